What follows belongs to an exercise in optimizing a design on an open flow for small area, a short achievable clock period and few clock cycles; a production flow would make more cautious choices. At most, simulation tests tie the RTL to the original design; equivalence was not proved. Order is by start time. A run may have started before the one above it ended, and the first run may already hold edits. Not every run is shown, and edits may drop behaviour that the tests do not exercise. The RTL of runs 2 to 6, 9, 10, 14 and 15 was laid out without a check of its function.

File: flow/run.sh
#!/bin/bash
# synth_recipe.tcl (not shown) runs the flow's synth.tcl, then flattens the netlist and writes it again
# the make line also repeats each setting of config.mk as NAME=value (left out here)
make -C /OpenROAD-flow-scripts/flow DESIGN_CONFIG=/design/flow/config.mk WORK_HOME=/design/flow/orfs CLKGATE_MAP_FILE= SYNTH_SCRIPT=/design/flow/synth_recipe.tcl finish
File: flow/config.mk
export PLATFORM = sky130hd
export DESIGN_NAME = ulz_decomp
export DESIGN_NICKNAME = ulz_decomp
export VERILOG_FILES = /design/flow/design.v
export SDC_FILE = /design/flow/constraint.sdc
export NUM_CORES = 4
export LEC_CHECK = 0
export CAP_MARGIN = 20
export CORE_MARGIN = 2
export CORE_UTILIZATION = 40
export SLEW_MARGIN = 20
File: flow/constraint.sdc
create_clock -name core_clock -period 10.0 [get_ports {clk}]
set_input_delay 2.0000 -clock core_clock [delete_from_list [all_inputs] [get_ports {clk}]]
set_output_delay 2.0000 -clock core_clock [all_outputs]
set_load 0.01 [all_outputs]
File: flow/design.v
module ulz_decomp (
    input  wire        clk,
    input  wire        rst,         
    input  wire        start,       
    input  wire [15:0] in_len,      
    input  wire [15:0] out_cap,     
    output wire        ready,
    output reg         done,        
    output reg         ok,          
    output reg  [15:0] result,      
    output reg         in_re,
    output reg  [15:0] in_addr,
    input  wire [7:0]  in_rdata,
    output reg         out_we,
    output reg  [15:0] out_waddr,
    output reg  [7:0]  out_wdata,
    output reg         out_re,
    output reg  [15:0] out_raddr,
    input  wire [7:0]  out_rdata
);
    localparam S_IDLE    = 4'd0;
    localparam S_HDR_RD  = 4'd1;    
    localparam S_HDR_WT  = 4'd2;    
    localparam S_ZGET    = 4'd3;    
    localparam S_PULL    = 4'd4;    
    localparam S_ZFIELD  = 4'd5;    
    localparam S_ESC_RD  = 4'd6;    
    localparam S_ESC_WT  = 4'd7;    
    localparam S_TOKEN   = 4'd8;    
    localparam S_LIT_RD  = 4'd9;    
    localparam S_LIT_WR  = 4'd10;   
    localparam S_REF_RD  = 4'd11;   
    localparam S_REF_WR  = 4'd12;   
    localparam S_NEXTLIT = 4'd13;   
    localparam S_FAIL    = 4'd14;
    localparam S_OK      = 4'd15;
    localparam T_LIT = 2'd0;
    localparam T_LEN = 2'd1;
    localparam T_OFF = 2'd2;
    localparam F_TAG   = 2'd0;      
    localparam F_EXTRA = 2'd1;      
    reg [3:0]  state;
    reg [15:0] head;                
    reg [15:0] tail;                
    reg [7:0]  acc;                 
    reg [3:0]  nacc;                
    reg [2:0]  hdr_i;
    reg [31:0] hdr_val;
    reg [31:0] size;                
    reg [31:0] o;                   
    reg [1:0]  tok;
    reg [1:0]  field;
    reg [4:0]  nbits;               
    reg [3:0]  bitpos;              
    reg [15:0] fval;                
    reg [2:0]  tag;                 
    reg [1:0]  esc_i;
    reg [31:0] zval;                
    reg [31:0] len_m2;              
    reg [31:0] cnt;                 
    reg [31:0] off;                 
    wire [15:0] avail  = tail - head;                   
    wire [31:0] room   = size - o;                      
    wire [32:0] ref_len = {1'b0, len_m2} + 33'd2;
    wire [32:0] ref_off = {1'b0, zval} + 33'd1;
    wire [31:0] hdr_next = hdr_val | ({25'd0, in_rdata[6:0]} << (7 * hdr_i));
    assign ready = (state == S_IDLE);
    always @(*) begin
        in_re     = 1'b0;
        in_addr   = head;
        out_we    = 1'b0;
        out_waddr = o[15:0];
        out_wdata = in_rdata;
        out_re    = 1'b0;
        out_raddr = o[15:0] - off[15:0];
        case (state)
        S_HDR_RD, S_ESC_RD, S_LIT_RD:
            in_re = (avail != 16'd0);
        S_ZGET: begin
            in_re   = (nacc == 4'd0) && (avail != 16'd0);
            in_addr = tail - 16'd1;
        end
        S_LIT_WR:
            out_we = 1'b1;
        S_REF_RD:
            out_re = 1'b1;
        S_REF_WR: begin
            out_we    = 1'b1;
            out_wdata = out_rdata;
        end
        default: ;
        endcase
    end
    always @(posedge clk) begin
        if (rst) begin
            state    <= S_IDLE;
            done     <= 1'b0;
            ok       <= 1'b0;
            result   <= 16'd0;
        end else begin
            done   <= 1'b0;
            case (state)
            S_IDLE: begin
                if (start) begin
                    head    <= 16'd0;
                    tail    <= in_len;
                    acc     <= 8'd0;
                    nacc    <= 4'd0;
                    hdr_i   <= 3'd0;
                    hdr_val <= 32'd0;
                    o       <= 32'd0;
                    state   <= S_HDR_RD;
                end
            end
            S_HDR_RD: begin
                if (avail == 16'd0) begin
                    state <= S_FAIL;
                end else begin
                    head    <= head + 16'd1;
                    state   <= S_HDR_WT;
                end
            end
            S_HDR_WT: begin
                if (hdr_i == 3'd4 && in_rdata[7:4] != 4'd0) begin
                    state <= S_FAIL;
                end else if (!in_rdata[7]) begin
                    size <= hdr_next;
                    if (hdr_next > {16'd0, out_cap})
                        state <= S_FAIL;
                    else if (hdr_next == 32'd0)
                        state <= S_OK;
                    else begin
                        tok   <= T_LIT;
                        state <= S_NEXTLIT;
                    end
                end else begin
                    hdr_val <= hdr_next;
                    hdr_i   <= hdr_i + 3'd1;
                    state   <= S_HDR_RD;
                end
            end
            S_NEXTLIT: begin
                if (o == size) begin
                    state <= S_OK;
                end else begin
                    field  <= F_TAG;
                    nbits  <= 5'd3;
                    bitpos <= 4'd0;
                    fval   <= 16'd0;
                    state  <= S_ZGET;
                end
            end
            S_ZGET: begin
                if (nacc == 4'd0) begin
                    if (avail == 16'd0) begin
                        state <= S_FAIL;
                    end else begin
                        tail    <= tail - 16'd1;
                        state   <= S_PULL;
                    end
                end else begin
                    fval[bitpos] <= acc[0];
                    acc    <= acc >> 1;
                    nacc   <= nacc - 4'd1;
                    bitpos <= bitpos + 4'd1;
                    nbits  <= nbits - 5'd1;
                    if (nbits == 5'd1)
                        state <= S_ZFIELD;
                end
            end
            S_PULL: begin
                acc   <= in_rdata;
                nacc  <= 4'd8;
                state <= S_ZGET;
            end
            S_ZFIELD: begin
                if (field == F_TAG) begin
                    tag <= fval[2:0];
                    if (!fval[0]) begin
                        zval  <= {30'd0, fval[2:1]};
                        state <= S_TOKEN;
                    end else begin
                        field  <= F_EXTRA;
                        bitpos <= 4'd0;
                        fval   <= 16'd0;
                        state  <= S_ZGET;
                        if (!fval[1])
                            nbits <= 5'd3;
                        else if (!fval[2])
                            nbits <= 5'd8;
                        else
                            nbits <= 5'd16;
                    end
                end else begin
                    if (!tag[1]) begin
                        zval  <= {28'd0, fval[2:0], tag[2]} + 32'd4;
                        state <= S_TOKEN;
                    end else if (!tag[2]) begin
                        zval  <= {24'd0, fval[7:0]} + 32'd20;
                        state <= S_TOKEN;
                    end else if (fval != 16'hFFFF) begin
                        zval  <= {16'd0, fval} + 32'd276;
                        state <= S_TOKEN;
                    end else begin
                        if (avail < 16'd4) begin
                            state <= S_FAIL;
                        end else begin
                            esc_i <= 2'd0;
                            zval  <= 32'd0;
                            state <= S_ESC_RD;
                        end
                    end
                end
            end
            S_ESC_RD: begin
                head    <= head + 16'd1;
                state   <= S_ESC_WT;
            end
            S_ESC_WT: begin
                zval[8*esc_i +: 8] <= in_rdata;
                esc_i <= esc_i + 2'd1;
                if (esc_i == 2'd3)
                    state <= S_TOKEN;
                else
                    state <= S_ESC_RD;
            end
            S_TOKEN: begin
                case (tok)
                T_LIT: begin
                    if (zval > room || zval > {16'd0, avail}) begin
                        state <= S_FAIL;
                    end else if (zval == 32'd0) begin
                        tok   <= T_LEN;
                        state <= S_NEXTLIT;
                    end else begin
                        cnt   <= zval;
                        state <= S_LIT_RD;
                    end
                end
                T_LEN: begin
                    len_m2 <= zval;
                    tok    <= T_OFF;
                    field  <= F_TAG;
                    nbits  <= 5'd3;
                    bitpos <= 4'd0;
                    fval   <= 16'd0;
                    state  <= S_ZGET;
                end
                default: begin
                    if (ref_off > {1'b0, o} || ref_len > {1'b0, room}) begin
                        state <= S_FAIL;
                    end else begin
                        off   <= ref_off[31:0];
                        cnt   <= ref_len[31:0];
                        state <= S_REF_RD;
                    end
                end
                endcase
            end
            S_LIT_RD: begin
                head    <= head + 16'd1;
                state   <= S_LIT_WR;
            end
            S_LIT_WR: begin
                o         <= o + 32'd1;
                cnt       <= cnt - 32'd1;
                if (cnt == 32'd1) begin
                    tok   <= T_LEN;
                    state <= S_NEXTLIT;
                end else begin
                    state <= S_LIT_RD;
                end
            end
            S_REF_RD: begin
                state     <= S_REF_WR;
            end
            S_REF_WR: begin
                o         <= o + 32'd1;
                cnt       <= cnt - 32'd1;
                if (cnt == 32'd1) begin
                    tok   <= T_LIT;
                    state <= S_NEXTLIT;
                end else begin
                    state <= S_REF_RD;
                end
            end
            S_FAIL: begin
                done   <= 1'b1;
                ok     <= 1'b0;
                result <= 16'd0;
                state  <= S_IDLE;
            end
            S_OK: begin
                done   <= 1'b1;
                ok     <= 1'b1;
                result <= size[15:0];
                state  <= S_IDLE;
            end
            default: state <= S_IDLE;
            endcase
        end
    end
endmodule
==> results.ini, run 1 <==
[timing]
setup_tns_ns=0
maxSlewViolCount=0
fin_skew_ns=0.0195
fmax_mhz=147
relSlewSlack_pct=19.6
rsz0062_at_grt=false
period_needed_ns=6.78
hold_viol=0
worst_pin_slew_ns=1.20
final-setup-viol-count=0
finalCritPeriodShare_pct=67.8

[floorplanning]
initial_core_util_pct=40.3
fp.dieW_um=242
core_area_mm2=0.0561
rows=87
die_area_mm2=0.0583
die_h_um=242
io_pins=129

[drt]
remaining_drc_errors=0
via_per_inst=5.74
num_vias=19000
drtAntennaViolNets=0
wl_um=68200
drt_iter0_drc=1586
wl_per_cell_um=20.6
dr.pass1.iters=5

[clock_network]
numClockSinks=309
cts_tree=built
cts_resized=0
cts_max_level=2
cts-root-buf=clkbuf_16
clkLatencyLatePin_ns=0.58
clk_pin_slew_ns=0.06
postCtsSetupRepairBufs=0
cts_buffers=39
cts_buffer_depth=3
hold_buffers=0

[status]
run_status=timing/DRC/antenna clean

[worst_setup_path]
cp-end-kind=flop
crit_type=reg -> reg
path_common_cell=a21oi_1
cp_slowest_cell=nor4_1
cp-start-kind=flop
crit_path_max_fanout=17
max_stage_delay_ns=0.53
crit_buf_inv=2
worstPathRequired_ns=10.33
path_delay_family=compound AO/OA/AOI/OAI gates
arrival_ns=7.11
rrSetupSlack_ns=3.22

[job]
cap_violations=0

[yosys]
synth-seq-area-share_pct=40.1
netlist.area_leader.share_pct=38.2
synth_edf_count=287
synth_cell_types=76
ys_top_cells_by_area=edfxtp_1, ha_1, xnor2_1
synth.largest_area_cell=edfxtp_1
ys_ff_latch=309
synthCells=2412
synth_nets=2678
synthArstFlopShare_pct=0
syn_avg_cell_area_um2=9.36
syn_area_mm2=0.0226
yosys_warnings=1
ys.flop_type=edfxtp_1

[cells_and_area]
antenna_cells=0
fin_nets=2789
drive_gt1_share_pct=5.36
area_growth_pct=16.1

[grt]
grt-ovfl-total=0
antenna_found_initial=0
grt_max_degree=71
first_global_vias=18400
grt_pass1_wl_um=105000
track_usage_pct=22.8

[placed_design]
routabilityCongestion=0.925
port_buffers=128
dp_hpwl_um=52300

[worst_hold_path]
holdCritPathClass=reg -> reg

==> stage by stage <==
step                      utilization [%]  cell area [um^2]  instances  setup slack [ns]  hold slack (ns)
after global routing                 46.7             26200       3310              2.74            0.495
after CTS                            46.6             26100       3308              3.07            0.458
after global placement               44.0             24700       3236              3.40            0.445
after floorplan                         -             22600       2412              2.62            0.424
final                                46.7             26200       3310              3.22            0.455
after detailed placement             44.0             24700       3236              3.21            0.444
==> Yosys cell counts (17+ instances only) <==
| cell | n |
|---|---|
| o211ai_1 | 19 |
| a21oi_1 | 155 |
| inv_1 | 167 |
| o21ai_0 | 84 |
| edfxtp_1 | 287 |
| a21o_1 | 43 |
| clkbuf_1 | 64 |
| a211oi_1 | 18 |
| buf_4 | 17 |
| a22o_1 | 34 |
| xor2_1 | 65 |
| o21a_1 | 21 |
| mux2i_1 | 20 |
| nor3_1 | 80 |
| and3_1 | 39 |
| nand4_1 | 58 |
| nand3_1 | 84 |
| ha_1 | 212 |
| dfxtp_1 | 22 |
| nor2_1 | 275 |
| nand2_1 | 168 |
| xnor2_1 | 140 |
| nor2b_1 | 31 |
| nor4_1 | 36 |
| nand2b_1 | 27 |
| a22oi_1 | 30 |
==> cell usage in the layout (no fill, tap or decap), types with 10 or more instances in the layout <==
cell type / n
nor2_1: 274
buf_4: 26
a22oi_1: 30
a21o_1: 43
or3_1: 16
a31oi_1: 14
o31ai_1: 13
xor2_1: 65
nor2b_1: 31
o21bai_1: 11
a22o_1: 34
o21ai_1: 10
nand4_1: 58
o211ai_1: 19
a211oi_1: 17
a21oi_1: 152
xnor2_1: 140
inv_1: 167
bufinv_16: 10
clkbuf_16: 39
nor4_1: 34
dfxtp_1: 22
o21a_1: 21
clkdlybuf4s50_1: 128
mux2i_1: 20
and2_1: 11
a21boi_0: 13
and3_1: 39
ha_1: 212
edfxtp_1: 287
nand2b_1: 27
o21ai_0: 83
nor3_1: 76
nand3_1: 84
nand2_1: 168
==> final cells by class <==
type	count	area, um^2
well taps	756	946
clock buffers	43	991
repair buffers	156	1530
flip-flops and latches	309	9060
fillers	5330	29900
inverters	171	642
multi-input cells	1846	12600
clock inverters	29	449
==> layer usage <==
layer | vias to the layer above | track usage, % | share of wire (%)
met5 | - | 0 | 0
met4 | 0 | 8.60 | 3.6
met3 | 142 | 3.47 | 5.8
met2 | 562 | 36.9 | 46
met1 | 9239 | 30.9 | 45
li1 | 9045 | - | -
==> sequential cells by signal, indices dropped and copies added, names as in the netlist, 32 cells and up <==
register and flops:
hdr_val 32, cnt 32, o 32, size 32
len_m2 32, zval 32
==> cell families after synthesis <==
group                      synth area share, %
and+or+nand+nor                           18.8
AOI/OAI and AO/OA                         15.2
DFF                                       40.1
buffers and inverters                     4.56
adders and majority gates                 12.0
xor gates and xnor gates                  7.96
muxes                                     1.34
==> worst paths after layout <==
| check | start | endpoint | cells after the start |
|---|---|---|---|
| setup / recovery | o[0] | cnt[5] | 25 |
| hold / removal | ok | ok | 1 |
| setup reg to reg | o[0] | cnt[5] | 25 |
| hold reg to reg | ok | ok | 1 |
Testbench counts, summed over its fixed seeds: cycles 629,425.
Power of run 1 is not shown: the default activity estimate is doubtful for this run.
==> inputs of run 2 (changes only) <==
==> flow/design.v (replaced) <==
module ulz_decomp (
    input  wire        clk,
    input  wire        rst,         
    input  wire        start,       
    input  wire [15:0] in_len,      
    input  wire [15:0] out_cap,     
    output wire        ready,
    output reg         done,        
    output wire        ok,          
    output wire [15:0] result,      
    output wire        in_re,
    output wire [15:0] in_addr,
    input  wire [7:0]  in_rdata,
    output wire        out_we,
    output wire [15:0] out_waddr,
    output wire [7:0]  out_wdata,
    output wire        out_re,
    output wire [15:0] out_raddr,
    input  wire [7:0]  out_rdata
);
    localparam S_IDLE = 4'd0;
    localparam S_INIT = 4'd1;    
    localparam S_HRD  = 4'd2;    
    localparam S_HW1  = 4'd3;    
    localparam S_HW2  = 4'd4;    
    localparam S_CAP  = 4'd5;    
    localparam S_VC   = 4'd6;    
    localparam S_C2   = 4'd7;    
    localparam S_LIT  = 4'd8;    
    localparam S_VA   = 4'd9;    
    localparam S_VB   = 4'd10;   
    localparam S_R1   = 4'd11;   
    localparam S_REF  = 4'd12;   
    localparam S_FIN  = 4'd13;   
    localparam S_ESC  = 4'd14;   
    reg [3:0]  state;
    reg        okr;
    reg [15:0] head;             
    reg [15:0] avail;            
    reg [15:0] fa;               
    reg [2:0]  hdr_i;
    reg        hbig;             
    reg [15:0] size;
    reg [15:0] rp;               
    reg [15:0] o;                
    reg [15:0] endp;             
    reg        endhi;            
    reg [15:0] src;              
    reg        offbad;           
    reg        fwd1, fwd2;       
    reg        fin;              
    reg [2:0]  ec;
    reg [1:0]  ret;              
    reg [25:0] bb;               
    reg [4:0]  bn;               
    reg        fp;               
    reg        ibv;              
    reg [7:0]  ib;               
    reg        vvalid;
    reg [16:0] vval;             
    reg        vbig;             
    reg        vesc;             
    reg [1:0]  vm;               
    reg        r1, r1lit;        
    reg        wv;               
    reg [7:0]  wd, wd2;          
    wire st_lit_rd = (state == S_C2) || (state == S_LIT);
    wire st_ref_rd = (state == S_R1) || (state == S_REF);
    wire cons_port = (state == S_INIT) || (state == S_HRD) || st_lit_rd ||
                     ((state == S_ESC) && !ec[2]);
    wire vzero = (vval == 17'd0) && !vbig;
    wire take = vvalid && !vesc &&
                   (((state == S_VC) && vzero) || (state == S_VA) || (state == S_VB)) ||
                   (state == S_C2);
    wire [2:0] t  = bb[2:0];
    wire cA = !t[0];
    wire cB = (t[1:0] == 2'b01);
    wire cC = (t == 3'b011);
    wire cD = (t == 3'b111);
    wire [4:0] k = cA ? 5'd3 : cB ? 5'd6 : cC ? 5'd11 : 5'd19;
    wire have = (bn >= k);
    wire active = (state != S_IDLE);
    wire dec = active && (!vvalid || take) && have;
    wire [2:0] lr = bn[2:0];
    wire [1:0] m  = cA ? {1'b0, lr < 3'd3} :
                    cB ? {1'b0, lr < 3'd6} :
                    cC ? ((lr < 3'd3) ? 2'd2 : 2'd1) :
                         ((lr < 3'd3) ? 2'd3 : 2'd2);
    wire [16:0] valA = {15'd0, t[2:1]};
    wire [16:0] valB = {12'd0, ({1'b0, bb[5:3], t[2]} + 5'd4)};
    wire [16:0] valC = {8'd0, ({1'b0, bb[10:3]} + 9'd20)};
    wire [16:0] valD = {1'b0, bb[18:3]} + 17'd276;
    wire        escD = (bb[18:3] == 16'hFFFF);
    wire [25:0] bb_app = bb | (ibv ? ({18'd0, ib} << bn) : 26'd0);
    wire [4:0]  bn_app = bn + (ibv ? 5'd8 : 5'd0);
    wire fill = active && !cons_port &&
                ({1'b0, bn} + (fp ? 6'd8 : 6'd0) + (ibv ? 6'd8 : 6'd0) <= 6'd18);
    always @(posedge clk) begin
        ib  <= in_rdata;
        ibv <= fp;
        fp  <= fill;
        if (fill)
            fa <= fa - 16'd1;
        if (dec) begin
            bb <= cA ? (bb_app >> 3) : cB ? (bb_app >> 6) : cC ? (bb_app >> 11) : (bb_app >> 19);
            bn <= bn_app - k;
        end else begin
            bb <= bb_app;
            bn <= bn_app;
        end
        if (dec) begin
            vvalid <= 1'b1;
            vval   <= cA ? valA : cB ? valB : cC ? valC : valD;
            vbig   <= 1'b0;
            vesc   <= cD && escD;
            vm     <= m;
        end else begin
            if (take)
                vvalid <= 1'b0;
            if ((state == S_VC || state == S_VA || state == S_VB) && vvalid)
                vm <= 2'd0;
            if (state == S_ESC) begin
                case (ec)
                3'd2: vval[7:0]  <= ib;
                3'd3: begin vval[16:8] <= {1'b0, ib}; vbig <= 1'b0; end
                3'd4: vbig <= (ib != 8'd0);
                3'd5: begin vbig <= vbig | (ib != 8'd0); vesc <= 1'b0; end
                default: ;
                endcase
            end
        end
        if (state == S_IDLE) begin
            fa     <= in_len;
            bn     <= 5'd0;
            bb     <= 26'd0;
            vvalid <= 1'b0;
            ibv    <= 1'b0;
        end else if (state == S_INIT) begin
            fa     <= fa - 16'd1;
        end
    end
    wire [15:0] rp_inc = rp + 16'd1;
    wire        av_lt_m = (avail < {14'd0, vm});
    wire [15:0] av_m    = avail - {14'd0, vm};
    wire [17:0] sum_c   = {2'b0, rp} + {1'b0, vval};              
    wire [17:0] sum_a   = {2'b0, rp} + {1'b0, vval} + 18'd1;      
    wire [17:0] sum_b   = {1'b0, 1'b0, rp} + {1'b0, ~vval};       
    wire [17:0] av_c    = {2'b0, avail} - {1'b0, vval};           
    wire        lit_bad = av_c[17] || vbig || endhi || (endp > size);
    wire        ref_bad = offbad || endhi || (endp >= size);
    wire        h_last  = !ib[7] || (hdr_i == 3'd4);
    wire        h_bad   = (hdr_i == 3'd4) && (ib[7:4] != 4'd0);
    wire fin_l = ({endhi, endp} == {1'b0, size});
    wire fin_r = ({endhi, endp} + 17'd1 == {1'b0, size});
    reg go_fail, go_ok;
    always @(*) begin
        go_fail = 1'b0;
        go_ok   = 1'b0;
        case (state)
        S_INIT, S_HRD: go_fail = (avail == 16'd0);
        S_HW2:         go_fail = h_bad;
        S_CAP: begin
            go_fail = hbig || (size > endp);
            go_ok   = !go_fail && (size == 16'd0);
        end
        S_VC, S_VA, S_VB: go_fail = vvalid && av_lt_m;
        S_C2:  go_fail = lit_bad;
        S_R1:  go_fail = ref_bad;
        S_ESC: go_fail = (ec == 3'd0) && (avail < 16'd4);
        S_FIN: go_ok   = !r1;
        default: ;
        endcase
    end
    always @(posedge clk) begin
        if (rst) begin
            state <= S_IDLE;
            done  <= 1'b0;
            r1    <= 1'b0;
            wv    <= 1'b0;
        end else begin
            done <= 1'b0;
            r1   <= (st_lit_rd || st_ref_rd) && !go_fail;
            wv   <= r1 && !go_fail;
            if (go_fail || go_ok) begin
                state <= S_IDLE;
                done  <= 1'b1;
                okr   <= go_ok;
            end else begin
                case (state)
                S_IDLE: if (start) state <= S_INIT;
                S_INIT, S_HRD: state <= S_HW1;
                S_HW1: state <= S_HW2;
                S_HW2: state <= h_last ? S_CAP : S_HRD;
                S_CAP: state <= S_VC;
                S_VC: if (vvalid) state <= vesc ? S_ESC : vzero ? S_VA : S_C2;
                S_C2: if (rp_inc == endp) state <= fin_l ? S_FIN : S_VA;
                      else state <= S_LIT;
                S_LIT: if (rp_inc == endp) state <= fin ? S_FIN : S_VA;
                S_VA: if (vvalid) state <= vesc ? S_ESC : S_VB;
                S_VB: if (vvalid) state <= vesc ? S_ESC : S_R1;
                S_R1: if (rp == endp) state <= fin_r ? S_FIN : S_VC;
                      else state <= S_REF;
                S_REF: if (rp == endp) state <= fin ? S_FIN : S_VC;
                S_FIN: ;
                S_ESC: if (ec == 3'd5) state <= (ret == 2'd0) ? S_VC : (ret == 2'd1) ? S_VA : S_VB;
                default: state <= S_IDLE;
                endcase
            end
        end
    end
    always @(posedge clk) begin
        if (r1) begin
            wd  <= r1lit ? in_rdata : fwd1 ? wd : fwd2 ? wd2 : out_rdata;
            wd2 <= wd;
        end
        r1lit <= st_lit_rd;
        if (wv)
            o <= o + 16'd1;
        case (state)
        S_IDLE: begin
            avail <= in_len;
            endp  <= out_cap;
            head  <= 16'd0;
            hdr_i <= 3'd0;
            hbig  <= 1'b0;
            rp    <= 16'd0;
            o     <= 16'd0;
        end
        S_INIT, S_HRD: begin
            if (state == S_INIT)
                size <= 16'd0;
            head  <= head + 16'd1;
            avail <= avail - 16'd1;
        end
        S_HW2: begin
            hdr_i <= hdr_i + 3'd1;
            case (hdr_i)
            3'd0: size[6:0]   <= ib[6:0];
            3'd1: size[13:7]  <= ib[6:0];
            3'd2: begin size[15:14] <= ib[1:0]; hbig <= hbig | (ib[6:2] != 5'd0); end
            3'd3: hbig <= hbig | (ib[6:0] != 7'd0);
            default: hbig <= hbig | (ib[3:0] != 4'd0);
            endcase
        end
        S_VC, S_VA, S_VB: if (vvalid) begin
            avail <= av_m;
            ret   <= (state == S_VC) ? 2'd0 : (state == S_VA) ? 2'd1 : 2'd2;
            ec    <= 3'd0;
            if (state == S_VC) begin
                endp  <= sum_c[15:0];
                endhi <= sum_c[17:16] != 2'd0;
            end else if (state == S_VA) begin
                endp  <= sum_a[15:0];
                endhi <= (sum_a[17:16] != 2'd0) || vbig;
            end else begin
                src    <= sum_b[15:0];
                offbad <= !sum_b[17] || vbig;
                fwd1   <= (vval == 17'd0);
                fwd2   <= (vval == 17'd1);
            end
        end
        S_C2: begin
            avail <= av_c[15:0];
            fin   <= fin_l;
            head  <= head + 16'd1;
            rp    <= rp_inc;
        end
        S_LIT: begin
            head  <= head + 16'd1;
            rp    <= rp_inc;
        end
        S_R1: begin
            fin   <= fin_r;
            src   <= src + 16'd1;
            rp    <= rp_inc;
        end
        S_REF: begin
            src   <= src + 16'd1;
            rp    <= rp_inc;
        end
        S_ESC: begin
            ec <= ec + 3'd1;
            if (ec == 3'd0)
                avail <= avail - 16'd4;
            if (!ec[2])
                head <= head + 16'd1;
        end
        default: ;
        endcase
    end
    assign ready     = (state == S_IDLE);
    assign ok        = okr;
    assign result    = okr ? size : 16'd0;
    assign in_re     = cons_port || fill;
    assign in_addr   = cons_port ? head : fa;
    assign out_re    = st_ref_rd;
    assign out_raddr = src;
    assign out_we    = wv;
    assign out_waddr = o;
    assign out_wdata = wd;
endmodule
==> run 2 against run 1 <==
  * Sequential share of layout area fell by 3.9 points
  * Largest cell class unchanged
  * Core utilization up 0.33 points
  * Clock skew increased by 0.030 ns
  * Non-clock buffer count decreased by 11
  * Maximum frequency increased by 11%
  * Area after synthesis fell by 22%
  * Final cell count fell by 20%
  * First-iteration DRC count is 8.1% higher
  * Global-route usage is 2.1 points higher
  * Die area shrank 22%
  * Via count fell by 18%
  * Critical path depth is 20 lower
==> results.ini, run 2 <==
[cells_and_area]
antenna_cells=0
utilization_pct=47.1
layout_commonest_cell=nor2_1
stdcell_count=2659
largest_register_ff_count=26
area_growth_pct=16.0
final_cell_mix=nor2_1, edfxtp_1, nand2_1
reg_top3=bb (26), vval (17)
drive_gt1_share_pct=6.65
regMostFlops=bb
fin_nets=2206

[drt]
num_vias=15600
wl_per_cell_um=21.5
drtAntennaViolNets=0
via_per_inst=5.86
dr.pass1.iters=6
drt_iter0_drc=1714
remaining_drc_errors=0
wl_um=57200

[floorplanning]
rows=76
io_pins=129
core_area_mm2=0.0432
die_area_mm2=0.0455
initial_core_util_pct=40.6
die_h_um=213
fp.dieW_um=213

[timing]
setup_tns_ns=0
worst_pin_slew_ns=0.979
whs_ns=0.458
relSlewSlack_pct=34.1
finalCritPeriodShare_pct=61.1
hold_viol=0
period_needed_ns=6.11
fmax_mhz=164
rsz0062_at_grt=false
fin_skew_ns=0.0493
maxSlewViolCount=0
final-setup-viol-count=0

[clock_network]
clkLatencyLatePin_ns=0.60
cts_tree=built
postCtsSetupRepairBufs=0
hold_buffers=0
cts_buffers=28
numClockSinks=230
cts_resized=0
clk_pin_slew_ns=0.06
cts_buffer_depth=3
cts-root-buf=clkbuf_16
cts_max_level=1

[yosys]
syn_area_mm2=0.0175
synth_edf_count=163
yosys-top-cells-count=nor2_1, edfxtp_1, nand2_1
ys_top_cells_by_area=edfxtp_1, dfxtp_1, ha_1
synthCells=1966
synth.largest_area_cell=edfxtp_1
ys_ff_latch=230
netlist.area_leader.share_pct=27.9
synthArstFlopShare_pct=0
syn_avg_cell_area_um2=8.91
ys.flop_type=edfxtp_1
yosys_warnings=1
synth_cell_types=109
yosysMostFrequentCell=nor2_1
synth_nets=2118
synth-seq-area-share_pct=35.6

[job]
cap_violations=0

[grt]
grt_pass1_wl_um=87200
grt_max_degree=55
grt-ovfl-total=0
first_global_vias=14800
antenna_found_initial=2
track_usage_pct=24.9

[worst_setup_path]
cp-end-kind=output port
crit_type=reg -> out
cp-start-kind=flop
crit_path_max_fanout=25
startpoint=state[1]
timing.rr.start=state[1]
worstPathRequired_ns=8.00
arrival_ns=4.11

[placed_design]
dpl.cell_count=2609
routabilityCongestion=0.959
port_buffers=128
dp_hpwl_um=44000

[worst_hold_path]
holdCritPathClass=reg -> reg
hold_start=wd[2]

[status]
run_status=timing/DRC/antenna clean

## run 2: cells by family after synthesis
kind of cell               synth area share [%]
buffers and inverters                      4.30
muxes                                      3.48
DFF                                        35.6
AOI/OAI and AO/OA                          19.1
adders and majority gates                  7.43
xor gates and xnor gates                   8.70
and+or+nand+nor                            21.4
## run 2: stage by stage
stage	worst slack, ns	area [um^2]
after global routing	3.67	20300
after CTS	3.92	20300
after floorplan	5.88	17500
final	3.89	20300
after detailed placement	4.52	19300
after global placement	4.59	19300
## run 2: path summary, 6_finish.rpt
path / to / slack (ns) / depth (start not counted)
hold / removal: wd2[2] / 0.46 / 0
hold reg to reg: wd2[2] / 0.46 / 0
setup / recovery: out_re / 3.89 / 5
setup reg to reg: rp[9] / 5.61 / 7
## run 2: area by class of cell
cell class                      count  area [um^2]
Tap cell                          585          732
Inverter                           99          372
Multi-Input combinational cell   1550        10600
Fill cell                        4179        22900
Timing Repair Buffer              145         1410
Sequential cell                   230         6240
Clock buffer                       34          797
Clock inverter                     16          209
## run 2: metal layers
layer	wire (um)	vias up	part of all wire (%)	GRT usage, %
met2	25400	615	44	39.6
met3	3910	111	6.8	3.46
li1	-	7394	-	-
met4	2490	0	4.3	9.53
met5	0	-	0	0
met1	25400	7450	44	34.4
## run 2: critical path, cell delays in order, from the launching register on
cell and delay, ns:
dfxtp_1 0.94, nor2_1 0.38, and2_1 0.30, o21ai_2 0.60, clkinv_1 0.66, clkdlybuf4s50_1 0.64
Power of run 2 is not shown: the default activity estimate is doubtful for this run.
==> inputs of run 3 (changes only) <==
==> flow/design.v (replaced) <==
module ulz_decomp (
    input  wire        clk,
    input  wire        rst,         
    input  wire        start,       
    input  wire [15:0] in_len,      
    input  wire [15:0] out_cap,     
    output wire        ready,
    output reg         done,        
    output wire        ok,          
    output wire [15:0] result,      
    output wire        in_re,
    output wire [15:0] in_addr,
    input  wire [7:0]  in_rdata,
    output wire        out_we,
    output wire [15:0] out_waddr,
    output wire [7:0]  out_wdata,
    output wire        out_re,
    output wire [15:0] out_raddr,
    input  wire [7:0]  out_rdata
);
    localparam I_IDLE = 0;
    localparam I_INIT = 1;    
    localparam I_HRD  = 2;    
    localparam I_HW1  = 3;    
    localparam I_HW2  = 4;    
    localparam I_CAP  = 5;    
    localparam I_VC   = 6;    
    localparam I_C2   = 7;    
    localparam I_LIT  = 8;    
    localparam I_VA   = 9;    
    localparam I_VB   = 10;   
    localparam I_R1   = 11;   
    localparam I_REF  = 12;   
    localparam I_FIN  = 13;   
    localparam I_ESC  = 14;   
    localparam NS     = 15;
    reg [NS-1:0] st;
    reg          okr;
    wire s_idle = st[I_IDLE];
    wire s_init = st[I_INIT];
    wire s_hrd  = st[I_HRD];
    wire s_hw1  = st[I_HW1];
    wire s_hw2  = st[I_HW2];
    wire s_cap  = st[I_CAP];
    wire s_vc   = st[I_VC];
    wire s_c2   = st[I_C2];
    wire s_lit  = st[I_LIT];
    wire s_va   = st[I_VA];
    wire s_vb   = st[I_VB];
    wire s_r1   = st[I_R1];
    wire s_ref  = st[I_REF];
    wire s_fin  = st[I_FIN];
    wire s_esc  = st[I_ESC];
    reg [15:0] head;             
    reg [15:0] avail;            
    reg [15:0] fa;               
    reg [2:0]  cnt;
    reg        hbig;             
    reg [15:0] size;
    reg [15:0] rp;               
    reg [15:0] o;                
    reg [15:0] endp;             
    reg        endhi;            
    reg [15:0] src;              
    reg        offbad;           
    reg        fwd1, fwd2;       
    reg        fin;              
    reg [1:0]  ret;              
    reg [25:0] bb;               
    reg [4:0]  bn;               
    reg        fp;               
    reg        ibv;              
    reg [7:0]  ib;               
    reg        vvalid;
    reg [16:0] vval;             
    reg        vbig;             
    reg        vesc;             
    reg        vz;               
    reg [1:0]  vm;               
    reg        r1, r1lit;        
    reg        wv;               
    reg [7:0]  wd, wd2;          
    wire st_lit_rd = s_c2 | s_lit;
    wire st_ref_rd = s_r1 | s_ref;
    wire cons_port = s_init | s_hrd | st_lit_rd | (s_esc & !cnt[2]);
    wire s_v       = s_vc | s_va | s_vb;
    wire take = (vvalid & !vesc & ((s_vc & vz) | s_va | s_vb)) | s_c2;
    wire [2:0] t  = bb[2:0];
    wire cA = !t[0];
    wire cB = (t[1:0] == 2'b01);
    wire cC = (t == 3'b011);
    wire have = cA ? (bn >= 5'd3) : cB ? (bn >= 5'd6) : cC ? (bn >= 5'd11) : (bn >= 5'd19);
    wire [4:0] k = cA ? 5'd3 : cB ? 5'd6 : cC ? 5'd11 : 5'd19;
    wire dec = !s_idle & (!vvalid | take) & have;
    wire [2:0] lr = bn[2:0];
    wire [1:0] m  = cA ? {1'b0, lr < 3'd3} :
                    cB ? {1'b0, lr < 3'd6} :
                    cC ? ((lr < 3'd3) ? 2'd2 : 2'd1) :
                         ((lr < 3'd3) ? 2'd3 : 2'd2);
    wire [16:0] valA = {15'd0, t[2:1]};
    wire [16:0] valB = {12'd0, ({1'b0, bb[5:3], t[2]} + 5'd4)};
    wire [16:0] valC = {8'd0, ({1'b0, bb[10:3]} + 9'd20)};
    wire [16:0] valD = {1'b0, bb[18:3]} + 17'd276;
    wire        escD = (bb[18:3] == 16'hFFFF);
    wire [25:0] bb_app = bb | (ibv ? ({18'd0, ib} << bn) : 26'd0);
    wire [4:0]  bn_app = bn + {1'b0, ibv, 3'b000};
    wire fill = !s_idle & !cons_port &
                ((!fp & !ibv) ? (bn <= 5'd18) : (fp & ibv) ? (bn <= 5'd2) : (bn <= 5'd10));
    always @(posedge clk) begin
        ib  <= in_rdata;
        ibv <= fp & !s_idle;
        fp  <= fill;
        if (s_idle)
            fa <= in_len;
        else if (s_init || fill)
            fa <= fa - 16'd1;
        if (s_idle) begin
            bb <= 26'd0;
            bn <= 5'd0;
        end else if (dec) begin
            bb <= cA ? (bb_app >> 3) : cB ? (bb_app >> 6) : cC ? (bb_app >> 11) : (bb_app >> 19);
            bn <= bn_app - k;
        end else begin
            bb <= bb_app;
            bn <= bn_app;
        end
        if (s_idle) begin
            vvalid <= 1'b0;
        end else if (dec) begin
            vvalid <= 1'b1;
            vval   <= cA ? valA : cB ? valB : cC ? valC : valD;
            vbig   <= 1'b0;
            vesc   <= !cA & !cB & !cC & escD;
            vz     <= cA & (t[2:1] == 2'b00);
            vm     <= m;
        end else begin
            if (take)
                vvalid <= 1'b0;
            if (s_v && vvalid)
                vm <= 2'd0;
            if (s_esc) begin
                case (cnt)
                3'd2: vval[7:0] <= ib;
                3'd3: begin vval[16:8] <= {1'b0, ib}; vbig <= 1'b0; end
                3'd4: vbig <= (ib != 8'd0);
                3'd5: begin
                    vesc <= 1'b0;
                    vz   <= (vval[15:0] == 16'd0) && !vbig && (ib == 8'd0);
                    vbig <= vbig | (ib != 8'd0);
                end
                default: ;
                endcase
            end
        end
    end
    wire [15:0] rp_inc = rp + 16'd1;
    wire [16:0] avx = ({17{s_v}} & {15'd0, vm}) | ({17{s_c2}} & vval) |
                      {14'd0, s_esc, 1'b0, s_init | s_hrd};
    wire [17:0] av_d   = {2'b0, avail} - {1'b0, avx};
    wire        av_bad = av_d[17];
    wire [16:0] addb = s_vb ? ~vval : vval;
    wire [17:0] add1 = {2'b0, rp} + {1'b0, addb} + {17'd0, s_va};
    wire [17:0] sub2 = {2'b0, size} + {1'b0, ~endhi, ~endp} + {17'd0, s_c2};
    wire        sub2_c = sub2[17];
    wire        sub2_z = (sub2[16:0] == 17'd0);
    wire        h_last  = !ib[7] || cnt[2];
    wire        h_bad   = cnt[2] && (ib[7:4] != 4'd0);
    wire last_lit = (rp_inc == endp);
    wire last_ref = (rp == endp);
    wire go_fail = ((s_init | s_hrd) & av_bad) |
                   (s_hw2 & h_bad) |
                   (s_cap & (hbig | sub2_c)) |
                   (s_v & vvalid & av_bad) |
                   (s_c2 & (av_bad | vbig | endhi | !sub2_c)) |
                   (s_r1 & (offbad | endhi | !sub2_c)) |
                   (s_esc & (cnt == 3'd0) & av_bad);
    wire go_ok   = (s_cap & !hbig & !sub2_c & (size == 16'd0)) |
                   (s_fin & !r1);
    wire esc_go   = s_v & vvalid & vesc;
    wire esc_back = s_esc & (cnt == 3'd5);
    wire [NS-1:0] nx;
    assign nx[I_IDLE] = (s_idle & !start) | go_fail | go_ok;
    assign nx[I_INIT] = s_idle & start;
    assign nx[I_HRD]  = s_hw2 & !h_last & !go_fail;
    assign nx[I_HW1]  = (s_init | s_hrd) & !go_fail;
    assign nx[I_HW2]  = s_hw1;
    assign nx[I_CAP]  = s_hw2 & h_last & !go_fail;
    assign nx[I_VC]   = (s_cap & !go_fail & !go_ok) |
                        (s_vc & !vvalid) |
                        (s_r1 & !go_fail & last_ref & !sub2_z) |
                        (s_ref & last_ref & !fin) |
                        (esc_back & (ret == 2'd0));
    assign nx[I_C2]   = s_vc & vvalid & !vesc & !vz & !go_fail;
    assign nx[I_LIT]  = (s_c2 & !go_fail & !last_lit) | (s_lit & !last_lit);
    assign nx[I_VA]   = (s_vc & vvalid & !vesc & vz & !go_fail) |
                        (s_va & !vvalid) |
                        (s_c2 & !go_fail & last_lit & !sub2_z) |
                        (s_lit & last_lit & !fin) |
                        (esc_back & (ret == 2'd1));
    assign nx[I_VB]   = (s_va & vvalid & !vesc & !go_fail) |
                        (s_vb & !vvalid) |
                        (esc_back & (ret == 2'd2));
    assign nx[I_R1]   = s_vb & vvalid & !vesc & !go_fail;
    assign nx[I_REF]  = (s_r1 & !go_fail & !last_ref) | (s_ref & !last_ref);
    assign nx[I_FIN]  = (s_c2 & !go_fail & last_lit & sub2_z) |
                        (s_lit & last_lit & fin) |
                        (s_r1 & !go_fail & last_ref & sub2_z) |
                        (s_ref & last_ref & fin) |
                        (s_fin & r1);
    assign nx[I_ESC]  = (esc_go & !go_fail) | (s_esc & !esc_back & !go_fail);
    always @(posedge clk) begin
        if (rst) begin
            st   <= {{(NS-1){1'b0}}, 1'b1};
            done <= 1'b0;
            r1   <= 1'b0;
            wv   <= 1'b0;
        end else begin
            st   <= nx;
            done <= go_fail | go_ok;
            r1   <= (st_lit_rd | st_ref_rd) & !go_fail;
            wv   <= r1 & !go_fail;
        end
    end
    always @(posedge clk) begin
        if (go_fail | go_ok)
            okr <= go_ok;
        if (r1) begin
            wd  <= r1lit ? in_rdata : fwd1 ? wd : fwd2 ? wd2 : out_rdata;
            wd2 <= wd;
        end
        r1lit <= st_lit_rd;
        if (s_idle)
            o <= 16'd0;
        else if (wv)
            o <= o + 16'd1;
        if (s_idle)
            head <= 16'd0;
        else if (cons_port)
            head <= head + 16'd1;
        if (s_idle)
            avail <= in_len;
        else if (s_init | s_hrd | (s_v & vvalid) | s_c2 | (s_esc & (cnt == 3'd0)))
            avail <= av_d[15:0];
        if (s_idle)
            rp <= 16'd0;
        else if (st_lit_rd | st_ref_rd)
            rp <= rp_inc;
        if (s_idle | esc_go)
            cnt <= 3'd0;
        else if (s_hw2 | s_esc)
            cnt <= cnt + 3'd1;
        if (s_init)
            size <= 16'd0;
        else if (s_hw2) begin
            case (cnt)
            3'd0: size[6:0]   <= ib[6:0];
            3'd1: size[13:7]  <= ib[6:0];
            3'd2: size[15:14] <= ib[1:0];
            default: ;
            endcase
        end
        if (s_idle)
            hbig <= 1'b0;
        else if (s_hw2)
            hbig <= hbig | (cnt == 3'd2 && ib[6:2] != 5'd0) |
                           (cnt == 3'd3 && ib[6:0] != 7'd0) |
                           (cnt == 3'd4 && ib[3:0] != 4'd0);
        if (s_idle) begin
            endp  <= out_cap;
            endhi <= 1'b0;
        end else if ((s_vc | s_va) & vvalid) begin
            endp  <= add1[15:0];
            endhi <= (add1[17:16] != 2'd0) | vbig;
        end
        if (s_vb & vvalid) begin
            src    <= add1[15:0];
            offbad <= !add1[17] | vbig;
            fwd1   <= vz;
            fwd2   <= (vval == 17'd1);
        end else if (st_ref_rd)
            src <= src + 16'd1;
        if (s_c2 | s_r1)
            fin <= sub2_z;
        if (esc_go)
            ret <= {s_vb, s_va};
    end
    assign ready     = s_idle;
    assign ok        = okr;
    assign result    = okr ? size : 16'd0;
    assign in_re     = cons_port | fill;
    assign in_addr   = cons_port ? head : fa;
    assign out_re    = st_ref_rd;
    assign out_raddr = src;
    assign out_we    = wv;
    assign out_waddr = o;
    assign out_wdata = wd;
endmodule
==> run 3 against run 2 <==
  * Routed wire length decreased by 23%
  * Still clean
  * Critical path depth increased by 1
  * Sequential share of layout area increased by 2.6 points
  * Via count decreased by 16%
==> results.ini, run 3 <==
[status]
run_status=timing/DRC/antenna clean

[clock_network]
clkLatencyLatePin_ns=0.55
cts_buffers=28
cts-root-buf=clkbuf_16
cts_tree=built
numClockSinks=239
postCtsSetupRepairBufs=0
cts_buffer_depth=3
cts_max_level=1
clk_pin_slew_ns=0.06
hold_buffers=0
cts_resized=0

[worst_setup_path]
worstPathRequired_ns=8.00
cp_slowest_cell=dfxtp_1
cp-end-kind=output port
timing.rr.start=st[7]
crit_type=reg -> out
startpoint=st[7]
cp_cell_sequence=inv_1 -> nand2_1 -> or3_1 -> nor3_1 -> or2_2 -> clkdlybuf4s50_1
cp-start-kind=flop
arrival_ns=3.81
path_delay_family=simple AND/OR/NAND/NOR gates
crit_path_max_fanout=27
crit_buf_inv=2
max_stage_delay_ns=0.95

[floorplanning]
initial_core_util_pct=40.7
fp.dieW_um=198
core_area_mm2=0.0368
die_area_mm2=0.0390
rows=70
die_h_um=198
io_pins=129

[grt]
grt-ovfl-total=0
grt-busiest-layer=met2
antenna_found_initial=0
first_global_vias=12500
grt_pass1_wl_um=69200
met3_usage_pct=2.80
grt_max_degree=74
use_met1_pct=30.5
track_usage_pct=22.2
use_met2_pct=36.5

[drt]
num_vias=13200
drtAntennaViolNets=0
wl_per_cell_um=19.1
drt_iter0_drc=1062
via_per_inst=5.70
wl_um=44100
remaining_drc_errors=0
dr.pass1.iters=6

[yosys]
synth_xor_xnor_area_share_pct=8.83
ys.flop_type=dfxtp_1
yosys-top-cells-count=nand2_1, nor2_1, dfxtp_1, o21ai_0, a21oi_1
synth_nets=1851
synth-seq-area-share_pct=39.2
synth.largest_area_cell=edfxtp_1
synthArstFlopShare_pct=0
muxShareOfSynthArea_pct=3.63
synth-compound-area-share_pct=17.9
ys_top_cells_by_area=edfxtp_1, dfxtp_1, ha_1
syn_area_mm2=0.0150
synth_edf_count=109
netlist.area_leader.share_pct=21.8
synthAdderAreaFrac_pct=6.08
synth_cell_types=86
syn_avg_cell_area_um2=8.66
synthSimpleGateAreaFrac_pct=20.7
ys_ff_latch=239
yosys_warnings=1
yosysMostFrequentCell=nand2_1
synth_comb_area_leader=simple AND/OR/NAND/NOR gates
synthCells=1731

[cells_and_area]
reg_top3=bb (26), vval (17)
fin_nets=1939
regMostFlops=bb
antenna_cells=0
largest_register_ff_count=26
area_growth_pct=17.7
drive_gt1_share_pct=5.76
layout_commonest_cell=nand2_1
final_cell_mix=nand2_1, nor2_1, dfxtp_1
utilization_pct=48.0

[timing]
final-setup-viol-count=0
rsz0062_at_grt=false
hold_viol=0
period_needed_ns=5.81
maxSlewViolCount=0
fmax_mhz=172
worst_pin_slew_ns=1.08
fin_skew_ns=0.0144
setup_tns_ns=0
relSlewSlack_pct=28.2
finalCritPeriodShare_pct=58.1

[worst_hold_path]
holdCritPathClass=reg -> reg
hold_start=st[3]

[placed_design]
port_buffers=128
routabilityCongestion=0.927
dp_hpwl_um=32800

[job]
cap_violations=0

==> run 3: cell types whose count changed after synthesis, moves of 19 or more <==
cell | before | now
dfxtp_1 | 67 | 130
edfxtp_1 | 163 | 109
nand2_1 | 159 | 204
nor2_1 | 192 | 153
ha_1 | 96 | 64
inv_1 | 96 | 64
xnor2_1 | 99 | 68
nand3_1 | 55 | 74
==> run 3: cell families after synthesis <==
kind of cell,after synthesis
simple gates,645
buf+inv,147
compound gates,430
mux,49
flops,239
xor+xnor,151
fa+ha+maj,70
==> run 3: worst paths after layout <==
| check | to | slack [ns] | depth (start not counted) |
|---|---|---|---|
| worst max-delay path | in_re | 4.19 | 6 |
| worst min-delay path | st[4] | 0.44 | 1 |
| worst max register to register | fin | 5.49 | 10 |
| worst min register to register | st[4] | 0.44 | 1 |
==> run 3: area by class of cell <==
cell class                      instances  area [um^2]
Timing Repair Buffer                  139         1360
Multi-Input combinational cell       1345         8560
Clock buffer                           34          776
Fill cell                            3551        19100
Inverter                               66          248
Sequential cell                       239         5880
Clock inverter                         18          233
Tap cell                              468          586
==> run 3: metrics by stage <==
step                instance area [um^2]  setup slack [ns]  hold slack [ns]  cells
floorplan                          15000              6.17            0.414   1731
global placement                   16600              4.83            0.435   2257
detailed placement                 16600              4.73            0.428   2257
CTS                                17600              4.15            0.444   2309
global route                       17600              3.94            0.452   2309
finish                             17600              4.19            0.442   2309
==> run 3: per-layer routing <==
metal	vias up	wire, um
met3	86	2400
met2	416	20200
met4	0	1300
met5	-	0
met1	6202	20200
li1	6450	-
Power of run 3 is not shown: the default activity estimate is doubtful for this run.
==> inputs of run 4 (changes only) <==
--- a/flow/config.mk
+++ b/flow/config.mk
@@ -5,7 +5,9 @@
 export SDC_FILE = /design/flow/constraint.sdc
 export NUM_CORES = 4
 export LEC_CHECK = 0
+export ABC_CLOCK_PERIOD_IN_PS = 4000
 export CAP_MARGIN = 20
 export CORE_MARGIN = 2
 export CORE_UTILIZATION = 40
+export SETUP_SLACK_MARGIN = 5
 export SLEW_MARGIN = 20
==> run 4 against run 3 <==
  * Clock skew is 0.0011 ns higher
  * Largest cell class unchanged
  * Maximum frequency increased by 19%
  * Sequential cell count stayed put
  * Via count increased by 0.24%
  * Clock-buffer cell count is the same
  * Synthesized cell count unchanged
  * Critical path depth fell by 1
==> results.ini, run 4 <==
[status]
run_status=timing/DRC/antenna clean

[clock_network]
cts_buffers=28
cts_max_level=1
cts-root-buf=clkbuf_16
hold_buffers=0
clkLatencyLatePin_ns=0.55
cts_tree=built
clk_pin_slew_ns=0.06
cts_buffer_depth=3
numClockSinks=239

[grt]
track_usage_pct=22.4
first_global_vias=12600
grt_pass1_wl_um=69600
grt_max_degree=74
grt-ovfl-total=0
antenna_found_initial=0

[drt]
num_vias=13200
remaining_drc_errors=0
drtAntennaViolNets=0
wl_um=44500
drt_iter0_drc=1109
via_per_inst=5.71
wl_per_cell_um=19.3
dr.pass1.iters=5

[timing]
maxSlewViolCount=0
hold_viol=0
relSlewSlack_pct=31.0
setup_tns_ns=0
fmax_mhz=204
worst_pin_slew_ns=1.03
period_needed_ns=4.89
rsz0062_at_grt=false
finalCritPeriodShare_pct=48.9
final-setup-viol-count=0
fin_skew_ns=0.0155

[worst_setup_path]
rr_worst_depth=10
rrSetupSlack_ns=5.85
cp_slowest_cell=or3_2
timing.rr.start=st[7]
worstPathRequired_ns=8.00
cp_cell_sequence=inv_1 -> nand2_2 -> or3_2 -> mux2_2 -> clkdlybuf4s50_1
cp-start-kind=flop
crit_type=reg -> out
cp-end-kind=output port
startpoint=st[7]
r2r_end=fin
crit_path_max_fanout=27
crit_path_end=in_addr[9]
max_stage_delay_ns=0.68
arrival_ns=2.89

[cells_and_area]
final.fill_count=3544
antenna_cells=0
area_growth_pct=18.0
final_cell_mix=nand2_1, nor2_1, o21ai_0, clkdlybuf4s50_1, dfxtp_1
largest_register_ff_count=26
utilization_pct=48.1
regMostFlops=bb
drive_gt1_share_pct=6.29
stdcell_area_mm2=0.0177
fin_nets=1941
final-seq-area_mm2=0.00589
stdcell_count=2311
reg_top3=bb (26), vval (17)
multi_input_area_mm2=0.00857
layout_commonest_cell=nand2_1

[placed_design]
dp_hpwl_um=32800
dpl.cell_count=2257
routabilityCongestion=0.927
postPlaceCellArea_mm2=0.0166
port_buffers=128

[yosys]
yosysMostFrequentCell=nand2_1
ys_ff_latch=239
synth-seq-area-share_pct=39.2
yosys_warnings=1
synth_cell_types=86
syn_area_mm2=0.0150
ys.flop_type=dfxtp_1
synthCells=1731
synthArstFlopShare_pct=0
netlist.area_leader.share_pct=21.8
synth_edf_count=109
synth_nets=1851
synth.largest_area_cell=edfxtp_1
ys_top_cells_by_area=edfxtp_1, dfxtp_1, ha_1
syn_avg_cell_area_um2=8.66
yosys-top-cells-count=nand2_1, nor2_1, dfxtp_1, o21ai_0, a21oi_1

[floorplanning]
io_pins=129
rows=70
initial_core_util_pct=40.7
die_area_mm2=0.0390
core_area_mm2=0.0368
fp.dieW_um=198
die_h_um=198

[job]
cap_violations=0

[worst_hold_path]
min_path_cells=1
holdCritPathClass=reg -> reg

run 4: stage by stage:
step                worst slack (ns)  hold WS [ns]
floorplan                       6.17         0.414
global placement                4.83         0.435
detailed placement              4.73         0.428
CTS                             5.01         0.444
global route                    5.01         0.452
finish                          5.11         0.442
run 4: cell type report:
cell class | instances | share of cell area [%]
multi-input combinational | 1346 | 48.5
inverter | 66 | 1.41
clock inverter | 18 | 1.32
timing repair buffer | 140 | 7.82
tap | 468 | 3.31
clock buffer | 34 | 4.39
sequential | 239 | 33.3
run 4: how the worst min path moves through the flow:
stage	from	end	slack (ns)
final	st[3]	st[4]	0.44
after CTS	st[3]	st[4]	0.44
after global routing	st[3]	st[4]	0.45
after floorplan	st[3]	st[4]	0.41
after global placement	st[3]	st[4]	0.44
after detailed placement	st[3]	st[4]	0.43
run 4: logic make-up (layout without fill, tap and decap cells):
kind of cell    after synthesis  after routing  share of synthesized area [%]
buf+inv                     147            258                           3.73
xor+xnor                    151            151                           8.83
compound gates              430            430                           17.9
simple gates                645            646                           20.7
flops                       239            239                           39.2
mux                          49             49                           3.63
fa+ha+maj                    70             70                           6.08
run 4: routing by layer:
layer / vias to the layer above / part of all wire (%) / GRT usage [%]
met2: 430 / 46 / 36.6
met4: 0 / 3.1 / 7.07
met3: 77 / 5.5 / 2.90
met5: - / 0 / 0
li1: 6448 / - / -
met1: 6230 / 46 / 30.7
run 4: timing repair:
action,CTS,global route
pin swaps,1,0
resized for setup,7,4
setup endpoints to repair,17,6
gates cloned,1,0
setup buffers,1,0
run 4: critical path: cells and delay by family, from the launching register on:
family,cells,cell delay [ns]
buffers and inverters,2,0.73
multiplexers,1,0.28
AND/OR/NAND/NOR,2,0.85
flip-flops,1,0.48
Power of run 4 is not shown: the default activity estimate is doubtful for this run.
==> inputs of run 5 (changes only) <==
==> flow/flow/run.sh (new file) <==
#!/bin/bash
set -euo pipefail
sed -e 's/SETUP_SLACK_MARGIN=[0-9.]*/SETUP_SLACK_MARGIN=7/' standard.sh > standard_margin.sh
bash standard_margin.sh > standard_margin.log 2>&1
==> flow/standard.sh (new file) <==
#!/bin/bash
# synth_recipe.tcl (not shown) runs the flow's synth.tcl, then flattens the netlist and writes it again
# the make line also repeats each setting of config.mk as NAME=value (left out here)
make -C /OpenROAD-flow-scripts/flow DESIGN_CONFIG=/design/flow/config.mk WORK_HOME=/design/flow/orfs CLKGATE_MAP_FILE= SYNTH_SCRIPT=/design/flow/synth_recipe.tcl "${@:-finish}"
--- a/flow/config.mk
+++ b/flow/config.mk
@@ -5,7 +5,6 @@
 export SDC_FILE = /design/flow/constraint.sdc
 export NUM_CORES = 4
 export LEC_CHECK = 0
-export ABC_CLOCK_PERIOD_IN_PS = 4000
 export CAP_MARGIN = 20
 export CORE_MARGIN = 2
 export CORE_UTILIZATION = 40
removed: flow/run.sh
==> run 5 against run 4 <==
  * Largest cell class unchanged
  * Maximum frequency rose by 15%
  * Core utilization is 5.2 points higher
  * Setup slack gained 0.64 ns
  * Still clean on timing, DRC and antenna
==> results.ini, run 5 <==
[timing]
fmax_mhz=235
period_needed_ns=4.25
relSlewSlack_pct=41.8
setup_tns_ns=0
final-setup-viol-count=0
finalCritPeriodShare_pct=42.5
fin_skew_ns=0.0180
worst_pin_slew_ns=0.867
hold_viol=0
maxSlewViolCount=0
rsz0062_at_grt=true

[floorplanning]
io_pins=129
initial_core_util_pct=40.7
die_area_mm2=0.0390
core_area_mm2=0.0368
fp.dieW_um=198
rows=70
die_h_um=198

[drt]
num_vias=14000
drtAntennaViolNets=0
wl_per_cell_um=19.9
remaining_drc_errors=0
dr.pass1.iters=5
via_per_inst=5.75
drt_iter0_drc=1049
wl_um=48600

[grt]
grt_pass1_wl_um=74400
antenna_found_initial=0
first_global_vias=13300
grt_max_degree=82
grt-ovfl-total=0
track_usage_pct=23.9

[clock_network]
cts_buffer_depth=3
cts_max_level=1
cts-root-buf=clkbuf_16
clk_pin_slew_ns=0.06
clkLatencyLatePin_ns=0.55
hold_buffers=0
cts_buffers=28
cts_tree=built
numClockSinks=239

[yosys]
syn_area_mm2=0.0150
synthCells=1731
synth_edf_count=109
synth.largest_area_cell=edfxtp_1
ys.flop_type=dfxtp_1
syn_avg_cell_area_um2=8.66
yosysMostFrequentCell=nand2_1
synth-seq-area-share_pct=39.2
ys_top_cells_by_area=edfxtp_1, dfxtp_1, ha_1
synth_nets=1851
netlist.area_leader.share_pct=21.8
synthArstFlopShare_pct=0
synth_cell_types=86
yosys-top-cells-count=nand2_1, nor2_1, dfxtp_1, o21ai_0, a21oi_1
ys_ff_latch=239
yosys_warnings=1

[worst_setup_path]
cp-start-kind=flop
crit_buf_inv=3
arrival_ns=2.25
cp_slowest_cell=or3_4
cp-end-kind=output port
worstPathRequired_ns=8.00
timing.rr.start=endp[0]
crit_type=reg -> out
cp_cell_sequence=or2_4 -> or3_4 -> buf_12 -> buf_16 -> mux2_4 -> buf_6
path_delay_family=simple AND/OR/NAND/NOR gates
r2r_end=fin
rrSetupSlack_ns=6.68
crit_path_max_fanout=5
rr_worst_depth=10
max_stage_delay_ns=0.42

[placed_design]
dp_hpwl_um=33000
routabilityCongestion=0.935
port_buffers=128

[cells_and_area]
layout_commonest_cell=nand2_1
final.fill_count=3321
reg_top3=bb (26), vval (17)
antenna_cells=0
final_cell_mix=nand2_1, nor2_1, edfxtp_1, buf_4, o21ai_0
fin_nets=2070
regMostFlops=bb
area_growth_pct=30.8
drive_gt1_share_pct=23.3
largest_register_ff_count=26

[worst_hold_path]
min_path_cells=0
hold_start=wd[6]
whs_endpoint=wd2[6]
holdCritPathClass=reg -> reg

[status]
run_status=timing/DRC/antenna clean

[job]
cap_violations=0

run 5: repair_timing:
item / CTS / global route
resized for setup: 472 / 121
gates cloned: 6 / 1
pin swaps: 44 / 57
setup buffers: 82 / 42
setup endpoints to repair: 205 / 147
run 5: kinds of logic (layout without fill, tap and decap cells):
kind of cell | count (synthesis) | in the layout | share of synthesized area, %
xor gates and xnor gates | 151 | 151 | 8.83
DFF | 239 | 239 | 39.2
AOI/OAI and AO/OA | 430 | 430 | 17.9
buffers and inverters | 147 | 385 | 3.73
muxes | 49 | 49 | 3.63
and+or+nand+nor | 645 | 648 | 20.7
adders and majority gates | 70 | 70 | 6.08
run 5: how the worst max path moves through the flow:
stage                     start     endpoint  depth (start not counted)
final                     st[1]  in_addr[12]                          6
after global routing      bn[0]        in_re                          7
after CTS                 st[1]  in_addr[12]                          6
after detailed placement  st[7]        in_re                          6
after global placement    st[7]        in_re                          6
after floorplan           st[1]  in_addr[10]                          6
run 5: final cells by class:
cell class	count	area (um^2)	area share [%]
inverter	66	254	1.30
clock buffer	34	774	3.95
tap	468	586	2.99
clock inverter	18	223	1.14
timing repair buffer	267	2510	12.8
sequential	239	5970	30.4
multi-input combinational	1348	9280	47.3
run 5: routing by layer:
layer / vias to the layer above / wire length [um] / track usage, %
li1: 6709 / - / -
met1: 6782 / 21300 / 32.3
met2: 461 / 23300 / 40.0
met3: 85 / 2650 / 2.71
met4: 0 / 1400 / 7.16
met5: - / 0 / 0
run 5: stage by stage:
| stage | worst slack [ns] | std cells | instance area (um^2) | utilization, % | hold slack (ns) |
|---|---|---|---|---|---|
| 2_1_floorplan | 6.41 | 1731 | 15100 | - | 0.414 |
| 3_3_place_gp | 4.89 | 2257 | 16700 | 45.3 | 0.440 |
| 3_5_place_dp | 4.79 | 2257 | 16700 | 45.3 | 0.436 |
| 4_1_cts | 5.67 | 2397 | 18800 | 51.0 | 0.446 |
| 5_1_grt | 5.69 | 2440 | 19600 | 53.3 | 0.455 |
| 6_report | 5.75 | 2440 | 19600 | 53.3 | 0.445 |
Power of run 5 is not shown: the default activity estimate is doubtful for this run.
==> inputs of run 6 (changes only) <==
--- a/flow/design.v
+++ b/flow/design.v
@@ -77,14 +77,23 @@
     reg        vesc;             
     reg        vz;               
     reg [1:0]  vm;               
+    reg        ire;              
+    reg [15:0] ia;               
+    reg        fq;               
+    reg        ore;              
+    reg        pf;               
     reg        r1, r1lit;        
     reg        wv;               
     reg [7:0]  wd, wd2;          
     wire st_lit_rd = s_c2 | s_lit;
     wire st_ref_rd = s_r1 | s_ref;
     wire cons_port = s_init | s_hrd | st_lit_rd | (s_esc & !cnt[2]);
-    wire s_v       = s_vc | s_va | s_vb;
-    wire take = (vvalid & !vesc & ((s_vc & vz) | s_va | s_vb)) | s_c2;
+    wire mC  = s_ref & last_ref & !fin;
+    wire mA  = s_lit & last_lit & !fin;
+    wire vcx = s_vc | mC;
+    wire vax = (s_va & !fin) | mA;
+    wire s_v = vcx | vax | s_vb;
+    wire take = (vvalid & !vesc & ((vcx & vz) | vax | s_vb)) | s_c2;
     wire [2:0] t  = bb[2:0];
     wire cA = !t[0];
     wire cB = (t[1:0] == 2'b01);
@@ -104,62 +113,16 @@
     wire        escD = (bb[18:3] == 16'hFFFF);
     wire [25:0] bb_app = bb | (ibv ? ({18'd0, ib} << bn) : 26'd0);
     wire [4:0]  bn_app = bn + {1'b0, ibv, 3'b000};
-    wire fill = !s_idle & !cons_port &
-                ((!fp & !ibv) ? (bn <= 5'd18) : (fp & ibv) ? (bn <= 5'd2) : (bn <= 5'd10));
-    always @(posedge clk) begin
-        ib  <= in_rdata;
-        ibv <= fp & !s_idle;
-        fp  <= fill;
-        if (s_idle)
-            fa <= in_len;
-        else if (s_init || fill)
-            fa <= fa - 16'd1;
-        if (s_idle) begin
-            bb <= 26'd0;
-            bn <= 5'd0;
-        end else if (dec) begin
-            bb <= cA ? (bb_app >> 3) : cB ? (bb_app >> 6) : cC ? (bb_app >> 11) : (bb_app >> 19);
-            bn <= bn_app - k;
-        end else begin
-            bb <= bb_app;
-            bn <= bn_app;
-        end
-        if (s_idle) begin
-            vvalid <= 1'b0;
-        end else if (dec) begin
-            vvalid <= 1'b1;
-            vval   <= cA ? valA : cB ? valB : cC ? valC : valD;
-            vbig   <= 1'b0;
-            vesc   <= !cA & !cB & !cC & escD;
-            vz     <= cA & (t[2:1] == 2'b00);
-            vm     <= m;
-        end else begin
-            if (take)
-                vvalid <= 1'b0;
-            if (s_v && vvalid)
-                vm <= 2'd0;
-            if (s_esc) begin
-                case (cnt)
-                3'd2: vval[7:0] <= ib;
-                3'd3: begin vval[16:8] <= {1'b0, ib}; vbig <= 1'b0; end
-                3'd4: vbig <= (ib != 8'd0);
-                3'd5: begin
-                    vesc <= 1'b0;
-                    vz   <= (vval[15:0] == 16'd0) && !vbig && (ib == 8'd0);
-                    vbig <= vbig | (ib != 8'd0);
-                end
-                default: ;
-                endcase
-            end
-        end
-    end
+    wire [15:0] head_nx = s_idle ? 16'd0 : cons_port ? head + 16'd1 : head;
+    wire [15:0] fa_nx   = s_idle ? in_len : (s_init | fq) ? fa - 16'd1 : fa;
     wire [15:0] rp_inc = rp + 16'd1;
     wire [16:0] avx = ({17{s_v}} & {15'd0, vm}) | ({17{s_c2}} & vval) |
                       {14'd0, s_esc, 1'b0, s_init | s_hrd};
     wire [17:0] av_d   = {2'b0, avail} - {1'b0, avx};
     wire        av_bad = av_d[17];
     wire [16:0] addb = s_vb ? ~vval : vval;
-    wire [17:0] add1 = {2'b0, rp} + {1'b0, addb} + {17'd0, s_va};
+    wire [15:0] adda = (mC | mA) ? endp : rp;      
+    wire [17:0] add1 = {2'b0, adda} + {1'b0, addb} + {17'd0, vax | mC};
     wire [17:0] sub2 = {2'b0, size} + {1'b0, ~endhi, ~endp} + {17'd0, s_c2};
     wire        sub2_c = sub2[17];
     wire        sub2_z = (sub2[16:0] == 17'd0);
@@ -167,15 +130,17 @@
     wire        h_bad   = cnt[2] && (ib[7:4] != 4'd0);
     wire last_lit = (rp_inc == endp);
     wire last_ref = (rp == endp);
-    wire go_fail = ((s_init | s_hrd) & av_bad) |
+    wire slow_bad = (s_cap & (hbig | sub2_c)) |
+                    (s_c2 & (av_bad | vbig | endhi | !sub2_c)) |
+                    (s_r1 & (offbad | endhi | !sub2_c));
+    wire av_lt_m = (avail[15:2] == 14'd0) && (avail[1:0] < vm);
+    wire go_fail = pf |
+                   ((s_init | s_hrd) & (avail == 16'd0)) |
                    (s_hw2 & h_bad) |
-                   (s_cap & (hbig | sub2_c)) |
-                   (s_v & vvalid & av_bad) |
-                   (s_c2 & (av_bad | vbig | endhi | !sub2_c)) |
-                   (s_r1 & (offbad | endhi | !sub2_c)) |
-                   (s_esc & (cnt == 3'd0) & av_bad);
-    wire go_ok   = (s_cap & !hbig & !sub2_c & (size == 16'd0)) |
-                   (s_fin & !r1);
+                   (s_v & vvalid & av_lt_m) |
+                   (s_esc & (cnt == 3'd0) & (avail < 16'd4));
+    wire go_ok   = (s_cap & !hbig & (size == 16'd0)) |
+                   (s_fin & !r1 & !pf);
     wire esc_go   = s_v & vvalid & vesc;
     wire esc_back = s_esc & (cnt == 3'd5);
     wire [NS-1:0] nx;
@@ -186,36 +151,36 @@
     assign nx[I_HW2]  = s_hw1;
     assign nx[I_CAP]  = s_hw2 & h_last & !go_fail;
     assign nx[I_VC]   = (s_cap & !go_fail & !go_ok) |
-                        (s_vc & !vvalid) |
-                        (s_r1 & !go_fail & last_ref & !sub2_z) |
-                        (s_ref & last_ref & !fin) |
+                        (vcx & !vvalid & !go_fail) |
                         (esc_back & (ret == 2'd0));
-    assign nx[I_C2]   = s_vc & vvalid & !vesc & !vz & !go_fail;
-    assign nx[I_LIT]  = (s_c2 & !go_fail & !last_lit) | (s_lit & !last_lit);
-    assign nx[I_VA]   = (s_vc & vvalid & !vesc & vz & !go_fail) |
-                        (s_va & !vvalid) |
-                        (s_c2 & !go_fail & last_lit & !sub2_z) |
-                        (s_lit & last_lit & !fin) |
+    assign nx[I_C2]   = vcx & vvalid & !vesc & !vz & !go_fail;
+    assign nx[I_LIT]  = ((s_c2 | s_lit) & !last_lit & !go_fail);
+    assign nx[I_VA]   = (vcx & vvalid & !vesc & vz & !go_fail) |
+                        (vax & !vvalid & !go_fail) |
+                        (s_c2 & last_lit & !go_fail) |
                         (esc_back & (ret == 2'd1));
-    assign nx[I_VB]   = (s_va & vvalid & !vesc & !go_fail) |
-                        (s_vb & !vvalid) |
+    assign nx[I_VB]   = (vax & vvalid & !vesc & !go_fail) |
+                        (s_vb & !vvalid & !go_fail) |
                         (esc_back & (ret == 2'd2));
     assign nx[I_R1]   = s_vb & vvalid & !vesc & !go_fail;
-    assign nx[I_REF]  = (s_r1 & !go_fail & !last_ref) | (s_ref & !last_ref);
-    assign nx[I_FIN]  = (s_c2 & !go_fail & last_lit & sub2_z) |
-                        (s_lit & last_lit & fin) |
-                        (s_r1 & !go_fail & last_ref & sub2_z) |
-                        (s_ref & last_ref & fin) |
-                        (s_fin & r1);
+    assign nx[I_REF]  = (s_r1 | (s_ref & !last_ref)) & !go_fail;
+    assign nx[I_FIN]  = ((s_lit & last_lit & fin) |
+                         (s_va & fin) |
+                         (s_ref & last_ref & fin) |
+                         (s_fin & r1)) & !go_fail;
     assign nx[I_ESC]  = (esc_go & !go_fail) | (s_esc & !esc_back & !go_fail);
     always @(posedge clk) begin
         if (rst) begin
             st   <= {{(NS-1){1'b0}}, 1'b1};
+            ore  <= 1'b0;
+            pf   <= 1'b0;
             done <= 1'b0;
             r1   <= 1'b0;
             wv   <= 1'b0;
         end else begin
             st   <= nx;
+            ore  <= nx[I_R1] | nx[I_REF];
+            pf   <= slow_bad & !go_fail;
             done <= go_fail | go_ok;
             r1   <= (st_lit_rd | st_ref_rd) & !go_fail;
             wv   <= r1 & !go_fail;
@@ -233,10 +198,7 @@
             o <= 16'd0;
         else if (wv)
             o <= o + 16'd1;
-        if (s_idle)
-            head <= 16'd0;
-        else if (cons_port)
-            head <= head + 16'd1;
+        head <= head_nx;
         if (s_idle)
             avail <= in_len;
         else if (s_init | s_hrd | (s_v & vvalid) | s_c2 | (s_esc & (cnt == 3'd0)))
@@ -249,7 +211,7 @@
             cnt <= 3'd0;
         else if (s_hw2 | s_esc)
             cnt <= cnt + 3'd1;
-        if (s_init)
+        if (s_init | go_fail)
             size <= 16'd0;
         else if (s_hw2) begin
             case (cnt)
@@ -268,7 +230,7 @@
         if (s_idle) begin
             endp  <= out_cap;
             endhi <= 1'b0;
-        end else if ((s_vc | s_va) & vvalid) begin
+        end else if ((vcx | vax) & vvalid) begin
             endp  <= add1[15:0];
             endhi <= (add1[17:16] != 2'd0) | vbig;
         end
@@ -279,17 +241,74 @@
             fwd2   <= (vval == 17'd1);
         end else if (st_ref_rd)
             src <= src + 16'd1;
-        if (s_c2 | s_r1)
+        if (s_idle)
+            fin <= 1'b0;
+        else if (s_c2 | s_r1)
             fin <= sub2_z;
         if (esc_go)
-            ret <= {s_vb, s_va};
+            ret <= {s_vb, vax};
+    end
+    wire cons_nx = (s_idle & start) | (s_hw2 & !h_last) |
+                   (vcx & vvalid & !vesc & !vz) |
+                   ((s_c2 | s_lit) & !last_lit) |
+                   esc_go | (s_esc & (cnt < 3'd3));
+    wire [1:0] pend = {1'b0, fq} + {1'b0, fp} + {1'b0, ibv};
+    wire fill_nx = !s_idle & !cons_nx &
+                   ((pend == 2'd0) ? (bn <= 5'd18) : (pend == 2'd1) ? (bn <= 5'd10) :
+                    (pend == 2'd2) ? (bn <= 5'd2) : 1'b0);
+    always @(posedge clk) begin
+        ib  <= in_rdata;
+        ibv <= fp & !s_idle;
+        fp  <= fq & !s_idle;
+        fq  <= fill_nx;
+        ire <= cons_nx | fill_nx;
+        ia  <= cons_nx ? head_nx : fa_nx;
+        fa  <= fa_nx;
+        if (s_idle) begin
+            bb <= 26'd0;
+            bn <= 5'd0;
+        end else if (dec) begin
+            bb <= cA ? (bb_app >> 3) : cB ? (bb_app >> 6) : cC ? (bb_app >> 11) : (bb_app >> 19);
+            bn <= bn_app - k;
+        end else begin
+            bb <= bb_app;
+            bn <= bn_app;
+        end
+        if (s_idle) begin
+            vvalid <= 1'b0;
+        end else if (dec) begin
+            vvalid <= 1'b1;
+            vval   <= cA ? valA : cB ? valB : cC ? valC : valD;
+            vbig   <= 1'b0;
+            vesc   <= !cA & !cB & !cC & escD;
+            vz     <= cA & (t[2:1] == 2'b00);
+            vm     <= m;
+        end else begin
+            if (take)
+                vvalid <= 1'b0;
+            if (s_v && vvalid)
+                vm <= 2'd0;
+            if (s_esc) begin
+                case (cnt)
+                3'd2: vval[7:0] <= ib;
+                3'd3: begin vval[16:8] <= {1'b0, ib}; vbig <= 1'b0; end
+                3'd4: vbig <= (ib != 8'd0);
+                3'd5: begin
+                    vesc <= 1'b0;
+                    vz   <= (vval[15:0] == 16'd0) && !vbig && (ib == 8'd0);
+                    vbig <= vbig | (ib != 8'd0);
+                end
+                default: ;
+                endcase
+            end
+        end
     end
     assign ready     = s_idle;
     assign ok        = okr;
-    assign result    = okr ? size : 16'd0;
-    assign in_re     = cons_port | fill;
-    assign in_addr   = cons_port ? head : fa;
-    assign out_re    = st_ref_rd;
+    assign result    = size;
+    assign in_re     = ire;
+    assign in_addr   = ia;
+    assign out_re    = ore;
     assign out_raddr = src;
     assign out_we    = wv;
     assign out_waddr = o;
==> run 6 against run 5 <==
  * Via count is 0.72% lower
  * Still clean on timing, DRC and antenna
  * Routed wire length is 2.3% higher
  * Clock skew is 0.0042 ns higher
  * Non-clock buffer count is 2 higher
  * Synthesized cell count is 0.52% lower
  * First-iteration DRC count is 7.8% higher
==> results.ini, run 6 <==
[status]
run_status=timing/DRC/antenna clean

[floorplanning]
rows=72
die_area_mm2=0.0405
die_h_um=201
io_pins=129
initial_core_util_pct=40.4
core_area_mm2=0.0386
fp.dieW_um=201

[worst_setup_path]
rr_worst_depth=18
worstPathRequired_ns=10.29
crit_path_max_fanout=7
r2r_end=src[12]
cp-end-kind=flop
timing.rr.start=rp[1]
arrival_ns=4.73
rrSetupSlack_ns=5.56
crit_type=reg -> reg
cp-start-kind=flop

[grt]
antenna_found_initial=0
grt-ovfl-total=0
first_global_vias=13700
grt_max_degree=76
track_usage_pct=23.6
grt_pass1_wl_um=76700

[yosys]
synth-seq-area-share_pct=39.2
synth_comb_area_leader=simple AND/OR/NAND/NOR gates
synth_xor_xnor_area_share_pct=8.55
ys.flop_type=dfxtp_1
muxShareOfSynthArea_pct=6.66
yosys-top-cells-count=nand2_1, dfxtp_1, nor2_1
synthAdderAreaFrac_pct=6.00
ys_top_cells_by_area=dfxtp_1, edfxtp_1, ha_1
synth.largest_area_cell=dfxtp_1
synth_nets=1844
synth_edf_count=92
synth-compound-area-share_pct=17.2
yosys_warnings=1
synth_cell_types=91
synthCells=1722
syn_avg_cell_area_um2=9.04
syn_area_mm2=0.0156
netlist.area_leader.share_pct=21.5
ys_ff_latch=259
synthArstFlopShare_pct=0
yosysMostFrequentCell=nand2_1
synthSimpleGateAreaFrac_pct=18.3

[placed_design]
dp_hpwl_um=33400
routabilityCongestion=0.919
port_buffers=128
dpl.cell_count=2291

[worst_hold_path]
whs_endpoint=st[4]
hold_start=st[3]
min_path_cells=1
holdCritPathClass=reg -> reg

[drt]
remaining_drc_errors=0
wl_per_cell_um=20.0
wl_um=49700
num_vias=13900
dr.pass1.iters=5
drtAntennaViolNets=0
via_per_inst=5.62
drt_iter0_drc=1131

[job]
cap_violations=0

[cells_and_area]
reg_top3=bb (26), vval (17)
fin_nets=2061
stdcell_count=2481
final_cell_mix=nand2_1, nor2_1, buf_4
layout_commonest_cell=nand2_1
largest_register_ff_count=26
area_growth_pct=31.0
antenna_cells=0
regMostFlops=bb
drive_gt1_share_pct=25.7

[clock_network]
clkLatencyLatePin_ns=0.57
cts_buffer_depth=3
hold_buffers=0
cts_max_level=1
cts_tree=built
cts_buffers=31
cts-root-buf=clkbuf_16
numClockSinks=259
clk_pin_slew_ns=0.06

[timing]
fin_skew_ns=0.0222
final-setup-viol-count=0
finalCritPeriodShare_pct=44.4
worst_pin_slew_ns=1.12
setup_tns_ns=0
fmax_mhz=225
period_needed_ns=4.44
relSlewSlack_pct=25.2
maxSlewViolCount=0
whs_ns=0.449
hold_viol=0
rsz0062_at_grt=true

run 6: cell count changes after synthesis, moves of 12 or more:
| cell | change |
|---|---|
| a21oi_1 | -26 |
| and2_1 | -15 |
| buf_2 | +14 |
| dfxtp_1 | +37 |
| edfxtp_1 | -17 |
| mux2_1 | +14 |
| mux2i_1 | +20 |
| nand2_1 | -26 |
| nand3_1 | -28 |
| nor4_1 | +12 |
| o21ai_0 | -16 |
| o22ai_1 | -15 |
run 6: logic make-up after synthesis:
logic type      Yosys count
compound gates          410
buf+inv                 151
xor+xnor                152
fa+ha+maj                71
mux                      92
flops                   259
simple gates            587
run 6: through the flow:
step | utilization, % | instance area [um^2] | setup WS [ns]
2_1_floorplan | - | 15800 | 5.66
3_3_place_gp | 45.1 | 17400 | 4.68
3_5_place_dp | 45.1 | 17400 | 4.56
4_1_cts | 51.1 | 19700 | 5.40
5_1_grt | 52.9 | 20400 | 5.40
6_report | 52.9 | 20400 | 5.56
run 6: worst max-delay path by stage:
stage,startpoint,to,slack [ns],depth (start not counted)
final,rp[1],src[12],5.56,18
after floorplan,rp[2],src[14],5.66,21
after CTS,rp[0],endp[15],5.40,19
after global placement,rp[6],src[14],4.68,17
after detailed placement,rp[6],endp[14],4.56,17
after global routing,rp[1],endp[14],5.40,19
run 6: critical path: stages, from the launching register on:
cell and delay (ns):
dfxtp_4 0.36, buf_6 0.12, and4_4 0.26, nor3b_4 0.27, a32oi_2 0.16, a211oi_4 0.26
nand4_4 0.16, o21ai_2 0.19, and2_4 0.25, mux2i_4 0.25, fa_2 0.24, fa_2 0.21
nor2b_1 0.06, o31a_1 0.28, o221a_4 0.24, a221o_1 0.35, a21oi_1 0.20, xor2_1 0.23
o21ai_0 0.09
run 6: layout make-up:
type	instances	area (um^2)
fill	3601	18200
multi-input combinational	1315	9770
sequential	259	6270
timing repair buffer	269	2450
clock buffer	51	977
tap	518	648
inverter	63	236
clock inverter	6	38.8
run 6: routing by layer:
metal  global-route usage, %  up-vias  part of all wire (%)
li1                        -     6682                     -
met1                    31.7     6760                    44
met2                    39.6      409                    48
met3                    2.74       85                   5.1
met4                    7.93        0                   2.9
met5                       0        -                     0
run 6: what timing repair did:
| item | in CTS | in global routing |
|---|---|---|
| setup buffers | 89 | 37 |
| gates resized for setup | 543 | 90 |
| endpoints found under the setup margin | 300 | 271 |
| pin swaps | 57 | 42 |
| cloned | 4 | 3 |
Power of run 6 is not shown: the default activity estimate is doubtful for this run.
==> inputs of run 7 (changes only) <==
--- a/flow/design.v
+++ b/flow/design.v
@@ -88,12 +88,8 @@
     wire st_lit_rd = s_c2 | s_lit;
     wire st_ref_rd = s_r1 | s_ref;
     wire cons_port = s_init | s_hrd | st_lit_rd | (s_esc & !cnt[2]);
-    wire mC  = s_ref & last_ref & !fin;
-    wire mA  = s_lit & last_lit & !fin;
-    wire vcx = s_vc | mC;
-    wire vax = (s_va & !fin) | mA;
-    wire s_v = vcx | vax | s_vb;
-    wire take = (vvalid & !vesc & ((vcx & vz) | vax | s_vb)) | s_c2;
+    wire s_v       = s_vc | s_va | s_vb;
+    wire take = (vvalid & !vesc & ((s_vc & vz) | (s_va & !fin) | s_vb)) | s_c2;
     wire [2:0] t  = bb[2:0];
     wire cA = !t[0];
     wire cB = (t[1:0] == 2'b01);
@@ -121,8 +117,7 @@
     wire [17:0] av_d   = {2'b0, avail} - {1'b0, avx};
     wire        av_bad = av_d[17];
     wire [16:0] addb = s_vb ? ~vval : vval;
-    wire [15:0] adda = (mC | mA) ? endp : rp;      
-    wire [17:0] add1 = {2'b0, adda} + {1'b0, addb} + {17'd0, vax | mC};
+    wire [17:0] add1 = {2'b0, rp} + {1'b0, addb} + {17'd0, s_va};
     wire [17:0] sub2 = {2'b0, size} + {1'b0, ~endhi, ~endp} + {17'd0, s_c2};
     wire        sub2_c = sub2[17];
     wire        sub2_z = (sub2[16:0] == 17'd0);
@@ -137,11 +132,11 @@
     wire go_fail = pf |
                    ((s_init | s_hrd) & (avail == 16'd0)) |
                    (s_hw2 & h_bad) |
-                   (s_v & vvalid & av_lt_m) |
+                   (s_v & vvalid & !(s_va & fin) & av_lt_m) |
                    (s_esc & (cnt == 3'd0) & (avail < 16'd4));
     wire go_ok   = (s_cap & !hbig & (size == 16'd0)) |
                    (s_fin & !r1 & !pf);
-    wire esc_go   = s_v & vvalid & vesc;
+    wire esc_go   = s_v & vvalid & vesc & !(s_va & fin);
     wire esc_back = s_esc & (cnt == 3'd5);
     wire [NS-1:0] nx;
     assign nx[I_IDLE] = (s_idle & !start) | go_fail | go_ok;
@@ -151,15 +146,17 @@
     assign nx[I_HW2]  = s_hw1;
     assign nx[I_CAP]  = s_hw2 & h_last & !go_fail;
     assign nx[I_VC]   = (s_cap & !go_fail & !go_ok) |
-                        (vcx & !vvalid & !go_fail) |
+                        (s_vc & !vvalid & !go_fail) |
+                        (s_ref & last_ref & !fin & !go_fail) |
                         (esc_back & (ret == 2'd0));
-    assign nx[I_C2]   = vcx & vvalid & !vesc & !vz & !go_fail;
+    assign nx[I_C2]   = s_vc & vvalid & !vesc & !vz & !go_fail;
     assign nx[I_LIT]  = ((s_c2 | s_lit) & !last_lit & !go_fail);
-    assign nx[I_VA]   = (vcx & vvalid & !vesc & vz & !go_fail) |
-                        (vax & !vvalid & !go_fail) |
+    assign nx[I_VA]   = (s_vc & vvalid & !vesc & vz & !go_fail) |
+                        (s_va & !vvalid & !fin & !go_fail) |
                         (s_c2 & last_lit & !go_fail) |
+                        (s_lit & last_lit & !fin & !go_fail) |
                         (esc_back & (ret == 2'd1));
-    assign nx[I_VB]   = (vax & vvalid & !vesc & !go_fail) |
+    assign nx[I_VB]   = (s_va & vvalid & !fin & !vesc & !go_fail) |
                         (s_vb & !vvalid & !go_fail) |
                         (esc_back & (ret == 2'd2));
     assign nx[I_R1]   = s_vb & vvalid & !vesc & !go_fail;
@@ -201,7 +198,7 @@
         head <= head_nx;
         if (s_idle)
             avail <= in_len;
-        else if (s_init | s_hrd | (s_v & vvalid) | s_c2 | (s_esc & (cnt == 3'd0)))
+        else if (s_init | s_hrd | (s_v & vvalid & !(s_va & fin)) | s_c2 | (s_esc & (cnt == 3'd0)))
             avail <= av_d[15:0];
         if (s_idle)
             rp <= 16'd0;
@@ -230,7 +227,7 @@
         if (s_idle) begin
             endp  <= out_cap;
             endhi <= 1'b0;
-        end else if ((vcx | vax) & vvalid) begin
+        end else if ((s_vc | s_va) & vvalid) begin
             endp  <= add1[15:0];
             endhi <= (add1[17:16] != 2'd0) | vbig;
         end
@@ -246,10 +243,10 @@
         else if (s_c2 | s_r1)
             fin <= sub2_z;
         if (esc_go)
-            ret <= {s_vb, vax};
+            ret <= {s_vb, s_va};
     end
     wire cons_nx = (s_idle & start) | (s_hw2 & !h_last) |
-                   (vcx & vvalid & !vesc & !vz) |
+                   (s_vc & vvalid & !vesc & !vz) |
                    ((s_c2 | s_lit) & !last_lit) |
                    esc_go | (s_esc & (cnt < 3'd3));
     wire [1:0] pend = {1'b0, fq} + {1'b0, fp} + {1'b0, ibv};
==> flow/run.sh (new file) <==
#!/bin/bash
# synth_recipe.tcl (not shown) runs the flow's synth.tcl, then flattens the netlist and writes it again
# the make line also repeats each setting of config.mk as NAME=value (left out here)
make -C /OpenROAD-flow-scripts/flow DESIGN_CONFIG=/design/flow/config.mk WORK_HOME=/design/flow/orfs CLKGATE_MAP_FILE= SYNTH_SCRIPT=/design/flow/synth_recipe.tcl finish
removed: flow/flow/run.sh
removed: flow/standard.sh
==> run 7 against run 6 <==
  * Clock-buffer cell count fell by 11
  * Sequential cell count is the same
  * Highest routed layer unchanged
  * Final cell count down 6.1%
  * Setup slack improved by 0.45 ns
  * Clock skew shrank 0.0082 ns
==> results.ini, run 7 <==
[placed_design]
preCtsSetupSlack_ns=5.81
dp_hpwl_um=33900
postPlaceCellArea_mm2=0.0169
port_buffers=128
routabilityCongestion=0.948

[yosys]
netlist.area_leader.share_pct=21.9
yosys_warnings=1
synth-seq-area-share_pct=40.0
yosys-top-cells-count=nand2_1, dfxtp_1, nor2_1
synthCells=1707
syn_avg_cell_area_um2=8.94
synth_cell_types=84
synth_nets=1829
synth.largest_area_cell=dfxtp_1
ys_top_cells_by_area=dfxtp_1, edfxtp_1, ha_1
synth_edf_count=92
ys.flop_type=dfxtp_1
synthArstFlopShare_pct=0
ys_ff_latch=259
yosysMostFrequentCell=nand2_1
syn_area_mm2=0.0153

[cells_and_area]
largest_register_ff_count=26
final.fill_count=3638
drive_gt1_share_pct=6.05
fin_nets=1920
regMostFlops=bb
antenna_cells=0
area_growth_pct=17.4
stdcell_area_mm2=0.0179
layout_commonest_cell=nand2_1
final_cell_mix=nand2_1, dfxtp_1, nor2_1
reg_top3=bb (26), vval (17)
utilization_pct=47.7

[clock_network]
cts-root-buf=clkbuf_16
postCtsSetupRepairBufs=0
cts_buffers=29
cts_buffer_depth=3
clkLatencyLatePin_ns=0.57
hold_buffers=0
numClockSinks=259
cts_tree=built
cts_max_level=1
cts_resized=0
clk_pin_slew_ns=0.06

[timing]
maxSlewViolCount=0
fin_skew_ns=0.0139
period_needed_ns=4.00
fmax_mhz=250
relSlewSlack_pct=32.6
rsz0062_at_grt=false
final-setup-viol-count=0
postLayoutSetupSlackWorst_ns=6.00
worst_pin_slew_ns=1.01
finalCritPeriodShare_pct=40.0
setup_tns_ns=0
hold_viol=0

[grt]
grt-ovfl-total=0
first_global_vias=13000
grt_pass1_wl_um=71300
antenna_found_initial=0
grt_max_degree=77
track_usage_pct=22.9

[drt]
dr.pass1.iters=5
wl_per_cell_um=19.5
drtAntennaViolNets=0
drt_iter0_drc=1005
wl_um=45500
remaining_drc_errors=0
num_vias=13100
via_per_inst=5.64

[floorplanning]
core_area_mm2=0.0376
rows=71
die_h_um=199
fp.dieW_um=199
initial_core_util_pct=40.6
die_area_mm2=0.0397
io_pins=129

[worst_setup_path]
cp-end-kind=flop
cp-start-kind=flop
crit_type=reg -> reg
crit_path_max_fanout=22
worstPathRequired_ns=10.27
arrival_ns=4.27

[status]
run_status=timing/DRC/antenna clean

[worst_hold_path]
holdCritPathClass=reg -> reg

[job]
cap_violations=0

-- run 7: cell count changes in the layout (fill, tap and decap cells not counted), moves of 28 or more --
cell             before  now
buf_2                28    0
buf_4               116   11
buf_6                66    0
clkdlybuf4s50_1      49  128
dfxtp_1             102  166
dfxtp_2              32    0
dfxtp_4              33    1
o21ai_0              80  125
o21ai_1              36    2
-- run 7: final timing paths --
kind,startpoint,to,slack (ns),cells past startpoint
hold reg to reg,st[3],st[4],0.45,1
setup / recovery,st[10],src[13],6.00,9
setup reg to reg,st[10],src[13],6.00,9
hold / removal,st[3],st[4],0.45,1
-- run 7: metal layers --
metal	track usage (%)	part of all wire (%)
met5	0	0
met4	8.04	3.2
met3	3.63	5.3
met2	38.6	48
met1	29.7	44
-- run 7: final cells by class --
type                            instances  area [um^2]  share of cell area [%]
Clock inverter                         12          164                   0.915
Tap cell                              511          639                    3.57
Sequential cell                       259         6110                    34.1
Clock buffer                           40          822                    4.59
Multi-Input combinational cell       1303         8570                    47.8
Inverter                               66          248                    1.38
Timing Repair Buffer                  139         1360                    7.61
-- run 7: logic make-up after synthesis --
group           count (synthesis)  synth area share, %
simple gates                  609                 19.7
flops                         259                 40.0
xor+xnor                      153                 8.78
fa+ha+maj                      71                 6.12
buf+inv                       145                 3.83
mux                            53                 4.35
compound gates                417                 17.2
-- run 7: through the flow --
stage          hold slack, ns  cells
2_1_floorplan           0.414   1707
3_3_place_gp            0.428   2278
3_5_place_dp            0.429   2278
4_1_cts                 0.452   2330
5_1_grt                 0.472   2330
6_report                0.449   2330
-- run 7: critical path, stage by stage (launching register included) --
cell      delay, ns
dfxtp_1        0.95
xor2_1         0.18
fa_1           0.44
a211oi_1       0.36
nor3_1         0.14
o41ai_1        0.64
a21oi_1        0.21
a311oi_1       0.45
xor2_1         0.22
o21ai_0        0.10
Testbench counts for the RTL of run 7, summed over its fixed seeds: cycles 266,038.
Power of run 7 is not shown: the default activity estimate is doubtful for this run.
==> inputs of run 8 (changes only) <==
==> flow/flow/run.sh (new file) <==
#!/bin/bash
set -euo pipefail
sed -e 's/SETUP_SLACK_MARGIN=[0-9.]*/SETUP_SLACK_MARGIN=7/' standard.sh > standard_margin.sh
bash standard_margin.sh > standard_margin.log 2>&1
==> flow/standard.sh (new file) <==
#!/bin/bash
# synth_recipe.tcl (not shown) runs the flow's synth.tcl, then flattens the netlist and writes it again
# the make line also repeats each setting of config.mk as NAME=value (left out here)
make -C /OpenROAD-flow-scripts/flow DESIGN_CONFIG=/design/flow/config.mk WORK_HOME=/design/flow/orfs CLKGATE_MAP_FILE= SYNTH_SCRIPT=/design/flow/synth_recipe.tcl "${@:-finish}"
removed: flow/run.sh
==> run 8 against run 7 <==
  * Clock skew down 0.0020 ns
  * Critical path type unchanged
  * Global-route usage up 0.69 points
  * Maximum frequency up 25%
  * Routed wire length up 5.0%
  * Register-to-register slack better by 0.79 ns
  * Hold slack worse by 0.0044 ns
  * Sequential share of layout area down 1.4 points
  * Critical endpoint is now fin
  * Clock-buffer cell count up 11
==> results.ini, run 8 <==
[grt]
grt-ovfl-total=0
grt_max_degree=77
grt_pass1_wl_um=73200
antenna_found_initial=0
first_global_vias=13100
track_usage_pct=23.6

[yosys]
yosys_warnings=1
ys_top_cells_by_area=dfxtp_1, edfxtp_1, ha_1
netlist.area_leader.share_pct=21.9
syn_avg_cell_area_um2=8.94
yosys-top-cells-count=nand2_1, dfxtp_1, nor2_1
synth-seq-area-share_pct=40.0
synthCells=1707
synth_edf_count=92
syn_area_mm2=0.0153
ys.flop_type=dfxtp_1
synth_cell_types=84
synthArstFlopShare_pct=0
synth_nets=1829
yosysMostFrequentCell=nand2_1
synth.largest_area_cell=dfxtp_1
ys_ff_latch=259

[worst_setup_path]
arrival_ns=3.72
startpoint=st[7]
cp-start-kind=flop
timing.rr.start=st[7]
crit_type=reg -> reg
rrSetupSlack_ns=6.79
cp-end-kind=flop
crit_path_max_fanout=2
worstPathRequired_ns=10.52

[placed_design]
routabilityCongestion=0.927
dp_hpwl_um=34300
port_buffers=128

[timing]
whs_ns=0.445
fmax_mhz=312
relSlewSlack_pct=31.1
fin_skew_ns=0.0119
worst_pin_slew_ns=1.02
rsz0062_at_grt=true
hold_viol=0
final-setup-viol-count=0
finalCritPeriodShare_pct=32.1
period_needed_ns=3.21
setup_tns_ns=0
maxSlewViolCount=0

[job]
cap_violations=0

[floorplanning]
fp.dieW_um=199
die_h_um=199
io_pins=129
die_area_mm2=0.0397
initial_core_util_pct=40.6
rows=71
core_area_mm2=0.0376

[drt]
wl_um=47800
num_vias=13600
drt_iter0_drc=797
wl_per_cell_um=19.7
drtAntennaViolNets=0
remaining_drc_errors=0
dr.pass1.iters=5
via_per_inst=5.60

[worst_hold_path]
holdCritPathClass=reg -> reg
hold_start=wd[5]

[cells_and_area]
antenna_cells=0
area_growth_pct=25.3
fin_nets=2010
regMostFlops=bb
drive_gt1_share_pct=20.6
final_cell_mix=nand2_1, nor2_1, o21ai_0
reg_top3=bb (26), vval (17)
layout_commonest_cell=nand2_1
largest_register_ff_count=26

[clock_network]
numClockSinks=259
cts-root-buf=clkbuf_16
cts_tree=built
cts_buffer_depth=3
clk_pin_slew_ns=0.06
cts_buffers=31
cts_max_level=1
clkLatencyLatePin_ns=0.59

[status]
run_status=timing/DRC/antenna clean

-- run 8: changes by cell type in the layout (fill, tap and decap cells not counted), moves of 30 or more --
cell             delta
buf_6              +50
dfxtp_1            -62
buf_2              +30
clkdlybuf4s50_1    -80
dfxtp_2            +36
buf_4              +83
-- run 8: metal layers --
layer	global-route usage, %	vias to the layer above	wire [um]	part of all wire, %
met5	0	-	0	0
met4	8.04	0	1580	3.3
met3	3.19	94	2340	4.9
met2	40.2	369	22900	48
met1	30.7	6544	20900	44
li1	-	6577	-	-
-- run 8: final cells by class --
cell class | count | area, um^2
fill | 3580 | 18500
multi-input combinational | 1303 | 8890
sequential | 259 | 6250
timing repair buffer | 227 | 1980
clock buffer | 51 | 1020
tap | 511 | 639
inverter | 66 | 251
clock inverter | 7 | 85.1
-- run 8: timing repair --
action,4_1_cts,5_1_grt
gates cloned,1,0
hold buffers,0,0
pin swaps,21,25
gates resized for setup,471,59
setup buffers,70,15
setup endpoints to repair,206,118
-- run 8: worst paths after layout --
kind / depth (start not counted) / to
worst max-delay path: 10 / fin
worst min-delay path: 0 / wd2[5]
worst max register to register: 10 / fin
worst min register to register: 0 / wd2[5]
-- run 8: through the flow --
| step | worst slack [ns] | instances | area (um^2) | util [%] |
|---|---|---|---|---|
| after floorplan | 6.99 | 1707 | 15300 | - |
| after global placement | 5.77 | 2280 | 17000 | 45.2 |
| after detailed placement | 5.71 | 2280 | 17000 | 45.2 |
| after CTS | 6.74 | 2409 | 18800 | 50.0 |
| after global routing | 6.70 | 2424 | 19100 | 50.9 |
| final | 6.79 | 2424 | 19100 | 50.9 |
-- run 8: critical path, stage by stage (launching register included) --
cell	delay, ns
dfxtp_4	0.36
buf_8	0.10
clkinvlp_4	0.08
fa_2	0.38
fa_2	0.53
nand4_1	0.18
a2111oi_4	0.27
nand4b_1	0.13
or4_1	0.49
or4_4	0.50
o21ai_2	0.12
-- run 8: logic make-up (layout without fill, tap and decap cells) --
family	count (synthesis)	count (layout)	synth area share, %
simple gates	609	609	19.7
compound gates	417	417	17.2
flops	259	259	40.0
xor+xnor	153	153	8.78
buf+inv	145	351	3.83
fa+ha+maj	71	71	6.12
mux	53	53	4.35
Power of run 8 is not shown: the default activity estimate is doubtful for this run.
==> inputs of run 9 (changes only) <==
--- a/flow/design.v
+++ b/flow/design.v
@@ -88,8 +88,12 @@
     wire st_lit_rd = s_c2 | s_lit;
     wire st_ref_rd = s_r1 | s_ref;
     wire cons_port = s_init | s_hrd | st_lit_rd | (s_esc & !cnt[2]);
-    wire s_v       = s_vc | s_va | s_vb;
-    wire take = (vvalid & !vesc & ((s_vc & vz) | (s_va & !fin) | s_vb)) | s_c2;
+    wire mC  = s_ref & last_ref & !fin;
+    wire mA  = s_lit & last_lit & !fin;
+    wire vcx = s_vc | mC;
+    wire vax = (s_va & !fin) | mA;
+    wire s_v = vcx | vax | s_vb;
+    wire take = (vvalid & !vesc & ((vcx & vz) | vax | s_vb)) | s_c2;
     wire [2:0] t  = bb[2:0];
     wire cA = !t[0];
     wire cB = (t[1:0] == 2'b01);
@@ -112,12 +116,14 @@
     wire [15:0] head_nx = s_idle ? 16'd0 : cons_port ? head + 16'd1 : head;
     wire [15:0] fa_nx   = s_idle ? in_len : (s_init | fq) ? fa - 16'd1 : fa;
     wire [15:0] rp_inc = rp + 16'd1;
-    wire [16:0] avx = ({17{s_v}} & {15'd0, vm}) | ({17{s_c2}} & vval) |
+    wire        s_cp = s_lit | s_ref;
+    wire [16:0] avx = ({17{s_vc | s_va | s_vb | s_cp}} & {15'd0, vm}) | ({17{s_c2}} & vval) |
                       {14'd0, s_esc, 1'b0, s_init | s_hrd};
     wire [17:0] av_d   = {2'b0, avail} - {1'b0, avx};
     wire        av_bad = av_d[17];
     wire [16:0] addb = s_vb ? ~vval : vval;
-    wire [17:0] add1 = {2'b0, rp} + {1'b0, addb} + {17'd0, s_va};
+    wire [15:0] adda = s_cp ? endp : rp;
+    wire [17:0] add1 = {2'b0, adda} + {1'b0, addb} + {17'd0, s_va | s_cp};
     wire [17:0] sub2 = {2'b0, size} + {1'b0, ~endhi, ~endp} + {17'd0, s_c2};
     wire        sub2_c = sub2[17];
     wire        sub2_z = (sub2[16:0] == 17'd0);
@@ -132,11 +138,11 @@
     wire go_fail = pf |
                    ((s_init | s_hrd) & (avail == 16'd0)) |
                    (s_hw2 & h_bad) |
-                   (s_v & vvalid & !(s_va & fin) & av_lt_m) |
+                   (s_v & vvalid & av_lt_m) |
                    (s_esc & (cnt == 3'd0) & (avail < 16'd4));
     wire go_ok   = (s_cap & !hbig & (size == 16'd0)) |
                    (s_fin & !r1 & !pf);
-    wire esc_go   = s_v & vvalid & vesc & !(s_va & fin);
+    wire esc_go   = s_v & vvalid & vesc;
     wire esc_back = s_esc & (cnt == 3'd5);
     wire [NS-1:0] nx;
     assign nx[I_IDLE] = (s_idle & !start) | go_fail | go_ok;
@@ -146,17 +152,15 @@
     assign nx[I_HW2]  = s_hw1;
     assign nx[I_CAP]  = s_hw2 & h_last & !go_fail;
     assign nx[I_VC]   = (s_cap & !go_fail & !go_ok) |
-                        (s_vc & !vvalid & !go_fail) |
-                        (s_ref & last_ref & !fin & !go_fail) |
+                        (vcx & !vvalid & !go_fail) |
                         (esc_back & (ret == 2'd0));
-    assign nx[I_C2]   = s_vc & vvalid & !vesc & !vz & !go_fail;
+    assign nx[I_C2]   = vcx & vvalid & !vesc & !vz & !go_fail;
     assign nx[I_LIT]  = ((s_c2 | s_lit) & !last_lit & !go_fail);
-    assign nx[I_VA]   = (s_vc & vvalid & !vesc & vz & !go_fail) |
-                        (s_va & !vvalid & !fin & !go_fail) |
+    assign nx[I_VA]   = (vcx & vvalid & !vesc & vz & !go_fail) |
+                        (vax & !vvalid & !go_fail) |
                         (s_c2 & last_lit & !go_fail) |
-                        (s_lit & last_lit & !fin & !go_fail) |
                         (esc_back & (ret == 2'd1));
-    assign nx[I_VB]   = (s_va & vvalid & !fin & !vesc & !go_fail) |
+    assign nx[I_VB]   = (vax & vvalid & !vesc & !go_fail) |
                         (s_vb & !vvalid & !go_fail) |
                         (esc_back & (ret == 2'd2));
     assign nx[I_R1]   = s_vb & vvalid & !vesc & !go_fail;
@@ -198,7 +202,7 @@
         head <= head_nx;
         if (s_idle)
             avail <= in_len;
-        else if (s_init | s_hrd | (s_v & vvalid & !(s_va & fin)) | s_c2 | (s_esc & (cnt == 3'd0)))
+        else if (s_init | s_hrd | (s_v & vvalid) | s_c2 | (s_esc & (cnt == 3'd0)))
             avail <= av_d[15:0];
         if (s_idle)
             rp <= 16'd0;
@@ -227,7 +231,7 @@
         if (s_idle) begin
             endp  <= out_cap;
             endhi <= 1'b0;
-        end else if ((s_vc | s_va) & vvalid) begin
+        end else if ((vcx | vax) & vvalid) begin
             endp  <= add1[15:0];
             endhi <= (add1[17:16] != 2'd0) | vbig;
         end
@@ -243,10 +247,10 @@
         else if (s_c2 | s_r1)
             fin <= sub2_z;
         if (esc_go)
-            ret <= {s_vb, s_va};
+            ret <= {s_vb, vax};
     end
     wire cons_nx = (s_idle & start) | (s_hw2 & !h_last) |
-                   (s_vc & vvalid & !vesc & !vz) |
+                   (vcx & vvalid & !vesc & !vz) |
                    ((s_c2 | s_lit) & !last_lit) |
                    esc_go | (s_esc & (cnt < 3'd3));
     wire [1:0] pend = {1'b0, fq} + {1'b0, fp} + {1'b0, ibv};
==> run 9 against run 8 <==
  * Still clean
  * First-iteration DRC count rose by 23%
  * Hold slack gained 0.0012 ns
  * Area after synthesis is 0.90% higher
  * Sequential share of layout area shrank 2.1 points
  * Global-route usage decreased by 0.16 points
  * Critical path type unchanged
  * Critical endpoint is now endhi
==> results.ini, run 9 <==
[timing]
worst_pin_slew_ns=1.11
postLayoutSetupSlackWorst_ns=6.74
rsz0062_at_grt=true
relSlewSlack_pct=25.9
fmax_mhz=306
setup_tns_ns=0
maxSlewViolCount=0
period_needed_ns=3.26
whs_ns=0.446
final-setup-viol-count=0
finalCritPeriodShare_pct=32.6
hold_viol=0
fin_skew_ns=0.0108

[placed_design]
routabilityCongestion=0.893
preCtsSetupSlack_ns=5.97
port_buffers=128
dp_hpwl_um=32800
dpl.cell_count=2295

[drt]
drt_iter0_drc=984
remaining_drc_errors=0
wl_per_cell_um=19.7
drtAntennaViolNets=0
via_per_inst=5.59
num_vias=14000
dr.pass1.iters=6
wl_um=49400

[worst_setup_path]
cp-end-kind=flop
arrival_ns=3.70
crit_path_max_fanout=5
worstPathRequired_ns=10.44
cp-start-kind=flop
crit_type=reg -> reg

[yosys]
synth_cell_types=87
ys_ff_latch=259
synthArstFlopShare_pct=0
syn_area_mm2=0.0154
synthCells=1734
synth.largest_area_cell=dfxtp_1
netlist.area_leader.share_pct=21.7
ys.flop_type=dfxtp_1
yosysMostFrequentCell=nand2_1
ys_top_cells_by_area=dfxtp_1, edfxtp_1, ha_1
synth_nets=1856
synth-seq-area-share_pct=39.7
synth_edf_count=92
syn_avg_cell_area_um2=8.88
yosys-top-cells-count=nand2_1, dfxtp_1, nor2_1
yosys_warnings=1

[floorplanning]
initial_core_util_pct=40.8
die_h_um=200
io_pins=129
rows=71
fp.dieW_um=200
core_area_mm2=0.0378
die_area_mm2=0.0401

[cells_and_area]
stdcell_count=2504
drive_gt1_share_pct=25.4
largest_register_ff_count=26
final.fill_count=3369
regMostFlops=bb
area_growth_pct=33.2
reg_top3=bb (26), vval (17)
layout_commonest_cell=nand2_1
fin_nets=2091
final_cell_mix=nand2_1, nor2_1, buf_4

[clock_network]
numClockSinks=259
cts-root-buf=clkbuf_16
clk_pin_slew_ns=0.06
cts_max_level=1
cts_buffer_depth=3
cts_tree=built
cts_buffers=30
clkLatencyLatePin_ns=0.58

[grt]
grt_pass1_wl_um=75600
first_global_vias=13700
grt_max_degree=123
grt-ovfl-total=0
antenna_found_initial=1
track_usage_pct=23.4

[worst_hold_path]
holdCritPathClass=reg -> reg

[job]
cap_violations=0

[status]
run_status=timing/DRC/antenna clean

==> run 9: changes by cell type after synthesis, sizes merged, moves of 13 or more <==
cell   previous run  this run
o21ai           127       140
mux2i            24        55
xor2             88        73
buf              13        29
nand3            60        42
nor3             32        68
a21oi           100        75
xnor2            65        82
==> run 9: path summary, 6_finish.rpt <==
path,from,end,slack (ns),depth (start not counted)
setup / recovery,st[12],endhi,6.74,15
hold / removal,st[3],st[4],0.45,1
setup reg to reg,st[12],endhi,6.74,15
hold reg to reg,st[3],st[4],0.45,1
==> run 9: kinds of logic (layout without fill, tap and decap cells) <==
| group | after synthesis | count (layout) | synth area share [%] |
|---|---|---|---|
| other | 0 | 1 | 0 |
| buffers and inverters | 164 | 420 | 4.27 |
| adders and majority gates | 71 | 71 | 6.06 |
| and+or+nand+nor | 617 | 618 | 19.4 |
| xor gates and xnor gates | 155 | 155 | 8.82 |
| DFF | 259 | 259 | 39.7 |
| muxes | 76 | 76 | 5.45 |
| AOI/OAI and AO/OA | 392 | 393 | 16.3 |
==> run 9: cell type report <==
cell class,instances,area [um^2],area share [%]
Antenna cell,1,2.50,0.0122
Clock buffer,41,876,4.27
Clock inverter,14,184,0.897
Inverter,75,285,1.39
Multi-Input combinational cell,1313,9450,46.1
Sequential cell,259,6270,30.6
Tap cell,511,639,3.12
Timing Repair Buffer,290,2800,13.7
==> run 9: worst max-delay path, stage by stage (launching register included) <==
cell      delay, ns
dfxtp_4        0.37
buf_6          0.11
nor2_4         0.04
buf_12         0.12
mux2i_4        0.18
fa_2           0.38
fa_2           0.39
nor2b_2        0.16
o21ai_2        0.10
a21oi_2        0.19
o211a_1        0.19
o31a_1         0.25
nor3_4         0.07
or4_4          0.42
nand3_2        0.09
a211oi_2       0.06
==> run 9: timing repair <==
| item | CTS | global route |
|---|---|---|
| setup buffers | 100 | 42 |
| setup endpoints to repair | 275 | 249 |
| resized for setup | 557 | 124 |
| hold buffers | 0 | 0 |
| cloned | 7 | 4 |
| endpoints found under the hold margin | 0 | 0 |
| pin swaps | 53 | 46 |
==> run 9: per-stage QoR <==
stage	utilization [%]	instance area, um^2
after floorplan	-	15500
after global placement	45.4	17100
after detailed placement	45.4	17100
after CTS	51.9	19600
after global routing	54.3	20500
final	54.3	20500
==> run 9: metal layers <==
| layer | vias to the layer above | wire length (um) | global-route usage (%) |
|---|---|---|---|
| met3 | 123 | 2180 | 3.22 |
| met4 | 0 | 2340 | 9.57 |
| met2 | 419 | 23600 | 39.6 |
| met1 | 6710 | 21300 | 30.1 |
| li1 | 6737 | - | - |
| met5 | - | 0 | 0 |
Power of run 9 is not shown: the default activity estimate is doubtful for this run.
==> inputs of run 10 (changes only) <==
--- a/flow/design.v
+++ b/flow/design.v
@@ -77,6 +77,8 @@
     reg        vesc;             
     reg        vz;               
     reg [1:0]  vm;               
+    reg        v1;               
+    reg        lastq;            
     reg        ire;              
     reg [15:0] ia;               
     reg        fq;               
@@ -88,8 +90,8 @@
     wire st_lit_rd = s_c2 | s_lit;
     wire st_ref_rd = s_r1 | s_ref;
     wire cons_port = s_init | s_hrd | st_lit_rd | (s_esc & !cnt[2]);
-    wire mC  = s_ref & last_ref & !fin;
-    wire mA  = s_lit & last_lit & !fin;
+    wire mC  = s_ref & lastq & !fin;
+    wire mA  = s_lit & lastq & !fin;
     wire vcx = s_vc | mC;
     wire vax = (s_va & !fin) | mA;
     wire s_v = vcx | vax | s_vb;
@@ -129,8 +131,9 @@
     wire        sub2_z = (sub2[16:0] == 17'd0);
     wire        h_last  = !ib[7] || cnt[2];
     wire        h_bad   = cnt[2] && (ib[7:4] != 4'd0);
-    wire last_lit = (rp_inc == endp);
-    wire last_ref = (rp == endp);
+    wire last_lit = lastq;
+    wire last_ref = lastq;
+    wire [15:0] rp_p2 = {rp[15:1] + 15'd1, rp[0]};
     wire slow_bad = (s_cap & (hbig | sub2_c)) |
                     (s_c2 & (av_bad | vbig | endhi | !sub2_c)) |
                     (s_r1 & (offbad | endhi | !sub2_c));
@@ -239,9 +242,10 @@
             src    <= add1[15:0];
             offbad <= !add1[17] | vbig;
             fwd1   <= vz;
-            fwd2   <= (vval == 17'd1);
+            fwd2   <= v1;
         end else if (st_ref_rd)
             src <= src + 16'd1;
+        lastq <= vcx ? v1 : st_lit_rd ? (rp_p2 == endp) : (rp_inc == endp);
         if (s_idle)
             fin <= 1'b0;
         else if (s_c2 | s_r1)
@@ -283,6 +287,7 @@
             vbig   <= 1'b0;
             vesc   <= !cA & !cB & !cC & escD;
             vz     <= cA & (t[2:1] == 2'b00);
+            v1     <= cA & (t[2:1] == 2'b01);
             vm     <= m;
         end else begin
             if (take)
@@ -291,13 +296,27 @@
                 vm <= 2'd0;
             if (s_esc) begin
                 case (cnt)
-                3'd2: vval[7:0] <= ib;
-                3'd3: begin vval[16:8] <= {1'b0, ib}; vbig <= 1'b0; end
-                3'd4: vbig <= (ib != 8'd0);
+                3'd2: begin
+                    vval[7:0] <= ib;
+                    vz <= (ib == 8'd0);
+                    v1 <= (ib == 8'd1);
+                end
+                3'd3: begin
+                    vval[16:8] <= {1'b0, ib};
+                    vbig <= 1'b0;
+                    vz <= vz & (ib == 8'd0);
+                    v1 <= v1 & (ib == 8'd0);
+                end
+                3'd4: begin
+                    vbig <= (ib != 8'd0);
+                    vz <= vz & (ib == 8'd0);
+                    v1 <= v1 & (ib == 8'd0);
+                end
                 3'd5: begin
                     vesc <= 1'b0;
-                    vz   <= (vval[15:0] == 16'd0) && !vbig && (ib == 8'd0);
                     vbig <= vbig | (ib != 8'd0);
+                    vz <= vz & (ib == 8'd0);
+                    v1 <= v1 & (ib == 8'd0);
                 end
                 default: ;
                 endcase
==> run 10 against run 9 <==
  * Still clean on timing, DRC and antenna
  * Non-clock buffer count shrank 45
  * Sequential share of layout area grew 2.1 points
  * Sequential cell count rose by 2
  * Core utilization is 3.3 points lower
  * Clock skew is 0.013 ns higher
  * Register-to-register slack improved by 0.03 ns
  * Synthesized cell count is 0.35% lower
  * Routed wire length down 3.4%
  * Cell area down 6.2%
  * Critical path type unchanged
  * Largest cell class unchanged
==> results.ini, run 10 <==
[timing]
setup_tns_ns=0
final-setup-viol-count=0
fmax_mhz=309
period_needed_ns=3.23
rsz0062_at_grt=true
fin_skew_ns=0.0237
maxSlewViolCount=0
hold_viol=0
finalCritPeriodShare_pct=32.3
relSlewSlack_pct=34.3
worst_pin_slew_ns=0.983

[clock_network]
clkLatencyLatePin_ns=0.58
numClockSinks=261
cts_buffer_depth=3
hold_buffers=0
cts_tree=built
cts_max_level=1
cts-root-buf=clkbuf_16
clk_pin_slew_ns=0.06
cts_buffers=31

[grt]
first_global_vias=13200
grt-ovfl-total=0
grt_pass1_wl_um=73600
antenna_found_initial=0
grt_max_degree=79
track_usage_pct=23.5

[floorplanning]
core_area_mm2=0.0377
die_area_mm2=0.0398
io_pins=129
die_h_um=199
fp.dieW_um=199
initial_core_util_pct=40.6
rows=71

[worst_setup_path]
cp-start-kind=flop
cp-end-kind=flop
rrSetupSlack_ns=6.77
crit_path_max_fanout=3
cp_slowest_cell=o41ai_4
cp_cell_sequence=or2_4 -> nor2_4 -> nand2_2 -> a22oi_2 -> ha_1 -> nor2b_4 -> o31a_1 -> o22a_1 -> a221oi_4 -> buf_4 -> o21ai_2 -> o41ai_4 -> nor4b_2 -> o31ai_2
worstPathRequired_ns=10.48
arrival_ns=3.71
crit_type=reg -> reg
max_stage_delay_ns=0.36

[yosys]
syn_avg_cell_area_um2=8.85
synth_edf_count=93
synth-seq-area-share_pct=40.3
synth.largest_area_cell=dfxtp_1
yosys_warnings=1
syn_area_mm2=0.0153
synth_xor_xnor_area_share_pct=8.82
synth_comb_area_leader=simple AND/OR/NAND/NOR gates
synth-compound-area-share_pct=17.1
ys_top_cells_by_area=dfxtp_1, edfxtp_1, ha_1
ys.flop_type=dfxtp_1
ys_ff_latch=261
synth_cell_types=80
synthArstFlopShare_pct=0
synthCells=1728
muxShareOfSynthArea_pct=4.72
yosysMostFrequentCell=nand2_1
yosys-top-cells-count=nand2_1, dfxtp_1, nor2_1
netlist.area_leader.share_pct=22.0
synthAdderAreaFrac_pct=6.19
synth_nets=1851
synthSimpleGateAreaFrac_pct=19.0

[cells_and_area]
area_growth_pct=25.8
final_cell_mix=nand2_1, nor2_1, o21ai_0
regMostFlops=bb
multi_input_area_mm2=0.00891
largest_register_ff_count=26
drive_gt1_share_pct=20.8
final.fill_count=3572
antenna_cells=0
fin_nets=2042
final-seq-area_mm2=0.00628
reg_top3=bb (26), vval (17)
layout_commonest_cell=nand2_1

[job]
cap_violations=0

[drt]
num_vias=13700
wl_um=47800
remaining_drc_errors=0
wl_per_cell_um=19.5
via_per_inst=5.56
drt_iter0_drc=1044
dr.pass1.iters=9
drtAntennaViolNets=0

[placed_design]
dp_hpwl_um=33400
routabilityCongestion=0.909
port_buffers=128

[status]
run_status=timing/DRC/antenna clean

[worst_hold_path]
holdCritPathClass=reg -> reg

run 10: final timing paths:
kind           from      to  cells past startpoint
max reg2reg  st[12]      pf                     14
max          st[12]      pf                     14
min reg2reg   wd[1]  wd2[1]                      0
min           wd[1]  wd2[1]                      0
run 10: cell type report:
class | count | share of cell area (%)
Sequential cell | 261 | 32.7
Multi-Input combinational cell | 1320 | 46.3
Clock buffer | 45 | 4.62
Tap cell | 511 | 3.32
Inverter | 60 | 1.19
Timing Repair Buffer | 245 | 11.4
Clock inverter | 13 | 0.462
run 10: routing by layer:
metal  part of all wire (%)  routed length (um)  track usage [%]  up-vias
met4                    3.3                1580             7.35        0
li1                       -                   -                -     6622
met5                      0                   0                0        -
met3                    5.2                2500             3.11       92
met2                     48               22900             40.3      404
met1                     44               20800             30.7     6544
run 10: worst max-delay path, delay by kind of cell, from the launching register on:
family	cells	cell delay [ns]
AO/OA/AOI/OAI	7	1.63
adder cells (fa/ha/maj)	1	0.26
buffers and inverters	1	0.18
AND/OR/NAND/NOR	5	0.73
flip-flops	1	0.34
run 10: repair_timing:
item / in CTS / in global routing
setup buffers: 81 / 24
setup endpoints to repair: 191 / 130
gates cloned: 4 / 0
pin swaps: 36 / 29
gates resized for setup: 501 / 42
run 10: through the flow:
step	setup slack (ns)	utilization [%]	cells	hold WS (ns)	instance area [um^2]
6_report	6.77	51.1	2455	0.449	19200
5_1_grt	6.65	51.1	2455	0.455	19200
4_1_cts	6.79	50.2	2431	0.450	18900
3_5_place_dp	5.80	45.1	2288	0.441	17000
3_3_place_gp	5.81	45.1	2288	0.424	17000
2_1_floorplan	6.80	-	1728	0.407	15400
run 10: logic make-up after synthesis:
group	count (synthesis)
and+or+nand+nor	611
AOI/OAI and AO/OA	419
DFF	261
xor gates and xnor gates	154
buffers and inverters	149
adders and majority gates	72
muxes	62
Power of run 10 is not shown: the default activity estimate is doubtful for this run.
==> inputs of run 11 (changes only) <==
--- a/flow/design.v
+++ b/flow/design.v
@@ -128,12 +128,23 @@
     wire [17:0] add1 = {2'b0, adda} + {1'b0, addb} + {17'd0, s_va | s_cp};
     wire [17:0] sub2 = {2'b0, size} + {1'b0, ~endhi, ~endp} + {17'd0, s_c2};
     wire        sub2_c = sub2[17];
-    wire        sub2_z = (sub2[16:0] == 17'd0);
+    wire [16:0] e17  = {endhi, endp};
+    wire [16:0] s17  = {1'b0, size};
+    wire [16:0] inc_s = e17 ^ 17'd1 ^ s17;
+    wire [16:0] inc_c = {((e17[15:0] & 16'd1) | ((e17[15:0] | 16'd1) & ~s17[15:0])), 1'b0};
+    wire        eq_l  = (e17 == s17);
+    wire        eq_r  = (inc_s == inc_c);
+    wire        sub2_z = s_c2 ? eq_l : eq_r;
     wire        h_last  = !ib[7] || cnt[2];
     wire        h_bad   = cnt[2] && (ib[7:4] != 4'd0);
     wire last_lit = lastq;
     wire last_ref = lastq;
-    wire [15:0] rp_p2 = {rp[15:1] + 15'd1, rp[0]};
+    wire [15:0] p1_s = rp ^ 16'd1 ^ endp;
+    wire [15:0] p1_c = {(rp[14:0] & 15'd1) | ((rp[14:0] | 15'd1) & ~endp[14:0]), 1'b0};
+    wire [15:0] p2_s = rp ^ 16'd2 ^ endp;
+    wire [15:0] p2_c = {(rp[14:0] & 15'd2) | ((rp[14:0] | 15'd2) & ~endp[14:0]), 1'b0};
+    wire        eq_p1 = (p1_s == p1_c);
+    wire        eq_p2 = (p2_s == p2_c);
     wire slow_bad = (s_cap & (hbig | sub2_c)) |
                     (s_c2 & (av_bad | vbig | endhi | !sub2_c)) |
                     (s_r1 & (offbad | endhi | !sub2_c));
@@ -245,7 +256,7 @@
             fwd2   <= v1;
         end else if (st_ref_rd)
             src <= src + 16'd1;
-        lastq <= vcx ? v1 : st_lit_rd ? (rp_p2 == endp) : (rp_inc == endp);
+        lastq <= vcx ? v1 : st_lit_rd ? eq_p2 : eq_p1;
         if (s_idle)
             fin <= 1'b0;
         else if (s_c2 | s_r1)
==> run 11 against run 10 <==
  * Critical endpoint is now out_raddr[10]
  * Area after synthesis is 1.5% lower
  * Synthesized cell count decreased by 3.6%
  * Highest routed layer unchanged
  * Critical path depth down 13
  * Core utilization is 0.35 points lower
  * First-iteration DRC count fell by 11%
  * Hold slack worse by 0.00082 ns
==> results.ini, run 11 <==
[floorplanning]
fp.dieW_um=198
io_pins=129
initial_core_util_pct=40.2
rows=71
core_area_mm2=0.0374
die_area_mm2=0.0392
die_h_um=198

[worst_hold_path]
holdCritPathClass=reg -> reg
hold_start=wd[0]

[job]
cap_violations=0

[yosys]
ys_ff_latch=261
synth_comb_area_leader=simple AND/OR/NAND/NOR gates
synth-seq-area-share_pct=40.9
synthArstFlopShare_pct=0
ys.flop_type=dfxtp_1
yosysMostFrequentCell=nand2_1
yosys_warnings=1
muxShareOfSynthArea_pct=4.05
synthAdderAreaFrac_pct=8.68
netlist.area_leader.share_pct=22.3
ys_top_cells_by_area=dfxtp_1, edfxtp_1, ha_1
synth_cell_types=78
synth.largest_area_cell=dfxtp_1
yosys-top-cells-count=nand2_1, dfxtp_1, nor2_1
synthCells=1666
synth_edf_count=93
syn_area_mm2=0.0151
synthSimpleGateAreaFrac_pct=18.2
synth_xor_xnor_area_share_pct=9.14
synth-compound-area-share_pct=15.2
syn_avg_cell_area_um2=9.03
synth_nets=1819

[cells_and_area]
regMostFlops=bb
drive_gt1_share_pct=21.0
layout_commonest_cell=nand2_1
stdcell_count=2385
antenna_cells=0
largest_register_ff_count=26
area_growth_pct=26.0
utilization_pct=50.7
stdcell_area_mm2=0.0190
fin_nets=2003
final_cell_mix=nand2_1, nor2_1, dfxtp_1
final.fill_count=3465
multi_input_area_mm2=0.00867
reg_top3=bb (26), vval (17)
final-seq-area_mm2=0.00630

[clock_network]
cts-root-buf=clkbuf_16
clkLatencyLatePin_ns=0.57
cts_tree=built
numClockSinks=261
hold_buffers=0
cts_max_level=1
cts_buffer_depth=3
cts_buffers=30
clk_pin_slew_ns=0.07

[worst_setup_path]
cp-end-kind=output port
startpoint=src[10]
crit_path_max_fanout=4
cp_cell_sequence=buf_2
max_stage_delay_ns=0.44
worstPathRequired_ns=8.00
crit_buf_inv=1
cp-start-kind=flop
crit_type=reg -> out
arrival_ns=1.18
timing.rr.start=st[8]
path_delay_family=flip-flops
cp_slowest_cell=edfxtp_1

[placed_design]
dpl.cell_count=2236
postPlaceCellArea_mm2=0.0167
port_buffers=128
routabilityCongestion=0.935
dp_hpwl_um=32000

[grt]
grt-ovfl-total=0
grt_max_degree=96
track_usage_pct=22.7
antenna_found_initial=0
grt_pass1_wl_um=70200
first_global_vias=12800

[status]
run_status=timing/DRC/antenna clean

[drt]
num_vias=12900
via_per_inst=5.43
wl_per_cell_um=18.9
drtAntennaViolNets=0
dr.pass1.iters=6
drt_iter0_drc=929
remaining_drc_errors=0
wl_um=45000

[timing]
finalCritPeriodShare_pct=31.8
worst_pin_slew_ns=0.942
final-setup-viol-count=0
fmax_mhz=314
fin_skew_ns=0.0104
period_needed_ns=3.18
rsz0062_at_grt=true
maxSlewViolCount=0
setup_tns_ns=0
relSlewSlack_pct=37.2
hold_viol=0

run 11: repair_timing:
action	CTS	global route
cloned	2	0
resized for setup	492	72
endpoints found under the hold margin	0	0
pin swaps	22	35
setup buffers	72	18
setup endpoints to repair	186	136
run 11: logic make-up (layout without fill, tap and decap cells):
family,count (synthesis),in the layout
fa+ha+maj,102,102
compound gates,370,370
buf+inv,146,354
flops,261,261
xor+xnor,157,157
mux,55,55
simple gates,575,575
run 11: metrics by stage:
step	setup WS (ns)	hold WS, ns
finish	6.82	0.448
detailed placement	5.89	0.428
global route	6.77	0.460
global placement	5.89	0.430
CTS	6.75	0.450
floorplan	6.85	0.414
run 11: area by class of cell:
cell class | instances | area share [%]
Clock buffer | 34 | 4.20
Clock inverter | 22 | 1.19
Inverter | 67 | 1.33
Multi-Input combinational cell | 1259 | 45.7
Sequential cell | 261 | 33.2
Tap cell | 511 | 3.37
Timing Repair Buffer | 231 | 11.0
run 11: final timing paths:
| check | endpoint | slack [ns] | cells after the start |
|---|---|---|---|
| setup reg to reg | endp[12] | 6.88 | 14 |
| hold / removal | wd2[0] | 0.45 | 0 |
| setup / recovery | out_raddr[10] | 6.82 | 1 |
| hold reg to reg | wd2[0] | 0.45 | 0 |
run 11: routing by layer:
| layer | global-route usage (%) | part of all wire, % | vias up |
|---|---|---|---|
| met1 | 30.3 | 45 | 6161 |
| li1 | - | - | 6310 |
| met2 | 38.5 | 47 | 387 |
| met4 | 6.54 | 3.0 | 0 |
| met5 | 0 | 0 | - |
| met3 | 2.78 | 5.0 | 88 |
Testbench counts for the RTL of run 11, summed over its fixed seeds: cycles 261,657.
Power of run 11 is not shown: the default activity estimate is doubtful for this run.
==> inputs of run 12 (changes only) <==
==> flow/flow/run.sh (replaced) <==
#!/bin/bash
set -euo pipefail
sed -e 's/SETUP_SLACK_MARGIN=[0-9.]*/SETUP_SLACK_MARGIN=6.8/' standard.sh > standard_margin.sh
bash standard_margin.sh > standard_margin.log 2>&1
--- a/flow/config.mk
+++ b/flow/config.mk
@@ -7,6 +7,6 @@
 export LEC_CHECK = 0
 export CAP_MARGIN = 20
 export CORE_MARGIN = 2
-export CORE_UTILIZATION = 40
+export CORE_UTILIZATION = 60
 export SETUP_SLACK_MARGIN = 5
 export SLEW_MARGIN = 20
==> run 12 against run 11 <==
  * Setup slack better by 0.0046 ns
  * Clock-buffer cell count is 11 higher
  * Critical path depth stayed put
  * Clock skew is 0.00054 ns higher
  * Sequential share of layout area is 1.9 points higher
  * Final cell count is 11% lower
  * Core utilization is 22 points higher
  * Via count is 0.50% lower
  * Cell area is 6.5% lower
  * Still clean
  * Maximum frequency is 0.15% higher
  * Non-clock buffer count is 63 lower
  * Register-to-register slack worse by 0.02 ns
==> results.ini, run 12 <==
[status]
run_status=timing/DRC/antenna clean

[worst_setup_path]
cp-start-kind=flop
arrival_ns=1.18
worstPathRequired_ns=8.00
path_delay_family=flip-flops
rrSetupSlack_ns=6.86
crit_type=reg -> out
cp-end-kind=output port
cp_slowest_cell=edfxtp_1
max_stage_delay_ns=0.38
rr_worst_depth=13
cp_cell_sequence=clkdlybuf4s15_1
crit_buf_inv=1
r2r_end=endp[12]
crit_path_max_fanout=2
timing.rr.start=st[12]

[grt]
track_usage_pct=31.0
antenna_found_initial=0
grt_pass1_wl_um=65500
grt-ovfl-total=0
grt_max_degree=70
first_global_vias=12400

[floorplanning]
core_area_mm2=0.0245
io_pins=129
die_h_um=162
fp.dieW_um=162
die_area_mm2=0.0264
rows=57
initial_core_util_pct=61.5

[timing]
period_needed_ns=3.18
fmax_mhz=315
hold_viol=0
setup_tns_ns=0
postLayoutSetupSlackWorst_ns=6.82
fin_skew_ns=0.0110
rsz0062_at_grt=true
relSlewSlack_pct=33.8
maxSlewViolCount=0
whs_ns=0.447
worst_pin_slew_ns=0.990
finalCritPeriodShare_pct=31.8
final-setup-viol-count=0

[cells_and_area]
layout_commonest_cell=nand2_1
multi_input_area_mm2=0.00843
final-seq-area_mm2=0.00623
antenna_cells=0
final_cell_mix=nand2_1, nor2_1, dfxtp_1
fin_nets=1939
reg_top3=bb (26), vval (17)
regMostFlops=bb
drive_gt1_share_pct=12.2
largest_register_ff_count=26
final.fill_count=1884
area_growth_pct=17.8

[worst_hold_path]
whs_endpoint=wd2[2]
hold_start=wd[2]
min_path_cells=0
holdCritPathClass=reg -> reg

[drt]
via_per_inst=6.04
remaining_drc_errors=0
num_vias=12900
wl_um=41200
wl_per_cell_um=19.3
dr.pass1.iters=6
drt_iter0_drc=1266
drtAntennaViolNets=0

[clock_network]
cts_tree=built
clk_pin_slew_ns=0.06
cts-root-buf=clkbuf_16
clkLatencyLatePin_ns=0.55
cts_max_level=1
hold_buffers=0
numClockSinks=261
cts_buffer_depth=3
cts_buffers=29

[yosys]
synth.largest_area_cell=dfxtp_1
syn_avg_cell_area_um2=9.03
synth_edf_count=93
yosys_warnings=1
synthArstFlopShare_pct=0
synth_nets=1819
ys_ff_latch=261
yosys-top-cells-count=nand2_1, dfxtp_1, nor2_1
syn_area_mm2=0.0151
ys.flop_type=dfxtp_1
yosysMostFrequentCell=nand2_1
netlist.area_leader.share_pct=22.3
synth-seq-area-share_pct=40.9
synthCells=1666
ys_top_cells_by_area=dfxtp_1, edfxtp_1, ha_1
synth_cell_types=78

[placed_design]
dp_hpwl_um=29400
port_buffers=128
preCtsSetupSlack_ns=5.99
routabilityCongestion=0.966

[job]
cap_violations=0

## run 12: changes by cell type in the layout (fill, tap and decap cells not counted), sizes merged, moves of 5 or more
cell,change
clkinv,-6
clkdlybuf4s15,+29
dlygate4sd2,+19
clkbuf,+26
buf,-127
clkinvlp,-5
## run 12: worst max-delay path by stage
stage | startpoint | to | slack (ns) | cells past startpoint
3_3_place_gp | start | ia[11] | 6.03 | 5
3_5_place_dp | start | ia[12] | 5.99 | 5
5_1_grt | st[12] | endhi | 6.72 | 14
4_1_cts | st[10] | avail[14] | 6.63 | 15
6_report | wd[0] | out_wdata[0] | 6.82 | 1
2_1_floorplan | start | ia[14] | 6.81 | 6
## run 12: timing repair
item	4_1_cts	5_1_grt
setup buffers	18	11
resized for setup	201	60
endpoints found under the hold margin	0	0
pin swaps	4	8
cloned	1	0
endpoints found under the setup margin	127	66
## run 12: cell families (layout without fill, tap and decap cells)
| kind of cell | Yosys count | count (layout) | share of synthesized area [%] |
|---|---|---|---|
| fa+ha+maj | 102 | 102 | 8.68 |
| simple gates | 575 | 575 | 18.2 |
| mux | 55 | 55 | 4.05 |
| flops | 261 | 261 | 40.9 |
| compound gates | 370 | 370 | 15.2 |
| buf+inv | 146 | 287 | 3.90 |
| xor+xnor | 157 | 157 | 9.14 |
## run 12: area by class of cell
cell class	instances	area share, %
Timing Repair Buffer	168	8.16
Tap cell	324	2.29
Inverter	67	1.42
Sequential cell	261	35.1
Clock buffer	45	5.14
Multi-Input combinational cell	1259	47.5
Clock inverter	7	0.339
## run 12: metrics by stage
step / cells / utilization (%) / instance area [um^2]
2_1_floorplan: 1666 / - / 15100
3_3_place_gp: 2049 / 67.4 / 16500
3_5_place_dp: 2049 / 67.4 / 16500
4_1_cts: 2120 / 72.1 / 17600
5_1_grt: 2131 / 72.5 / 17700
6_report: 2131 / 72.5 / 17700
## run 12: routing by layer
layer  up-vias  GRT usage (%)  part of all wire (%)
li1       6170              -                     -
met1      6150           42.0                    43
met2       479           52.8                    48
met3        82           3.49                   6.3
met4         0           8.93                   2.8
met5         -              0                     0
Power of run 12 is not shown: the default activity estimate is doubtful for this run.
==> inputs of run 13 (changes only) <==
--- a/flow/config.mk
+++ b/flow/config.mk
@@ -7,6 +7,6 @@
 export LEC_CHECK = 0
 export CAP_MARGIN = 20
 export CORE_MARGIN = 2
-export CORE_UTILIZATION = 60
+export CORE_UTILIZATION = 75
 export SETUP_SLACK_MARGIN = 5
 export SLEW_MARGIN = 20
==> run 13 against run 12 <==
  * Area after synthesis is the same
  * Critical path depth rose by 12
  * Hold slack worse by 0.0024 ns
  * Sequential cell count stayed put
  * Clock skew is 0.00080 ns higher
  * Critical path type is now reg -> reg
==> results.ini, run 13 <==
[yosys]
yosys_warnings=1
synth-seq-area-share_pct=40.9
ys_ff_latch=261
ys.flop_type=dfxtp_1
synth_cell_types=78
synth_edf_count=93
synthCells=1666
yosysMostFrequentCell=nand2_1
syn_area_mm2=0.0151
synth.largest_area_cell=dfxtp_1
synth_nets=1819
syn_avg_cell_area_um2=9.03
ys_top_cells_by_area=dfxtp_1, edfxtp_1, ha_1
yosys-top-cells-count=nand2_1, dfxtp_1, nor2_1
netlist.area_leader.share_pct=22.3
synthArstFlopShare_pct=0

[timing]
finalCritPeriodShare_pct=37.8
worst_pin_slew_ns=1.39
hold_viol=0
setup_tns_ns=0
relSlewSlack_pct=5.89
final-setup-viol-count=0
maxSlewViolCount=0
fin_skew_ns=0.0118
rsz0062_at_grt=true
fmax_mhz=265
period_needed_ns=3.78

[worst_hold_path]
whs_endpoint=wd2[2]
holdCritPathClass=reg -> reg
min_path_cells=0
hold_start=wd[2]

[drt]
drt_iter0_drc=2350
wl_um=52100
wl_per_cell_um=25.1
num_vias=14900
remaining_drc_errors=0
drtAntennaViolNets=0
dr.pass1.iters=10
via_per_inst=7.17

[worst_setup_path]
crit_type=reg -> reg
r2r_end=endp[9]
cp-end-kind=flop
worstPathRequired_ns=10.21
timing.rr.start=st[8]
arrival_ns=3.99
crit_path_max_fanout=4
rr_worst_depth=13
rrSetupSlack_ns=6.22
cp-start-kind=flop

[cells_and_area]
drive_gt1_share_pct=12.5
regMostFlops=bb
fin_nets=1941
final_cell_mix=nand2_1, nor2_1, dfxtp_1
antenna_cells=0
largest_register_ff_count=26
layout_commonest_cell=nand2_1
reg_top3=bb (26), vval (17)
area_growth_pct=17.1

[clock_network]
clk_pin_slew_ns=0.07
cts_max_level=1
cts-root-buf=clkbuf_16
cts_tree=built
hold_buffers=0
cts_buffer_depth=3
clkLatencyLatePin_ns=0.55
cts_buffers=27
numClockSinks=261

[floorplanning]
die_h_um=146
io_pins=129
rows=51
initial_core_util_pct=76.8
fp.dieW_um=146
die_area_mm2=0.0212
core_area_mm2=0.0196

[grt]
track_usage_pct=43.9
antenna_found_initial=0
grt_pass1_wl_um=75400
first_global_vias=14400
grt_max_degree=88
grt-ovfl-total=0

[placed_design]
port_buffers=128
dp_hpwl_um=30100
routabilityCongestion=1.02

[status]
run_status=timing/DRC/antenna clean

[job]
cap_violations=0

run 13: kinds of logic (layout without fill, tap and decap cells):
family,count (synthesis),count (layout),share of synthesized area [%]
buffers and inverters,146,286,3.90
AND/OR/NAND/NOR,575,577,18.2
XOR/XNOR,157,157,9.14
multiplexers,55,55,4.05
adder cells (fa/ha/maj),102,102,8.68
flip-flops,261,261,40.9
AO/OA/AOI/OAI,370,370,15.2
run 13: final cells by class:
class | count | area, um^2
multi-input cells | 1261 | 8480
flip-flops and latches | 261 | 6220
fillers | 849 | 1970
repair buffers | 170 | 1430
clock buffers | 39 | 803
well taps | 265 | 332
inverters | 67 | 251
clock inverters | 10 | 96.3
run 13: per-stage QoR:
stage	hold WS, ns	utilization [%]	instance area [um^2]	cells	setup slack, ns
global placement	0.421	83.7	16400	1989	6.06
global route	0.459	89.9	17600	2073	6.21
detailed placement	0.431	83.7	16400	1989	6.00
CTS	0.446	89.4	17500	2061	6.72
finish	0.445	89.9	17600	2073	6.22
floorplan	0.414	-	15100	1666	6.81
run 13: worst max-delay path: stages (launching register included):
cell,delay [ns]
dfxtp_2,0.38
nor2_4,0.20
buf_6,0.17
mux2i_4,0.31
inv_1,0.08
ha_1,0.28
nor2b_1,0.14
o31a_1,0.33
nor3_2,0.46
o21ai_1,0.23
a21o_1,0.23
a21oi_1,0.17
xor2_1,0.25
o21ai_0,0.21
run 13: how the worst max path moves through the flow:
| stage | slack [ns] | cells after the start | end | from |
|---|---|---|---|---|
| 6_report | 6.22 | 13 | endp[9] | st[8] |
| 3_5_place_dp | 6.00 | 15 | avail[14] | st[10] |
| 5_1_grt | 6.21 | 13 | endp[9] | st[8] |
| 2_1_floorplan | 6.81 | 6 | ia[14] | start |
| 4_1_cts | 6.72 | 15 | avail[14] | st[10] |
| 3_3_place_gp | 6.06 | 5 | ia[14] | start |
run 13: what timing repair did:
action / CTS / global route
pin swaps: 2 / 8
endpoints found under the setup margin: 161 / 78
setup buffers: 22 / 10
resized for setup: 181 / 71
cloned: 1 / 2
hold endpoints to repair: 0 / 0
run 13: routing by layer:
| layer | track usage, % | part of all wire [%] | vias to the layer above |
|---|---|---|---|
| met1 | 52.6 | 33 | 6803 |
| met4 | 26.1 | 8.2 | 0 |
| met3 | 8.24 | 13 | 454 |
| li1 | - | - | 6167 |
| met2 | 73.8 | 46 | 1433 |
| met5 | 0 | 0 | - |
Power of run 13 is not shown: the default activity estimate is doubtful for this run.
==> inputs of run 14 (changes only) <==
--- a/flow/design.v
+++ b/flow/design.v
@@ -249,13 +249,12 @@
             endp  <= add1[15:0];
             endhi <= (add1[17:16] != 2'd0) | vbig;
         end
-        if (s_vb & vvalid) begin
-            src    <= add1[15:0];
+        src <= s_vb ? add1[15:0] : src + 16'd1;
+        if (s_vb) begin
             offbad <= !add1[17] | vbig;
             fwd1   <= vz;
             fwd2   <= v1;
-        end else if (st_ref_rd)
-            src <= src + 16'd1;
+        end
         lastq <= vcx ? v1 : st_lit_rd ? eq_p2 : eq_p1;
         if (s_idle)
             fin <= 1'b0;
--- a/flow/config.mk
+++ b/flow/config.mk
@@ -7,6 +7,8 @@
 export LEC_CHECK = 0
 export CAP_MARGIN = 20
 export CORE_MARGIN = 2
-export CORE_UTILIZATION = 75
+export CORE_UTILIZATION = 60
+export CTS_CLUSTER_DIAMETER = 100
+export CTS_CLUSTER_SIZE = 22
 export SETUP_SLACK_MARGIN = 5
 export SLEW_MARGIN = 20
==> run 14 against run 13 <==
  * Synthesized cell count increased by 1.6%
  * Die area increased by 23%
  * Critical path type unchanged
  * Register-to-register slack improved by 0.51 ns
  * Routed wire length decreased by 20%
  * Core utilization decreased by 19 points
  * Clock skew increased by 0.015 ns
  * Via count decreased by 13%
  * Global-route usage decreased by 13 points
==> results.ini, run 14 <==
[status]
run_status=timing/DRC/antenna clean

[timing]
rsz0062_at_grt=true
fmax_mhz=305
finalCritPeriodShare_pct=32.7
relSlewSlack_pct=34.5
fin_skew_ns=0.0265
maxSlewViolCount=0
period_needed_ns=3.27
postLayoutSetupSlackWorst_ns=6.73
worst_pin_slew_ns=0.979
setup_tns_ns=0
final-setup-viol-count=0
hold_viol=0

[cells_and_area]
stdcell_area_mm2=0.0173
fin_nets=1950
largest_register_ff_count=26
reg_top3=bb (26), vval (17)
layout_commonest_cell=nand2_1
final_cell_mix=nand2_1, nor2_1, dfxtp_1
final.fill_count=1951
antenna_cells=0
utilization_pct=71.0
drive_gt1_share_pct=9.20
area_growth_pct=15.9
regMostFlops=bb

[yosys]
synth.largest_area_cell=dfxtp_1
synth_nets=1846
ys_top_cells_by_area=dfxtp_1, edfxtp_1, ha_1
yosys_warnings=1
yosysMostFrequentCell=nand2_1
syn_avg_cell_area_um2=8.82
yosys-top-cells-count=nand2_1, dfxtp_1, nor2_1
synth-seq-area-share_pct=40.2
netlist.area_leader.share_pct=24.7
synthArstFlopShare_pct=0
synthCells=1693
synth_edf_count=77
syn_area_mm2=0.0149
ys.flop_type=dfxtp_1
synth_cell_types=77
ys_ff_latch=261

[worst_hold_path]
whs_endpoint=wd2[7]
min_path_cells=0
hold_start=wd[7]
holdCritPathClass=reg -> reg

[placed_design]
postPlaceCellArea_mm2=0.0164
preCtsSetupSlack_ns=6.13
port_buffers=128
routabilityCongestion=0.950
dp_hpwl_um=29900

[worst_setup_path]
cp-end-kind=flop
worstPathRequired_ns=10.40
timing.rr.start=st[12]
crit_path_max_fanout=4
crit_type=reg -> reg
r2r_end=endhi
arrival_ns=3.67
rrSetupSlack_ns=6.73
cp-start-kind=flop
startpoint=st[12]
rr_worst_depth=12

[floorplanning]
rows=57
fp.dieW_um=162
die_h_um=162
die_area_mm2=0.0262
io_pins=129
initial_core_util_pct=61.2
core_area_mm2=0.0244

[drt]
drt_iter0_drc=1194
num_vias=12900
via_per_inst=6.07
dr.pass1.iters=5
wl_um=41500
wl_per_cell_um=19.5
remaining_drc_errors=0
drtAntennaViolNets=0

[clock_network]
hold_buffers=0
clkLatencyLatePin_ns=0.50
cts-root-buf=clkbuf_16
cts_tree=built
cts_buffers=15
cts_max_level=1
clk_pin_slew_ns=0.10
cts_buffer_depth=3
numClockSinks=261

[grt]
antenna_found_initial=0
grt_max_degree=57
first_global_vias=12200
grt_pass1_wl_um=64800
track_usage_pct=30.9
grt-ovfl-total=0

[job]
cap_violations=0

run 14: cell type report:
| class | count | area (um^2) | share of cell area (%) |
|---|---|---|---|
| inverter | 76 | 290 | 1.68 |
| timing repair buffer | 163 | 1570 | 9.04 |
| tap | 324 | 405 | 2.34 |
| multi-input combinational | 1280 | 8560 | 49.4 |
| sequential | 261 | 6070 | 35.1 |
| clock buffer | 24 | 419 | 2.42 |
run 14: per-stage QoR:
step,hold slack (ns),std cells
after floorplan,0.414,1693
after global placement,0.428,2077
after detailed placement,0.435,2077
after CTS,0.451,2116
after global routing,0.464,2128
final,0.451,2128
run 14: worst max-delay path, cell delays in order (launching register included):
cell and delay, ns:
dfxtp_4 0.37, or2_4 0.28, mux2i_2 0.16, fa_2 0.37
fa_2 0.39, nor2b_4 0.13, o31a_1 0.17, o21ai_2 0.11
a211oi_2 0.30, o41ai_2 0.14, a21o_1 0.18, or4_1 0.45
nor3b_1 0.14
run 14: how the worst max path moves through the flow:
stage                end  slack, ns  depth (start not counted)
2_1_floorplan  avail[14]       6.78                         17
3_3_place_gp      ia[11]       6.13                          4
3_5_place_dp      ia[13]       6.13                          4
4_1_cts            ready       6.60                          1
5_1_grt            endhi       6.62                         12
6_report           endhi       6.73                         12
run 14: logic make-up (layout without fill, tap and decap cells):
kind of cell / after synthesis / count (layout) / synth area share (%)
adders and majority gates: 102 / 102 / 8.75
xor gates and xnor gates: 154 / 154 / 9.04
and+or+nand+nor: 575 / 575 / 18.1
muxes: 50 / 50 / 3.63
buffers and inverters: 152 / 263 / 3.92
AOI/OAI and AO/OA: 399 / 399 / 16.4
DFF: 261 / 261 / 40.2
run 14: routing by layer:
layer / global-route usage (%) / wire length, um / up-vias
met5: 0 / 0 / -
met3: 3.86 / 3080 / 102
met2: 51.8 / 19400 / 556
li1: - / - / 6194
met1: 41.8 / 17700 / 6063
met4: 10.6 / 1360 / 0
run 14: timing repair:
item                       4_1_cts  5_1_grt
setup buffers                   13       11
resized for setup              130       55
cloned                           2        1
pin swaps                       10       21
setup endpoints to repair      133       70
Power of run 14 is not shown: the default activity estimate is doubtful for this run.
==> inputs of run 15 (changes only) <==
--- a/flow/config.mk
+++ b/flow/config.mk
@@ -12,3 +12,4 @@
 export CTS_CLUSTER_SIZE = 22
 export SETUP_SLACK_MARGIN = 5
 export SLEW_MARGIN = 20
+export TNS_END_PERCENT = 0
==> run 15 against run 14 <==
  * Still clean on timing, DRC and antenna
  * Core utilization down 0.67 points
  * Critical path depth down 11
  * Maximum frequency down 5.9%
  * Final cell count down 0.75%
  * Routed wire length down 1.0%
  * Register-to-register slack worse by 0.12 ns
  * First-iteration DRC count up 0.50%
==> results.ini, run 15 <==
[status]
run_status=timing/DRC/antenna clean

[grt]
grt_pass1_wl_um=64900
track_usage_pct=31.0
grt_max_degree=57
grt-ovfl-total=0
antenna_found_initial=1
first_global_vias=12300

[drt]
drtAntennaViolNets=0
wl_per_cell_um=19.5
via_per_inst=6.05
wl_um=41100
drt_iter0_drc=1200
num_vias=12800
dr.pass1.iters=5
remaining_drc_errors=0

[timing]
setup_tns_ns=0
final-setup-viol-count=0
finalCritPeriodShare_pct=34.8
relSlewSlack_pct=33.1
worst_pin_slew_ns=1.00
rsz0062_at_grt=true
period_needed_ns=3.48
fin_skew_ns=0.0178
hold_viol=0
maxSlewViolCount=0
fmax_mhz=287

[floorplanning]
core_area_mm2=0.0244
initial_core_util_pct=61.2
rows=57
fp.dieW_um=162
die_h_um=162
io_pins=129
die_area_mm2=0.0262

[worst_hold_path]
holdCritPathClass=reg -> reg
whs_endpoint=st[4]
min_path_cells=1
hold_start=st[3]

[cells_and_area]
area_growth_pct=14.9
layout_commonest_cell=nand2_1
antenna_cells=0
drive_gt1_share_pct=6.88
final.fill_count=1981
utilization_pct=70.3
final_cell_mix=nand2_1, dfxtp_1, nor2_1
reg_top3=bb (26), vval (17)
regMostFlops=bb
largest_register_ff_count=26
fin_nets=1932

[yosys]
yosysMostFrequentCell=nand2_1
synthCells=1693
yosys_warnings=1
ys.flop_type=dfxtp_1
synth_cell_types=77
netlist.area_leader.share_pct=24.7
syn_avg_cell_area_um2=8.82
yosys-top-cells-count=nand2_1, dfxtp_1, nor2_1
synth-seq-area-share_pct=40.2
synth_edf_count=77
synth.largest_area_cell=dfxtp_1
syn_area_mm2=0.0149
synth_nets=1846
synthArstFlopShare_pct=0
ys_ff_latch=261
ys_top_cells_by_area=dfxtp_1, edfxtp_1, ha_1

[worst_setup_path]
path_delay_family=buffers and inverters
worstPathRequired_ns=8.00
crit_type=reg -> out
crit_path_max_fanout=5
rr_worst_depth=12
crit_buf_inv=1
arrival_ns=1.48
timing.rr.start=st[8]
rrSetupSlack_ns=6.61
max_stage_delay_ns=0.57
cp-end-kind=output port
cp_slowest_cell=clkdlybuf4s50_1
cp-start-kind=flop
cp_cell_sequence=clkdlybuf4s50_1
r2r_end=endhi

[clock_network]
cts-root-buf=clkbuf_16
cts_max_level=1
cts_buffers=16
cts_buffer_depth=3
cts_tree=built
clk_pin_slew_ns=0.09
hold_buffers=0
clkLatencyLatePin_ns=0.52
numClockSinks=261

[placed_design]
port_buffers=128
routabilityCongestion=0.946
dp_hpwl_um=29900

[job]
cap_violations=0

## run 15: metrics by stage
stage          area (um^2)  hold WS (ns)  worst slack [ns]  instances
6_report             17100         0.458              6.52       2112
5_1_grt              17100         0.474              6.44       2112
4_1_cts              17000         0.455              6.53       2110
3_5_place_dp         16400         0.432              6.22       2078
3_3_place_gp         16400         0.425              6.12       2077
2_1_floorplan        15000         0.414              6.78       1693
## run 15: layer usage
metal | wire length, um | GRT usage (%)
met5 | 13 | 0
met4 | 1450 | 10.6
met3 | 2410 | 3.70
met2 | 19200 | 51.7
met1 | 18000 | 42.2
## run 15: final cells by class
| type | instances | area [um^2] | share of cell area [%] |
|---|---|---|---|
| clock inverters | 2 | 27.5 | 0.161 |
| repair buffers | 144 | 1470 | 8.58 |
| inverters | 76 | 289 | 1.69 |
| flip-flops and latches | 261 | 6050 | 35.3 |
| clock buffers | 25 | 465 | 2.71 |
| multi-input cells | 1280 | 8440 | 49.2 |
| well taps | 324 | 405 | 2.36 |
## run 15: worst max-delay path by stage
stage / startpoint / end / slack (ns) / cells past startpoint
CTS: size[11] / result[11] / 6.53 / 1
detailed placement: st[10] / avail[14] / 6.22 / 16
global placement: start / ia[13] / 6.12 / 4
global route: st[8] / endhi / 6.44 / 12
finish: size[3] / result[3] / 6.52 / 1
floorplan: st[10] / avail[14] / 6.78 / 17
## run 15: what timing repair did
action | 4_1_cts | 5_1_grt
gates cloned | 1 | 1
resized for setup | 43 | 16
setup buffers | 4 | 1
hold endpoints to repair | 0 | 0
pin swaps | 1 | 6
setup endpoints to repair | 125 | 166
## run 15: cells by family (layout without fill, tap and decap cells)
logic type / after synthesis / in the layout / synth area share (%)
simple gates: 575 / 575 / 18.1
compound gates: 399 / 399 / 16.4
flops: 261 / 261 / 40.2
xor+xnor: 154 / 154 / 9.04
buf+inv: 152 / 247 / 3.92
fa+ha+maj: 102 / 102 / 8.75
mux: 50 / 50 / 3.63
Power of run 15 is not shown: the default activity estimate is doubtful for this run.
==> inputs of run 16 (changes only) <==
--- a/flow/design.v
+++ b/flow/design.v
@@ -249,12 +249,13 @@
             endp  <= add1[15:0];
             endhi <= (add1[17:16] != 2'd0) | vbig;
         end
-        src <= s_vb ? add1[15:0] : src + 16'd1;
-        if (s_vb) begin
+        if (s_vb & vvalid) begin
+            src    <= add1[15:0];
             offbad <= !add1[17] | vbig;
             fwd1   <= vz;
             fwd2   <= v1;
-        end
+        end else if (st_ref_rd)
+            src <= src + 16'd1;
         lastq <= vcx ? v1 : st_lit_rd ? eq_p2 : eq_p1;
         if (s_idle)
             fin <= 1'b0;
--- a/flow/config.mk
+++ b/flow/config.mk
@@ -12,4 +12,3 @@
 export CTS_CLUSTER_SIZE = 22
 export SETUP_SLACK_MARGIN = 5
 export SLEW_MARGIN = 20
-export TNS_END_PERCENT = 0
==> run 16 against run 15 <==
  * Via count shrank 0.30%
  * Cell area rose by 0.56%
  * Register-to-register slack improved by 0.26 ns
  * Die area up 0.81%
  * Sequential share of layout area increased by 0.83 points
  * Clock-buffer cell count shrank 1
  * First-iteration DRC count up 8.4%
  * Final cell count decreased by 0.28%
==> results.ini, run 16 <==
[worst_setup_path]
arrival_ns=1.17
crit_type=reg -> out
path_delay_family=flip-flops
cp-start-kind=flop
rrSetupSlack_ns=6.87
cp_cell_sequence=clkdlybuf4s15_2
worstPathRequired_ns=8.00
cp-end-kind=output port
crit_buf_inv=1
crit_path_max_fanout=2
max_stage_delay_ns=0.43
cp_slowest_cell=edfxtp_1

[grt]
met3_usage_pct=3.36
use_met2_pct=51.6
grt-ovfl-total=0
track_usage_pct=30.4
grt-busiest-layer=met2
antenna_found_initial=0
grt_max_degree=70
grt_pass1_wl_um=64100
first_global_vias=12200
use_met1_pct=41.4

[floorplanning]
io_pins=129
die_area_mm2=0.0264
die_h_um=162
core_area_mm2=0.0245
rows=57
initial_core_util_pct=61.5
fp.dieW_um=162

[clock_network]
cts_buffer_depth=3
cts_tree=built
cts_max_level=1
clkLatencyLatePin_ns=0.49
cts-root-buf=clkbuf_16
clk_pin_slew_ns=0.09
numClockSinks=261
cts_buffers=15

[yosys]
synth_edf_count=93
yosys-top-cells-count=nand2_1, dfxtp_1, nor2_1
syn_area_mm2=0.0151
synthArstFlopShare_pct=0
yosys_warnings=1
synth_xor_xnor_area_share_pct=9.14
ys_top_cells_by_area=dfxtp_1, edfxtp_1, ha_1
synth_cell_types=78
synthSimpleGateAreaFrac_pct=18.2
synthAdderAreaFrac_pct=8.68
muxShareOfSynthArea_pct=4.05
yosysMostFrequentCell=nand2_1
synth_nets=1819
synthCells=1666
synth_comb_area_leader=simple AND/OR/NAND/NOR gates
ys.flop_type=dfxtp_1
synth-compound-area-share_pct=15.2
netlist.area_leader.share_pct=22.3
syn_avg_cell_area_um2=9.03
synth.largest_area_cell=dfxtp_1
ys_ff_latch=261
synth-seq-area-share_pct=40.9

[timing]
final-setup-viol-count=0
rsz0062_at_grt=true
relSlewSlack_pct=15.6
finalCritPeriodShare_pct=31.7
whs_ns=0.458
fin_skew_ns=0.0180
fmax_mhz=315
setup_tns_ns=0
worst_pin_slew_ns=1.25
period_needed_ns=3.17
maxSlewViolCount=0
hold_viol=0

[cells_and_area]
area_growth_pct=14.5
largest_register_ff_count=26
layout_commonest_cell=nand2_1
reg_top3=bb (26), vval (17)
final-seq-area_mm2=0.00623
final_cell_mix=nand2_1, nor2_1, dfxtp_1
drive_gt1_share_pct=9.43
antenna_cells=0
multi_input_area_mm2=0.00845
regMostFlops=bb
utilization_pct=70.5
fin_nets=1927
final.fill_count=1973

[drt]
remaining_drc_errors=0
dr.pass1.iters=6
num_vias=12700
via_per_inst=6.05
wl_per_cell_um=19.5
drt_iter0_drc=1301
wl_um=41000
drtAntennaViolNets=0

[job]
cap_violations=0

[status]
run_status=timing/DRC/antenna clean

[placed_design]
routabilityCongestion=0.966
port_buffers=128
dp_hpwl_um=29400

[worst_hold_path]
holdCritPathClass=reg -> reg

run 16: stage by stage:
step | instance area [um^2] | cells | setup slack [ns]
after global routing | 17200 | 2106 | 6.74
after detailed placement | 16500 | 2049 | 5.99
after global placement | 16500 | 2049 | 6.03
after floorplan | 15100 | 1666 | 6.81
final | 17200 | 2106 | 6.83
after CTS | 17100 | 2093 | 6.71
run 16: metal layers:
layer	share of wire (%)	wire length [um]
met1	43	17800
met2	48	19500
met3	5.9	2430
met4	3.0	1210
met5	0	0
run 16: repair_timing:
item | CTS | global route
setup buffers | 18 | 11
pin swaps | 5 | 7
gates resized for setup | 150 | 52
cloned | 1 | 2
setup endpoints to repair | 128 | 57
endpoints found under the hold margin | 0 | 0
hold buffers | 0 | 0
run 16: kinds of logic (layout without fill, tap and decap cells):
kind of cell    after synthesis  count (layout)
simple gates                575             577
compound gates              370             370
flops                       261             261
xor+xnor                    157             157
buf+inv                     146             260
fa+ha+maj                   102             102
mux                          55              55
run 16: final timing paths:
check                               endpoint  depth (start not counted)  startpoint
worst min-delay path                   st[4]                          1       st[3]
worst max-delay path            out_raddr[0]                          1      src[0]
worst min register to register         st[4]                          1       st[3]
worst max register to register         endhi                         14      st[12]
run 16: layout make-up:
class / count / area share, %
timing repair buffer: 168 / 8.67
inverter: 67 / 1.46
multi-input combinational: 1261 / 49.0
clock buffer: 24 / 2.37
clock inverter: 1 / 0.0290
sequential: 261 / 36.1
tap: 324 / 2.35
Testbench counts for the RTL of run 16, summed over its fixed seeds: cycles 261,657.
Power of run 16 is not shown: the default activity estimate is doubtful for this run.
==> inputs of run 17 (changes only) <==
==> flow/flow/run.sh (replaced) <==
#!/bin/bash
set -euo pipefail
sed -e 's/SETUP_SLACK_MARGIN=[0-9.]*/SETUP_SLACK_MARGIN=7.1/' standard.sh > standard_margin.sh
bash standard_margin.sh > standard_margin.log 2>&1
==> run 17 against run 16 <==
  * Largest cell class unchanged
  * Critical endpoint is now ok
  * Sequential cell count did not move
  * Core utilization rose by 3.3 points
  * Die area did not move
  * First-iteration DRC count rose by 2.5%
  * Register-to-register slack improved by 0.09 ns
  * Global-route usage rose by 1.2 points
  * Area after synthesis did not move
  * Maximum frequency rose by 3.0%
  * Clock skew rose by 0.0019 ns
  * Final cell count rose by 3.1%
  * Hold slack got worse by 0.012 ns
==> results.ini, run 17 <==
[status]
run_status=timing/DRC/antenna clean

[cells_and_area]
final_cell_mix=nand2_1, nor2_1, dfxtp_1
fin_nets=1992
reg_top3=bb (26), vval (17)
stdcell_area_mm2=0.0181
regMostFlops=bb
antenna_cells=0
largest_register_ff_count=26
area_growth_pct=20.0
drive_gt1_share_pct=19.1
layout_commonest_cell=nand2_1

[placed_design]
routabilityCongestion=0.972
postPlaceCellArea_mm2=0.0165
preCtsSetupSlack_ns=5.94
port_buffers=128
dp_hpwl_um=29200

[timing]
period_needed_ns=3.08
final-setup-viol-count=0
fmax_mhz=325
hold_viol=0
whs_ns=0.445
postLayoutSetupSlackWorst_ns=6.92
relSlewSlack_pct=37.9
rsz0062_at_grt=true
finalCritPeriodShare_pct=30.8
setup_tns_ns=0
fin_skew_ns=0.0199
worst_pin_slew_ns=0.931
maxSlewViolCount=0

[worst_setup_path]
worstPathRequired_ns=8.00
timing.rr.start=st[12]
crit_buf_inv=1
arrival_ns=1.08
startpoint=okr
cp-start-kind=flop
cp_slowest_cell=edfxtp_1
path_delay_family=flip-flops
crit_path_max_fanout=1
cp-end-kind=output port
max_stage_delay_ns=0.44
cp_cell_sequence=buf_6
crit_type=reg -> out

[clock_network]
clkLatencyLatePin_ns=0.49
clk_pin_slew_ns=0.10
cts_tree=built
cts_buffer_depth=3
hold_buffers=0
cts_max_level=1
cts_buffers=15
numClockSinks=261
cts-root-buf=clkbuf_16

[grt]
antenna_found_initial=0
first_global_vias=12700
grt_pass1_wl_um=67000
track_usage_pct=31.6
grt_max_degree=71
grt-ovfl-total=0

[yosys]
ys_ff_latch=261
synth_cell_types=78
synth-seq-area-share_pct=40.9
synthArstFlopShare_pct=0
synth_edf_count=93
ys_top_cells_by_area=dfxtp_1, edfxtp_1, ha_1
yosysMostFrequentCell=nand2_1
ys.flop_type=dfxtp_1
syn_avg_cell_area_um2=9.03
synthCells=1666
yosys-top-cells-count=nand2_1, dfxtp_1, nor2_1
netlist.area_leader.share_pct=22.3
synth.largest_area_cell=dfxtp_1
synth_nets=1819
syn_area_mm2=0.0151
yosys_warnings=1

[floorplanning]
io_pins=129
die_area_mm2=0.0264
rows=57
core_area_mm2=0.0245
fp.dieW_um=162
initial_core_util_pct=61.5
die_h_um=162

[drt]
wl_per_cell_um=19.6
wl_um=42600
num_vias=13200
remaining_drc_errors=0
via_per_inst=6.08
drt_iter0_drc=1334
dr.pass1.iters=6
drtAntennaViolNets=0

[worst_hold_path]
hold_start=st[3]
holdCritPathClass=reg -> reg

[job]
cap_violations=0

run 17: cell counts after synthesis:
Identical to the previous run, type by type.
run 17: worst paths after layout:
check | end | slack (ns) | cells after the start
worst min register to register | st[4] | 0.45 | 1
worst min-delay path | st[4] | 0.45 | 1
worst max-delay path | ok | 6.92 | 1
worst max register to register | avail[15] | 6.96 | 13
run 17: per-stage QoR:
step	cells	util (%)
6_report	2171	73.8
5_1_grt	2171	73.8
4_1_cts	2155	72.6
3_5_place_dp	2048	67.5
3_3_place_gp	2048	67.5
2_1_floorplan	1666	-
run 17: cell type report:
type | instances | area [um^2]
multi-input cells | 1261 | 8650
fillers | 1836 | 6410
flip-flops and latches | 261 | 6280
repair buffers | 233 | 2040
clock buffers | 25 | 423
well taps | 324 | 405
inverters | 67 | 251
run 17: cells by family after synthesis:
group / count (synthesis) / share of synthesized area [%]
multiplexers: 55 / 4.05
adder cells (fa/ha/maj): 102 / 8.68
AND/OR/NAND/NOR: 575 / 18.2
buffers and inverters: 146 / 3.90
flip-flops: 261 / 40.9
XOR/XNOR: 157 / 9.14
AO/OA/AOI/OAI: 370 / 15.2
run 17: layer usage:
layer | vias up | GRT usage (%) | share of wire (%)
met1 | 6263 | 43.0 | 43
met3 | 83 | 3.51 | 6.6
met4 | 0 | 9.01 | 2.6
li1 | 6263 | - | -
met2 | 582 | 53.7 | 48
met5 | - | 0 | 0
run 17: what timing repair did:
| action | in CTS | in global routing |
|---|---|---|
| setup buffers | 79 | 16 |
| resized for setup | 485 | 48 |
| gates cloned | 3 | 0 |
| endpoints found under the setup margin | 210 | 144 |
| pin swaps | 34 | 21 |
Power of run 17 is not shown: the default activity estimate is doubtful for this run.
==> inputs of run 18 (changes only) <==
==> flow/flow/run.sh (replaced) <==
#!/bin/bash
set -euo pipefail
sed -e 's/SETUP_SLACK_MARGIN=[0-9.]*/SETUP_SLACK_MARGIN=6.8/' standard.sh > standard_margin.sh
bash standard_margin.sh > standard_margin.log 2>&1
--- a/flow/config.mk
+++ b/flow/config.mk
@@ -7,8 +7,9 @@
 export LEC_CHECK = 0
 export CAP_MARGIN = 20
 export CORE_MARGIN = 2
-export CORE_UTILIZATION = 60
+export CORE_UTILIZATION = 65
 export CTS_CLUSTER_DIAMETER = 100
 export CTS_CLUSTER_SIZE = 22
+export PLACE_DENSITY = 0.7
 export SETUP_SLACK_MARGIN = 5
 export SLEW_MARGIN = 20
==> run 18 against run 17 <==
  * Clock skew grew 0.0025 ns
  * Area after synthesis stayed put
  * Cell area down 4.6%
  * First-iteration DRC count is 2.1% higher
  * Highest routed layer unchanged
  * Synthesized cell count is the same
  * Die area is 7.5% lower
  * Setup slack lost 0.087 ns
==> results.ini, run 18 <==
[yosys]
ys_ff_latch=261
syn_area_mm2=0.0151
synth_edf_count=93
synthCells=1666
synth_cell_types=78
ys_top_cells_by_area=dfxtp_1, edfxtp_1, ha_1
synth.largest_area_cell=dfxtp_1
synthAdderAreaFrac_pct=8.68
ys.flop_type=dfxtp_1
synth_comb_area_leader=simple AND/OR/NAND/NOR gates
syn_avg_cell_area_um2=9.03
synthSimpleGateAreaFrac_pct=18.2
muxShareOfSynthArea_pct=4.05
netlist.area_leader.share_pct=22.3
synth-compound-area-share_pct=15.2
yosys_warnings=1
yosys-top-cells-count=nand2_1, dfxtp_1, nor2_1
synth_nets=1819
synthArstFlopShare_pct=0
yosysMostFrequentCell=nand2_1
synth_xor_xnor_area_share_pct=9.14
synth-seq-area-share_pct=40.9

[worst_setup_path]
arrival_ns=1.17
rr_worst_depth=12
crit_type=reg -> out
cp-start-kind=flop
timing.rr.start=st[8]
cp-end-kind=output port
cp_cell_sequence=dlygate4sd2_1
crit_path_max_fanout=2
path_delay_family=flip-flops
crit_buf_inv=1
r2r_end=endp[11]
worstPathRequired_ns=8.00
cp_slowest_cell=edfxtp_1
rrSetupSlack_ns=6.88
max_stage_delay_ns=0.39

[grt]
first_global_vias=12200
track_usage_pct=32.7
grt_pass1_wl_um=63700
grt_max_degree=80
antenna_found_initial=0
grt-ovfl-total=0

[placed_design]
routabilityCongestion=1.03
port_buffers=128
dp_hpwl_um=29400

[clock_network]
clk_pin_slew_ns=0.10
clkLatencyLatePin_ns=0.50
hold_buffers=0
numClockSinks=261
cts_buffers=15
cts_buffer_depth=3
cts_tree=built
cts_max_level=1
cts-root-buf=clkbuf_16

[timing]
relSlewSlack_pct=8.54
rsz0062_at_grt=true
hold_viol=0
fmax_mhz=316
finalCritPeriodShare_pct=31.7
period_needed_ns=3.17
final-setup-viol-count=0
maxSlewViolCount=0
setup_tns_ns=0
fin_skew_ns=0.0224
whs_ns=0.452
worst_pin_slew_ns=1.35

[worst_hold_path]
whs_endpoint=wd2[5]
min_path_cells=0
holdCritPathClass=reg -> reg
hold_start=wd[5]

[cells_and_area]
regMostFlops=bb
area_growth_pct=14.4
layout_commonest_cell=nand2_1
largest_register_ff_count=26
antenna_cells=0
final_cell_mix=nand2_1, nor2_1, dfxtp_1
fin_nets=1925
drive_gt1_share_pct=9.39
reg_top3=bb (26), vval (17)
utilization_pct=75.8

[job]
cap_violations=0

[floorplanning]
rows=55
fp.dieW_um=156
die_h_um=156
io_pins=129
core_area_mm2=0.0227
initial_core_util_pct=66.3
die_area_mm2=0.0244

[drt]
drt_iter0_drc=1362
via_per_inst=6.23
drtAntennaViolNets=0
wl_per_cell_um=19.9
num_vias=12900
wl_um=41100
remaining_drc_errors=0
dr.pass1.iters=6

[status]
run_status=timing/DRC/antenna clean

run 18: kinds of logic after synthesis:
| logic type | count (synthesis) |
|---|---|
| buffers and inverters | 146 |
| muxes | 55 |
| DFF | 261 |
| adders and majority gates | 102 |
| and+or+nand+nor | 575 |
| AOI/OAI and AO/OA | 370 |
| xor gates and xnor gates | 157 |
run 18: metal layers:
layer / vias up / share of wire [%] / GRT usage [%]
met3: 78 / 6.7 / 3.44
met1: 6167 / 43 / 44.7
met4: 0 / 2.6 / 9.04
met2: 491 / 48 / 55.6
met5: - / 0 / 0
li1: 6127 / - / -
run 18: worst max path at each step:
stage	startpoint	to	slack, ns	cells after the start
finish	src[9]	out_raddr[9]	6.83	1
floorplan	start	ia[14]	6.81	6
detailed placement	start	ia[14]	6.03	5
CTS	st[7]	avail[14]	6.68	14
global placement	start	ia[14]	6.05	5
global route	st[7]	avail[14]	6.75	14
run 18: per-stage QoR:
stage	cells	instance area (um^2)	worst slack [ns]
final	2064	17200	6.83
after global routing	2064	17200	6.75
after detailed placement	2010	16400	6.03
after floorplan	1666	15100	6.81
after global placement	2010	16400	6.05
after CTS	2050	17000	6.68
run 18: cell type report:
type / instances / area, um^2
clock buffer: 24 / 420
fill: 1675 / 5490
multi-input combinational: 1261 / 8470
sequential: 261 / 6230
tap: 285 / 357
inverter: 67 / 251
timing repair buffer: 166 / 1500
run 18: repair_timing:
item | CTS | global route
setup buffers | 16 | 11
gates resized for setup | 138 | 56
pin swaps | 1 | 14
setup endpoints to repair | 134 | 62
gates cloned | 0 | 3
Power of run 18 is not shown: the default activity estimate is doubtful for this run.
==> inputs of run 19 (changes only) <==
--- a/flow/config.mk
+++ b/flow/config.mk
@@ -7,9 +7,9 @@
 export LEC_CHECK = 0
 export CAP_MARGIN = 20
 export CORE_MARGIN = 2
-export CORE_UTILIZATION = 65
+export CORE_UTILIZATION = 60
 export CTS_CLUSTER_DIAMETER = 100
 export CTS_CLUSTER_SIZE = 22
-export PLACE_DENSITY = 0.7
+export PLACE_DENSITY = 0.75
 export SETUP_SLACK_MARGIN = 5
 export SLEW_MARGIN = 20
==> run 19 against run 18 <==
  * Sequential cell count unchanged
  * Maximum frequency decreased by 0.42%
  * Hold slack got worse by 0.0078 ns
  * First-iteration DRC count decreased by 11%
  * Die area increased by 8.1%
  * Final cell count increased by 2.2%
  * Global-route usage decreased by 2.7 points
  * Largest cell class unchanged
==> results.ini, run 19 <==
[status]
run_status=timing/DRC/antenna clean

[yosys]
synthArstFlopShare_pct=0
syn_area_mm2=0.0151
ys_top_cells_by_area=dfxtp_1, edfxtp_1, ha_1
ys.flop_type=dfxtp_1
synth_cell_types=78
synth_nets=1819
synth.largest_area_cell=dfxtp_1
netlist.area_leader.share_pct=22.3
synthCells=1666
ys_ff_latch=261
synth_edf_count=93
yosysMostFrequentCell=nand2_1
synth-seq-area-share_pct=40.9
yosys-top-cells-count=nand2_1, dfxtp_1, nor2_1
syn_avg_cell_area_um2=9.03
yosys_warnings=1

[placed_design]
postPlaceCellArea_mm2=0.0165
port_buffers=128
routabilityCongestion=0.966
dp_hpwl_um=29400

[worst_setup_path]
path_delay_family=flip-flops
max_stage_delay_ns=0.39
crit_type=reg -> out
arrival_ns=1.18
worstPathRequired_ns=8.00
crit_path_max_fanout=5
cp_cell_sequence=clkdlybuf4s15_1
cp_slowest_cell=dfxtp_2
cp-start-kind=flop
crit_buf_inv=1
cp-end-kind=output port
rrSetupSlack_ns=6.88

[clock_network]
cts_buffer_depth=3
numClockSinks=261
clkLatencyLatePin_ns=0.50
cts_max_level=1
hold_buffers=0
cts-root-buf=clkbuf_16
cts_buffers=15
clk_pin_slew_ns=0.09
cts_tree=built

[floorplanning]
rows=57
initial_core_util_pct=61.5
die_area_mm2=0.0264
io_pins=129
die_h_um=162
core_area_mm2=0.0245
fp.dieW_um=162

[timing]
setup_tns_ns=0
rsz0062_at_grt=true
fmax_mhz=314
relSlewSlack_pct=15.0
final-setup-viol-count=0
worst_pin_slew_ns=1.26
period_needed_ns=3.18
finalCritPeriodShare_pct=31.8
fin_skew_ns=0.0226
maxSlewViolCount=0
hold_viol=0

[grt]
grt_max_degree=93
antenna_found_initial=1
grt_pass1_wl_um=63500
first_global_vias=12000
grt-ovfl-total=0
track_usage_pct=30.0

[cells_and_area]
fin_nets=1930
reg_top3=bb (26), vval (17)
stdcell_area_mm2=0.0173
area_growth_pct=15.1
layout_commonest_cell=nand2_1
final.fill_count=1927
regMostFlops=bb
drive_gt1_share_pct=9.30
largest_register_ff_count=26
final_cell_mix=nand2_1, nor2_1, dfxtp_1
multi_input_area_mm2=0.00844
final-seq-area_mm2=0.00622

[drt]
drt_iter0_drc=1218
drtAntennaViolNets=0
via_per_inst=6.06
remaining_drc_errors=0
num_vias=12800
wl_um=41100
wl_per_cell_um=19.5
dr.pass1.iters=5

[worst_hold_path]
holdCritPathClass=reg -> reg

[job]
cap_violations=0

## run 19: final timing paths
path / from / to / cells past startpoint
worst min-delay path: wd[3] / wd2[3] / 0
worst min register to register: wd[3] / wd2[3] / 0
worst max-delay path: size[14] / result[14] / 1
worst max register to register: st[12] / offbad / 12
## run 19: kinds of logic after synthesis
logic type / Yosys count / share of synthesized area [%]
AO/OA/AOI/OAI: 370 / 15.2
XOR/XNOR: 157 / 9.14
buffers and inverters: 146 / 3.90
multiplexers: 55 / 4.05
flip-flops: 261 / 40.9
adder cells (fa/ha/maj): 102 / 8.68
AND/OR/NAND/NOR: 575 / 18.2
## run 19: routing by layer
layer / global-route usage (%) / vias up / wire length [um]
li1: - / 6135 / -
met1: 40.9 / 6074 / 17400
met2: 51.0 / 486 / 19800
met3: 3.13 / 90 / 2660
met4: 8.69 / 0 / 1210
met5: 0 / - / 0
## run 19: cell type report
cell class	count	share of cell area, %
multi-input combinational	1261	48.8
sequential	261	35.9
timing repair buffer	171	9.06
clock buffer	25	2.44
tap	324	2.34
inverter	67	1.45
antenna	1	0.0144
## run 19: timing repair
item                       4_1_cts  5_1_grt
setup endpoints to repair      134       89
pin swaps                        0        7
gates resized for setup        133       60
setup buffers                   21       11
gates cloned                     0        3
## run 19: through the flow
stage               util [%]  instances  setup WS [ns]  hold slack [ns]
finish                  70.8       2110           6.82            0.444
global placement        67.4       2049           6.04            0.424
global route            70.8       2110           6.71            0.459
detailed placement      67.4       2049           6.02            0.436
floorplan                  -       1666           6.81            0.414
CTS                     69.9       2095           6.59            0.447
Power of run 19 is not shown: the default activity estimate is doubtful for this run.
==> inputs of run 20 (changes only) <==
==> flow/flow/run.sh (replaced) <==
#!/bin/bash
set -euo pipefail
export BUFFER_PORTS_ARGS="-buffer_cell sky130_fd_sc_hd__buf_2"
sed -e 's/SETUP_SLACK_MARGIN=[0-9.]*/SETUP_SLACK_MARGIN=6.8/' standard.sh > standard_margin.sh
bash standard_margin.sh > standard_margin.log 2>&1
--- a/flow/config.mk
+++ b/flow/config.mk
@@ -10,6 +10,5 @@
 export CORE_UTILIZATION = 60
 export CTS_CLUSTER_DIAMETER = 100
 export CTS_CLUSTER_SIZE = 22
-export PLACE_DENSITY = 0.75
 export SETUP_SLACK_MARGIN = 5
 export SLEW_MARGIN = 20
==> run 20 against run 19 <==
  * Via count down 1.8%
  * Core utilization down 3.1 points
  * Critical endpoint is now result[8]
  * Setup slack worse by 0.0051 ns
  * Largest cell class unchanged
  * Critical path depth unchanged
  * Sequential share of layout area up 1.4 points
  * Non-clock buffer count down 19
  * Die area unchanged
  * Maximum frequency down 0.16%
  * Sequential cell count unchanged
==> results.ini, run 20 <==
[yosys]
ys_top_cells_by_area=dfxtp_1, edfxtp_1, ha_1
yosys-top-cells-count=nand2_1, dfxtp_1, nor2_1
netlist.area_leader.share_pct=22.3
syn_area_mm2=0.0151
ys.flop_type=dfxtp_1
yosys_warnings=1
synth_edf_count=93
synth-seq-area-share_pct=40.9
ys_ff_latch=261
synthCells=1666
syn_avg_cell_area_um2=9.03
yosysMostFrequentCell=nand2_1
synthArstFlopShare_pct=0
synth_cell_types=78
synth.largest_area_cell=dfxtp_1
synth_nets=1819

[clock_network]
cts_buffers=16
cts_buffer_depth=3
cts-root-buf=clkbuf_16
cts_tree=built
clkLatencyLatePin_ns=0.50
numClockSinks=261
clk_pin_slew_ns=0.09
cts_max_level=1

[drt]
num_vias=12600
wl_um=39800
drtAntennaViolNets=0
remaining_drc_errors=0
dr.pass1.iters=7
drt_iter0_drc=1080
via_per_inst=6.00
wl_per_cell_um=19.0

[placed_design]
dp_hpwl_um=29300
port_buffers=128
dpl.cell_count=2049
routabilityCongestion=0.929
preCtsSetupSlack_ns=6.10

[worst_hold_path]
whs_endpoint=wd2[2]
min_path_cells=0
holdCritPathClass=reg -> reg
hold_start=wd[2]

[timing]
finalCritPeriodShare_pct=31.9
final-setup-viol-count=0
setup_tns_ns=0
fin_skew_ns=0.0249
rsz0062_at_grt=true
postLayoutSetupSlackWorst_ns=6.81
relSlewSlack_pct=39.0
fmax_mhz=314
maxSlewViolCount=0
worst_pin_slew_ns=0.912
hold_viol=0
period_needed_ns=3.19

[floorplanning]
rows=57
fp.dieW_um=162
die_area_mm2=0.0264
io_pins=129
core_area_mm2=0.0245
initial_core_util_pct=61.5
die_h_um=162

[worst_setup_path]
path_delay_family=flip-flops
rr_worst_depth=13
crit_buf_inv=1
r2r_end=endp[13]
crit_type=reg -> out
timing.rr.start=st[12]
cp-start-kind=flop
cp_cell_sequence=buf_2
arrival_ns=1.19
cp-end-kind=output port
rrSetupSlack_ns=6.86
worstPathRequired_ns=8.00
crit_path_max_fanout=5
cp_slowest_cell=dfxtp_1
max_stage_delay_ns=0.50

[cells_and_area]
antenna_cells=0
reg_top3=bb (26), vval (17)
largest_register_ff_count=26
final_cell_mix=nand2_1, dfxtp_1, nor2_1
layout_commonest_cell=nand2_1
final.fill_count=2024
regMostFlops=bb
stdcell_count=2091
fin_nets=1910
area_growth_pct=10.1
utilization_pct=67.7
drive_gt1_share_pct=13.9

[grt]
antenna_found_initial=0
first_global_vias=11800
grt-ovfl-total=0
track_usage_pct=29.6
grt_pass1_wl_um=62900
grt_max_degree=86

[job]
cap_violations=0

[status]
run_status=timing/DRC/antenna clean

run 20: changes by cell type in the layout (fill, tap and decap cells not counted), moves of 5 or more:
cell / delta
clkdlybuf4s50_1: -49
clkdlybuf4s15_1: -27
buf_2: +128
dfxtp_2: -16
buf_4: -16
clkbuf_2: -5
dfxtp_4: -6
dlygate4sd2_1: -45
dfxtp_1: +22
run 20: metal layers:
metal | GRT usage [%] | vias up | wire length (um)
met5 | 0 | - | 0
li1 | - | 6098 | -
met1 | 42.1 | 5916 | 18100
met2 | 48.4 | 464 | 18400
met3 | 3.06 | 73 | 2250
met4 | 8.29 | 0 | 1030
run 20: layout make-up:
class                           instances  area, um^2  area share [%]
Multi-Input combinational cell       1259        8410            50.8
Sequential cell                       261        6180            37.3
Timing Repair Buffer                  152         830            5.01
Clock buffer                           26         459            2.77
Tap cell                              324         405            2.45
Inverter                               67         251            1.52
Clock inverter                          2        32.5           0.196
run 20: timing repair:
item / CTS / global route
gates cloned: 0 / 1
gates resized for setup: 15 / 25
hold buffers: 0 / 0
pin swaps: 1 / 10
setup endpoints to repair: 42 / 47
setup buffers: 1 / 12
run 20: cell families (layout without fill, tap and decap cells):
| group | after synthesis | count (layout) | share of synthesized area (%) |
|---|---|---|---|
| flops | 261 | 261 | 40.9 |
| compound gates | 370 | 370 | 15.2 |
| buf+inv | 146 | 247 | 3.90 |
| simple gates | 575 | 575 | 18.2 |
| mux | 55 | 55 | 4.05 |
| fa+ha+maj | 102 | 102 | 8.68 |
| xor+xnor | 157 | 157 | 9.14 |
run 20: per-stage QoR:
stage	area [um^2]	hold WS, ns
3_3_place_gp	15800	0.420
4_1_cts	16400	0.456
3_5_place_dp	15800	0.428
5_1_grt	16600	0.461
6_report	16600	0.452
2_1_floorplan	15100	0.414
run 20: how the worst max path moves through the flow:
stage	startpoint	endpoint	slack, ns	cells after the start
5_1_grt	st[1]	avail[14]	6.71	13
4_1_cts	src[10]	out_raddr[10]	6.80	1
3_5_place_dp	st[10]	avail[14]	6.10	15
3_3_place_gp	st[10]	avail[14]	6.20	15
6_report	size[8]	result[8]	6.81	1
2_1_floorplan	start	ia[14]	6.81	6
Power of run 20 is not shown: the default activity estimate is doubtful for this run.
==> inputs of run 21 (changes only) <==
==> flow/flow/run.sh (replaced) <==
#!/bin/bash
set -euo pipefail
export BUFFER_PORTS_ARGS="-buffer_cell sky130_fd_sc_hd__buf_1"
sed -e 's/SETUP_SLACK_MARGIN=[0-9.]*/SETUP_SLACK_MARGIN=6.8/' standard.sh > standard_margin.sh
bash standard_margin.sh > standard_margin.log 2>&1
==> run 21 against run 20 <==
  * Still clean
  * Hold slack worse by 0.0052 ns
  * Die area stayed put
  * Non-clock buffer count is 5 higher
  * Largest cell class unchanged
==> results.ini, run 21 <==
[status]
run_status=timing/DRC/antenna clean

[placed_design]
routabilityCongestion=0.951
preCtsSetupSlack_ns=6.03
port_buffers=128
dp_hpwl_um=29100

[timing]
relSlewSlack_pct=33.5
fmax_mhz=317
worst_pin_slew_ns=0.998
postLayoutSetupSlackWorst_ns=6.85
final-setup-viol-count=0
period_needed_ns=3.15
maxSlewViolCount=0
setup_tns_ns=0
hold_viol=0
finalCritPeriodShare_pct=31.5
rsz0062_at_grt=true
fin_skew_ns=0.0210

[cells_and_area]
final_cell_mix=nand2_1, dfxtp_1, nor2_1
layout_commonest_cell=nand2_1
area_growth_pct=8.83
fin_nets=1914
reg_top3=bb (26), vval (17)
regMostFlops=bb
largest_register_ff_count=26
drive_gt1_share_pct=6.78
antenna_cells=0
utilization_pct=67.0

[yosys]
synthCells=1666
ys_ff_latch=261
yosys-top-cells-count=nand2_1, dfxtp_1, nor2_1
synth-seq-area-share_pct=40.9
synth_edf_count=93
yosysMostFrequentCell=nand2_1
synth_nets=1819
syn_area_mm2=0.0151
syn_avg_cell_area_um2=9.03
synth_cell_types=78
synthArstFlopShare_pct=0
ys.flop_type=dfxtp_1
netlist.area_leader.share_pct=22.3
ys_top_cells_by_area=dfxtp_1, edfxtp_1, ha_1
synth.largest_area_cell=dfxtp_1
yosys_warnings=1

[floorplanning]
io_pins=129
rows=57
fp.dieW_um=162
initial_core_util_pct=61.5
die_area_mm2=0.0264
core_area_mm2=0.0245
die_h_um=162

[grt]
antenna_found_initial=0
grt_max_degree=81
grt-ovfl-total=0
track_usage_pct=30.0
grt_pass1_wl_um=63200
first_global_vias=11900

[drt]
drt_iter0_drc=1064
num_vias=12400
wl_um=39800
wl_per_cell_um=19.0
via_per_inst=5.93
drtAntennaViolNets=0
dr.pass1.iters=5
remaining_drc_errors=0

[worst_setup_path]
cp_cell_sequence=buf_1
arrival_ns=1.15
path_delay_family=flip-flops
crit_buf_inv=1
worstPathRequired_ns=8.00
cp_slowest_cell=dfxtp_1
cp-end-kind=output port
cp-start-kind=flop
crit_type=reg -> out
max_stage_delay_ns=0.48
crit_path_max_fanout=5

[worst_hold_path]
holdCritPathClass=reg -> reg

[clock_network]
hold_buffers=0
clkLatencyLatePin_ns=0.50
cts_max_level=1
cts_buffers=15
cts_tree=built
numClockSinks=261
cts_buffer_depth=3
clk_pin_slew_ns=0.09
cts-root-buf=clkbuf_16

[job]
cap_violations=0

==> run 21: per-stage QoR <==
stage               instance area, um^2  std cells  hold slack, ns
finish                            16400       2093           0.447
floorplan                         15100       1666           0.414
detailed placement                15700       2048           0.431
global route                      16400       2093           0.471
global placement                  15700       2048           0.426
CTS                               16200       2074           0.452
==> run 21: final cells by class <==
type / instances / area [um^2]
Tap cell: 324 / 405
Clock inverter: 1 / 5.00
Fill cell: 2062 / 8080
Clock buffer: 24 / 409
Multi-Input combinational cell: 1259 / 8420
Timing Repair Buffer: 157 / 714
Sequential cell: 261 / 6180
Inverter: 67 / 251
==> run 21: path summary, 6_finish.rpt <==
check,from,end,slack [ns],depth (start not counted)
max reg2reg,st[8],endp[13],6.92,13
min,st[3],st[4],0.45,1
max,size[12],result[12],6.85,1
min reg2reg,st[3],st[4],0.45,1
==> run 21: worst reg2reg max path, cell delays in order, from the launching register on <==
cell and delay, ns:
dfxtp_2 0.37, nor2_4 0.16, buf_8 0.16, mux2i_4 0.25
inv_1 0.07, ha_1 0.28, nor2b_1 0.14, o31a_1 0.28
o31a_1 0.28, o2111ai_2 0.29, nand2_1 0.09, nor2_1 0.13
xor2_1 0.21, o21ai_0 0.11
==> run 21: per-layer routing <==
layer	wire length, um	vias to the layer above	track usage [%]
met2	18400	393	49.8
met3	1950	63	2.75
li1	-	6106	-
met1	18400	5856	42.1
met5	0	-	0
met4	1100	0	8.09
==> run 21: cells by family (layout without fill, tap and decap cells) <==
| kind of cell | Yosys count | in the layout | synth area share, % |
|---|---|---|---|
| adder cells (fa/ha/maj) | 102 | 102 | 8.68 |
| buffers and inverters | 146 | 249 | 3.90 |
| XOR/XNOR | 157 | 157 | 9.14 |
| AO/OA/AOI/OAI | 370 | 370 | 15.2 |
| flip-flops | 261 | 261 | 40.9 |
| multiplexers | 55 | 55 | 4.05 |
| AND/OR/NAND/NOR | 575 | 575 | 18.2 |
==> run 21: repair_timing <==
item	4_1_cts	5_1_grt
pin swaps	0	6
setup endpoints to repair	71	38
hold endpoints to repair	0	0
gates cloned	0	1
resized for setup	17	23
setup buffers	1	16
Power of run 21 is not shown: the default activity estimate is doubtful for this run.
==> inputs of run 22 (changes only) <==
==> flow/flow/run.sh (replaced) <==
#!/bin/bash
set -euo pipefail
export BUFFER_PORTS_ARGS="-buffer_cell sky130_fd_sc_hd__buf_1"
sed -e 's/SETUP_SLACK_MARGIN=[0-9.]*/SETUP_SLACK_MARGIN=7.0/' standard.sh > standard_margin.sh
bash standard_margin.sh > standard_margin.log 2>&1
==> run 22 against run 21 <==
  * Core utilization rose by 4.1 points
  * Clock-buffer cell count unchanged
  * First-iteration DRC count grew 15%
  * Critical endpoint is now out_raddr[2]
  * Synthesized cell count did not move
  * Clock skew is 0.0048 ns higher
==> results.ini, run 22 <==
[clock_network]
cts_buffer_depth=3
numClockSinks=261
clkLatencyLatePin_ns=0.51
hold_buffers=0
clk_pin_slew_ns=0.09
cts_tree=built
cts_max_level=1
cts-root-buf=clkbuf_16
cts_buffers=16

[timing]
fmax_mhz=324
relSlewSlack_pct=36.0
hold_viol=0
finalCritPeriodShare_pct=30.9
final-setup-viol-count=0
fin_skew_ns=0.0258
rsz0062_at_grt=true
maxSlewViolCount=0
setup_tns_ns=0
postLayoutSetupSlackWorst_ns=6.91
period_needed_ns=3.09
worst_pin_slew_ns=0.958

[yosys]
synth-seq-area-share_pct=40.9
ys_ff_latch=261
synth.largest_area_cell=dfxtp_1
yosys_warnings=1
syn_avg_cell_area_um2=9.03
synthCells=1666
synth_nets=1819
ys_top_cells_by_area=dfxtp_1, edfxtp_1, ha_1
synth_cell_types=78
yosys-top-cells-count=nand2_1, dfxtp_1, nor2_1
netlist.area_leader.share_pct=22.3
ys.flop_type=dfxtp_1
synthArstFlopShare_pct=0
syn_area_mm2=0.0151
yosysMostFrequentCell=nand2_1
synth_edf_count=93

[worst_setup_path]
arrival_ns=1.09
crit_path_max_fanout=3
rrSetupSlack_ns=6.92
cp_cell_sequence=clkbuf_2
startpoint=src[2]
r2r_end=endhi
cp-start-kind=flop
timing.rr.start=st[8]
crit_type=reg -> out
crit_buf_inv=1
max_stage_delay_ns=0.43
path_delay_family=flip-flops
cp-end-kind=output port
cp_slowest_cell=edfxtp_1
rr_worst_depth=14
worstPathRequired_ns=8.00

[grt]
grt_pass1_wl_um=66300
antenna_found_initial=0
first_global_vias=12500
grt_max_degree=95
track_usage_pct=31.4
grt-ovfl-total=0

[drt]
num_vias=13000
drtAntennaViolNets=0
via_per_inst=6.04
wl_um=42000
dr.pass1.iters=6
drt_iter0_drc=1224
remaining_drc_errors=0
wl_per_cell_um=19.5

[cells_and_area]
final-seq-area_mm2=0.00627
layout_commonest_cell=nand2_1
regMostFlops=bb
final.fill_count=1914
stdcell_count=2158
stdcell_area_mm2=0.0174
antenna_cells=0
drive_gt1_share_pct=16.8
largest_register_ff_count=26
reg_top3=bb (26), vval (17)
multi_input_area_mm2=0.00854
area_growth_pct=15.6
final_cell_mix=nand2_1, nor2_1, dfxtp_1
fin_nets=1978

[placed_design]
dp_hpwl_um=29400
port_buffers=128
routabilityCongestion=0.931
preCtsSetupSlack_ns=6.10
postPlaceCellArea_mm2=0.0157
dpl.cell_count=2048

[floorplanning]
die_h_um=162
fp.dieW_um=162
rows=57
initial_core_util_pct=61.5
io_pins=129
die_area_mm2=0.0264
core_area_mm2=0.0245

[worst_hold_path]
hold_start=wd[3]
min_path_cells=0
whs_endpoint=wd2[3]
holdCritPathClass=reg -> reg

[job]
cap_violations=0

[status]
run_status=timing/DRC/antenna clean

==> run 22: cell counts after synthesis <==
No cell type changed its count.
==> run 22: timing repair <==
item                                    CTS  global route
cloned                                    2             0
pin swaps                                17            29
hold endpoints to repair                  0             0
setup buffers                            64            17
gates resized for setup                 147            74
endpoints found under the setup margin  172           123
==> run 22: cell type report <==
class / instances / share of cell area, %
clock buffer: 24 / 2.60
clock inverter: 3 / 0.165
inverter: 67 / 1.45
multi-input combinational: 1259 / 49.1
sequential: 261 / 36.1
tap: 324 / 2.33
timing repair buffer: 220 / 8.26
==> run 22: worst max path at each step <==
stage,end,cells past startpoint
3_5_place_dp,avail[14],15
4_1_cts,out_raddr[2],1
2_1_floorplan,ia[14],6
5_1_grt,endhi,14
3_3_place_gp,avail[14],15
6_report,out_raddr[2],1
==> run 22: stage by stage <==
stage,util (%),hold WS [ns]
detailed placement,64.2,0.433
global placement,64.2,0.420
CTS,69.8,0.449
finish,71.1,0.450
global route,71.1,0.461
floorplan,-,0.414
==> run 22: per-layer routing <==
metal,track usage (%),part of all wire [%],vias to the layer above
met5,0,0,-
met4,9.41,3.1,0
met3,3.87,5.8,98
met2,53.2,48,514
met1,42.5,43,6194
li1,-,-,6227
==> run 22: cells by family (layout without fill, tap and decap cells) <==
family | Yosys count | in the layout | synth area share [%]
simple gates | 575 | 575 | 18.2
xor+xnor | 157 | 157 | 9.14
flops | 261 | 261 | 40.9
fa+ha+maj | 102 | 102 | 8.68
mux | 55 | 55 | 4.05
compound gates | 370 | 370 | 15.2
buf+inv | 146 | 314 | 3.90
Power of run 22 is not shown: the default activity estimate is doubtful for this run.
==> inputs of run 23 (changes only) <==
==> flow/flow/run.sh (replaced) <==
#!/bin/bash
set -euo pipefail
export BUFFER_PORTS_ARGS="-buffer_cell sky130_fd_sc_hd__buf_1"
sed -e 's/SETUP_SLACK_MARGIN=[0-9.]*/SETUP_SLACK_MARGIN=6.6/' standard.sh > standard_margin.sh
bash standard_margin.sh > standard_margin.log 2>&1
==> run 23 against run 22 <==
  * Clock skew down 0.012 ns
  * Hold slack better by 0.010 ns
  * Global-route usage shrank 1.8 points
  * Largest cell class unchanged
  * Still clean
==> results.ini, run 23 <==
[grt]
met3_usage_pct=2.22
track_usage_pct=29.7
use_met1_pct=41.9
antenna_found_initial=0
first_global_vias=11600
grt_max_degree=84
grt_pass1_wl_um=62700
grt-busiest-layer=met2
grt-ovfl-total=0
use_met2_pct=50.3

[clock_network]
cts_buffer_depth=3
cts-root-buf=clkbuf_16
clkLatencyLatePin_ns=0.51
numClockSinks=261
cts_buffers=16
cts_tree=built
clk_pin_slew_ns=0.09
cts_max_level=1
hold_buffers=0

[worst_setup_path]
cp-end-kind=flop
arrival_ns=3.50
r2r_end=avail[15]
crit_type=reg -> reg
crit_path_max_fanout=4
worstPathRequired_ns=10.24
rr_worst_depth=12
cp-start-kind=flop
timing.rr.start=st[8]
rrSetupSlack_ns=6.74

[floorplanning]
fp.dieW_um=162
core_area_mm2=0.0245
die_h_um=162
io_pins=129
rows=57
initial_core_util_pct=61.5
die_area_mm2=0.0264

[cells_and_area]
regMostFlops=bb
final_cell_mix=nand2_1, dfxtp_1, nor2_1
stdcell_area_mm2=0.0162
fin_nets=1896
reg_top3=bb (26), vval (17)
drive_gt1_share_pct=5.19
area_growth_pct=7.88
layout_commonest_cell=nand2_1
final.fill_count=2105
largest_register_ff_count=26

[drt]
dr.pass1.iters=6
via_per_inst=6.00
wl_per_cell_um=19.0
wl_um=39400
drtAntennaViolNets=0
num_vias=12500
drt_iter0_drc=981
remaining_drc_errors=0

[yosys]
yosys_warnings=1
synth_cell_types=78
syn_avg_cell_area_um2=9.03
synth_nets=1819
synth-seq-area-share_pct=40.9
ys_top_cells_by_area=dfxtp_1, edfxtp_1, ha_1
syn_area_mm2=0.0151
ys.flop_type=dfxtp_1
synthCells=1666
yosys-top-cells-count=nand2_1, dfxtp_1, nor2_1
netlist.area_leader.share_pct=22.3
synth_edf_count=93
ys_ff_latch=261
yosysMostFrequentCell=nand2_1
synthArstFlopShare_pct=0
synth.largest_area_cell=dfxtp_1

[timing]
final-setup-viol-count=0
maxSlewViolCount=0
hold_viol=0
relSlewSlack_pct=31.7
rsz0062_at_grt=false
fin_skew_ns=0.0135
whs_ns=0.461
period_needed_ns=3.26
worst_pin_slew_ns=1.02
postLayoutSetupSlackWorst_ns=6.74
setup_tns_ns=0
fmax_mhz=307
finalCritPeriodShare_pct=32.6

[worst_hold_path]
hold_start=wd[3]
whs_endpoint=wd2[3]
min_path_cells=0
holdCritPathClass=reg -> reg

[placed_design]
preCtsSetupSlack_ns=6.17
routabilityCongestion=0.925
port_buffers=128
postPlaceCellArea_mm2=0.0157
dp_hpwl_um=29400

[status]
run_status=timing/DRC/antenna clean

[job]
cap_violations=0

[run 23: cell counts after synthesis]
No cell type changed its count.
[run 23: timing repair]
| item | in CTS | in global routing |
|---|---|---|
| setup buffers | 0 | 1 |
| pin swaps | 0 | 1 |
| cloned | 0 | 1 |
| gates resized for setup | 6 | 13 |
| setup endpoints to repair | 14 | 40 |
[run 23: how the worst max path moves through the flow]
stage	endpoint	from	slack (ns)
final	avail[15]	st[8]	6.74
after global routing	avail[15]	st[12]	6.61
after detailed placement	avail[14]	st[10]	6.17
after global placement	avail[14]	st[10]	6.22
after CTS	avail[14]	st[10]	6.60
after floorplan	offbad	st[10]	6.70
[run 23: layout make-up]
type | count | area [um^2] | share of cell area, %
Timing Repair Buffer | 138 | 561 | 3.45
Antenna cell | 1 | 2.50 | 0.0154
Tap cell | 324 | 405 | 2.50
Inverter | 67 | 251 | 1.55
Multi-Input combinational cell | 1259 | 8360 | 51.5
Sequential cell | 261 | 6170 | 38.0
Clock inverter | 4 | 31.3 | 0.193
Clock buffer | 24 | 452 | 2.78
[run 23: cells by family (layout without fill, tap and decap cells)]
group                      after synthesis  count (layout)  synth area share, %
DFF                                    261             261                 40.9
buffers and inverters                  146             233                 3.90
adders and majority gates              102             102                 8.68
other                                    0               1                    0
xor gates and xnor gates               157             157                 9.14
muxes                                   55              55                 4.05
AOI/OAI and AO/OA                      370             370                 15.2
and+or+nand+nor                        575             575                 18.2
[run 23: layer usage]
metal	share of wire, %	vias up
met5	0	-
met4	2.2	0
met3	4.9	53
met2	47	375
met1	46	5966
li1	-	6079
[run 23: critical path, stage by stage, from the launching register on]
cell	delay, ns
dfxtp_1	0.37
nor3_2	0.29
nand2_1	0.16
a22oi_2	0.25
ha_1	0.28
nor2b_1	0.17
o31ai_4	0.28
a211oi_1	0.15
o31a_1	0.31
a211o_1	0.29
a21oi_1	0.20
xor2_1	0.19
o21ai_1	0.07
[run 23: metrics by stage]
stage,instances,utilization [%]
5_1_grt,2077,66.4
3_3_place_gp,2047,64.1
6_report,2078,66.4
4_1_cts,2075,66.1
2_1_floorplan,1666,-
3_5_place_dp,2047,64.1
Power of run 23 is not shown: the default activity estimate is doubtful for this run.
==> inputs of run 24 (changes only) <==
==> flow/flow/run.sh (replaced) <==
#!/bin/bash
set -euo pipefail
export BUFFER_PORTS_ARGS="-buffer_cell sky130_fd_sc_hd__buf_1"
sed -e 's/SETUP_SLACK_MARGIN=[0-9.]*/SETUP_SLACK_MARGIN=6.8/' standard.sh > standard_margin.sh
bash standard_margin.sh > standard_margin.log 2>&1
--- a/flow/config.mk
+++ b/flow/config.mk
@@ -7,8 +7,9 @@
 export LEC_CHECK = 0
 export CAP_MARGIN = 20
 export CORE_MARGIN = 2
-export CORE_UTILIZATION = 60
+export CORE_UTILIZATION = 65
 export CTS_CLUSTER_DIAMETER = 100
 export CTS_CLUSTER_SIZE = 22
+export PLACE_DENSITY = 0.7
 export SETUP_SLACK_MARGIN = 5
 export SLEW_MARGIN = 20
==> run 24 against run 23 <==
  * Hold slack worse by 0.011 ns
  * Global-route usage up 2.4 points
  * Register-to-register slack improved by 0.08 ns
  * Core utilization up 5.2 points
==> results.ini, run 24 <==
[yosys]
ys.flop_type=dfxtp_1
synth-seq-area-share_pct=40.9
syn_avg_cell_area_um2=9.03
synthCells=1666
ys_top_cells_by_area=dfxtp_1, edfxtp_1, ha_1
synth.largest_area_cell=dfxtp_1
synthArstFlopShare_pct=0
yosysMostFrequentCell=nand2_1
yosys_warnings=1
synth_edf_count=93
yosys-top-cells-count=nand2_1, dfxtp_1, nor2_1
syn_area_mm2=0.0151
synth_nets=1819
synth_cell_types=78
ys_ff_latch=261
netlist.area_leader.share_pct=22.3

[worst_setup_path]
path_delay_family=compound AO/OA/AOI/OAI gates
cp-end-kind=flop
worstPathRequired_ns=10.24
crit_buf_inv=0
arrival_ns=3.42
crit_path_max_fanout=4
rr_worst_depth=12
r2r_end=avail[15]
crit_type=reg -> reg
cp_slowest_cell=dfxtp_2
cp_num_cells=12
crit_path_end=avail[15]
rrSetupSlack_ns=6.82
startpoint=st[8]
cp-start-kind=flop
cp_cell_sequence=nor3_4 -> nand2_1 -> a22oi_2 -> ha_1 -> nor2b_1 -> o31ai_2 -> a211oi_1 -> o31a_1 -> a211o_1 -> a21oi_1 -> xor2_1 -> o21ai_1
timing.rr.start=st[8]
max_stage_delay_ns=0.37

[cells_and_area]
fin_nets=1901
multi_input_area_mm2=0.00842
stdcell_area_mm2=0.0162
reg_top3=bb (26), vval (17)
largest_register_ff_count=26
antenna_cells=0
regMostFlops=bb
layout_commonest_cell=nand2_1
final_cell_mix=nand2_1, dfxtp_1, nor2_1
area_growth_pct=7.96
final.fill_count=1828
final-seq-area_mm2=0.00618
drive_gt1_share_pct=6.10

[placed_design]
port_buffers=128
postPlaceCellArea_mm2=0.0156
dp_hpwl_um=28900
routabilityCongestion=0.968

[clock_network]
clk_pin_slew_ns=0.10
cts_buffers=15
clkLatencyLatePin_ns=0.50
cts_buffer_depth=3
numClockSinks=261
cts-root-buf=clkbuf_16
hold_buffers=0
cts_tree=built
cts_max_level=1

[floorplanning]
io_pins=129
rows=55
die_h_um=156
initial_core_util_pct=66.3
core_area_mm2=0.0227
fp.dieW_um=156
die_area_mm2=0.0244

[grt]
grt_pass1_wl_um=62500
grt-ovfl-total=0
antenna_found_initial=0
first_global_vias=11900
track_usage_pct=32.1
grt_max_degree=78

[timing]
fmax_mhz=314
rsz0062_at_grt=true
worst_pin_slew_ns=0.947
period_needed_ns=3.18
fin_skew_ns=0.0238
final-setup-viol-count=0
maxSlewViolCount=0
finalCritPeriodShare_pct=31.8
relSlewSlack_pct=36.7
setup_tns_ns=0
hold_viol=0

[drt]
drt_iter0_drc=1079
dr.pass1.iters=5
wl_um=39400
via_per_inst=6.18
num_vias=12600
drtAntennaViolNets=0
wl_per_cell_um=19.3
remaining_drc_errors=0

[status]
run_status=timing/DRC/antenna clean

[job]
cap_violations=0

[worst_hold_path]
holdCritPathClass=reg -> reg

run 24: cell types whose count changed in the layout (fill, tap and decap cells not counted), moves of 2 or more:
cell | before | now
dfxtp_2 | 3 | 7
dfxtp_1 | 162 | 157
o21ai_0 | 116 | 113
fa_1 | 4 | 2
o21ai_1 | 19 | 22
buf_4 | 7 | 11
buf_8 | 0 | 2
clkbuf_16 | 17 | 15
fa_2 | 0 | 2
run 24: layer usage:
metal,routed length [um],global-route usage (%)
met5,0,0
met1,17400,44.0
met3,2290,3.39
met4,1020,8.74
met2,18700,54.4
run 24: area by class of cell:
| cell class | count | share of cell area, % |
|---|---|---|
| timing repair buffer | 144 | 3.87 |
| inverter | 67 | 1.55 |
| multi-input combinational | 1259 | 51.8 |
| tap | 285 | 2.19 |
| clock buffer | 23 | 2.49 |
| clock inverter | 1 | 0.0308 |
| sequential | 261 | 38.0 |
run 24: how the worst min path moves through the flow:
stage / start / to / slack [ns] / cells past startpoint
floorplan: st[3] / st[4] / 0.41 / 1
global placement: st[3] / st[4] / 0.42 / 1
detailed placement: st[3] / st[4] / 0.43 / 1
CTS: wd[0] / wd2[0] / 0.45 / 0
global route: wd[0] / wd2[0] / 0.46 / 0
finish: wd[0] / wd2[0] / 0.45 / 0
run 24: cells by family after synthesis:
group	count (synthesis)	synth area share, %
xor gates and xnor gates	157	9.14
AOI/OAI and AO/OA	370	15.2
buffers and inverters	146	3.90
adders and majority gates	102	8.68
muxes	55	4.05
DFF	261	40.9
and+or+nand+nor	575	18.2
run 24: metrics by stage:
step	hold WS (ns)	setup slack, ns	util [%]	cells
floorplan	0.414	6.81	-	1666
global placement	0.417	6.23	68.8	2008
detailed placement	0.430	6.15	68.8	2008
CTS	0.450	6.78	70.9	2034
global route	0.462	6.67	71.5	2040
finish	0.450	6.82	71.5	2040
run 24: repair_timing:
item | 4_1_cts | 5_1_grt
gates resized for setup | 15 | 25
endpoints found under the setup margin | 51 | 31
cloned | 0 | 1
pin swaps | 1 | 8
setup buffers | 2 | 4
run 24: worst register-to-register path, stage by stage (launching register included):
cell and delay [ns]:
dfxtp_2 0.37, nor3_4 0.24, nand2_1 0.13, a22oi_2 0.21, ha_1 0.27, nor2b_1 0.15
o31ai_2 0.35, a211oi_1 0.18, o31a_1 0.32, a211o_1 0.30, a21oi_1 0.19, xor2_1 0.18
o21ai_1 0.07
Power of run 24 is not shown: the default activity estimate is doubtful for this run.

## separate check: timing with driven ports
The results above use ideal ports. As a check the final layouts listed here were re-extracted and re-timed, cells and wires unchanged.
Step 1 (the two cells are an assumption about what drives the block):
set clk [get_ports {clk}]
set_driving_cell -lib_cell sky130_fd_sc_hd__clkbuf_16 $clk
set_driving_cell -lib_cell sky130_fd_sc_hd__buf_2 [delete_from_list [all_inputs] $clk]
Step 2 moves the port delays by t, midway between the first and last clock arrival at a register: inputs arrive t later, outputs are due t later. That takes back most of the time a late clock gives input paths.
a / b / c = no drivers / after step 1 / after step 2; a / b = the first two.
| run | t, ns | slack for setup (ns) | hold WS [ns] |
|---|---|---|---|
| run 1 | 0.630 | 3.218 / 3.218 / 3.218 | 0.455 / 0.455 / 0.455 |
| run 2 | 0.631 | 3.889 / 3.831 / 4.462 | 0.458 / 0.458 / 0.458 |
| run 3 | 0.596 | 4.186 / 4.131 / 4.727 | 0.442 / 0.442 / 0.442 |
| run 4 | 0.597 | 5.109 / 5.055 / 5.651 | 0.442 / 0.442 / 0.442 |
| run 5 | 0.596 | 5.750 / 5.693 / 6.289 | 0.445 / 0.445 / 0.445 |
| run 6 | 0.617 | 5.556 / 5.556 / 5.556 | 0.449 / 0.449 / 0.449 |
| run 7 | 0.617 | 6.003 / 6.003 / 6.003 | 0.449 / 0.449 / 0.449 |
| run 8 | 0.640 | 6.795 / 6.762 / 6.511 | 0.445 / 0.445 / 0.445 |
| run 9 | 0.631 | 6.736 / 6.736 / 6.330 | 0.446 / 0.446 / 0.446 |
| run 10 | 0.623 | 6.765 / 6.765 / 6.418 | 0.449 / 0.449 / 0.449 |
| run 11 | 0.617 | 6.816 / 6.764 / 6.474 | 0.448 / 0.448 / 0.448 |
| run 12 | 0.591 | 6.821 / 6.771 / 6.287 | 0.447 / 0.447 / 0.447 |
| run 13 | 0.591 | 6.219 / 6.219 / 6.197 | 0.445 / 0.445 / 0.445 |
| run 14 | 0.534 | 6.726 / 6.726 / 6.414 | 0.451 / 0.451 / 0.451 |
| run 15 | 0.561 | 6.520 / 6.467 / 6.357 | 0.458 / 0.458 / 0.458 |
| run 16 | 0.536 | 6.829 / 6.779 / 6.447 | 0.458 / 0.458 / 0.458 |
| run 17 | 0.533 | 6.920 / 6.870 / 6.600 | 0.445 / 0.445 / 0.445 |
| run 18 | 0.538 | 6.833 / 6.782 / 6.511 | 0.452 / 0.452 / 0.452 |
| run 19 | 0.537 | 6.820 / 6.769 / 6.481 | 0.444 / 0.444 / 0.444 |
| run 20 | 0.540 | 6.815 / 6.765 / 6.372 | 0.452 / 0.452 / 0.452 |
| run 21 | 0.546 | 6.845 / 6.792 / 6.449 | 0.447 / 0.447 / 0.447 |
| run 22 | 0.548 | 6.909 / 6.859 / 6.660 | 0.450 / 0.450 / 0.450 |
| run 23 | 0.549 | 6.739 / 6.739 / 6.342 | 0.461 / 0.461 / 0.461 |
| run 24 | 0.538 | 6.819 / 6.785 / 6.459 | 0.450 / 0.450 / 0.450 |
After both steps setup and hold are still met in every run listed. The setup slack of run 12, which loses most, moves by -0.050 ns with the drivers and by -0.534 ns with both steps.
